From an optimization exercise on the open Yosys and OpenROAD flow, aimed at small area, a short achievable clock period and few clock cycles per item; shortcuts taken in it are not production practice. Where RTL was checked, it was by simulation tests only, not by an equivalence proof against the original. Runs are listed by start time; runs that overlapped did not see each other's results, and the first one shown may already differ from the original design. The series may have gaps, and a smaller design here may also do less where the tests do not look. For runs 8 and 16, only the layout was checked, not whether the RTL still works. Power figures rest on the tool's default switching activity, not on a simulated workload.

<file path="flow/design.v">
module rgbe_channel (
    input  wire [7:0]  m,
    input  wire [7:0]  e,
    input  wire        mode,
    output reg  [31:0] f
);
    wire [63:0] pattern = {8{m}};
    reg [2:0] lz;
    always @(*) begin
        casez (m)
            8'b1???????: lz = 3'd0;
            8'b01??????: lz = 3'd1;
            8'b001?????: lz = 3'd2;
            8'b0001????: lz = 3'd3;
            8'b00001???: lz = 3'd4;
            8'b000001??: lz = 3'd5;
            8'b0000001?: lz = 3'd6;
            default:     lz = 3'd7;
        endcase
    end
    wire [63:0] norm = pattern << lz;
    wire [23:0] sig  = norm[63:40];      
    wire [39:0] rest = norm[39:0];       
    wire signed [10:0] exp_b = $signed({3'b000, e}) - 11'sd2 - $signed({8'b0, lz});
    wire        cr_guard = rest[39];
    wire        cr_round_n = cr_guard;                
    wire [24:0] cr_sig_n = {1'b0, sig} + {24'd0, cr_round_n};
    wire        cr_carry = cr_sig_n[24];
    wire [7:0]  cr_exp_n = exp_b[7:0] + {7'd0, cr_carry};
    wire [22:0] cr_frac_n = cr_carry ? 23'd0 : cr_sig_n[22:0];
    wire signed [10:0] sub_sh_s = 11'sd1 - exp_b;
    wire [3:0]  sub_sh = sub_sh_s[3:0];
    wire [63:0] cr_ext = {sig, rest} >> sub_sh;
    wire [23:0] cr_sub_q = cr_ext[63:40];
    wire        cr_sub_g = cr_ext[39];
    wire        cr_sub_round = cr_sub_g;              
    wire [31:0] cr_sub = {8'd0, cr_sub_q} + {31'd0, cr_sub_round};
    wire [31:0] cr_norm = {1'b0, cr_exp_n, cr_frac_n};
    wire [31:0] cr_res  = (exp_b >= 11'sd1) ? cr_norm : cr_sub;
    wire [23:0] q_sig = cr_carry ? 24'h800000 : cr_sig_n[23:0];
    wire signed [10:0] q_exp = exp_b + $signed({10'd0, cr_carry});
    wire [31:0] st_norm = {1'b0, q_exp[7:0], q_sig[22:0]};
    wire signed [10:0] st_sh_s = 11'sd1 - q_exp;
    wire [3:0]  st_sh = st_sh_s[3:0];
    wire [47:0] st_ext = {q_sig, 24'd0} >> st_sh;
    wire [23:0] st_sub_q = st_ext[47:24];
    wire        st_g = st_ext[23];
    wire        st_s = |st_ext[22:0];
    wire        st_round = st_g & (st_s | st_sub_q[0]);
    wire [31:0] st_sub = {8'd0, st_sub_q} + {31'd0, st_round};
    wire [31:0] st_res = (q_exp >= 11'sd1) ? st_norm : st_sub;
    always @(*) begin
        if (m == 8'd0)
            f = 32'd0;
        else if (mode)
            f = st_res;
        else
            f = cr_res;
    end
endmodule
module rgbe2rgba (
    input  wire        clk,
    input  wire        rst,         
    input  wire        in_valid,
    output wire        in_ready,
    input  wire [31:0] in_rgbe,     
    input  wire        in_mode,     
    output wire        out_valid,
    input  wire        out_ready,
    output wire [31:0] out_r,
    output wire [31:0] out_g,
    output wire [31:0] out_b,
    output wire [31:0] out_a
);
    localparam [31:0] ONE = 32'h3F800000;
    reg        s1_valid;
    reg [31:0] s1_rgbe;
    reg        s1_mode;
    reg        s2_valid;
    reg [31:0] s2_r, s2_g, s2_b;
    wire s2_load = !s2_valid || out_ready;
    wire s1_load = !s1_valid || s2_load;
    assign in_ready = s1_load;
    always @(posedge clk) begin
        if (rst) begin
            s1_valid <= 1'b0;
        end else if (s1_load) begin
            s1_valid <= in_valid;
        end
        if (s1_load && in_valid) begin
            s1_rgbe <= in_rgbe;
            s1_mode <= in_mode;
        end
    end
    wire [31:0] f_r, f_g, f_b;
    rgbe_channel u_r (.m(s1_rgbe[7:0]),   .e(s1_rgbe[31:24]), .mode(s1_mode), .f(f_r));
    rgbe_channel u_g (.m(s1_rgbe[15:8]),  .e(s1_rgbe[31:24]), .mode(s1_mode), .f(f_g));
    rgbe_channel u_b (.m(s1_rgbe[23:16]), .e(s1_rgbe[31:24]), .mode(s1_mode), .f(f_b));
    always @(posedge clk) begin
        if (rst) begin
            s2_valid <= 1'b0;
        end else if (s2_load) begin
            s2_valid <= s1_valid;
        end
        if (s2_load && s1_valid) begin
            s2_r <= f_r;
            s2_g <= f_g;
            s2_b <= f_b;
        end
    end
    assign out_valid = s2_valid;
    assign out_r = s2_r;
    assign out_g = s2_g;
    assign out_b = s2_b;
    assign out_a = ONE;
endmodule
</file>
<file path="flow/run.sh">
#!/bin/bash
# synth_recipe.tcl (not shown) runs the flow's synth.tcl, then flattens the netlist and writes it again
# the make line also repeats each setting of config.mk as NAME=value (left out here)
make -C /OpenROAD-flow-scripts/flow DESIGN_CONFIG=/design/flow/config.mk WORK_HOME=/design/flow/orfs CLKGATE_MAP_FILE= SYNTH_SCRIPT=/design/flow/synth_recipe.tcl finish
</file>
<file path="flow/config.mk">
export PLATFORM = sky130hd
export DESIGN_NAME = rgbe2rgba
export DESIGN_NICKNAME = rgbe2rgba
export VERILOG_FILES = /design/flow/design.v
export SDC_FILE = /design/flow/constraint.sdc
export NUM_CORES = 4
export LEC_CHECK = 0
export CAP_MARGIN = 20
export CORE_MARGIN = 2
export CORE_UTILIZATION = 40
export SLEW_MARGIN = 20
</file>
<file path="flow/constraint.sdc">
create_clock -name core_clock -period 7.0 [get_ports {clk}]
set_input_delay 1.4000 -clock core_clock [delete_from_list [all_inputs] [get_ports {clk}]]
set_output_delay 1.4000 -clock core_clock [all_outputs]
set_load 0.01 [all_outputs]
</file>
==> results.py, run 1 <==
metrics = {
    "placement": {
        "dp_hpwl_mm": 77.2,
        "place_inst": 3627,
        "gp_congestion": 1.01,
        "port_buffers": 131,
    },
    "setup_path": {
        "cp.required_ns": 7.27,
        "cp-start-kind": "flip-flop",
        "critPathMaxFanout": 22,
        "critPathKind": "reg -> reg",
        "slowest_delay_ns": 0.56,
        "worstPathArrival_ns": 6.94,
        "r2r_slack_ns": 0.33,
        "crit_family": "compound AO/OA/AOI/OAI gates",
        "reg2reg_depth": 26,
        "setup.worst_path.end_class": "flip-flop",
        "cpMaxStageDelayCell": "mux4_2",
        "worstReg2RegEnd": "s2_g[18]$_SDFFCE_PN0P_",
        "cp_num_buf_inv": 3,
        "path_common_cell": "ha_1",
        "reg2reg_from": "s1_rgbe[13]$_DFFE_PP_",
    },
    "layout": {
        "antennaDiodeCount": 0,
        "fin_cells": 3686,
        "nets": 3060,
        "syn_to_final_growth_pct": 17.2,
        "drive_above_1_share": 0.139,
    },
    "timing": {
        "period_minus_slack_ns": 6.67,
        "max_freq_mhz": 150,
        "setup_viol_count_final": 0,
        "finalHoldViolCount": 0,
        "maxSlewViolCount": 0,
        "slew-limit-headroom": 0.194,
        "finalClockSkew_ns": 0.0249,
        "min_period_over_period": 0.953,
        "worstMarginPinSlew_ns": 1.21,
    },
    "power_and_ir_drop": {
        "finalPower_mw": 5.92,
        "pwr-share-comb": 0.681,
        "p_clk_frac": 0.160,
        "p_sw_frac": 0.517,
        "seq_power_share": 0.159,
        "leakagePower_nw": 8.85,
        "power.internal_mw": 2.86,
        "ir_drop_mv": 0.192,
        "power_density_nw_per_um2": 238,
        "switchingPower_mw": 3.06,
    },
    "grt": {
        "grt_use_total": 0.352,
        "grt_pass1_vias": 22900,
        "antenna_found_initial": 0,
        "grt_first_pass_wirelength_mm": 147,
        "grt_max_degree": 63,
        "grt_overflow": 0,
    },
    "worst_hold_path": {
        "whs_path_depth": 2,
        "hp-class": "reg -> reg",
        "min_from": "s1_valid$_SDFFE_PP0N_",
        "hold_end": "s2_valid$_SDFFE_PP0P_",
    },
    "route": {
        "highest_layer": "met4",
        "wl_per_cell_um": 26.9,
        "first_pass_iters": 6,
        "drc": 0,
        "vias": 24800,
        "routed_wl_mm": 99.0,
        "wl_met2_mm": 45.3,
        "viasPerCell": 6.74,
        "ant_nets": 0,
        "wl_met3_mm": 7.47,
        "wl_met1_mm": 41.1,
        "drtIter0Drc": 3384,
    },
    "clock_network": {
        "numCtsBuffers": 17,
        "cts_hold_buf": 0,
        "insertion_delay_ns": 0.49,
        "clk_path_buf_depth": 2,
        "cts_max_level": 4,
        "clk_pin_slew_ns": 0.07,
        "cts_sinks": 128,
        "tritoncts": "built",
        "clockRootBuffer": "clkbuf_16",
    },
    "yosys": {
        "synth-main-ff-cell": "edfxtp_1",
        "synth_cell_type_count": 134,
        "seq_area_frac_synth": 0.180,
        "postSynthAreaPerCell_um2": 7.45,
        "synth_warnings": 2,
        "synthCells": 2843,
        "synth_edf_count": 126,
        "synth_seq_cells": 128,
        "syn_area_um2": 21200,
        "async_flop_share": 0,
    },
    "run": {
        "max_cap_violations": 0,
    },
    "floorplanning": {
        "num_rows": 84,
        "die_w_um": 234,
        "design.portCount": 167,
        "die_h_um": 234,
        "fp.dieArea_um2": 54800,
        "core_um2": 52400,
        "initial_core_util": 0.404,
    },
    "status": {
        "status": "timing/DRC/antenna clean",
    },
}
==> cell type report <==
cell class | instances | area (um^2)
inverter | 73 | 283
fill | 5233 | 27600
tap | 688 | 861
sequential | 128 | 3820
clock buffer | 17 | 425
multi-input combinational | 2434 | 16400
clock inverter | 15 | 170
timing repair buffer | 331 | 2850
==> kinds of logic after synthesis <==
group | share of synthesized area
multiplexers | 0.0433
XOR/XNOR | 0.0854
AO/OA/AOI/OAI | 0.335
buffers and inverters | 0.0673
adder cells (fa/ha/maj) | 0.0250
AND/OR/NAND/NOR | 0.263
other | 0.000354
flip-flops | 0.180
==> synth_stat cells (19+ instances only) <==
cell type,number,share of area
a211o_1,20,0.0083
a211oi_1,68,0.024
a21o_1,29,0.010
a21oi_1,193,0.046
a22oi_1,19,0.0067
a31oi_1,60,0.018
and2_1,30,0.0089
and3_1,30,0.0089
buf_2,45,0.011
buf_4,47,0.017
clkbuf_1,140,0.025
edfxtp_1,126,0.18
ha_1,35,0.021
inv_1,61,0.011
mux2i_1,43,0.020
nand2_1,277,0.049
nand2b_1,33,0.0097
nand3_1,100,0.024
nand4_1,45,0.013
nor2_1,270,0.048
nor2b_1,43,0.013
nor3_1,95,0.022
nor4_1,34,0.010
o211ai_1,43,0.015
o21ai_0,158,0.037
o21ai_1,23,0.0054
o221ai_1,21,0.0087
o22ai_1,41,0.012
o31ai_1,34,0.012
o32ai_1,20,0.0083
or3_1,19,0.0056
xnor2_1,121,0.050
xor2_1,56,0.023
==> power groups by stage <==
stage	sequential [mW]	combinational [mW]	clock [mW]
5_1_grt	0.947	4.26	0.991
3_3_place_gp	0.958	3.82	0
2_1_floorplan	0.965	2.52	0
3_5_place_dp	0.959	3.78	0
6_report	0.943	4.03	0.946
4_1_cts	0.943	3.80	0.965
==> sequential cells by signal, indices dropped and copies added (netlist names) <==
name      flops
s1_mode       1
s1_rgbe      32
s1_valid      1
s2_b         31
s2_g         31
s2_r         31
s2_valid      1
==> worst max path at each step <==
stage / start / endpoint / slack, ns / cells after the start
floorplan: s1_rgbe[4]$_DFFE_PP_ / s2_r[14]$_SDFFCE_PN0P_ / 0.01 / 33
global placement: s1_rgbe[12]$_DFFE_PP_ / s2_g[24]$_SDFFCE_PN0P_ / -0.10 / 19
detailed placement: s1_rgbe[12]$_DFFE_PP_ / s2_g[22]$_SDFFCE_PN0P_ / -0.07 / 26
CTS: s1_rgbe[12]$_DFFE_PP_ / s2_g[22]$_SDFFCE_PN0P_ / 0.009 / 26
global route: s1_rgbe[12]$_DFFE_PP_ / s2_g[22]$_SDFFCE_PN0P_ / -0.002 / 22
finish: s1_rgbe[13]$_DFFE_PP_ / s2_g[18]$_SDFFCE_PN0P_ / 0.33 / 26
==> tightest hold or removal path, delay by kind of cell, from the launching register on <==
| family | cells | cell delay [ns] |
|---|---|---|
| AND/OR/NAND/NOR | 2 | 0.15 |
| flip-flops | 1 | 0.34 |
==> per-layer routing <==
layer | vias up | GRT usage
li1 | 11200 | -
met1 | 12000 | 0.464
met2 | 1416 | 0.564
met3 | 242 | 0.0495
met4 | 0 | 0.170
met5 | - | 0
==> repair_timing <==
action	CTS	global route
setup buffers	0	27
setup endpoints to repair	5	58
endpoints found under the hold margin	0	0
pin swaps	0	5
resized for setup	2	53
==> metrics by stage <==
step | area, um^2 | setup WS, ns | hold slack, ns | utilization | TNS (ns)
6_report | 24800 | 0.326 | 0.526 | 0.474 | 0
3_3_place_gp | 23700 | -0.104 | 0.500 | 0.453 | -0.265
2_1_floorplan | 21400 | 0.0146 | 0.478 | - | 0
4_1_cts | 24400 | 0.00902 | 0.524 | 0.465 | 0
3_5_place_dp | 23800 | -0.0716 | 0.511 | 0.453 | -0.0994
5_1_grt | 24800 | -0.00234 | 0.571 | 0.474 | -0.00234
==> placed cells by master, fill, tap and decap left out, types with 31 or more instances in the layout <==
cell and n:
clkdlybuf4s50_1 131, xor2_1 55, o211ai_1 43, nand4_1 45, nor3_1 93, a31oi_1 60
nand3_1 100, inv_1 58, o22ai_1 39, a21oi_1 192, a211oi_1 65, nand2b_1 32
mux2i_1 43, o31ai_1 32, edfxtp_1 126, nor2_1 266, nor4_1 33, buf_4 194
nor2b_1 40, o21ai_0 157, xnor2_1 117, nand2_1 275, ha_1 31, conb_1 35
Testbench counts, summed over its fixed seeds: cycles 32,016, items 32,000.
==> run 2, diff against run 1 <==
==> flow/design.v (replaced) <==
module rgbe_channel (
    input  wire [7:0]  m,
    input  wire [7:0]  e,
    input  wire        mode,
    output wire [31:0] f
);
    reg [2:0] lz;
    always @(*) begin
        casez (m)
            8'b1???????: lz = 3'd0;
            8'b01??????: lz = 3'd1;
            8'b001?????: lz = 3'd2;
            8'b0001????: lz = 3'd3;
            8'b00001???: lz = 3'd4;
            8'b000001??: lz = 3'd5;
            8'b0000001?: lz = 3'd6;
            default:     lz = 3'd7;
        endcase
    end
    wire nz  = |m;
    wire all = &m;
    wire [3:0] thr    = {1'b0, lz} + 4'd3 - {3'd0, all};
    wire       normal = (e >= {4'd0, thr});
    wire [2:0]  amt = normal ? lz : (e[2:0] + 3'd5);
    wire [15:0] mm  = {m, m} << amt;
    wire [7:0]  rot = mm[15:8];
    wire [3:0] n = {1'b0, lz} + 4'd2 - e[3:0];
    reg  ones;
    always @(*) begin
        case (n)
            4'd0: ones = 1'b1;
            4'd1: ones = rot[6];
            4'd2: ones = &rot[6:5];
            4'd3: ones = &rot[6:4];
            4'd4: ones = &rot[6:3];
            4'd5: ones = &rot[6:2];
            4'd6: ones = &rot[6:1];
            4'd7: ones = &rot[6:0];
            default: ones = 1'b0;
        endcase
    end
    wire tie = mode & !normal & !rot[7] & rot[0] & ones;
    wire inc = rot[7] | tie;
    wire [7:0] lo = rot + {7'd0, inc};
    wire k22 = normal | (e[7:1] != 7'd0);
    wire k21 = normal | (e != 8'd0);
    wire [14:0] hi = all ? {!normal & e[0], !normal & !e[0], 13'd0}
                         : {rot[6] & k22, rot[5] & k21, rot[4:0], rot};
    wire [7:0] ex = (normal & nz) ? (e - 8'd2 - {5'd0, lz} + {7'd0, all}) : 8'd0;
    assign f = {1'b0, ex, hi, lo};
endmodule
module rgbe2rgba (
    input  wire        clk,
    input  wire        rst,         
    input  wire        in_valid,
    output wire        in_ready,
    input  wire [31:0] in_rgbe,     
    input  wire        in_mode,     
    output wire        out_valid,
    input  wire        out_ready,
    output wire [31:0] out_r,
    output wire [31:0] out_g,
    output wire [31:0] out_b,
    output wire [31:0] out_a
);
    localparam [31:0] ONE = 32'h3F800000;
    reg        s1_valid;
    reg [31:0] s1_rgbe;
    reg        s1_mode;
    wire s1_load = !s1_valid || out_ready;
    assign in_ready = s1_load;
    always @(posedge clk) begin
        if (rst) begin
            s1_valid <= 1'b0;
        end else if (s1_load) begin
            s1_valid <= in_valid;
        end
        if (s1_load) begin
            s1_rgbe <= in_rgbe;
            s1_mode <= in_mode;
        end
    end
    rgbe_channel u_r (.m(s1_rgbe[7:0]),   .e(s1_rgbe[31:24]), .mode(s1_mode), .f(out_r));
    rgbe_channel u_g (.m(s1_rgbe[15:8]),  .e(s1_rgbe[31:24]), .mode(s1_mode), .f(out_g));
    rgbe_channel u_b (.m(s1_rgbe[23:16]), .e(s1_rgbe[31:24]), .mode(s1_mode), .f(out_b));
    assign out_valid = s1_valid;
    assign out_a = ONE;
endmodule
==> run 2 against run 1 <==
- now fails the layout checks on negative setup slack
- utilization is 19 points higher
- critical path depth is 4 higher
- routed wire length is 80% lower
==> results.py, run 2 <==
metrics = {
    "status": {
        "status": "finished with violations",
        "check.faults": "negative setup slack",
    },
    "setup_path": {
        "cpMaxStageDelayCell": "fa_1",
        "cp-start-kind": "flip-flop",
        "path_common_cell": "buf_4",
        "critPathMaxFanout": 5,
        "setup.worst_path.end_class": "primary output",
        "critPathKind": "reg -> out",
        "cp.required_ns": 5.60,
        "slowest_delay_ns": 0.53,
        "worstPathArrival_ns": 6.06,
    },
    "floorplanning": {
        "die_h_um": 123,
        "core_um2": 13900,
        "initial_core_util": 0.410,
        "fp.dieArea_um2": 15200,
        "die_w_um": 123,
        "num_rows": 43,
        "design.portCount": 167,
    },
    "grt": {
        "grt_pass1_vias": 6285,
        "antenna_found_initial": 0,
        "grt_max_degree": 36,
        "grt_overflow": 0,
        "grt_use_total": 0.247,
        "grt_first_pass_wirelength_mm": 29.9,
    },
    "timing": {
        "setup_tns_ns": -2.11,
        "finalHoldViolCount": 0,
        "hold_slack_ns": 0.891,
        "fin_ws_ns": -0.461,
        "slew-limit-headroom": 0.535,
        "maxSlewViolCount": 0,
        "finalClockSkew_ns": 0.00534,
        "max_freq_mhz": 134,
        "rsz0062_at_grt": "yes",
        "period_minus_slack_ns": 7.46,
        "setup_viol_count_final": 12,
        "worstMarginPinSlew_ns": 0.692,
        "min_period_over_period": 1.07,
    },
    "route": {
        "routed_wl_mm": 19.4,
        "ant_nets": 0,
        "wl_per_cell_um": 16.5,
        "drtIter0Drc": 291,
        "drc": 0,
        "viasPerCell": 5.32,
        "first_pass_iters": 5,
        "vias": 6256,
    },
    "clock_network": {
        "cts_hold_buf": 0,
        "clk_pin_slew_ns": 0.06,
        "insertion_delay_ns": 0.29,
        "clk_path_buf_depth": 2,
        "cts_max_level": 2,
        "numCtsBuffers": 5,
        "cts_sinks": 34,
        "tritoncts": "built",
        "clockRootBuffer": "clkbuf_16",
    },
    "yosys": {
        "synthTopCellsByCount": "66 x nor2_1, 63 x ha_1, 61 x inv_1",
        "synth_cell_type_count": 84,
        "syn_area_um2": 5710,
        "async_flop_share": 0,
        "yosys.cell_count.top_type": "nor2_1",
        "synth-main-ff-cell": "edfxtp_1",
        "synthTopCellsByArea": "edfxtp_1 17%, ha_1 14%, mux2i_1 7.4%",
        "yosys.area.top_type": "edfxtp_1",
        "postSynthAreaPerCell_um2": 8.52,
        "synth_warnings": 2,
        "synth_top_area_frac": 0.174,
        "synthCells": 670,
        "synth_seq_cells": 34,
        "synth_edf_count": 33,
        "seq_area_frac_synth": 0.177,
    },
    "power_and_ir_drop": {
        "leakagePower_nw": 4.25,
        "finalPower_mw": 1.72,
        "power_density_nw_per_um2": 185,
        "ir_drop_mv": 0.130,
    },
    "worst_hold_path": {
        "hp-class": "reg -> reg",
    },
    "layout": {
        "largestRegisters": "s1_rgbe (32), s1_mode (1), s1_valid (1)",
        "nets": 1104,
        "largest_register": "s1_rgbe",
        "syn_to_final_growth_pct": 62.1,
        "mostFrequentLayoutCell": "buf_4",
        "post-route-cell-area_um2": 9260,
        "drive_above_1_share": 0.374,
        "layout_common_cells": "214 x buf_4, 96 x clkdlybuf4s50_1, 59 x nor2_1, 55 x inv_1, 52 x ha_1",
        "largest_register_ff_count": 32,
        "antennaDiodeCount": 0,
    },
    "run": {
        "max_cap_violations": 0,
    },
    "placement": {
        "dp_slack_ns": -0.528,
        "gp_congestion": 0.933,
        "port_buffers": 131,
        "placed_cell_area_um2": 7970,
        "dp_hpwl_mm": 13.7,
    },
}
## run 2: cell families after synthesis
family                     Yosys count  synth area share
other                                2           0.00132
DFF                                 34             0.177
xor gates and xnor gates            49            0.0752
AOI/OAI and AO/OA                  146             0.182
buffers and inverters              129             0.120
adders and majority gates           72             0.170
and+or+nand+nor                    181             0.164
muxes                               57             0.110
## run 2: worst max-delay path: cells and delay by family, from the launching register on
family          cells  cell delay, ns
flops               1            0.44
compound gates      9            1.51
mux                 2            0.30
fa+ha+maj           6            1.40
simple gates        4            0.95
buf+inv             8            1.01
xor+xnor            1            0.13
## run 2: worst paths after layout
path	start	endpoint	slack, ns	depth (start not counted)
max	s1_rgbe[23]$_DFFE_PP_	out_b[6]	-0.46	30
min	s1_valid$_SDFFE_PP0P_	s1_rgbe[24]$_DFFE_PP_	0.89	2
max reg2reg	s1_valid$_SDFFE_PP0P_	s1_rgbe[8]$_DFFE_PP_	5.83	2
min reg2reg	s1_valid$_SDFFE_PP0P_	s1_rgbe[24]$_DFFE_PP_	0.89	2
## run 2: area by class of cell
class | instances | area [um^2]
multi-input cells | 540 | 4670
repair buffers | 353 | 2930
well taps | 180 | 225
clock inverters | 3 | 68.8
flip-flops and latches | 34 | 1010
fillers | 1070 | 4680
clock buffers | 5 | 125
inverters | 61 | 229
## run 2: stage by stage
step	util	std cells
finish	0.664	1176
global route	0.664	1176
CTS	0.644	1157
detailed placement	0.572	1081
global placement	0.572	1081
floorplan	-	703
## run 2: repair_timing
action	4_1_cts	5_1_grt
endpoints found under the setup margin	25	46
resized for setup	128	90
setup buffers	69	20
pin swaps	47	34
## run 2: layer usage
layer  vias up  part of all wire  global-route usage
met5         -                 0                   0
met4         0             0.034               0.104
met3        61             0.057              0.0263
met2       281              0.50               0.435
met1      2946              0.41               0.304
li1       2968                 -                   -
## run 2: power by group
| part | total (mW) | internal (mW) | switching [mW] |
|---|---|---|---|
| clock | 0.295 | 0.205 | 0.0901 |
| combinational | 1.16 | 0.602 | 0.563 |
| sequential | 0.258 | 0.240 | 0.0179 |
| total | 1.72 | 1.05 | 0.671 |
Testbench counts for the RTL of run 2, summed over its fixed seeds: cycles 32,008, items 32,000.
==> run 3, diff against run 2 <==
==> flow/design.v (replaced) <==
module rgbe_channel (
    input  wire [7:0]  m,
    input  wire [7:0]  e,
    input  wire        mode,
    output wire [31:0] f
);
    integer k, i;
    wire nz  = |m;
    wire all = &m;
    wire [7:0] z;
    assign z[0] = 1'b1;
    genvar g;
    generate
        for (g = 1; g < 8; g = g + 1) begin : g_z
            assign z[g] = (m[7:8-g] == 0);
        end
    endgenerate
    reg [2:0] lz;
    always @(*) begin
        lz = 3'd7;
        for (k = 6; k >= 0; k = k - 1)
            if (z[k] && m[7-k]) lz = k[2:0];
        lz = lz;
    end
    wire [9:0] eq;
    generate
        for (g = 0; g < 10; g = g + 1) begin : g_eq
            assign eq[g] = (e == g);
        end
    endgenerate
    wire ebig = (e[7:4] != 4'd0) | (e[3:1] == 3'b101) | (e[3:2] == 2'b11);
    wire [7:0] ge;
    assign ge[7] = ebig;
    assign ge[6] = ebig;
    assign ge[5] = ge[6] | eq[9];
    assign ge[4] = ge[5] | eq[8];
    assign ge[3] = ge[4] | eq[7];
    assign ge[2] = ge[3] | eq[6];
    assign ge[1] = ge[2] | eq[5];
    assign ge[0] = ge[1] | eq[4];
    wire [7:0] a;
    generate
        for (g = 0; g < 8; g = g + 1) begin : g_a
            wire lzk = z[g] & m[7-g];
            wire tail = (g + 3 <= 9) ? (eq[(g + 3) % 10] & z[g]) : 1'b0;
            wire low  = (g >= 5) ? eq[(g + 3) % 8] : 1'b0;
            assign a[g] = !all & ((lzk & ge[g]) | tail | low);
        end
    endgenerate
    reg normal;
    always @(*) begin
        normal = (ebig & nz) | (all & !eq[0] & !eq[1]);
        for (k = 3; k <= 9; k = k + 1)
            normal = normal | (eq[k] & !z[k - 2]);
    end
    reg [7:0] rot;
    always @(*) begin
        rot = 8'd0;
        for (k = 0; k < 8; k = k + 1)
            for (i = 0; i < 8; i = i + 1)
                rot[i] = rot[i] | (a[k] & m[(i - k + 8) % 8]);
    end
    wire fix = mode & (((m[7:6] == 2'b01) & m[0] & eq[3]) |
                       (m[7] & ((eq[2] & (m[1:0] == 2'b10)) |
                                (eq[1] & (m[2:0] == 3'b101)) |
                                (eq[0] & (m[3:0] == 4'b1011)))));
    wire inc = rot[7] | fix;
    wire [7:0] lo = rot + {7'd0, inc};
    wire [14:0] hi = {(rot[6] & !eq[0] & !eq[1]) | (all & eq[1]),
                      (rot[5] & !eq[0]) | (all & eq[0]),
                      rot[4:0], rot};
    wire [3:0] kk = all ? 4'd1 : {1'b0, lz} + 4'd2;
    wire [7:0] ex = normal ? (e - {4'd0, kk}) : 8'd0;
    assign f = {1'b0, ex, hi, lo};
endmodule
module rgbe2rgba (
    input  wire        clk,
    input  wire        rst,         
    input  wire        in_valid,
    output wire        in_ready,
    input  wire [31:0] in_rgbe,     
    input  wire        in_mode,     
    output wire        out_valid,
    input  wire        out_ready,
    output wire [31:0] out_r,
    output wire [31:0] out_g,
    output wire [31:0] out_b,
    output wire [31:0] out_a
);
    localparam [31:0] ONE = 32'h3F800000;
    reg        s1_valid;
    reg [31:0] s1_rgbe;
    reg        s1_mode;
    wire s1_load = !s1_valid || out_ready;
    assign in_ready = s1_load;
    always @(posedge clk) begin
        if (rst) begin
            s1_valid <= 1'b0;
        end else if (s1_load) begin
            s1_valid <= in_valid;
        end
        if (s1_load) begin
            s1_rgbe <= in_rgbe;
            s1_mode <= in_mode;
        end
    end
    rgbe_channel u_r (.m(s1_rgbe[7:0]),   .e(s1_rgbe[31:24]), .mode(s1_mode), .f(out_r));
    rgbe_channel u_g (.m(s1_rgbe[15:8]),  .e(s1_rgbe[31:24]), .mode(s1_mode), .f(out_g));
    rgbe_channel u_b (.m(s1_rgbe[23:16]), .e(s1_rgbe[31:24]), .mode(s1_mode), .f(out_b));
    assign out_valid = s1_valid;
    assign out_a = ONE;
endmodule
==> run 3 against run 2 <==
- the run now finishes clean
- largest power group unchanged
- synthesized cell count grew 0.15%
- clock power decreased by 28%
- routed wire length down 6.1%
- hold slack worse by 0.017 ns
- combinational power shrank 59%
- clock skew decreased by 0.0030 ns
==> results.py, run 3 <==
metrics = {
    "route": {
        "drc": 0,
        "first_pass_iters": 6,
        "wl_per_cell_um": 19.8,
        "ant_nets": 0,
        "routed_wl_mm": 18.2,
        "viasPerCell": 6.12,
        "vias": 5622,
        "drtIter0Drc": 508,
    },
    "layout": {
        "syn_to_final_growth_pct": 25.7,
        "layout_common_cells": "131 x clkdlybuf4s50_1, 72 x nand2_1, 61 x nor2_1, 35 x conb_1",
        "mostFrequentLayoutCell": "clkdlybuf4s50_1",
        "nFillCells": 1234,
        "largest_register_ff_count": 32,
        "drive_above_1_share": 0.0360,
        "largestRegisters": "s1_rgbe (32), s1_mode (1), s1_valid (1)",
        "fin_cells": 919,
        "largest_register": "s1_rgbe",
        "final_core_utilization": 0.520,
        "nets": 811,
        "antennaDiodeCount": 0,
    },
    "setup_path": {
        "r2r_slack_ns": 5.86,
        "cp-start-kind": "flip-flop",
        "critPathKind": "reg -> out",
        "setup.worst_path.end_class": "primary output",
        "reg2reg_from": "s1_valid$_SDFFE_PP0P_",
        "critPathMaxFanout": 12,
        "worstReg2RegEnd": "s1_rgbe[9]$_DFFE_PP_",
        "cp.required_ns": 5.60,
        "worstPathArrival_ns": 4.71,
        "reg2reg_depth": 2,
    },
    "clock_network": {
        "cts_sinks": 34,
        "numCtsBuffers": 5,
        "cts_resized": 0,
        "clk_pin_slew_ns": 0.05,
        "tritoncts": "built",
        "clockRootBuffer": "clkbuf_16",
        "insertion_delay_ns": 0.29,
        "cts_max_level": 2,
        "clk_path_buf_depth": 2,
        "cts_hold_buf": 0,
        "post_cts_buffers": 0,
    },
    "grt": {
        "grt_max_degree": 36,
        "grt_overflow": 0,
        "grt_use_total": 0.269,
        "grt_pass1_vias": 5390,
        "antenna_found_initial": 0,
        "grt_first_pass_wirelength_mm": 28.3,
    },
    "yosys": {
        "postSynthAreaPerCell_um2": 7.47,
        "synthTopCellsByCount": "72 x nand2_1, 61 x nor2_1, 50 x buf_4",
        "synth_seq_cells": 34,
        "synth-main-ff-cell": "edfxtp_1",
        "seq_area_frac_synth": 0.202,
        "syn_area_um2": 5010,
        "yosys.cell_count.top_type": "nand2_1",
        "synth_edf_count": 33,
        "async_flop_share": 0,
        "synthTopCellsByArea": "edfxtp_1 20%, buf_4 7.5%, nand2_1 5.4%",
        "synth_top_area_frac": 0.198,
        "synthCells": 671,
        "synth_cell_type_count": 68,
        "synth_warnings": 2,
        "yosys.area.top_type": "edfxtp_1",
    },
    "power_and_ir_drop": {
        "ir_drop_mv": 0.116,
        "power_density_nw_per_um2": 156,
        "leakagePower_nw": 2.38,
        "finalPower_uw": 981,
    },
    "timing": {
        "period_minus_slack_ns": 6.11,
        "finalClockSkew_ns": 0.00231,
        "fin_ws_ns": 0.886,
        "max_freq_mhz": 164,
        "rsz0062_at_grt": "no",
        "finalHoldViolCount": 0,
        "setup_viol_count_final": 0,
        "slew-limit-headroom": 0.344,
        "worstMarginPinSlew_ns": 0.977,
        "maxSlewViolCount": 0,
        "setup_tns_ns": 0,
        "min_period_over_period": 0.873,
    },
    "placement": {
        "port_buffers": 131,
        "place_inst": 911,
        "gp_congestion": 0.963,
        "dp_hpwl_mm": 13.3,
        "dp_slack_ns": 1.30,
    },
    "floorplanning": {
        "die_h_um": 116,
        "core_um2": 12100,
        "die_w_um": 116,
        "num_rows": 40,
        "initial_core_util": 0.414,
        "fp.dieArea_um2": 13400,
        "design.portCount": 167,
    },
    "worst_hold_path": {
        "min_from": "s1_valid$_SDFFE_PP0P_",
        "whs_path_depth": 2,
        "hold_end": "s1_mode$_DFFE_PP_",
        "hp-class": "reg -> reg",
    },
    "run": {
        "max_cap_violations": 0,
    },
    "status": {
        "status": "timing/DRC/antenna clean",
    },
}
run 3: cell types whose count changed in the layout (fill, tap and decap cells not counted), moves of 12 or more:
cell and change:
nand4_1 +13, buf_4 -205, nand3_1 +12, clkdlybuf4s50_1 +35
buf_2 -16, mux2i_1 -25, mux2i_2 -16, nand2_1 +49
o21ai_0 +13, inv_1 -31, ha_1 -31, a221oi_1 +13
run 3: worst max path at each step:
| stage | cells past startpoint | endpoint | from | slack [ns] |
|---|---|---|---|---|
| 6_report | 11 | out_g[7] | s1_rgbe[29]$_DFFE_PP_ | 0.89 |
| 2_1_floorplan | 14 | out_r[6] | s1_rgbe[30]$_DFFE_PP_ | 2.40 |
| 3_3_place_gp | 11 | out_b[7] | s1_rgbe[30]$_DFFE_PP_ | 1.36 |
| 5_1_grt | 11 | out_g[7] | s1_rgbe[29]$_DFFE_PP_ | 0.54 |
| 4_1_cts | 11 | out_g[7] | s1_rgbe[29]$_DFFE_PP_ | 0.97 |
| 3_5_place_dp | 11 | out_b[6] | s1_rgbe[29]$_DFFE_PP_ | 1.30 |
run 3: power by group:
part	switching [mW]	internal [mW]	total (mW)
Combinational	0.228	0.249	0.477
Sequential	0.0516	0.240	0.292
Clock	0.0823	0.130	0.212
Total	0.362	0.619	0.981
run 3: cell families after synthesis:
| logic type | after synthesis | synth area share |
|---|---|---|
| muxes | 1 | 0.00200 |
| other | 2 | 0.00150 |
| buffers and inverters | 125 | 0.132 |
| xor gates and xnor gates | 36 | 0.0629 |
| adders and majority gates | 24 | 0.0644 |
| AOI/OAI and AO/OA | 192 | 0.283 |
| DFF | 34 | 0.202 |
| and+or+nand+nor | 257 | 0.253 |
run 3: final cells by class:
type	count	area [um^2]	area share
inverter	24	90.1	0.0143
clock inverter	2	8.76	0.00139
tap	168	210	0.0334
multi-input combinational	545	3470	0.551
timing repair buffer	140	1380	0.219
sequential	34	1010	0.160
clock buffer	6	129	0.0205
run 3: layer usage:
layer / GRT usage / vias up / share of wire
met3: 0.0528 / 46 / 0.091
met4: 0.112 / 0 / 0.027
met2: 0.419 / 366 / 0.46
li1: - / 2575 / -
met5: 0 / - / 0
met1: 0.366 / 2635 / 0.42
run 3: stage by stage:
step                      hold WS [ns]  area, um^2
after floorplan                   1.38        5130
after global placement           0.866        6150
after detailed placement         0.874        6150
after CTS                        0.892        6290
after global routing             0.926        6300
final                            0.874        6300
run 3: worst max-delay path: stages (launching register included):
cell and delay, ns:
edfxtp_1 0.55, nor4_1 0.46, nand4_1 0.68, a221oi_1 0.80, a22oi_1 0.15, nand3_1 0.19
a21o_1 0.12, ha_1 0.19, nand4_1 0.11, nor4b_1 0.39, xor2_1 0.20, clkdlybuf4s50_1 0.57
Testbench counts for the RTL of run 3, summed over its fixed seeds: cycles 32,008, items 32,000.
==> run 4, diff against run 3 <==
--- a/flow/design.v
+++ b/flow/design.v
@@ -4,3 +4,6 @@
     input  wire        mode,
-    output wire [31:0] f
+    output reg  [7:0]  rot,      
+    output wire        inc,      
+    output wire [1:0]  top,      
+    output wire [7:0]  ex        
 );
@@ -55,3 +58,2 @@
     end
-    reg [7:0] rot;
     always @(*) begin
@@ -66,10 +68,27 @@
                                 (eq[0] & (m[3:0] == 4'b1011)))));
-    wire inc = rot[7] | fix;
-    wire [7:0] lo = rot + {7'd0, inc};
-    wire [14:0] hi = {(rot[6] & !eq[0] & !eq[1]) | (all & eq[1]),
-                      (rot[5] & !eq[0]) | (all & eq[0]),
-                      rot[4:0], rot};
+    assign inc = rot[7] | fix;
+    assign top = {(rot[6] & !eq[0] & !eq[1]) | (all & eq[1]),
+                  (rot[5] & !eq[0]) | (all & eq[0])};
     wire [3:0] kk = all ? 4'd1 : {1'b0, lz} + 4'd2;
-    wire [7:0] ex = normal ? (e - {4'd0, kk}) : 8'd0;
-    assign f = {1'b0, ex, hi, lo};
+    assign ex = normal ? (e - {4'd0, kk}) : 8'd0;
+endmodule
+module rgbe_round (
+    input  wire [7:0]  rot,
+    input  wire        inc,
+    input  wire [1:0]  top,
+    input  wire [7:0]  ex,
+    output wire [31:0] f
+);
+    wire [7:0] lo;
+    genvar g;
+    generate
+        for (g = 0; g < 8; g = g + 1) begin : g_lo
+            if (g == 0) begin : g_b0
+                assign lo[g] = rot[g] ^ inc;
+            end else begin : g_bn
+                assign lo[g] = rot[g] ^ (inc & (&rot[g-1:0]));
+            end
+        end
+    endgenerate
+    assign f = {1'b0, ex, top, rot[4:0], rot, lo};
 endmodule
@@ -90,5 +109,14 @@
     localparam [31:0] ONE = 32'h3F800000;
+    wire [7:0] rot_r, rot_g, rot_b;
+    wire       inc_r, inc_g, inc_b;
+    wire [1:0] top_r, top_g, top_b;
+    wire [7:0] ex_r, ex_g, ex_b;
+    rgbe_channel u_r (.m(in_rgbe[7:0]),   .e(in_rgbe[31:24]), .mode(in_mode),
+                      .rot(rot_r), .inc(inc_r), .top(top_r), .ex(ex_r));
+    rgbe_channel u_g (.m(in_rgbe[15:8]),  .e(in_rgbe[31:24]), .mode(in_mode),
+                      .rot(rot_g), .inc(inc_g), .top(top_g), .ex(ex_g));
+    rgbe_channel u_b (.m(in_rgbe[23:16]), .e(in_rgbe[31:24]), .mode(in_mode),
+                      .rot(rot_b), .inc(inc_b), .top(top_b), .ex(ex_b));
     reg        s1_valid;
-    reg [31:0] s1_rgbe;
-    reg        s1_mode;
+    reg [18:0] s1_r, s1_g, s1_b;    
     wire s1_load = !s1_valid || out_ready;
@@ -102,9 +130,10 @@
         if (s1_load) begin
-            s1_rgbe <= in_rgbe;
-            s1_mode <= in_mode;
+            s1_r <= {ex_r, top_r, inc_r, rot_r};
+            s1_g <= {ex_g, top_g, inc_g, rot_g};
+            s1_b <= {ex_b, top_b, inc_b, rot_b};
         end
     end
-    rgbe_channel u_r (.m(s1_rgbe[7:0]),   .e(s1_rgbe[31:24]), .mode(s1_mode), .f(out_r));
-    rgbe_channel u_g (.m(s1_rgbe[15:8]),  .e(s1_rgbe[31:24]), .mode(s1_mode), .f(out_g));
-    rgbe_channel u_b (.m(s1_rgbe[23:16]), .e(s1_rgbe[31:24]), .mode(s1_mode), .f(out_b));
+    rgbe_round v_r (.rot(s1_r[7:0]), .inc(s1_r[8]), .top(s1_r[10:9]), .ex(s1_r[18:11]), .f(out_r));
+    rgbe_round v_g (.rot(s1_g[7:0]), .inc(s1_g[8]), .top(s1_g[10:9]), .ex(s1_g[18:11]), .f(out_g));
+    rgbe_round v_b (.rot(s1_b[7:0]), .inc(s1_b[8]), .top(s1_b[10:9]), .ex(s1_b[18:11]), .f(out_b));
     assign out_valid = s1_valid;
==> run 4 against run 3 <==
- still clean
- hold slack better by 0.21 ns
- power up 37%
- via count up 1.4%
- first-iteration DRC count up 47%
- routed wire length up 8.0%
==> results.py, run 4 <==
metrics = {
    "status": {
        "status": "timing/DRC/antenna clean",
    },
    "layout": {
        "drive_above_1_share": 0.0718,
        "layout_common_cells": "131 x clkdlybuf4s50_1, 57 x edfxtp_1, 55 x nor2_1, 53 x nand2_1",
        "syn_to_final_growth_pct": 24.8,
        "fin_cells": 932,
        "antennaDiodeCount": 0,
        "nFillCells": 1316,
        "nets": 805,
        "largestRegisters": "s1_b (19), s1_g (19), s1_r (19)",
        "mostFrequentLayoutCell": "clkdlybuf4s50_1",
    },
    "setup_path": {
        "path_cells": "clkdlybuf4s50_1, or4_1, inv_1, ha_1, nand2_1, ha_1, o21ai_0, nand2b_1, a2111oi_0, xnor2_1, nor2_1",
        "cpMaxStageDelayCell": "or4_1",
        "setup.worst_path.end_class": "flip-flop",
        "path_common_cell": "ha_1",
        "cp_num_buf_inv": 2,
        "critPathKind": "in -> reg",
        "cp-start-kind": "primary input",
        "crit_family": "simple AND/OR/NAND/NOR gates",
        "cp.required_ns": 7.05,
        "startpoint": "in_rgbe[5]",
        "worstPathArrival_ns": 4.74,
        "slowest_delay_ns": 0.77,
        "reg2reg_from": "s1_valid$_SDFFE_PP0P_",
        "critPathMaxFanout": 14,
    },
    "route": {
        "wl_per_cell_um": 21.1,
        "drtIter0Drc": 747,
        "drc": 0,
        "ant_nets": 0,
        "first_pass_iters": 8,
        "vias": 5699,
        "routed_wl_mm": 19.7,
        "viasPerCell": 6.11,
    },
    "yosys": {
        "seq_area_frac_synth": 0.301,
        "synth-main-ff-cell": "edfxtp_1",
        "synthTopCellsByArea": "edfxtp_1 30%, buf_4 6.6%, xnor2_1 4.1%",
        "synthTopCellsByCount": "57 x edfxtp_1, 55 x nor2_1, 53 x nand2_1",
        "yosys.area.top_type": "edfxtp_1",
        "synth_seq_cells": 58,
        "synth_warnings": 2,
        "synth_edf_count": 57,
        "synthCells": 667,
        "async_flop_share": 0,
        "yosys.cell_count.top_type": "edfxtp_1",
        "synth_cell_type_count": 80,
        "postSynthAreaPerCell_um2": 8.63,
        "synth_top_area_frac": 0.297,
        "syn_area_um2": 5760,
    },
    "floorplanning": {
        "design.portCount": 167,
        "num_rows": 43,
        "initial_core_util": 0.412,
        "die_w_um": 124,
        "die_h_um": 124,
        "core_um2": 14000,
        "fp.dieArea_um2": 15400,
    },
    "clock_network": {
        "numCtsBuffers": 9,
        "cts_sinks": 58,
        "tritoncts": "built",
        "clockRootBuffer": "clkbuf_16",
        "insertion_delay_ns": 0.34,
        "cts_resized": 0,
        "post_cts_buffers": 0,
        "clk_pin_slew_ns": 0.05,
        "cts_max_level": 3,
        "cts_hold_buf": 0,
        "clk_path_buf_depth": 2,
    },
    "timing": {
        "min_period_over_period": 0.670,
        "finalClockSkew_ns": 0.00618,
        "maxSlewViolCount": 0,
        "slew-limit-headroom": 0.317,
        "worstMarginPinSlew_ns": 1.02,
        "setup_viol_count_final": 0,
        "setup_tns_ns": 0,
        "period_minus_slack_ns": 4.69,
        "finalHoldViolCount": 0,
        "rsz0062_at_grt": "no",
        "max_freq_mhz": 213,
    },
    "run": {
        "max_cap_violations": 0,
    },
    "grt": {
        "grt_use_total": 0.256,
        "grt_first_pass_wirelength_mm": 29.8,
        "grt_pass1_vias": 5304,
        "grt_max_degree": 59,
        "grt_overflow": 0,
        "antenna_found_initial": 0,
    },
    "placement": {
        "dp_hpwl_mm": 14.2,
        "place_inst": 916,
        "gp_congestion": 0.971,
        "port_buffers": 131,
    },
    "power_and_ir_drop": {
        "leakagePower_nw": 2.56,
        "ir_drop_mv": 0.117,
        "power_density_nw_per_um2": 187,
    },
    "worst_hold_path": {
        "min_from": "s1_valid$_SDFFE_PP0P_",
        "hp-class": "reg -> reg",
    },
}
## run 4: per-layer routing
layer	vias up	track usage	wire [um]
met5	-	0	0
met4	0	0.107	565
met3	42	0.0485	1560
met1	2706	0.333	8300
li1	2609	-	-
met2	342	0.418	9240
## run 4: worst min-delay path: stages, from the launching register on
cell	delay [ns]
dfxtp_1	0.34
nand2b_2	0.11
buf_4	0.37
## run 4: through the flow
step | util | setup WS [ns] | hold WS, ns | instance area [um^2] | power, mW
floorplan | - | 2.71 | 1.47 | 5880 | 0.699
global placement | 0.491 | 1.96 | 1.07 | 6870 | 0.880
detailed placement | 0.491 | 1.98 | 1.12 | 6870 | 0.882
CTS | 0.514 | 2.31 | 1.13 | 7190 | 1.36
global route | 0.514 | 2.03 | 1.17 | 7190 | 1.41
finish | 0.514 | 2.31 | 1.09 | 7190 | 1.35
## run 4: report_power, final
part	internal (mW)	total, mW	switching, mW	leakage, nW
Sequential	0.437	0.464	0.0271	0.604
Combinational	0.204	0.412	0.208	1.80
Clock	0.321	0.470	0.149	0.151
## run 4: cell families (layout without fill, tap and decap cells)
logic type      count (synthesis)  in the layout  share of synthesized area
compound gates                200            200                      0.255
mux                             3              3                    0.00587
xor+xnor                       39             39                     0.0593
fa+ha+maj                      21             21                     0.0495
simple gates                  222            222                      0.209
other cells                     2             35                    0.00130
flops                          58             58                      0.301
buf+inv                       122            174                      0.119
## run 4: worst paths after layout
kind | slack, ns | endpoint | cells past startpoint
hold / removal | 1.09 | s1_r[1]$_DFFE_PP_ | 2
hold reg to reg | 1.09 | s1_r[1]$_DFFE_PP_ | 2
setup / recovery | 2.31 | s1_r[18]$_SDFFCE_PN0P_ | 11
setup reg to reg | 5.54 | s1_g[10]$_DFFE_PP_ | 2
## run 4: area by class of cell
| class | count | area, um^2 | area share |
|---|---|---|---|
| clock buffer | 14 | 254 | 0.0353 |
| clock inverter | 2 | 60.1 | 0.00836 |
| inverter | 22 | 82.6 | 0.0115 |
| multi-input combinational | 520 | 3480 | 0.485 |
| sequential | 58 | 1730 | 0.241 |
| tap | 180 | 225 | 0.0313 |
| timing repair buffer | 136 | 1350 | 0.188 |
Testbench counts for the RTL of run 4, summed over its fixed seeds: cycles 32,008, items 32,000.
==> run 5, diff against run 4 <==
--- a/flow/config.mk
+++ b/flow/config.mk
@@ -10,2 +10,3 @@
 export CORE_UTILIZATION = 40
+export SETUP_SLACK_MARGIN = 3.6
 export SLEW_MARGIN = 20
==> run 5 against run 4 <==
- still clean on timing, DRC and antenna
- power rose by 3.7%
- die area did not move
- sequential power hardly changed
- first-iteration DRC count shrank 7.4%
- global-route usage is 2.1 points higher
- synthesized cell count unchanged
- non-clock buffer count grew 80
- clock skew fell by 0.0020 ns
- worst setup slack improved by 1.2 ns
- clock power fell by 7.0%
- maximum frequency grew 34%
==> results.py, run 5 <==
metrics = {
    "worst_hold_path": {
        "hp-class": "reg -> reg",
    },
    "floorplanning": {
        "die_h_um": 124,
        "fp.dieArea_um2": 15400,
        "core_um2": 14000,
        "num_rows": 43,
        "design.portCount": 167,
        "initial_core_util": 0.412,
        "die_w_um": 124,
    },
    "layout": {
        "mostFrequentLayoutCell": "clkdlybuf4s50_1",
        "multiInputGateArea_um2": 4080,
        "drive_above_1_share": 0.303,
        "final_core_utilization": 0.609,
        "nets": 886,
        "layout_common_cells": "88 x clkdlybuf4s50_1, 78 x buf_4, 57 x edfxtp_1, 49 x nor2_1, 46 x nand2_1",
        "largestRegisters": "s1_b (19), s1_g (19), s1_r (19)",
        "nFillCells": 1215,
        "antennaDiodeCount": 0,
        "post-route-cell-area_um2": 8520,
        "regArea_um2": 1730,
        "syn_to_final_growth_pct": 48.0,
    },
    "timing": {
        "max_freq_mhz": 286,
        "period_minus_slack_ns": 3.49,
        "finalHoldViolCount": 0,
        "rsz0062_at_grt": "yes",
        "hold_slack_ns": 1.06,
        "finalClockSkew_ns": 0.00419,
        "worstMarginPinSlew_ns": 0.744,
        "min_period_over_period": 0.499,
        "setup_tns_ns": 0,
        "maxSlewViolCount": 0,
        "setup_viol_count_final": 0,
        "slew-limit-headroom": 0.504,
        "fin_ws_ns": 3.51,
    },
    "yosys": {
        "synthMuxAreaShare": 0.00587,
        "synth_top_area_frac": 0.297,
        "synthAdderAreaFrac": 0.0495,
        "synth_seq_cells": 58,
        "synth_xor_area_frac": 0.0593,
        "postSynthAreaPerCell_um2": 8.63,
        "async_flop_share": 0,
        "synthTopCellsByArea": "edfxtp_1 30%, buf_4 6.6%, xnor2_1 4.1%",
        "yosys.cell_count.top_type": "edfxtp_1",
        "synth-main-ff-cell": "edfxtp_1",
        "synth_comb_area_leader": "compound AO/OA/AOI/OAI gates",
        "synth_edf_count": 57,
        "syn_area_um2": 5760,
        "synth_cell_type_count": 80,
        "synth_warnings": 2,
        "yosys.area.top_type": "edfxtp_1",
        "synthCells": 667,
        "synth-compound-area-share": 0.255,
        "synthSimpleGateAreaFrac": 0.209,
        "synthTopCellsByCount": "57 x edfxtp_1, 55 x nor2_1, 53 x nand2_1",
        "seq_area_frac_synth": 0.301,
    },
    "run": {
        "max_cap_violations": 0,
    },
    "placement": {
        "placed_cell_area_um2": 7080,
        "port_buffers": 131,
        "gp_congestion": 1.00,
        "dp_slack_ns": 2.09,
        "dp_hpwl_mm": 14.3,
    },
    "route": {
        "first_pass_iters": 8,
        "vias": 6207,
        "drtIter0Drc": 692,
        "ant_nets": 0,
        "wl_per_cell_um": 21.5,
        "drc": 0,
        "viasPerCell": 6.13,
        "routed_wl_mm": 21.8,
    },
    "grt": {
        "grt_overflow": 0,
        "grt_first_pass_wirelength_mm": 32.0,
        "antenna_found_initial": 0,
        "grt_max_degree": 59,
        "grt_pass1_vias": 5554,
        "grt_use_total": 0.277,
    },
    "status": {
        "status": "timing/DRC/antenna clean",
    },
    "clock_network": {
        "cts_max_level": 3,
        "cts_sinks": 58,
        "tritoncts": "built",
        "numCtsBuffers": 9,
        "cts_hold_buf": 0,
        "clk_path_buf_depth": 2,
        "insertion_delay_ns": 0.34,
        "clk_pin_slew_ns": 0.06,
        "clockRootBuffer": "clkbuf_16",
    },
    "power_and_ir_drop": {
        "power_density_nw_per_um2": 164,
        "leakagePower_nw": 3.26,
        "ir_drop_mv": 0.100,
    },
    "setup_path": {
        "setup.worst_path.end_class": "flip-flop",
        "cp-start-kind": "primary input",
        "worstPathArrival_ns": 3.57,
        "critPathKind": "in -> reg",
        "critPathMaxFanout": 3,
        "r2r_slack_ns": 5.58,
        "cp.required_ns": 7.08,
    },
}
## run 5: worst max-delay path, cell delays in order
cell	delay (ns)
buf_12	0.10
or4_4	0.58
nor3_4	0.14
nand2_1	0.08
nand2_2	0.08
nand3_4	0.10
ha_4	0.18
fa_2	0.35
inv_2	0.06
a21o_1	0.13
a21oi_2	0.08
nand2_1	0.09
xor2_1	0.15
nor2_1	0.05
## run 5: report_power, final
part,switching [mW],total (mW),internal [mW],leakage (nW)
clock,0.164,0.437,0.274,0.135
sequential,0.0243,0.461,0.437,0.604
combinational,0.246,0.498,0.252,2.52
total,0.434,1.40,0.962,3.26
## run 5: what timing repair did
action,in CTS,in global routing
resized for setup,251,70
gates cloned,2,0
setup buffers,44,32
setup endpoints to repair,67,50
pin swaps,40,47
## run 5: metal layers
metal / vias up / GRT usage / wire [um]
li1: 2762 / - / -
met1: 2959 / 0.378 / 8870
met2: 424 / 0.422 / 10100
met3: 62 / 0.0618 / 2100
met4: 0 / 0.116 / 738
met5: - / 0 / 0
## run 5: kinds of logic after synthesis
| group | Yosys count |
|---|---|
| AO/OA/AOI/OAI | 200 |
| XOR/XNOR | 39 |
| adder cells (fa/ha/maj) | 21 |
| buffers and inverters | 122 |
| flip-flops | 58 |
| multiplexers | 3 |
| other | 2 |
| AND/OR/NAND/NOR | 222 |
## run 5: cell type report
type	instances	area share
Sequential cell	58	0.203
Multi-Input combinational cell	521	0.478
Inverter	22	0.0106
Clock buffer	9	0.0264
Clock inverter	7	0.00822
Tap cell	180	0.0264
Timing Repair Buffer	216	0.247
## run 5: worst paths after layout
check                                      startpoint                     end  cells past startpoint
worst min-delay path            s1_valid$_SDFFE_PP0P_      s1_g[10]$_DFFE_PP_                      2
worst max register to register  s1_valid$_SDFFE_PP0P_       s1_r[7]$_DFFE_PP_                      2
worst min register to register  s1_valid$_SDFFE_PP0P_      s1_g[10]$_DFFE_PP_                      2
worst max-delay path                      in_rgbe[21]  s1_b[17]$_SDFFCE_PN0P_                     14
## run 5: metrics by stage
| stage | power, mW | cells |
|---|---|---|
| 2_1_floorplan | 0.714 | 700 |
| 3_3_place_gp | 0.893 | 919 |
| 3_5_place_dp | 0.895 | 919 |
| 4_1_cts | 1.37 | 981 |
| 5_1_grt | 1.46 | 1013 |
| 6_report | 1.40 | 1013 |
==> run 6, diff against run 5 <==
--- a/flow/config.mk
+++ b/flow/config.mk
@@ -10,2 +10,3 @@
 export CORE_UTILIZATION = 40
+export CTS_BUF_LIST = sky130_fd_sc_hd__clkbuf_4 sky130_fd_sc_hd__clkbuf_8
 export SETUP_SLACK_MARGIN = 3.6
==> run 6 against run 5 <==
- count of clock-buffer cells in the layout stayed put
- synthesized area stayed put
- maximum frequency is 0.36% higher
- still clean on timing, DRC and antenna
==> results.py, run 6 <==
metrics = {
    "yosys": {
        "synth-main-ff-cell": "edfxtp_1",
        "synth_seq_cells": 58,
        "syn_area_um2": 5760,
        "yosys.area.top_type": "edfxtp_1",
        "seq_area_frac_synth": 0.301,
        "synth_top_area_frac": 0.297,
        "synthTopCellsByCount": "57 x edfxtp_1, 55 x nor2_1, 53 x nand2_1",
        "yosys.cell_count.top_type": "edfxtp_1",
        "synth_warnings": 2,
        "postSynthAreaPerCell_um2": 8.63,
        "synth_edf_count": 57,
        "synth_cell_type_count": 80,
        "async_flop_share": 0,
        "synthTopCellsByArea": "edfxtp_1 30%, buf_4 6.6%, xnor2_1 4.1%",
        "synthCells": 667,
    },
    "setup_path": {
        "reg2reg_depth": 2,
        "reg2reg_from": "s1_valid$_SDFFE_PP0P_",
        "slowest_delay_ns": 0.59,
        "crit_family": "simple AND/OR/NAND/NOR gates",
        "worst-path-stages": 14,
        "startpoint": "in_rgbe[21]",
        "path_common_cell": "nand2_1",
        "cp_num_buf_inv": 2,
        "path_cells": "buf_12, or4_4, nor3_4, nand2_1, nand2_2, nand3_4, ha_4, fa_2, inv_2, a21o_1, a21oi_2, nand2_1, xor2_1, nor2_1",
        "crit_end": "s1_b[17]$_SDFFCE_PN0P_",
        "setup.worst_path.end_class": "flip-flop",
        "r2r_slack_ns": 5.58,
        "cp.required_ns": 7.11,
        "worstReg2RegEnd": "s1_r[7]$_DFFE_PP_",
        "critPathKind": "in -> reg",
        "cp-start-kind": "primary input",
        "cpMaxStageDelayCell": "or4_4",
        "worstPathArrival_ns": 3.59,
        "critPathMaxFanout": 4,
    },
    "timing": {
        "max_freq_mhz": 287,
        "finalHoldViolCount": 0,
        "setup_tns_ns": 0,
        "rsz0062_at_grt": "yes",
        "min_period_over_period": 0.497,
        "maxSlewViolCount": 0,
        "slew-limit-headroom": 0.503,
        "setup_viol_count_final": 0,
        "worstMarginPinSlew_ns": 0.746,
        "period_minus_slack_ns": 3.48,
        "fin_ws_ns": 3.52,
        "finalClockSkew_ns": 0.00753,
    },
    "layout": {
        "antennaDiodeCount": 0,
        "final_core_utilization": 0.599,
        "post-route-cell-area_um2": 8380,
        "layout_common_cells": "88 x clkdlybuf4s50_1, 72 x buf_4, 57 x edfxtp_1, 49 x nor2_1, 47 x nand2_1",
        "multiInputGateArea_um2": 4080,
        "nFillCells": 1246,
        "drive_above_1_share": 0.295,
        "nets": 880,
        "mostFrequentLayoutCell": "clkdlybuf4s50_1",
        "regArea_um2": 1730,
        "syn_to_final_growth_pct": 45.4,
        "largestRegisters": "s1_b (19), s1_g (19), s1_r (19)",
    },
    "clock_network": {
        "clk_pin_slew_ns": 0.08,
        "clockRootBuffer": "clkbuf_8",
        "clk_path_buf_depth": 2,
        "insertion_delay_ns": 0.36,
        "cts_sinks": 58,
        "cts_max_level": 3,
        "tritoncts": "built",
        "cts_hold_buf": 0,
        "numCtsBuffers": 9,
    },
    "floorplanning": {
        "fp.dieArea_um2": 15400,
        "initial_core_util": 0.412,
        "num_rows": 43,
        "die_h_um": 124,
        "die_w_um": 124,
        "core_um2": 14000,
        "design.portCount": 167,
    },
    "route": {
        "vias": 6131,
        "drtIter0Drc": 678,
        "drc": 0,
        "first_pass_iters": 7,
        "ant_nets": 0,
        "wl_per_cell_um": 21.4,
        "routed_wl_mm": 21.6,
        "viasPerCell": 6.09,
    },
    "grt": {
        "antenna_found_initial": 0,
        "grt_max_degree": 59,
        "grt_use_total": 0.277,
        "grt_overflow": 0,
        "grt_pass1_vias": 5586,
        "grt_first_pass_wirelength_mm": 32.0,
    },
    "placement": {
        "port_buffers": 131,
        "dp_slack_ns": 2.09,
        "dp_hpwl_mm": 14.3,
        "placed_cell_area_um2": 7080,
        "gp_congestion": 1.00,
    },
    "status": {
        "status": "timing/DRC/antenna clean",
    },
    "power_and_ir_drop": {
        "power_density_nw_per_um2": 151,
        "leakagePower_nw": 3.18,
        "finalPower_mw": 1.27,
        "ir_drop_mv": 0.0891,
    },
    "worst_hold_path": {
        "min_from": "s1_valid$_SDFFE_PP0P_",
        "whs_path_depth": 2,
        "hp-class": "reg -> reg",
    },
    "run": {
        "max_cap_violations": 0,
    },
}
-- run 6: cell counts after synthesis --
Identical to the previous run, type by type.
-- run 6: cell families (layout without fill, tap and decap cells) --
| logic type | count (synthesis) | count (layout) | synth area share |
|---|---|---|---|
| flops | 58 | 58 | 0.301 |
| compound gates | 200 | 200 | 0.255 |
| simple gates | 222 | 223 | 0.209 |
| xor+xnor | 39 | 39 | 0.0593 |
| buf+inv | 122 | 248 | 0.119 |
| other cells | 2 | 35 | 0.00130 |
| mux | 3 | 3 | 0.00587 |
| fa+ha+maj | 21 | 21 | 0.0495 |
-- run 6: per-stage QoR --
step	hold WS, ns	instances
after global placement	1.07	919
after CTS	1.09	983
after global routing	1.15	1007
after detailed placement	1.06	919
final	1.07	1007
after floorplan	1.29	700
-- run 6: what timing repair did --
item,CTS,global route
cloned,2,0
endpoints found under the setup margin,67,48
gates resized for setup,239,84
pin swaps,33,46
setup buffers,46,24
-- run 6: layout make-up --
| cell class | count | area share |
|---|---|---|
| multi-input combinational | 521 | 0.487 |
| timing repair buffer | 210 | 0.245 |
| sequential | 58 | 0.207 |
| tap | 180 | 0.0269 |
| clock buffer | 9 | 0.0148 |
| inverter | 22 | 0.0112 |
| clock inverter | 7 | 0.00836 |
-- run 6: worst reg2reg max path: stages (launching register included) --
cell and delay [ns]:
dfxtp_1 0.33, nand2b_4 0.09, buf_4 0.60
-- run 6: routing by layer --
layer,up-vias,track usage,wire length (um)
met5,-,0,0
met4,0,0.116,611
met3,47,0.0650,2130
met2,383,0.422,10100
met1,2941,0.379,8790
li1,2760,-,-
-- run 6: worst min-delay path by stage --
stage	endpoint
floorplan	s1_valid$_SDFFE_PP0P_
global placement	s1_valid$_SDFFE_PP0P_
detailed placement	s1_b[11]$_SDFFCE_PN0P_
CTS	s1_g[10]$_DFFE_PP_
global route	s1_b[15]$_SDFFCE_PN0P_
finish	s1_g[10]$_DFFE_PP_
-- run 6: power breakdown --
group	leakage [nW]	switching (mW)	internal, mW	total, mW
Clock	0.0889	0.148	0.163	0.311
Sequential	0.604	0.0227	0.436	0.458
Combinational	2.49	0.246	0.250	0.497
==> run 7, diff against run 6 <==
--- a/flow/config.mk
+++ b/flow/config.mk
@@ -7,2 +7,3 @@
 export LEC_CHECK = 0
+export ABC_AREA = 1
 export CAP_MARGIN = 20
@@ -10,3 +11,2 @@
 export CORE_UTILIZATION = 40
-export CTS_BUF_LIST = sky130_fd_sc_hd__clkbuf_4 sky130_fd_sc_hd__clkbuf_8
 export SETUP_SLACK_MARGIN = 3.6
==> run 7 against run 6 <==
- cell area shrank 4.7%
- via count grew 1.1%
- combinational power shrank 11%
- still clean on timing, DRC and antenna
- worst setup slack lost 0.0017 ns
- maximum frequency is essentially flat
- synthesized area grew 0.39%
- highest routed layer unchanged
==> results.py, run 7 <==
metrics = {
    "status": {
        "status": "timing/DRC/antenna clean",
    },
    "power_and_ir_drop": {
        "power_density_nw_per_um2": 178,
        "finalPower_mw": 1.42,
        "ir_drop_mv": 0.111,
        "p_clk_frac": 0.368,
        "seq_power_share": 0.320,
        "leakagePower_nw": 3.63,
        "p_sw_frac": 0.299,
        "power.internal_uw": 998,
        "switchingPower_uw": 425,
        "pwr-share-comb": 0.311,
    },
    "setup_path": {
        "critPathMaxFanout": 5,
        "cp-start-kind": "primary input",
        "critPathKind": "in -> reg",
        "worstPathArrival_ns": 3.58,
        "reg2reg_depth": 2,
        "setup.worst_path.end_class": "flip-flop",
        "cp.required_ns": 7.10,
    },
    "floorplanning": {
        "die_h_um": 124,
        "die_w_um": 124,
        "initial_core_util": 0.413,
        "fp.dieArea_um2": 15400,
        "num_rows": 43,
        "core_um2": 14000,
        "design.portCount": 167,
    },
    "timing": {
        "min_period_over_period": 0.497,
        "hold_slack_ns": 1.06,
        "max_freq_mhz": 287,
        "worstMarginPinSlew_ns": 0.747,
        "finalHoldViolCount": 0,
        "period_minus_slack_ns": 3.48,
        "setup_viol_count_final": 0,
        "finalClockSkew_ns": 0.00540,
        "slew-limit-headroom": 0.502,
        "setup_tns_ns": 0,
        "rsz0062_at_grt": "yes",
        "maxSlewViolCount": 0,
    },
    "route": {
        "vias": 6196,
        "viasPerCell": 5.36,
        "drc": 0,
        "routed_wl_mm": 19.5,
        "drtIter0Drc": 736,
        "ant_nets": 0,
        "first_pass_iters": 5,
        "wl_per_cell_um": 16.9,
    },
    "worst_hold_path": {
        "whs_path_depth": 3,
        "hp-class": "reg -> reg",
    },
    "clock_network": {
        "clockRootBuffer": "clkbuf_16",
        "tritoncts": "built",
        "cts_sinks": 58,
        "numCtsBuffers": 9,
        "cts_max_level": 3,
        "cts_hold_buf": 0,
        "clk_path_buf_depth": 2,
        "insertion_delay_ns": 0.34,
        "clk_pin_slew_ns": 0.06,
    },
    "yosys": {
        "synth-main-ff-cell": "edfxtp_1",
        "synthTopCellsByArea": "edfxtp_1 30%, nand2_1 12%, buf_4 6.9%",
        "synth_edf_count": 57,
        "postSynthAreaPerCell_um2": 7.10,
        "synth_cell_type_count": 47,
        "yosys.area.top_type": "edfxtp_1",
        "yosys.cell_count.top_type": "nand2_1",
        "synth_top_area_frac": 0.296,
        "seq_area_frac_synth": 0.300,
        "synth_warnings": 2,
        "synthTopCellsByCount": "184 x nand2_1, 102 x nor2_1, 100 x inv_1",
        "async_flop_share": 0,
        "synthCells": 814,
        "synth_seq_cells": 58,
        "syn_area_um2": 5780,
    },
    "run": {
        "max_cap_violations": 0,
    },
    "grt": {
        "grt.met1_usage": 0.320,
        "grt_overflow": 0,
        "grt_pass1_vias": 5705,
        "grt_max_degree": 59,
        "use_met3": 0.0491,
        "grt_use_total": 0.240,
        "met2_usage": 0.390,
        "antenna_found_initial": 0,
        "gr-max-usage-layer": "met2",
        "grt_first_pass_wirelength_mm": 30.0,
    },
    "placement": {
        "dp_hpwl_mm": 14.4,
        "gp_congestion": 0.932,
        "port_buffers": 131,
        "placed_cell_area_um2": 7110,
    },
    "layout": {
        "drive_above_1_share": 0.216,
        "antennaDiodeCount": 0,
        "syn_to_final_growth_pct": 38.1,
        "mostFrequentLayoutCell": "nand2_1",
        "nets": 1030,
        "largestRegisters": "s1_b (19), s1_g (19), s1_r (19)",
        "layout_common_cells": "170 x nand2_1, 90 x inv_1, 88 x clkdlybuf4s50_1, 79 x nor2_1, 60 x nand3_1",
        "nFillCells": 1358,
        "final_core_utilization": 0.571,
        "post-route-cell-area_um2": 7980,
    },
}
-- run 7: cell types whose count changed in the layout (fill, tap and decap cells not counted), sizes merged, moves of 11 or more --
cell and change:
nor3 -12, buf -39, nor2 +59, inv +88, nand4 +11, nand3 +50, a222oi -15, o21ai -14
o22ai +21, nand2 +140, a22oi -26, xnor2 -21
-- run 7: power by group through the flow --
stage | combinational, mW | clock, mW | sequential (mW)
4_1_cts | 0.416 | 0.532 | 0.457
2_1_floorplan | 0.206 | 0 | 0.487
3_3_place_gp | 0.404 | 0 | 0.465
3_5_place_dp | 0.406 | 0 | 0.467
6_report | 0.443 | 0.524 | 0.456
5_1_grt | 0.478 | 0.549 | 0.461
-- run 7: cells by family (layout without fill, tap and decap cells) --
logic type,count (synthesis),in the layout,share of synthesized area
buffers and inverters,173,303,0.151
adder cells (fa/ha/maj),21,21,0.0493
AND/OR/NAND/NOR,423,423,0.341
AO/OA/AOI/OAI,110,110,0.116
XOR/XNOR,27,27,0.0409
flip-flops,58,58,0.300
other,2,35,0.00130
-- run 7: layout make-up --
class	count	area, um^2	area share
inverters	108	430	0.0539
multi-input cells	616	3660	0.459
flip-flops and latches	58	1730	0.217
clock inverters	7	125	0.0157
well taps	180	225	0.0282
clock buffers	9	225	0.0282
repair buffers	179	1580	0.198
-- run 7: worst max-delay path, cell delays in order --
cell and delay (ns):
buf_12 0.11, nor2_4 0.20, nand3_4 0.12, nor2_4 0.15
nor3_4 0.06, ha_1 0.30, nand2_2 0.07, ha_4 0.25
nand2_2 0.06, nor2_2 0.04, a211oi_2 0.22, or2_4 0.18
nand2_4 0.05, nor2_4 0.13, a21oi_2 0.06, o21ai_1 0.12
inv_1 0.05
-- run 7: routing by layer --
metal,routed length [um],vias up
met5,0,-
met3,1630,26
met4,283,0
li1,-,2960
met1,8150,2898
met2,9450,312
-- run 7: per-stage QoR --
stage,std cells,setup WS [ns]
after CTS,1130,3.50
after global placement,1095,2.58
after floorplan,847,3.43
after detailed placement,1095,2.52
final,1157,3.52
after global routing,1157,3.42
-- run 7: what timing repair did --
item | in CTS | in global routing
resized for setup | 153 | 99
setup buffers | 19 | 27
setup endpoints to repair | 65 | 47
pin swaps | 17 | 40
-- run 7: final timing paths --
path                         start  slack (ns)                endpoint
min reg2reg  s1_valid$_SDFFE_PP0P_        1.06   s1_valid$_SDFFE_PP0P_
min          s1_valid$_SDFFE_PP0P_        1.06   s1_valid$_SDFFE_PP0P_
max                    in_rgbe[15]        3.52  s1_g[18]$_SDFFCE_PN0P_
max reg2reg  s1_valid$_SDFFE_PP0P_        5.56       s1_b[2]$_DFFE_PP_
==> run 8, diff against run 7 <==
--- a/flow/design.v
+++ b/flow/design.v
@@ -4,3 +4,3 @@
     input  wire        mode,
-    output reg  [7:0]  rot,      
+    output wire [7:0]  rot,      
     output wire        inc,      
@@ -9,64 +9,54 @@
 );
-    integer k, i;
     wire nz  = |m;
     wire all = &m;
-    wire [7:0] z;
-    assign z[0] = 1'b1;
-    genvar g;
-    generate
-        for (g = 1; g < 8; g = g + 1) begin : g_z
-            assign z[g] = (m[7:8-g] == 0);
+    wire elo  = (e[7:2] == 6'd0) & (e[1:0] != 2'b11);      
+    wire ebig = (e[7:4] != 4'd0) | (e[3:1] == 3'b101) | (e[3:2] == 2'b11);
+    wire eq0  = (e == 8'd0);
+    wire eq1  = (e == 8'd1);
+    wire eq2  = (e == 8'd2);
+    wire eq3  = (e == 8'd3);
+    reg [7:0] lim, keep;
+    integer k;
+    always @(*) begin
+        lim  = 8'd0;
+        keep = 8'd0;
+        if (ebig) begin
+            lim  = 8'h01;
+            keep = 8'hFF;
+        end else begin
+            for (k = 3; k <= 9; k = k + 1)
+                if (e[3:0] == k) begin
+                    lim  = 8'd1 << (10 - k);
+                    keep = 8'hFF << (10 - k);
+                end
         end
-    endgenerate
-    reg [2:0] lz;
+    end
+    wire [7:0] ml = m | lim;
+    reg  [2:0] lz;
     always @(*) begin
-        lz = 3'd7;
-        for (k = 6; k >= 0; k = k - 1)
-            if (z[k] && m[7-k]) lz = k[2:0];
-        lz = lz;
+        casez (ml)
+            8'b1???????: lz = 3'd0;
+            8'b01??????: lz = 3'd1;
+            8'b001?????: lz = 3'd2;
+            8'b0001????: lz = 3'd3;
+            8'b00001???: lz = 3'd4;
+            8'b000001??: lz = 3'd5;
+            8'b0000001?: lz = 3'd6;
+            default:     lz = 3'd7;
+        endcase
     end
-    wire [9:0] eq;
-    generate
-        for (g = 0; g < 10; g = g + 1) begin : g_eq
-            assign eq[g] = (e == g);
-        end
-    endgenerate
-    wire ebig = (e[7:4] != 4'd0) | (e[3:1] == 3'b101) | (e[3:2] == 2'b11);
-    wire [7:0] ge;
-    assign ge[7] = ebig;
-    assign ge[6] = ebig;
-    assign ge[5] = ge[6] | eq[9];
-    assign ge[4] = ge[5] | eq[8];
-    assign ge[3] = ge[4] | eq[7];
-    assign ge[2] = ge[3] | eq[6];
-    assign ge[1] = ge[2] | eq[5];
-    assign ge[0] = ge[1] | eq[4];
-    wire [7:0] a;
-    generate
-        for (g = 0; g < 8; g = g + 1) begin : g_a
-            wire lzk = z[g] & m[7-g];
-            wire tail = (g + 3 <= 9) ? (eq[(g + 3) % 10] & z[g]) : 1'b0;
-            wire low  = (g >= 5) ? eq[(g + 3) % 8] : 1'b0;
-            assign a[g] = !all & ((lzk & ge[g]) | tail | low);
-        end
-    endgenerate
-    reg normal;
-    always @(*) begin
-        normal = (ebig & nz) | (all & !eq[0] & !eq[1]);
-        for (k = 3; k <= 9; k = k + 1)
-            normal = normal | (eq[k] & !z[k - 2]);
-    end
-    always @(*) begin
-        rot = 8'd0;
-        for (k = 0; k < 8; k = k + 1)
-            for (i = 0; i < 8; i = i + 1)
-                rot[i] = rot[i] | (a[k] & m[(i - k + 8) % 8]);
-    end
-    wire fix = mode & (((m[7:6] == 2'b01) & m[0] & eq[3]) |
-                       (m[7] & ((eq[2] & (m[1:0] == 2'b10)) |
-                                (eq[1] & (m[2:0] == 3'b101)) |
-                                (eq[0] & (m[3:0] == 4'b1011)))));
+    wire normal = all ? !(eq0 | eq1) : ((m & keep) != 8'd0);
+    wire [2:0] esub = e[2:0] + 3'd5;
+    wire [2:0] amt  = elo ? esub : lz;
+    wire [7:0] r1 = amt[2] ? {m[3:0], m[7:4]} : m;
+    wire [7:0] r2 = amt[1] ? {r1[5:0], r1[7:6]} : r1;
+    wire [7:0] r3 = amt[0] ? {r2[6:0], r2[7]} : r2;
+    assign rot = all ? 8'd0 : r3;
+    wire fix = mode & (((m[7:6] == 2'b01) & m[0] & eq3) |
+                       (m[7] & ((eq2 & (m[1:0] == 2'b10)) |
+                                (eq1 & (m[2:0] == 3'b101)) |
+                                (eq0 & (m[3:0] == 4'b1011)))));
     assign inc = rot[7] | fix;
-    assign top = {(rot[6] & !eq[0] & !eq[1]) | (all & eq[1]),
-                  (rot[5] & !eq[0]) | (all & eq[0])};
+    assign top = {(rot[6] & !eq0 & !eq1) | (all & eq1),
+                  (rot[5] & !eq0) | (all & eq0)};
     wire [3:0] kk = all ? 4'd1 : {1'b0, lz} + 4'd2;
--- a/flow/config.mk
+++ b/flow/config.mk
@@ -11,2 +11,3 @@
 export CORE_UTILIZATION = 40
+export CTS_BUF_LIST = sky130_fd_sc_hd__clkbuf_4 sky130_fd_sc_hd__clkbuf_8
 export SETUP_SLACK_MARGIN = 3.6
==> run 8 against run 7 <==
- synthesized area is 5.2% lower
- combinational power is 37% higher
- first-iteration DRC count is 65% lower
- count of clock-buffer cells in the layout is 5 higher
- maximum frequency is 17% lower
- critical path depth is 9 higher
- utilization is 8.0 points higher
- synthesized cell count is 5.2% lower
- clock power is 42% lower
- routed wire length is 9.8% lower
- critical endpoint is now s1_r[17]$_SDFFCE_PN0P_
==> results.py, run 8 <==
metrics = {
    "yosys": {
        "synthTopCellsByCount": "211 x nand2_1, 96 x nor2_1, 87 x inv_1",
        "yosys.area.top_type": "edfxtp_1",
        "synthTopCellsByArea": "edfxtp_1 31%, nand2_1 14%, buf_4 7.1%",
        "seq_area_frac_synth": 0.316,
        "synth-main-ff-cell": "edfxtp_1",
        "postSynthAreaPerCell_um2": 7.10,
        "synth_edf_count": 57,
        "yosys.cell_count.top_type": "nand2_1",
        "synth_seq_cells": 58,
        "syn_area_um2": 5480,
        "synth_top_area_frac": 0.312,
        "synth_cell_type_count": 43,
        "synth_warnings": 2,
        "synthCells": 772,
        "async_flop_share": 0,
    },
    "setup_path": {
        "critPathMaxFanout": 11,
        "reg2reg_depth": 2,
        "critPathKind": "in -> reg",
        "setup.worst_path.end_class": "flip-flop",
        "r2r_slack_ns": 5.71,
        "cp-start-kind": "primary input",
        "cp.required_ns": 7.10,
        "crit_end": "s1_r[17]$_SDFFCE_PN0P_",
        "reg2reg_from": "s1_valid$_SDFFE_PP0P_",
        "worstPathArrival_ns": 4.30,
        "startpoint": "in_rgbe[25]",
        "worstReg2RegEnd": "s1_b[10]$_DFFE_PP_",
    },
    "timing": {
        "worstMarginPinSlew_ns": 0.747,
        "period_minus_slack_ns": 4.20,
        "max_freq_mhz": 238,
        "maxSlewViolCount": 0,
        "min_period_over_period": 0.601,
        "setup_tns_ns": 0,
        "hold_slack_ns": 0.719,
        "slew-limit-headroom": 0.500,
        "rsz0062_at_grt": "yes",
        "setup_viol_count_final": 0,
        "finalClockSkew_ns": 0.0146,
        "finalHoldViolCount": 0,
    },
    "power_and_ir_drop": {
        "ir_drop_mv": 0.105,
        "power_density_nw_per_um2": 159,
        "leakagePower_nw": 3.90,
    },
    "floorplanning": {
        "design.portCount": 167,
        "core_um2": 13300,
        "die_h_um": 121,
        "fp.dieArea_um2": 14700,
        "num_rows": 42,
        "initial_core_util": 0.412,
        "die_w_um": 121,
    },
    "placement": {
        "port_buffers": 131,
        "dp_hpwl_mm": 12.3,
        "gp_congestion": 0.932,
    },
    "grt": {
        "grt_max_degree": 29,
        "grt_pass1_vias": 5290,
        "grt_overflow": 0,
        "grt_use_total": 0.231,
        "grt_first_pass_wirelength_mm": 26.1,
        "antenna_found_initial": 0,
    },
    "clock_network": {
        "cts_max_level": 3,
        "numCtsBuffers": 9,
        "insertion_delay_ns": 0.36,
        "clockRootBuffer": "clkbuf_8",
        "cts_sinks": 58,
        "clk_pin_slew_ns": 0.07,
        "clk_path_buf_depth": 2,
        "cts_hold_buf": 0,
        "tritoncts": "built",
    },
    "run": {
        "max_cap_violations": 0,
    },
    "layout": {
        "nets": 1033,
        "multiInputGateArea_um2": 4020,
        "nFillCells": 1109,
        "final_core_utilization": 0.651,
        "antennaDiodeCount": 0,
        "regArea_um2": 1730,
        "syn_to_final_growth_pct": 57.9,
        "drive_above_1_share": 0.346,
        "layout_common_cells": "145 x nand2_1, 107 x clkdlybuf4s50_1, 70 x nor2_1, 63 x buf_4, 60 x inv_1",
        "largestRegisters": "s1_b (19), s1_g (19), s1_r (19)",
        "mostFrequentLayoutCell": "nand2_1",
    },
    "route": {
        "drtIter0Drc": 260,
        "viasPerCell": 5.00,
        "wl_per_cell_um": 15.3,
        "ant_nets": 0,
        "routed_wl_mm": 17.6,
        "vias": 5757,
        "drc": 0,
        "first_pass_iters": 4,
    },
    "worst_hold_path": {
        "hp-class": "reg -> reg",
    },
    "status": {
        "status": "timing/DRC/antenna clean",
    },
}
-- run 8: cell count changes after synthesis, sizes merged, moves of 6 or more --
cell / change
nand3: -27
buf: -8
nor2: -9
or2: -6
inv: -11
nand2: +29
a21oi: -19
o22ai: -23
o211ai: -6
o21ai: +31
-- run 8: how the worst min path moves through the flow --
stage                               start                endpoint  slack (ns)  cells past startpoint
floorplan           s1_valid$_SDFFE_PP0P_   s1_valid$_SDFFE_PP0P_        0.97                      2
global placement    s1_valid$_SDFFE_PP0P_   s1_valid$_SDFFE_PP0P_        0.84                      2
detailed placement  s1_valid$_SDFFE_PP0P_   s1_valid$_SDFFE_PP0P_        0.86                      2
CTS                 s1_valid$_SDFFE_PP0P_  s1_b[12]$_SDFFCE_PN0P_        0.71                      1
global route        s1_valid$_SDFFE_PP0P_  s1_b[12]$_SDFFCE_PN0P_        0.73                      1
finish              s1_valid$_SDFFE_PP0P_  s1_b[12]$_SDFFCE_PN0P_        0.72                      1
-- run 8: cell families (layout without fill, tap and decap cells) --
| group | Yosys count | in the layout | share of synthesized area |
|---|---|---|---|
| simple gates | 418 | 419 | 0.342 |
| buf+inv | 157 | 327 | 0.148 |
| compound gates | 84 | 84 | 0.0861 |
| fa+ha+maj | 25 | 25 | 0.0612 |
| other cells | 2 | 35 | 0.00137 |
| xor+xnor | 28 | 28 | 0.0447 |
| flops | 58 | 58 | 0.316 |
-- run 8: worst max-delay path: stages --
cell and delay, ns:
buf_16 0.12, ha_4 0.15, inv_2 0.06, nor2_4 0.18, nor2_4 0.07, nand2_4 0.07, buf_6 0.09, buf_6 0.08
buf_6 0.08, buf_6 0.09, nand2_4 0.05, nor2_4 0.11, nand2_2 0.10, inv_4 0.11, nand2_2 0.06, nand4_1 0.15
ha_2 0.23, inv_2 0.05, fa_2 0.35, nand2_2 0.09, inv_2 0.05, o21ai_4 0.16, nand2_2 0.09, nor2_2 0.11
xor2_1 0.14, nor2_1 0.05
-- run 8: per-stage QoR --
| step | power (mW) | instances | worst slack (ns) | instance area (um^2) |
|---|---|---|---|---|
| after detailed placement | 0.973 | 1051 | 1.24 | 6870 |
| after CTS | 1.33 | 1129 | 2.77 | 8000 |
| after floorplan | 0.758 | 805 | 2.72 | 5780 |
| after global placement | 0.968 | 1051 | 1.35 | 6870 |
| after global routing | 1.45 | 1152 | 2.65 | 8650 |
| final | 1.38 | 1152 | 2.80 | 8650 |
-- run 8: timing repair --
action | in CTS | in global routing
endpoints found under the setup margin | 67 | 61
pin swaps | 83 | 73
hold endpoints to repair | 0 | 0
resized for setup | 213 | 131
gates cloned | 1 | 0
setup buffers | 61 | 23
-- run 8: power by group --
| part | internal (mW) | switching [mW] | leakage (nW) |
|---|---|---|---|
| registers | 0.444 | 0.0240 | 0.592 |
| clock network | 0.165 | 0.137 | 0.0995 |
| logic | 0.305 | 0.301 | 3.20 |
-- run 8: area by class of cell --
type / instances / share of cell area
Multi-Input combinational cell: 591 / 0.465
Tap cell: 176 / 0.0255
Timing Repair Buffer: 216 / 0.240
Clock inverter: 2 / 0.00145
Inverter: 95 / 0.0470
Sequential cell: 58 / 0.200
Clock buffer: 14 / 0.0208
-- run 8: per-layer routing --
| metal | wire length, um | up-vias | GRT usage |
|---|---|---|---|
| li1 | - | 2838 | - |
| met1 | 7720 | 2692 | 0.297 |
| met2 | 8430 | 195 | 0.379 |
| met3 | 996 | 32 | 0.0418 |
| met4 | 452 | 0 | 0.0988 |
| met5 | 0 | - | 0 |
==> run 9, diff against run 8 <==
==> flow/design.v: back to that of run 4 <==
==> flow/flow/run.sh (new file) <==
#!/bin/bash
# The standard layout (standard.sh: ORFS synthesis to finish), with
# one change: the port buffers that global placement inserts use the small
# sky130_fd_sc_hd__buf_1 instead of the cell the resizer picks by default.
# Timing repair still resizes any of them that a path needs.
set -euo pipefail
bash standard.sh "BUFFER_PORTS_ARGS=-buffer_cell sky130_fd_sc_hd__buf_1" finish > standard.log 2>&1
==> flow/standard.sh (new file) <==
#!/bin/bash
# synth_recipe.tcl (not shown) runs the flow's synth.tcl, then flattens the netlist and writes it again
# the make line also repeats each setting of config.mk as NAME=value (left out here)
make -C /OpenROAD-flow-scripts/flow DESIGN_CONFIG=/design/flow/config.mk WORK_HOME=/design/flow/orfs CLKGATE_MAP_FILE= SYNTH_SCRIPT=/design/flow/synth_recipe.tcl "${@:-finish}"
--- a/flow/config.mk
+++ b/flow/config.mk
@@ -11,3 +11,2 @@
 export CORE_UTILIZATION = 40
-export CTS_BUF_LIST = sky130_fd_sc_hd__clkbuf_4 sky130_fd_sc_hd__clkbuf_8
 export SETUP_SLACK_MARGIN = 3.6
removed: flow/run.sh
==> run 9 against run 8 <==
- non-clock buffer count is 56 lower
- hold slack better by 0.22 ns
- global-route usage is 0.67 points lower
- first-iteration DRC count is 80% higher
- power is 7.8% lower
- count of clock-buffer cells in the layout is 3 lower
- sequential share of layout area is 4.4 points higher
- synthesized area is 5.5% higher
- via count is 3.2% higher
- critical path type unchanged
==> results.py, run 9 <==
metrics = {
    "status": {
        "status": "timing/DRC/antenna clean",
    },
    "layout": {
        "mostFrequentLayoutCell": "nand2_1",
        "drive_above_1_share": 0.173,
        "largestRegisters": "s1_b (19), s1_g (19), s1_r (19)",
        "antennaDiodeCount": 0,
        "nets": 1011,
        "post-route-cell-area_um2": 7100,
        "syn_to_final_growth_pct": 22.8,
        "layout_common_cells": "176 x nand2_1, 108 x buf_1, 95 x inv_1, 84 x nor2_1, 61 x nand3_1",
        "fin_cells": 1138,
        "nFillCells": 1451,
    },
    "power_and_ir_drop": {
        "power_density_nw_per_um2": 179,
        "seq_power_share": 0.361,
        "leakagePower_nw": 3.21,
        "finalPower_mw": 1.27,
        "power.internal_uw": 875,
        "switchingPower_uw": 394,
        "pwr-share-comb": 0.265,
        "ir_drop_mv": 0.104,
        "p_clk_frac": 0.374,
        "p_sw_frac": 0.311,
    },
    "grt": {
        "grt_first_pass_wirelength_mm": 27.7,
        "grt_pass1_vias": 5399,
        "grt_use_total": 0.224,
        "antenna_found_initial": 0,
        "grt_overflow": 0,
        "grt_max_degree": 30,
    },
    "placement": {
        "place_inst": 1094,
        "placed_cell_area_um2": 6280,
        "dp_hpwl_mm": 13.2,
        "gp_congestion": 0.963,
        "dp_slack_ns": 2.90,
        "port_buffers": 131,
    },
    "yosys": {
        "syn_area_um2": 5780,
        "synth-main-ff-cell": "edfxtp_1",
        "yosys.area.top_type": "edfxtp_1",
        "synthTopCellsByCount": "184 x nand2_1, 102 x nor2_1, 100 x inv_1",
        "synth_warnings": 2,
        "synthTopCellsByArea": "edfxtp_1 30%, nand2_1 12%, buf_4 6.9%",
        "yosys.cell_count.top_type": "nand2_1",
        "synthCells": 814,
        "seq_area_frac_synth": 0.300,
        "synth_edf_count": 57,
        "synth_cell_type_count": 47,
        "synth_seq_cells": 58,
        "postSynthAreaPerCell_um2": 7.10,
        "async_flop_share": 0,
        "synth_top_area_frac": 0.296,
    },
    "timing": {
        "maxSlewViolCount": 0,
        "period_minus_slack_ns": 3.44,
        "fin_ws_ns": 3.56,
        "setup_tns_ns": 0,
        "max_freq_mhz": 290,
        "worstMarginPinSlew_ns": 0.523,
        "finalHoldViolCount": 0,
        "setup_viol_count_final": 0,
        "finalClockSkew_ns": 0.00604,
        "slew-limit-headroom": 0.651,
        "rsz0062_at_grt": "yes",
        "min_period_over_period": 0.492,
    },
    "clock_network": {
        "clk_path_buf_depth": 2,
        "numCtsBuffers": 9,
        "tritoncts": "built",
        "cts_sinks": 58,
        "cts_max_level": 3,
        "clockRootBuffer": "clkbuf_16",
        "cts_hold_buf": 0,
        "clk_pin_slew_ns": 0.05,
        "insertion_delay_ns": 0.34,
    },
    "setup_path": {
        "setup.worst_path.end_class": "flip-flop",
        "critPathKind": "in -> reg",
        "slowest_delay_ns": 0.28,
        "cpMaxStageDelayCell": "ha_1",
        "cp.required_ns": 7.10,
        "path_common_cell": "nor2_4",
        "path_cells": "buf_12, nor2_4, nand3_4, nor2_4, nor3_2, ha_1, nand2_2, ha_4, nand2_2, nor2_2, a211oi_2, or2_4, nand2_4, nor2_4, a21oi_2, o21ai_1, inv_1",
        "cp-start-kind": "primary input",
        "critPathMaxFanout": 5,
        "worstPathArrival_ns": 3.55,
    },
    "route": {
        "routed_wl_mm": 17.8,
        "wl_per_cell_um": 15.6,
        "drtIter0Drc": 469,
        "first_pass_iters": 5,
        "ant_nets": 0,
        "viasPerCell": 5.22,
        "vias": 5944,
        "drc": 0,
    },
    "floorplanning": {
        "die_w_um": 124,
        "core_um2": 14000,
        "num_rows": 43,
        "fp.dieArea_um2": 15400,
        "die_h_um": 124,
        "initial_core_util": 0.413,
        "design.portCount": 167,
    },
    "worst_hold_path": {
        "hp-class": "reg -> reg",
    },
    "run": {
        "max_cap_violations": 0,
    },
}
-- run 9: cell types whose count changed after synthesis, sizes merged, moves of 6 or more --
cell / before / now
inv: 95 / 106
o22ai: 0 / 23
or2: 1 / 7
o21ai: 57 / 26
nand2: 222 / 193
o211ai: 0 / 6
nor2: 106 / 115
buf: 57 / 65
a21oi: 17 / 36
nand3: 40 / 67
-- run 9: kinds of logic (layout without fill, tap and decap cells) --
kind of cell,Yosys count,after routing,synth area share
AO/OA/AOI/OAI,110,110,0.116
AND/OR/NAND/NOR,423,423,0.341
buffers and inverters,173,284,0.151
adder cells (fa/ha/maj),21,21,0.0493
flip-flops,58,58,0.300
XOR/XNOR,27,27,0.0409
other,2,35,0.00130
-- run 9: area by class of cell --
class | count | area [um^2] | area share
clock buffers | 11 | 243 | 0.0342
clock inverters | 5 | 77.6 | 0.0109
inverters | 108 | 422 | 0.0594
multi-input cells | 616 | 3560 | 0.501
flip-flops and latches | 58 | 1730 | 0.244
well taps | 180 | 225 | 0.0317
repair buffers | 160 | 842 | 0.119
-- run 9: through the flow --
stage,utilization,hold slack [ns]
2_1_floorplan,-,1.25
3_5_place_dp,0.449,0.980
4_1_cts,0.484,0.947
6_report,0.508,0.942
5_1_grt,0.508,0.969
3_3_place_gp,0.449,0.976
-- run 9: critical path, delay by kind of cell --
family	cells	cell delay [ns]
buffers and inverters	2	0.16
AND/OR/NAND/NOR	10	1.02
AO/OA/AOI/OAI	3	0.42
adder cells (fa/ha/maj)	2	0.54
-- run 9: power by group through the flow --
stage	Combinational [mW]	Sequential [mW]	Clock, mW
floorplan	0.206	0.487	0
global placement	0.300	0.466	0
detailed placement	0.299	0.466	0
CTS	0.312	0.460	0.485
global route	0.372	0.464	0.499
finish	0.336	0.458	0.475
-- run 9: path summary, 6_finish.rpt --
kind                          from                endpoint  slack [ns]  cells after the start
max                    in_rgbe[15]  s1_g[18]$_SDFFCE_PN0P_        3.56                     17
min          s1_valid$_SDFFE_PP0P_       s1_g[4]$_DFFE_PP_        0.94                      2
max reg2reg  s1_valid$_SDFFE_PP0P_       s1_b[2]$_DFFE_PP_        5.84                      3
min reg2reg  s1_valid$_SDFFE_PP0P_       s1_g[4]$_DFFE_PP_        0.94                      2
-- run 9: routing by layer --
metal  vias up  wire (um)  GRT usage
met3        41       1110     0.0400
met4         0        459     0.0952
met1      2757       7880      0.304
met5         -          0          0
met2       224       8320      0.351
li1       2922          -          -
-- run 9: timing repair --
item,in CTS,in global routing
setup buffers,3,23
pin swaps,3,22
gates resized for setup,37,52
cloned,2,0
setup endpoints to repair,16,20
Testbench counts for the RTL of run 9, summed over its fixed seeds: cycles 32,008, items 32,000.
==> run 10, diff against run 9 <==
--- a/flow/config.mk
+++ b/flow/config.mk
@@ -10,3 +10,4 @@
 export CORE_MARGIN = 2
-export CORE_UTILIZATION = 40
+export CORE_UTILIZATION = 60
+export CTS_BUF_LIST = sky130_fd_sc_hd__clkbuf_4 sky130_fd_sc_hd__clkbuf_8
 export SETUP_SLACK_MARGIN = 3.6
==> run 10 against run 9 <==
- sequential share of layout area is 0.50 points higher
- hold slack better by 0.18 ns
- clock skew grew 0.0026 ns
- utilization is 24 points higher
- synthesized area stayed put
- power fell by 14%
- maximum frequency is 1.8% lower
- critical endpoint unchanged
- largest power group is now registers
==> results.py, run 10 <==
metrics = {
    "status": {
        "status": "timing/DRC/antenna clean",
    },
    "power_and_ir_drop": {
        "finalPower_mw": 1.09,
        "power_density_nw_per_um2": 157,
        "leakagePower_nw": 3.15,
        "ir_drop_mv": 0.121,
    },
    "layout": {
        "nets": 1016,
        "layout_common_cells": "172 x nand2_1, 106 x buf_1, 91 x inv_1, 84 x nor2_1, 61 x nand3_1",
        "post-route-cell-area_um2": 6960,
        "syn_to_final_growth_pct": 20.3,
        "mostFrequentLayoutCell": "nand2_1",
        "antennaDiodeCount": 0,
        "regArea_um2": 1730,
        "drive_above_1_share": 0.191,
        "largestRegisters": "s1_b (19), s1_g (19), s1_r (19)",
        "nFillCells": 692,
        "multiInputGateArea_um2": 3620,
    },
    "timing": {
        "rsz0062_at_grt": "yes",
        "maxSlewViolCount": 0,
        "finalHoldViolCount": 0,
        "max_freq_mhz": 285,
        "finalClockSkew_ns": 0.00868,
        "period_minus_slack_ns": 3.51,
        "slew-limit-headroom": 0.502,
        "setup_viol_count_final": 0,
        "min_period_over_period": 0.501,
        "setup_tns_ns": 0,
        "fin_ws_ns": 3.49,
        "worstMarginPinSlew_ns": 0.747,
    },
    "floorplanning": {
        "fp.dieArea_um2": 10400,
        "design.portCount": 167,
        "die_h_um": 102,
        "num_rows": 35,
        "die_w_um": 102,
        "core_um2": 9280,
        "initial_core_util": 0.623,
    },
    "yosys": {
        "postSynthAreaPerCell_um2": 7.10,
        "synthTopCellsByCount": "184 x nand2_1, 102 x nor2_1, 100 x inv_1",
        "async_flop_share": 0,
        "seq_area_frac_synth": 0.300,
        "synth_warnings": 2,
        "synth_cell_type_count": 47,
        "synth_edf_count": 57,
        "yosys.cell_count.top_type": "nand2_1",
        "synthCells": 814,
        "synthTopCellsByArea": "edfxtp_1 30%, nand2_1 12%, buf_4 6.9%",
        "synth-main-ff-cell": "edfxtp_1",
        "synth_seq_cells": 58,
        "yosys.area.top_type": "edfxtp_1",
        "syn_area_um2": 5780,
        "synth_top_area_frac": 0.296,
    },
    "setup_path": {
        "critPathKind": "in -> reg",
        "slowest_delay_ns": 0.29,
        "crit_family": "simple AND/OR/NAND/NOR gates",
        "reg2reg_depth": 2,
        "r2r_slack_ns": 5.49,
        "cp_num_buf_inv": 2,
        "cp.required_ns": 7.12,
        "startpoint": "in_rgbe[15]",
        "cp-start-kind": "primary input",
        "setup.worst_path.end_class": "flip-flop",
        "reg2reg_from": "s1_valid$_SDFFE_PP0P_",
        "crit_end": "s1_g[18]$_SDFFCE_PN0P_",
        "worstPathArrival_ns": 3.63,
        "worst-path-stages": 17,
        "worstReg2RegEnd": "s1_r[2]$_DFFE_PP_",
        "path_common_cell": "nor2_4",
        "cpMaxStageDelayCell": "ha_1",
        "path_cells": "buf_12, nor2_4, nand3_4, nor2_4, nor3_4, ha_1, nand2_2, ha_4, nand2_4, nor2_4, a211oi_4, or2_4, nand2_4, nor2_4, a21oi_2, o21ai_1, inv_1",
        "critPathMaxFanout": 6,
    },
    "grt": {
        "grt_max_degree": 59,
        "antenna_found_initial": 0,
        "grt_first_pass_wirelength_mm": 27.7,
        "grt_overflow": 0,
        "grt_pass1_vias": 5753,
        "grt_use_total": 0.339,
    },
    "route": {
        "ant_nets": 0,
        "viasPerCell": 5.93,
        "drtIter0Drc": 621,
        "first_pass_iters": 6,
        "vias": 6473,
        "wl_per_cell_um": 17.3,
        "routed_wl_mm": 18.9,
        "drc": 0,
    },
    "placement": {
        "dp_slack_ns": 2.77,
        "placed_cell_area_um2": 6220,
        "gp_congestion": 1.03,
        "dp_hpwl_mm": 13.4,
        "port_buffers": 131,
    },
    "clock_network": {
        "clk_path_buf_depth": 2,
        "insertion_delay_ns": 0.35,
        "clockRootBuffer": "clkbuf_8",
        "tritoncts": "built",
        "numCtsBuffers": 9,
        "cts_max_level": 3,
        "clk_pin_slew_ns": 0.08,
        "cts_sinks": 58,
    },
    "run": {
        "max_cap_violations": 0,
    },
    "worst_hold_path": {
        "hp-class": "reg -> reg",
    },
}
run 10: cell counts after synthesis:
Identical to the previous run, type by type.
run 10: metrics by stage:
| step | hold slack (ns) | utilization | instances |
|---|---|---|---|
| finish | 1.12 | 0.749 | 1092 |
| floorplan | 1.25 | - | 847 |
| global route | 1.18 | 0.749 | 1092 |
| global placement | 1.06 | 0.670 | 1043 |
| CTS | 1.14 | 0.704 | 1064 |
| detailed placement | 1.13 | 0.670 | 1043 |
run 10: kinds of logic after synthesis:
logic type / after synthesis / share of synthesized area
xor+xnor: 27 / 0.0409
simple gates: 423 / 0.341
compound gates: 110 / 0.116
buf+inv: 173 / 0.151
flops: 58 / 0.300
other cells: 2 / 0.00130
fa+ha+maj: 21 / 0.0493
run 10: cell type report:
cell class / instances / area share
Clock buffer: 9 / 0.0178
Inverter: 108 / 0.0610
Timing Repair Buffer: 165 / 0.122
Tap cell: 129 / 0.0232
Clock inverter: 7 / 0.00665
Multi-Input combinational cell: 616 / 0.521
Sequential cell: 58 / 0.249
run 10: metal layers:
layer | vias up | GRT usage | routed length, um
met2 | 513 | 0.578 | 8940
met4 | 0 | 0.123 | 747
met3 | 99 | 0.0513 | 2170
li1 | 2929 | - | -
met5 | - | 0 | 0
met1 | 2932 | 0.438 | 7060
run 10: where the power goes:
part | internal [mW] | total, mW | switching [mW]
combinational | 0.123 | 0.354 | 0.231
clock | 0.127 | 0.282 | 0.155
sequential | 0.435 | 0.458 | 0.0227
total | 0.685 | 1.09 | 0.408
run 10: worst min-delay path: stages, from the launching register on:
cell,delay (ns)
dfxtp_1,0.35
nand2_2,0.13
buf_4,0.38
run 10: how the worst min path moves through the flow:
stage	cells past startpoint	end	startpoint	slack (ns)
after global routing	2	s1_b[12]$_SDFFCE_PN0P_	s1_valid$_SDFFE_PP0P_	1.18
after floorplan	2	s1_valid$_SDFFE_PP0P_	s1_valid$_SDFFE_PP0P_	1.25
after detailed placement	2	s1_b[13]$_SDFFCE_PN0P_	s1_valid$_SDFFE_PP0P_	1.13
final	2	s1_b[12]$_SDFFCE_PN0P_	s1_valid$_SDFFE_PP0P_	1.12
after global placement	3	s1_valid$_SDFFE_PP0P_	s1_valid$_SDFFE_PP0P_	1.06
after CTS	2	s1_b[13]$_SDFFCE_PN0P_	s1_valid$_SDFFE_PP0P_	1.14
run 10: what timing repair did:
item	in CTS	in global routing
pin swaps	8	30
setup buffers	5	28
gates resized for setup	48	69
setup endpoints to repair	17	16
hold buffers	0	0
==> run 11, diff against run 10 <==
==> flow/flow/run.sh (replaced) <==
#!/bin/bash
# The standard layout with two changes:
#  1. after the standard synthesis, the combinational gates are re-mapped
#     for area by ABC's default script (flow/resynth.tcl); every register and
#     tie cell keeps its instance name and cell type;
#  2. the port buffers that global placement inserts use the small
#     sky130_fd_sc_hd__buf_1 instead of the cell the resizer picks by default.
# Timing repair, CTS, routing and the rest are ORFS's own (standard.sh).
set -euo pipefail
here=$(pwd)
res=$here/orfs/results/$FLOW_PLATFORM/rgbe2rgba/base
bash standard.sh synth > standard_synth.log 2>&1
cp $res/1_2_yosys.v $here/std_1_2_yosys.v
RESYNTH_LIB=$FLOW_HOME/platforms/sky130hd/lib/sky130_fd_sc_hd__tt_025C_1v80.lib \
RESYNTH_IN=$here/std_1_2_yosys.v RESYNTH_OUT=$here/resynth.v \
  $FLOW_HOME/../tools/install/yosys/bin/yosys -c $here/flow/resynth.tcl > resynth.log 2>&1
if grep -E '^\s*(wire|input|output|reg)\b' resynth.v | sed 's/\[[0-9]*:[0-9]*\]//' | grep -q '[/:]'; then
  echo "resynth: bad net name" >&2; exit 1
fi
cp $here/resynth.v $res/1_2_yosys.v
rm -f $res/1_synth.odb $res/1_synth.sdc
bash standard.sh "BUFFER_PORTS_ARGS=-buffer_cell sky130_fd_sc_hd__buf_1" finish > standard.log 2>&1
==> flow/flow/resynth.tcl (new file) <==
# Re-map the combinational logic of the standard synthesis netlist for area.
# Every flip-flop and tie cell is kept as it is (same instance name and cell
# type); only the gates between them are re-mapped by ABC's default script.
yosys -import
set lib $::env(RESYNTH_LIB)
read_liberty -wb -ignore_miss_func $lib
blackbox =sky130_fd_sc_hd__edfxtp_1 =sky130_fd_sc_hd__dfxtp_1 =sky130_fd_sc_hd__conb_1
read_verilog $::env(RESYNTH_IN)
hierarchy -top $::env(FLOW_TOP)
flatten -wb
opt -purge
abc -liberty $lib -dont_use *lpflow* -dont_use *probe* -dont_use *clkdly* -dont_use *dlygate* -dont_use *dlymetal*
opt_clean -purge
setundef -zero
hilomap -singleton -hicell sky130_fd_sc_hd__conb_1 HI -locell sky130_fd_sc_hd__conb_1 LO
splitnets
opt_clean -purge
insbuf -buf sky130_fd_sc_hd__buf_4 A X
opt_clean -purge
stat -liberty $lib
write_verilog -noattr -noexpr -nohex -nodec $::env(RESYNTH_OUT)
--- a/flow/config.mk
+++ b/flow/config.mk
@@ -10,4 +10,3 @@
 export CORE_MARGIN = 2
-export CORE_UTILIZATION = 60
-export CTS_BUF_LIST = sky130_fd_sc_hd__clkbuf_4 sky130_fd_sc_hd__clkbuf_8
+export CORE_UTILIZATION = 40
 export SETUP_SLACK_MARGIN = 3.6
==> run 11 against run 10 <==
- cell area down 0.50%
- clock power increased by 95%
- sequential cell count did not move
- combinational power is 9.3% lower
- register-to-register slack worse by 0.02 ns
- via count down 15%
- hold slack gained 0.024 ns
- maximum frequency increased by 0.42%
- sequential power hardly changed
- synthesized area fell by 13%
- global-route usage fell by 9.7 points
- critical endpoint is now s1_r[10]$_DFFE_PP_
- highest routed layer unchanged
==> results.py, run 11 <==
metrics = {
    "setup_path": {
        "worstPathArrival_ns": 3.59,
        "critPathKind": "in -> reg",
        "setup.worst_path.end_class": "flip-flop",
        "cp.required_ns": 7.09,
        "critPathMaxFanout": 7,
        "cp-start-kind": "primary input",
    },
    "clock_network": {
        "cts_max_level": 3,
        "cts_hold_buf": 0,
        "insertion_delay_ns": 0.33,
        "numCtsBuffers": 9,
        "clk_path_buf_depth": 2,
        "clockRootBuffer": "clkbuf_16",
        "clk_pin_slew_ns": 0.06,
        "cts_sinks": 58,
        "tritoncts": "built",
    },
    "layout": {
        "fin_cells": 919,
        "nets": 783,
        "regArea_um2": 1730,
        "mostFrequentLayoutCell": "buf_1",
        "antennaDiodeCount": 0,
        "syn_to_final_growth_pct": 37.8,
        "drive_above_1_share": 0.268,
        "layout_common_cells": "100 x buf_1, 59 x buf_4, 57 x edfxtp_1, 52 x nor2_1, 46 x nand2_1",
        "multiInputGateArea_um2": 3440,
        "nFillCells": 1111,
        "largestRegisters": "s1_b (19), s1_g (19), s1_r (19)",
    },
    "timing": {
        "worstMarginPinSlew_ns": 0.735,
        "setup_viol_count_final": 0,
        "min_period_over_period": 0.499,
        "maxSlewViolCount": 0,
        "finalHoldViolCount": 0,
        "max_freq_mhz": 286,
        "setup_tns_ns": 0,
        "slew-limit-headroom": 0.510,
        "finalClockSkew_ns": 0.00536,
        "period_minus_slack_ns": 3.49,
        "fin_ws_ns": 3.51,
        "rsz0062_at_grt": "yes",
    },
    "grt": {
        "grt_first_pass_wirelength_mm": 25.4,
        "grt_overflow": 0,
        "antenna_found_initial": 0,
        "grt_use_total": 0.242,
        "grt_pass1_vias": 4718,
        "grt_max_degree": 59,
    },
    "yosys": {
        "syn_area_um2": 5020,
        "synth_warnings": 2,
        "synthCells": 581,
        "postSynthAreaPerCell_um2": 8.65,
    },
    "placement": {
        "gp_congestion": 0.935,
        "dp_hpwl_mm": 11.2,
        "place_inst": 841,
        "port_buffers": 131,
        "dp_slack_ns": 2.13,
    },
    "run": {
        "max_cap_violations": 0,
    },
    "power_and_ir_drop": {
        "finalPower_mw": 1.33,
        "leakagePower_nw": 2.48,
        "power_density_nw_per_um2": 192,
        "ir_drop_mv": 0.106,
    },
    "route": {
        "viasPerCell": 5.99,
        "wl_per_cell_um": 18.7,
        "drtIter0Drc": 719,
        "ant_nets": 0,
        "first_pass_iters": 8,
        "routed_wl_mm": 17.2,
        "drc": 0,
        "vias": 5506,
    },
    "floorplanning": {
        "initial_core_util": 0.413,
        "die_w_um": 116,
        "fp.dieArea_um2": 13500,
        "design.portCount": 167,
        "core_um2": 12200,
        "num_rows": 40,
        "die_h_um": 116,
    },
    "status": {
        "status": "timing/DRC/antenna clean",
    },
    "worst_hold_path": {
        "hp-class": "reg -> reg",
    },
}
-- run 11: report_power, final --
| part | leakage (nW) | internal (mW) | switching [mW] |
|---|---|---|---|
| logic | 1.70 | 0.120 | 0.201 |
| registers | 0.605 | 0.433 | 0.0247 |
| clock network | 0.176 | 0.383 | 0.167 |
| total | 2.48 | 0.936 | 0.393 |
-- run 11: worst max-delay path: stages --
cell	delay, ns
buf_12	0.11
or4_4	0.61
a211o_4	0.33
or2_4	0.28
o211a_4	0.16
a222oi_1	0.29
nand3_1	0.19
a22o_1	0.21
-- run 11: layer usage --
| layer | global-route usage | vias to the layer above | share of wire |
|---|---|---|---|
| met4 | 0.0794 | 0 | 0.020 |
| met5 | 0 | - | 0 |
| met2 | 0.371 | 349 | 0.47 |
| met1 | 0.341 | 2606 | 0.42 |
| li1 | - | 2523 | - |
| met3 | 0.0518 | 28 | 0.091 |
-- run 11: cell type report --
| cell class | instances | share of cell area |
|---|---|---|
| Clock buffer | 9 | 0.0325 |
| Clock inverter | 7 | 0.0204 |
| Inverter | 10 | 0.00578 |
| Multi-Input combinational cell | 473 | 0.497 |
| Sequential cell | 58 | 0.250 |
| Tap cell | 168 | 0.0304 |
| Timing Repair Buffer | 194 | 0.163 |
-- run 11: path summary, 6_finish.rpt --
path | from | end | slack [ns] | depth (start not counted)
setup reg to reg | s1_valid$_SDFFE_PP0P_ | s1_r[0]$_DFFE_PP_ | 5.47 | 2
hold reg to reg | s1_valid$_SDFFE_PP0P_ | s1_g[13]$_SDFFCE_PN0P_ | 1.14 | 2
setup / recovery | in_rgbe[30] | s1_r[10]$_DFFE_PP_ | 3.51 | 8
hold / removal | s1_valid$_SDFFE_PP0P_ | s1_g[13]$_SDFFCE_PN0P_ | 1.14 | 2
-- run 11: timing repair --
action | 4_1_cts | 5_1_grt
setup buffers | 31 | 30
gates resized for setup | 113 | 50
pin swaps | 25 | 26
endpoints found under the setup margin | 57 | 47
gates cloned | 1 | 0
-- run 11: stage by stage --
step,cell area (um^2),hold WS (ns),util
2_1_floorplan,5310,1.29,-
3_3_place_gp,5470,1.13,0.450
3_5_place_dp,5470,1.14,0.450
4_1_cts,6450,1.16,0.531
5_1_grt,6920,1.19,0.569
6_report,6920,1.14,0.569
==> run 12, diff against run 11 <==
--- a/flow/config.mk
+++ b/flow/config.mk
@@ -11,3 +11,3 @@
 export CORE_UTILIZATION = 40
-export SETUP_SLACK_MARGIN = 3.6
+export SETUP_SLACK_MARGIN = 3.9
 export SLEW_MARGIN = 20
==> run 12 against run 11 <==
- still clean on timing, DRC and antenna
- via count is 9.2% higher
- synthesized area stayed put
- utilization rose by 9.4 points
- register-to-register slack improved by 0.33 ns
- clock skew is 0.00079 ns higher
- non-clock buffer count increased by 58
- combinational power is 17% higher
- routed wire length is 11% higher
- critical path depth is 2 higher
- largest cell class unchanged
- highest routed layer unchanged
==> results.py, run 12 <==
metrics = {
    "run": {
        "max_cap_violations": 0,
    },
    "layout": {
        "mostFrequentLayoutCell": "buf_1",
        "regArea_um2": 1730,
        "nets": 841,
        "syn_to_final_growth_pct": 60.5,
        "drive_above_1_share": 0.387,
        "layout_common_cells": "98 x buf_1, 90 x buf_4, 57 x edfxtp_1, 43 x nor2_1, 43 x nand2_1",
        "multiInputGateArea_um2": 3880,
        "largestRegisters": "s1_b (19), s1_g (19), s1_r (19)",
        "nFillCells": 938,
        "antennaDiodeCount": 0,
    },
    "placement": {
        "gp_congestion": 0.918,
        "port_buffers": 131,
        "dp_hpwl_mm": 11.0,
    },
    "clock_network": {
        "cts_max_level": 3,
        "numCtsBuffers": 9,
        "cts_sinks": 58,
        "insertion_delay_ns": 0.33,
        "clk_pin_slew_ns": 0.05,
        "cts_hold_buf": 0,
        "clockRootBuffer": "clkbuf_16",
        "tritoncts": "built",
        "clk_path_buf_depth": 2,
    },
    "power_and_ir_drop": {
        "finalPower_mw": 1.40,
        "power_density_nw_per_um2": 174,
        "leakagePower_nw": 2.98,
        "ir_drop_mv": 0.115,
    },
    "yosys": {
        "syn_area_um2": 5020,
        "postSynthAreaPerCell_um2": 8.65,
        "synthCells": 581,
        "synth_warnings": 2,
    },
    "timing": {
        "rsz0062_at_grt": "yes",
        "min_period_over_period": 0.510,
        "setup_viol_count_final": 0,
        "finalHoldViolCount": 0,
        "period_minus_slack_ns": 3.57,
        "setup_tns_ns": 0,
        "maxSlewViolCount": 0,
        "max_freq_mhz": 280,
        "worstMarginPinSlew_ns": 0.806,
        "finalClockSkew_ns": 0.00614,
        "slew-limit-headroom": 0.461,
    },
    "route": {
        "viasPerCell": 6.15,
        "first_pass_iters": 7,
        "ant_nets": 0,
        "routed_wl_mm": 19.1,
        "drtIter0Drc": 976,
        "wl_per_cell_um": 19.5,
        "drc": 0,
        "vias": 6013,
    },
    "setup_path": {
        "crit_family": "simple AND/OR/NAND/NOR gates",
        "path_common_cell": "or4_4",
        "cpMaxStageDelayCell": "or4_4",
        "path_cells": "buf_12, or4_4, or4_4, a31oi_4, o21ai_2, a211oi_2, buf_4, o21ai_4, a31oi_1, nor3_2",
        "cp_num_buf_inv": 2,
        "cp-start-kind": "primary input",
        "critPathMaxFanout": 4,
        "setup.worst_path.end_class": "flip-flop",
        "cp.required_ns": 7.08,
        "slowest_delay_ns": 0.58,
        "critPathKind": "in -> reg",
        "worstPathArrival_ns": 3.66,
        "r2r_slack_ns": 5.80,
    },
    "floorplanning": {
        "die_h_um": 116,
        "num_rows": 40,
        "core_um2": 12200,
        "fp.dieArea_um2": 13500,
        "design.portCount": 167,
        "die_w_um": 116,
        "initial_core_util": 0.413,
    },
    "grt": {
        "grt_max_degree": 30,
        "antenna_found_initial": 0,
        "grt_pass1_vias": 5062,
        "grt_first_pass_wirelength_mm": 27.7,
        "grt_overflow": 0,
        "grt_use_total": 0.265,
    },
    "status": {
        "status": "timing/DRC/antenna clean",
    },
    "worst_hold_path": {
        "hp-class": "reg -> reg",
    },
}
## run 12: worst paths after layout
path | start | endpoint | cells after the start
min | s1_valid$_SDFFE_PP0P_ | s1_b[7]$_DFFE_PP_ | 3
min reg2reg | s1_valid$_SDFFE_PP0P_ | s1_b[7]$_DFFE_PP_ | 3
max reg2reg | s1_valid$_SDFFE_PP0P_ | s1_r[0]$_DFFE_PP_ | 3
max | in_rgbe[12] | s1_g[18]$_SDFFCE_PN0P_ | 10
## run 12: metal layers
metal	routed length, um	vias up	GRT usage
met5	0	-	0
met4	624	0	0.104
met3	1730	57	0.0523
met2	9020	414	0.409
met1	7690	2893	0.368
li1	-	2649	-
## run 12: timing repair
item / in CTS / in global routing
endpoints found under the setup margin: 65 / 67
endpoints found under the hold margin: 0 / 0
cloned: 3 / 0
setup buffers: 83 / 33
gates resized for setup: 207 / 58
pin swaps: 66 / 46
## run 12: per-stage QoR
stage / area, um^2 / utilization / setup WS, ns / cells / hold slack [ns]
2_1_floorplan: 5480 / - / 3.37 / 614 / 1.29
3_3_place_gp: 5650 / 0.465 / 2.57 / 842 / 0.961
3_5_place_dp: 5650 / 0.465 / 2.44 / 842 / 0.996
4_1_cts: 7600 / 0.625 / 3.42 / 944 / 0.933
5_1_grt: 8060 / 0.663 / 3.38 / 977 / 0.974
6_report: 8060 / 0.663 / 3.43 / 977 / 0.929
## run 12: area by class of cell
| cell class | count | share of cell area |
|---|---|---|
| well taps | 168 | 0.0261 |
| multi-input cells | 473 | 0.482 |
| clock inverters | 4 | 0.0149 |
| clock buffers | 12 | 0.0330 |
| repair buffers | 252 | 0.224 |
| flip-flops and latches | 58 | 0.215 |
| inverters | 10 | 0.00543 |
## run 12: power by group
group | internal [mW] | switching (mW)
Combinational | 0.153 | 0.223
Sequential | 0.433 | 0.0242
Clock | 0.413 | 0.156
## run 12: worst reg2reg max path: cells and delay by family, from the launching register on
family                 cells  cell delay, ns
buffers and inverters      2            0.47
AND/OR/NAND/NOR            1            0.09
flip-flops                 1            0.33
==> run 13, diff against run 12 <==
--- a/flow/flow/resynth.tcl
+++ b/flow/flow/resynth.tcl
@@ -2,3 +2,3 @@
 # Every flip-flop and tie cell is kept as it is (same instance name and cell
-# type); only the gates between them are re-mapped by ABC's default script.
+# type); only the gates between them are re-mapped for area by ABC (deepsyn, then dch and nf with area recovery).
 yosys -import
@@ -11,3 +11,3 @@
 opt -purge
-abc -liberty $lib -dont_use *lpflow* -dont_use *probe* -dont_use *clkdly* -dont_use *dlygate* -dont_use *dlymetal*
+abc -script "+strash;&get,-n;&deepsyn,-T,30;&dch,-f;&nf,-R,1000;&put" -liberty $lib -dont_use *lpflow* -dont_use *probe* -dont_use *clkdly* -dont_use *dlygate* -dont_use *dlymetal*
 opt_clean -purge
--- a/flow/config.mk
+++ b/flow/config.mk
@@ -11,3 +11,4 @@
 export CORE_UTILIZATION = 40
-export SETUP_SLACK_MARGIN = 3.9
+export CTS_BUF_LIST = sky130_fd_sc_hd__clkbuf_4 sky130_fd_sc_hd__clkbuf_8
+export SETUP_SLACK_MARGIN = 3.3
 export SLEW_MARGIN = 20
==> run 13 against run 12 <==
- sequential power is essentially flat
- worst setup slack lost 0.25 ns
- clock power shrank 42%
- non-clock buffer count shrank 48
- largest power group is now registers
- die area shrank 7.2%
- combinational power shrank 11%
- routed wire length shrank 21%
- via count shrank 18%
- critical path type unchanged
- sequential cell count is the same
- still clean
- count of clock-buffer cells in the layout shrank 3
- largest cell class unchanged
==> results.py, run 13 <==
metrics = {
    "yosys": {
        "syn_area_um2": 4650,
        "synthCells": 538,
        "synth_warnings": 2,
        "postSynthAreaPerCell_um2": 8.64,
    },
    "timing": {
        "max_freq_mhz": 261,
        "worstMarginPinSlew_ns": 0.805,
        "setup_tns_ns": 0,
        "finalClockSkew_ns": 0.00509,
        "fin_ws_ns": 3.17,
        "finalHoldViolCount": 0,
        "slew-limit-headroom": 0.463,
        "maxSlewViolCount": 0,
        "period_minus_slack_ns": 3.83,
        "min_period_over_period": 0.547,
        "rsz0062_at_grt": "yes",
        "setup_viol_count_final": 0,
    },
    "route": {
        "vias": 4943,
        "ant_nets": 0,
        "first_pass_iters": 10,
        "drc": 0,
        "drtIter0Drc": 562,
        "wl_per_cell_um": 17.5,
        "viasPerCell": 5.75,
        "routed_wl_mm": 15.1,
    },
    "floorplanning": {
        "design.portCount": 167,
        "num_rows": 39,
        "core_um2": 11400,
        "fp.dieArea_um2": 12500,
        "die_w_um": 112,
        "die_h_um": 112,
        "initial_core_util": 0.409,
    },
    "setup_path": {
        "reg2reg_from": "s1_valid$_SDFFE_PP0P_",
        "worstPathArrival_ns": 3.90,
        "worstReg2RegEnd": "s1_b[4]$_DFFE_PP_",
        "reg2reg_depth": 2,
        "setup.worst_path.end_class": "flip-flop",
        "cp-start-kind": "primary input",
        "cp.required_ns": 7.07,
        "r2r_slack_ns": 5.63,
        "critPathMaxFanout": 4,
        "critPathKind": "in -> reg",
    },
    "worst_hold_path": {
        "whs_path_depth": 3,
        "min_from": "s1_valid$_SDFFE_PP0P_",
        "hold_end": "s1_valid$_SDFFE_PP0P_",
        "hp-class": "reg -> reg",
    },
    "clock_network": {
        "cts_max_level": 3,
        "cts_hold_buf": 0,
        "cts_sinks": 58,
        "tritoncts": "built",
        "clk_path_buf_depth": 2,
        "insertion_delay_ns": 0.34,
        "numCtsBuffers": 9,
        "clk_pin_slew_ns": 0.07,
        "clockRootBuffer": "clkbuf_8",
    },
    "status": {
        "status": "timing/DRC/antenna clean",
    },
    "layout": {
        "largestRegisters": "s1_b (19), s1_g (19), s1_r (19)",
        "drive_above_1_share": 0.297,
        "mostFrequentLayoutCell": "buf_1",
        "nets": 749,
        "antennaDiodeCount": 0,
        "post-route-cell-area_um2": 6520,
        "syn_to_final_growth_pct": 40.3,
        "layout_common_cells": "100 x buf_1, 72 x buf_4, 71 x nor2_1, 57 x edfxtp_1",
    },
    "grt": {
        "antenna_found_initial": 0,
        "grt_max_degree": 59,
        "grt_first_pass_wirelength_mm": 22.6,
        "grt_overflow": 0,
        "grt_use_total": 0.226,
        "grt_pass1_vias": 4293,
    },
    "power_and_ir_drop": {
        "ir_drop_mv": 0.104,
        "power_density_nw_per_um2": 172,
        "leakagePower_nw": 2.47,
    },
    "placement": {
        "dp_slack_ns": 2.18,
        "port_buffers": 131,
        "gp_congestion": 0.923,
        "placed_cell_area_um2": 5040,
        "dp_hpwl_mm": 9.99,
    },
    "run": {
        "max_cap_violations": 0,
    },
}
[run 13: changes by cell type in the layout (fill, tap and decap cells not counted), sizes merged, moves of 5 or more]
| cell | before | now |
|---|---|---|
| clkinv | 10 | 17 |
| or4 | 7 | 2 |
| o21ai | 13 | 18 |
| nand3 | 35 | 18 |
| nand2 | 50 | 38 |
| nor2 | 62 | 89 |
| buf | 243 | 196 |
| nand4 | 14 | 5 |
| a31oi | 11 | 0 |
[run 13: report_power, final]
group | switching (mW) | internal, mW | total [mW]
combinational | 0.200 | 0.133 | 0.333
sequential | 0.0249 | 0.431 | 0.456
clock | 0.135 | 0.196 | 0.331
total | 0.360 | 0.760 | 1.12
[run 13: how the worst max path moves through the flow]
stage	to	start	slack, ns	depth (start not counted)
2_1_floorplan	s1_r[17]$_SDFFCE_PN0P_	in_rgbe[6]	3.06	13
3_3_place_gp	s1_r[18]$_SDFFCE_PN0P_	in_rgbe[1]	2.14	15
3_5_place_dp	s1_r[18]$_SDFFCE_PN0P_	in_rgbe[1]	2.18	15
4_1_cts	s1_r[17]$_SDFFCE_PN0P_	in_rgbe[7]	3.18	14
5_1_grt	s1_r[17]$_SDFFCE_PN0P_	in_rgbe[7]	3.02	14
6_report	s1_r[17]$_SDFFCE_PN0P_	in_rgbe[7]	3.17	14
[run 13: per-stage QoR]
| stage | hold slack (ns) | power (mW) | utilization | std cells |
|---|---|---|---|---|
| after global placement | 1.01 | 0.729 | 0.443 | 772 |
| final | 1.01 | 1.12 | 0.574 | 860 |
| after global routing | 1.09 | 1.18 | 0.574 | 860 |
| after CTS | 1.04 | 1.09 | 0.511 | 815 |
| after detailed placement | 1.01 | 0.728 | 0.443 | 772 |
| after floorplan | 1.29 | 0.663 | - | 571 |
[run 13: worst max-delay path, stage by stage]
cell and delay [ns]:
buf_12 0.10, or2_4 0.24, or4_4 0.44, nor2_4 0.18, nor3_4 0.07, xnor2_2 0.16, a21oi_2 0.17, a21boi_1 0.09
nor2_1 0.11, o31a_1 0.21, a21oi_4 0.09, or3_4 0.42, xnor2_2 0.16, nor2_1 0.05
[run 13: timing repair]
| item | in CTS | in global routing |
|---|---|---|
| setup endpoints to repair | 55 | 32 |
| endpoints found under the hold margin | 0 | 0 |
| gates cloned | 0 | 0 |
| pin swaps | 22 | 47 |
| setup buffers | 27 | 45 |
| resized for setup | 106 | 87 |
[run 13: per-layer routing]
layer  vias up  global-route usage  routed length, um
li1       2287                   -                  -
met1      2294               0.319               6300
met2       329               0.349               7040
met3        33              0.0316               1360
met4         0              0.0922                373
met5         -                   0                  0
[run 13: layout make-up]
cell class / instances / area [um^2]
fill: 1046 / 4850
multi-input combinational: 425 / 3050
sequential: 58 / 1730
timing repair buffer: 204 / 1290
tap: 143 / 179
clock buffer: 9 / 124
clock inverter: 7 / 83.8
inverter: 14 / 62.6
==> run 14, diff against run 13 <==
--- a/flow/flow/resynth.tcl
+++ b/flow/flow/resynth.tcl
@@ -2,3 +2,3 @@
 # Every flip-flop and tie cell is kept as it is (same instance name and cell
-# type); only the gates between them are re-mapped for area by ABC (deepsyn, then dch and nf with area recovery).
+# type); only the gates between them are re-mapped by ABC's default script.
 yosys -import
@@ -11,3 +11,3 @@
 opt -purge
-abc -script "+strash;&get,-n;&deepsyn,-T,30;&dch,-f;&nf,-R,1000;&put" -liberty $lib -dont_use *lpflow* -dont_use *probe* -dont_use *clkdly* -dont_use *dlygate* -dont_use *dlymetal*
+abc -liberty $lib -dont_use *lpflow* -dont_use *probe* -dont_use *clkdly* -dont_use *dlygate* -dont_use *dlymetal*
 opt_clean -purge
--- a/flow/config.mk
+++ b/flow/config.mk
@@ -11,4 +11,3 @@
 export CORE_UTILIZATION = 40
-export CTS_BUF_LIST = sky130_fd_sc_hd__clkbuf_4 sky130_fd_sc_hd__clkbuf_8
-export SETUP_SLACK_MARGIN = 3.3
+export SETUP_SLACK_MARGIN = 3.0
 export SLEW_MARGIN = 20
==> run 14 against run 13 <==
- synthesized area rose by 8.1%
- hold slack is essentially flat
- worst setup slack lost 0.22 ns
- synthesized cell count grew 8.0%
- combinational power down 19%
- count of clock-buffer cells in the layout rose by 5
- power rose by 5.6%
- sequential share of layout area is 3.3 points higher
- cell count up 0.23%
==> results.py, run 14 <==
metrics = {
    "power_and_ir_drop": {
        "power.internal_uw": 828,
        "finalPower_mw": 1.18,
        "seq_power_share": 0.388,
        "ir_drop_mv": 0.0897,
        "switchingPower_uw": 356,
        "leakagePower_nw": 2.02,
        "p_clk_frac": 0.385,
        "power_density_nw_per_um2": 204,
        "pwr-share-comb": 0.228,
        "p_sw_frac": 0.300,
    },
    "layout": {
        "antennaDiodeCount": 0,
        "fin_cells": 862,
        "layout_common_cells": "112 x buf_1, 59 x nor2_1, 57 x edfxtp_1, 50 x nand2_1",
        "nFillCells": 1230,
        "final_core_utilization": 0.477,
        "nets": 726,
        "mostFrequentLayoutCell": "buf_1",
        "largestRegisters": "s1_b (19), s1_g (19), s1_r (19)",
        "post-route-cell-area_um2": 5800,
        "drive_above_1_share": 0.0850,
        "syn_to_final_growth_pct": 15.5,
    },
    "route": {
        "highest_layer": "met4",
        "wl_met1_mm": 6.69,
        "wl_met2_mm": 7.20,
        "drtIter0Drc": 577,
        "wl_met3_mm": 1.32,
        "viasPerCell": 6.07,
        "wl_per_cell_um": 18.1,
        "ant_nets": 0,
        "drc": 0,
        "first_pass_iters": 10,
        "vias": 5233,
        "routed_wl_mm": 15.6,
    },
    "setup_path": {
        "reg2reg_depth": 2,
        "critPathMaxFanout": 10,
        "reg2reg_from": "s1_valid$_SDFFE_PP0P_",
        "cp.required_ns": 7.08,
        "worstReg2RegEnd": "s1_b[0]$_DFFE_PP_",
        "startpoint": "in_rgbe[31]",
        "slowest_delay_ns": 0.65,
        "cp_num_buf_inv": 1,
        "crit_end": "s1_r[9]$_DFFE_PP_",
        "worstPathArrival_ns": 4.12,
        "worst-path-stages": 9,
        "setup.worst_path.end_class": "flip-flop",
        "critPathKind": "in -> reg",
        "path_cells": "buf_1, or4_4, nor3_1, nor2_1, o21a_1, a222oi_1, nand2_1, nand4bb_1, mux2_1",
        "cp-start-kind": "primary input",
        "r2r_slack_ns": 5.65,
        "crit_family": "simple AND/OR/NAND/NOR gates",
        "cpMaxStageDelayCell": "or4_4",
    },
    "grt": {
        "grt_pass1_vias": 4517,
        "antenna_found_initial": 0,
        "grt_first_pass_wirelength_mm": 23.6,
        "grt_overflow": 0,
        "grt_max_degree": 60,
        "grt_use_total": 0.223,
    },
    "timing": {
        "rsz0062_at_grt": "yes",
        "finalHoldViolCount": 0,
        "maxSlewViolCount": 0,
        "finalClockSkew_ns": 0.00435,
        "worstMarginPinSlew_ns": 0.883,
        "period_minus_slack_ns": 4.04,
        "setup_tns_ns": 0,
        "min_period_over_period": 0.578,
        "max_freq_mhz": 247,
        "slew-limit-headroom": 0.412,
        "setup_viol_count_final": 0,
    },
    "floorplanning": {
        "die_h_um": 116,
        "fp.dieArea_um2": 13500,
        "core_um2": 12200,
        "die_w_um": 116,
        "initial_core_util": 0.413,
        "design.portCount": 167,
        "num_rows": 40,
    },
    "placement": {
        "placed_cell_area_um2": 5340,
        "port_buffers": 131,
        "gp_congestion": 0.928,
        "dp_hpwl_mm": 10.7,
        "place_inst": 844,
    },
    "clock_network": {
        "numCtsBuffers": 9,
        "cts_hold_buf": 0,
        "cts_max_level": 3,
        "clockRootBuffer": "clkbuf_16",
        "cts_sinks": 58,
        "tritoncts": "built",
        "clk_path_buf_depth": 2,
        "insertion_delay_ns": 0.33,
        "clk_pin_slew_ns": 0.05,
    },
    "yosys": {
        "synth_warnings": 2,
        "syn_area_um2": 5020,
        "postSynthAreaPerCell_um2": 8.65,
        "synthCells": 581,
    },
    "worst_hold_path": {
        "hp-class": "reg -> reg",
        "min_from": "s1_valid$_SDFFE_PP0P_",
    },
    "status": {
        "status": "timing/DRC/antenna clean",
    },
    "run": {
        "max_cap_violations": 0,
    },
}
## run 14: worst min path at each step
stage | end | cells past startpoint
global route | s1_g[0]$_DFFE_PP_ | 2
finish | s1_g[4]$_DFFE_PP_ | 2
CTS | s1_b[15]$_SDFFCE_PN0P_ | 2
detailed placement | s1_g[0]$_DFFE_PP_ | 2
floorplan | s1_valid$_SDFFE_PP0P_ | 2
global placement | s1_valid$_SDFFE_PP0P_ | 3
## run 14: routing by layer
| metal | vias up | track usage |
|---|---|---|
| met4 | 0 | 0.0722 |
| met2 | 315 | 0.352 |
| met3 | 37 | 0.0455 |
| met1 | 2478 | 0.309 |
| li1 | 2403 | - |
| met5 | - | 0 |
## run 14: worst min-delay path, delay by kind of cell (launching register included)
family | cells | cell delay, ns
DFF | 1 | 0.34
and+or+nand+nor | 1 | 0.06
buffers and inverters | 1 | 0.34
## run 14: repair_timing
action / 4_1_cts / 5_1_grt
setup buffers: 1 / 1
gates resized for setup: 20 / 30
endpoints found under the hold margin: 0 / 0
cloned: 0 / 0
pin swaps: 1 / 1
endpoints found under the setup margin: 49 / 38
## run 14: metrics by stage
step / setup slack, ns / hold slack, ns
after floorplan: 3.18 / 1.29
after global placement: 2.16 / 0.972
after detailed placement: 2.10 / 1.01
after CTS: 2.87 / 1.03
after global routing: 2.81 / 1.07
final: 2.96 / 1.01
## run 14: cell type report
class	instances	area, um^2	share of cell area
inverters	10	37.5	0.00647
well taps	168	210	0.0362
clock inverters	2	35.0	0.00604
flip-flops and latches	58	1730	0.298
multi-input cells	472	2940	0.507
repair buffers	138	574	0.0989
clock buffers	14	274	0.0472
## run 14: power groups by stage
stage               clock, mW  sequential, mW  combinational (mW)
floorplan                   0           0.475               0.185
global placement            0           0.463               0.259
detailed placement          0           0.466               0.259
CTS                     0.464           0.460               0.264
global route            0.480           0.464               0.299
finish                  0.455           0.459               0.270
==> run 15, diff against run 14 <==
--- a/flow/config.mk
+++ b/flow/config.mk
@@ -11,3 +11,3 @@
 export CORE_UTILIZATION = 40
-export SETUP_SLACK_MARGIN = 3.0
+export SETUP_SLACK_MARGIN = 3.3
 export SLEW_MARGIN = 20
==> run 15 against run 14 <==
- still clean
- non-clock buffer count up 31
- utilization up 4.4 points
- critical path depth rose by 1
- clock skew up 0.0049 ns
- cell area is 9.2% higher
- sequential share of layout area shrank 2.5 points
- maximum frequency up 9.8%
- global-route usage is 0.73 points higher
- power shrank 0.87%
- worst setup slack gained 0.36 ns
- sequential power hardly changed
- clock power down 7.9%
- highest routed layer unchanged
==> results.py, run 15 <==
metrics = {
    "status": {
        "status": "timing/DRC/antenna clean",
    },
    "placement": {
        "dp_hpwl_mm": 10.9,
        "port_buffers": 131,
        "gp_congestion": 0.924,
    },
    "timing": {
        "max_freq_mhz": 272,
        "finalHoldViolCount": 0,
        "worstMarginPinSlew_ns": 0.559,
        "setup_viol_count_final": 0,
        "maxSlewViolCount": 0,
        "finalClockSkew_ns": 0.00926,
        "min_period_over_period": 0.526,
        "slew-limit-headroom": 0.627,
        "setup_tns_ns": 0,
        "period_minus_slack_ns": 3.68,
        "rsz0062_at_grt": "yes",
    },
    "floorplanning": {
        "design.portCount": 167,
        "num_rows": 40,
        "initial_core_util": 0.413,
        "die_h_um": 116,
        "fp.dieArea_um2": 13500,
        "core_um2": 12200,
        "die_w_um": 116,
    },
    "grt": {
        "grt_use_total": 0.231,
        "grt_pass1_vias": 4551,
        "antenna_found_initial": 0,
        "grt_max_degree": 60,
        "grt_first_pass_wirelength_mm": 24.2,
        "grt_overflow": 0,
    },
    "setup_path": {
        "critPathKind": "in -> reg",
        "setup.worst_path.end_class": "flip-flop",
        "reg2reg_from": "s1_valid$_SDFFE_PP0P_",
        "worstPathArrival_ns": 3.88,
        "critPathMaxFanout": 10,
        "startpoint": "in_rgbe[29]",
        "cp-start-kind": "primary input",
        "cp.required_ns": 7.20,
    },
    "route": {
        "routed_wl_mm": 16.4,
        "drc": 0,
        "drtIter0Drc": 643,
        "wl_per_cell_um": 18.4,
        "first_pass_iters": 8,
        "ant_nets": 0,
        "vias": 5388,
        "viasPerCell": 6.04,
    },
    "clock_network": {
        "clk_path_buf_depth": 2,
        "cts_sinks": 58,
        "tritoncts": "built",
        "insertion_delay_ns": 0.33,
        "clk_pin_slew_ns": 0.05,
        "clockRootBuffer": "clkbuf_16",
        "cts_max_level": 3,
        "numCtsBuffers": 9,
        "cts_hold_buf": 0,
    },
    "yosys": {
        "synth_warnings": 2,
        "syn_area_um2": 5020,
        "synthCells": 581,
        "postSynthAreaPerCell_um2": 8.65,
    },
    "worst_hold_path": {
        "hp-class": "reg -> reg",
        "min_from": "s1_valid$_SDFFE_PP0P_",
    },
    "power_and_ir_drop": {
        "leakagePower_nw": 2.24,
        "ir_drop_mv": 0.101,
        "power_density_nw_per_um2": 185,
        "finalPower_mw": 1.17,
    },
    "layout": {
        "largestRegisters": "s1_b (19), s1_g (19), s1_r (19)",
        "layout_common_cells": "100 x buf_1, 57 x edfxtp_1, 56 x nor2_1, 48 x nand2_1, 36 x buf_4",
        "drive_above_1_share": 0.198,
        "syn_to_final_growth_pct": 26.2,
        "nFillCells": 1179,
        "nets": 757,
        "antennaDiodeCount": 0,
        "mostFrequentLayoutCell": "buf_1",
    },
    "run": {
        "max_cap_violations": 0,
    },
}
==> run 15: power breakdown <==
| part | switching [mW] | internal (mW) | total (mW) |
|---|---|---|---|
| Sequential | 0.0253 | 0.434 | 0.459 |
| Clock | 0.150 | 0.269 | 0.419 |
| Combinational | 0.192 | 0.103 | 0.295 |
| Total | 0.368 | 0.806 | 1.17 |
==> run 15: worst max-delay path: stages <==
cell	delay (ns)
buf_2	0.18
or4_4	0.63
buf_2	0.23
nor2_2	0.17
nand4_1	0.24
buf_4	0.26
a21oi_1	0.31
a222oi_1	0.17
nand3_1	0.13
mux2_1	0.14
==> run 15: final cells by class <==
type | count | area (um^2) | area share
Inverter | 10 | 42.5 | 0.00671
Timing Repair Buffer | 169 | 825 | 0.130
Tap cell | 168 | 210 | 0.0331
Clock buffer | 10 | 229 | 0.0361
Clock inverter | 5 | 46.3 | 0.00730
Multi-Input combinational cell | 472 | 3260 | 0.514
Sequential cell | 58 | 1730 | 0.273
==> run 15: path summary, 6_finish.rpt <==
path	end	depth (start not counted)	slack, ns
max	s1_g[9]$_DFFE_PP_	10	3.32
min	s1_valid$_SDFFE_PP0P_	3	0.96
max reg2reg	s1_r[3]$_DFFE_PP_	2	5.81
min reg2reg	s1_valid$_SDFFE_PP0P_	3	0.96
==> run 15: per-layer routing <==
layer	vias up	share of wire	track usage	wire (um)
met5	-	0	0	0
met4	0	0.022	0.0722	356
met3	33	0.081	0.0408	1330
met2	323	0.47	0.367	7770
met1	2567	0.42	0.320	6940
li1	2465	-	-	-
==> run 15: timing repair <==
item / CTS / global route
setup endpoints to repair: 58 / 51
setup buffers: 5 / 30
endpoints found under the hold margin: 0 / 0
gates resized for setup: 67 / 63
pin swaps: 4 / 17
==> run 15: per-stage QoR <==
step | hold WS, ns | worst slack, ns | instances | utilization | cell area, um^2
floorplan | 1.29 | 3.31 | 614 | - | 5190
global placement | 0.977 | 2.39 | 842 | 0.440 | 5360
detailed placement | 1.02 | 2.36 | 842 | 0.440 | 5360
CTS | 0.916 | 3.23 | 862 | 0.485 | 5900
global route | 1.04 | 3.25 | 892 | 0.521 | 6340
finish | 0.964 | 3.32 | 892 | 0.521 | 6340
==> run 16, diff against run 15 <==
--- a/flow/design.v
+++ b/flow/design.v
@@ -43,11 +43,2 @@
     assign ge[0] = ge[1] | eq[4];
-    wire [7:0] a;
-    generate
-        for (g = 0; g < 8; g = g + 1) begin : g_a
-            wire lzk = z[g] & m[7-g];
-            wire tail = (g + 3 <= 9) ? (eq[(g + 3) % 10] & z[g]) : 1'b0;
-            wire low  = (g >= 5) ? eq[(g + 3) % 8] : 1'b0;
-            assign a[g] = !all & ((lzk & ge[g]) | tail | low);
-        end
-    endgenerate
     reg normal;
@@ -58,8 +49,10 @@
     end
-    always @(*) begin
-        rot = 8'd0;
-        for (k = 0; k < 8; k = k + 1)
-            for (i = 0; i < 8; i = i + 1)
-                rot[i] = rot[i] | (a[k] & m[(i - k + 8) % 8]);
-    end
+    wire [7:0] n1 = lz[2] ? {m[3:0], 4'd0} : m;
+    wire [7:0] n2 = lz[1] ? {n1[5:0], 2'd0} : n1;
+    wire [7:0] n3 = lz[0] ? {n2[6:0], 1'd0} : n2;
+    wire [2:0] esub = e[2:0] + 3'd5;
+    wire [7:0] s1 = esub[2] ? {m[3:0], m[7:4]} : m;
+    wire [7:0] s2 = esub[1] ? {s1[5:0], s1[7:6]} : s1;
+    wire [7:0] s3 = esub[0] ? {s2[6:0], s2[7]} : s2;
+    always @(*) rot = all ? 8'd0 : (normal ? n3 : s3);
     wire fix = mode & (((m[7:6] == 2'b01) & m[0] & eq[3]) |
@@ -69,4 +62,4 @@
     assign inc = rot[7] | fix;
-    assign top = {(rot[6] & !eq[0] & !eq[1]) | (all & eq[1]),
-                  (rot[5] & !eq[0]) | (all & eq[0])};
+    assign top = {(eq[0] | eq[1]) ? (all & eq[1]) : rot[6],
+                  eq[0] ? all : rot[5]};
     wire [3:0] kk = all ? 4'd1 : {1'b0, lz} + 4'd2;
==> run 16 against run 15 <==
- clock power increased by 24%
- cell area rose by 6.9%
- non-clock buffer count down 6
- hold slack worse by 0.024 ns
- critical endpoint unchanged
- largest power group is now the clock network
==> results.py, run 16 <==
metrics = {
    "timing": {
        "maxSlewViolCount": 0,
        "finalClockSkew_ns": 0.00636,
        "finalHoldViolCount": 0,
        "period_minus_slack_ns": 3.70,
        "max_freq_mhz": 270,
        "fin_ws_ns": 3.30,
        "setup_viol_count_final": 0,
        "rsz0062_at_grt": "yes",
        "slew-limit-headroom": 0.515,
        "setup_tns_ns": 0,
        "min_period_over_period": 0.529,
        "worstMarginPinSlew_ns": 0.726,
        "hold_slack_ns": 0.939,
    },
    "clock_network": {
        "cts_sinks": 58,
        "clk_path_buf_depth": 2,
        "clockRootBuffer": "clkbuf_16",
        "clk_pin_slew_ns": 0.05,
        "cts_hold_buf": 0,
        "numCtsBuffers": 9,
        "tritoncts": "built",
        "cts_max_level": 3,
        "insertion_delay_ns": 0.34,
    },
    "run": {
        "max_cap_violations": 0,
    },
    "setup_path": {
        "reg2reg_depth": 2,
        "critPathMaxFanout": 16,
        "cp-start-kind": "primary input",
        "critPathKind": "in -> reg",
        "cp.required_ns": 7.08,
        "worstPathArrival_ns": 3.79,
        "setup.worst_path.end_class": "flip-flop",
    },
    "floorplanning": {
        "core_um2": 13200,
        "design.portCount": 167,
        "fp.dieArea_um2": 14400,
        "die_h_um": 120,
        "num_rows": 42,
        "initial_core_util": 0.409,
        "die_w_um": 120,
    },
    "placement": {
        "dp_slack_ns": 2.21,
        "place_inst": 884,
        "dp_hpwl_mm": 11.0,
        "gp_congestion": 0.946,
        "port_buffers": 131,
        "placed_cell_area_um2": 5780,
    },
    "layout": {
        "fin_cells": 932,
        "post-route-cell-area_um2": 6780,
        "antennaDiodeCount": 0,
        "largestRegisters": "s1_b (19), s1_g (19), s1_r (19)",
        "nets": 788,
        "mostFrequentLayoutCell": "buf_1",
        "syn_to_final_growth_pct": 25.6,
        "final_core_utilization": 0.514,
        "drive_above_1_share": 0.176,
        "layout_common_cells": "106 x buf_1, 76 x nand2_1, 57 x edfxtp_1, 45 x nor2_1, 42 x mux2i_1",
    },
    "yosys": {
        "synth_warnings": 2,
        "postSynthAreaPerCell_um2": 8.79,
        "synthCells": 614,
        "syn_area_um2": 5400,
    },
    "route": {
        "routed_wl_mm": 16.2,
        "ant_nets": 0,
        "drc": 0,
        "first_pass_iters": 5,
        "drtIter0Drc": 460,
        "vias": 5385,
        "viasPerCell": 5.78,
        "wl_per_cell_um": 17.3,
    },
    "grt": {
        "grt_use_total": 0.216,
        "grt_pass1_vias": 4919,
        "grt_first_pass_wirelength_mm": 25.1,
        "grt_max_degree": 60,
        "antenna_found_initial": 0,
        "grt_overflow": 0,
    },
    "power_and_ir_drop": {
        "power_density_nw_per_um2": 204,
        "leakagePower_nw": 2.55,
        "ir_drop_mv": 0.119,
        "finalPower_mw": 1.38,
    },
    "worst_hold_path": {
        "hp-class": "reg -> reg",
        "whs_path_depth": 3,
    },
    "status": {
        "status": "timing/DRC/antenna clean",
    },
}
run 16: repair_timing:
item,4_1_cts,5_1_grt
resized for setup,70,35
setup buffers,20,8
pin swaps,13,6
gates cloned,4,0
setup endpoints to repair,52,42
run 16: worst paths after layout:
path                                       startpoint                     to  slack (ns)
worst min-delay path            s1_valid$_SDFFE_PP0P_  s1_valid$_SDFFE_PP0P_        0.94
worst max-delay path                      in_rgbe[25]      s1_g[9]$_DFFE_PP_        3.30
worst max register to register  s1_valid$_SDFFE_PP0P_      s1_b[6]$_DFFE_PP_        5.83
worst min register to register  s1_valid$_SDFFE_PP0P_  s1_valid$_SDFFE_PP0P_        0.94
run 16: worst max-delay path: stages:
cell and delay, ns:
buf_2 0.32, nand2b_2 0.29, and2_1 0.31, buf_4 0.29, mux4_2 0.55, mux2i_1 0.23
a211oi_2 0.12, mux2_4 0.27
run 16: layout make-up:
class	count	area [um^2]
clock buffers	11	253
clock inverters	5	100
fillers	1218	6410
inverters	11	43.8
multi-input cells	508	3600
flip-flops and latches	58	1730
well taps	176	220
repair buffers	163	830
run 16: per-layer routing:
metal | global-route usage | share of wire
met5 | 0 | 0
met3 | 0.0356 | 0.083
met4 | 0.0728 | 0.015
met1 | 0.287 | 0.42
met2 | 0.357 | 0.48
run 16: power breakdown:
part	total [mW]	internal, mW	leakage, nW	switching [mW]
clock	0.520	0.365	0.176	0.155
sequential	0.462	0.435	0.590	0.0262
combinational	0.400	0.152	1.79	0.248
total	1.38	0.953	2.55	0.429
==> run 17, diff against run 16 <==
--- a/flow/design.v
+++ b/flow/design.v
@@ -43,2 +43,11 @@
     assign ge[0] = ge[1] | eq[4];
+    wire [7:0] a;
+    generate
+        for (g = 0; g < 8; g = g + 1) begin : g_a
+            wire lzk = z[g] & m[7-g];
+            wire tail = (g + 3 <= 9) ? (eq[(g + 3) % 10] & z[g]) : 1'b0;
+            wire low  = (g >= 5) ? eq[(g + 3) % 8] : 1'b0;
+            assign a[g] = !all & ((lzk & ge[g]) | tail | low);
+        end
+    endgenerate
     reg normal;
@@ -49,10 +58,8 @@
     end
-    wire [7:0] n1 = lz[2] ? {m[3:0], 4'd0} : m;
-    wire [7:0] n2 = lz[1] ? {n1[5:0], 2'd0} : n1;
-    wire [7:0] n3 = lz[0] ? {n2[6:0], 1'd0} : n2;
-    wire [2:0] esub = e[2:0] + 3'd5;
-    wire [7:0] s1 = esub[2] ? {m[3:0], m[7:4]} : m;
-    wire [7:0] s2 = esub[1] ? {s1[5:0], s1[7:6]} : s1;
-    wire [7:0] s3 = esub[0] ? {s2[6:0], s2[7]} : s2;
-    always @(*) rot = all ? 8'd0 : (normal ? n3 : s3);
+    always @(*) begin
+        rot = 8'd0;
+        for (k = 0; k < 8; k = k + 1)
+            for (i = 0; i < 8; i = i + 1)
+                rot[i] = rot[i] | (a[k] & m[(i - k + 8) % 8]);
+    end
     wire fix = mode & (((m[7:6] == 2'b01) & m[0] & eq[3]) |
@@ -62,4 +69,4 @@
     assign inc = rot[7] | fix;
-    assign top = {(eq[0] | eq[1]) ? (all & eq[1]) : rot[6],
-                  eq[0] ? all : rot[5]};
+    assign top = {(rot[6] & !eq[0] & !eq[1]) | (all & eq[1]),
+                  (rot[5] & !eq[0]) | (all & eq[0])};
     wire [3:0] kk = all ? 4'd1 : {1'b0, lz} + 4'd2;
==> flow/flow/run.sh (replaced) <==
#!/bin/bash
# The standard layout (standard.sh: ORFS synthesis to finish), with
# one change: the port buffers that global placement inserts use the small
# sky130_fd_sc_hd__buf_1 instead of the cell the resizer picks by default.
# Timing repair still resizes any of them that a path needs.
set -euo pipefail
bash standard.sh "BUFFER_PORTS_ARGS=-buffer_cell sky130_fd_sc_hd__buf_1" finish > standard.log 2>&1
removed: flow/flow/resynth.tcl
==> run 17 against run 16 <==
- cell count grew 19%
- non-clock buffer count shrank 28
- cell area shrank 3.3%
- sequential power is essentially flat
- global-route usage grew 0.35 points
- hold slack lost 0.34 ns
- routed wire length grew 6.7%
- critical endpoint is now s1_g[18]$_SDFFCE_PN0P_
- utilization shrank 4.5 points
- die area grew 6.9%
- first-iteration DRC count grew 20%
- worst setup slack gained 0.061 ns
==> results.py, run 17 <==
metrics = {
    "power_and_ir_drop": {
        "seq_power_share": 0.399,
        "power.internal_uw": 780,
        "leakagePower_nw": 2.96,
        "ir_drop_mv": 0.132,
        "pwr-share-comb": 0.258,
        "power_density_nw_per_um2": 176,
        "switchingPower_uw": 375,
        "p_clk_frac": 0.343,
        "p_sw_frac": 0.325,
    },
    "timing": {
        "rsz0062_at_grt": "yes",
        "worstMarginPinSlew_ns": 0.737,
        "max_freq_mhz": 274,
        "setup_viol_count_final": 0,
        "period_minus_slack_ns": 3.64,
        "setup_tns_ns": 0,
        "fin_ws_ns": 3.36,
        "slew-limit-headroom": 0.508,
        "min_period_over_period": 0.521,
        "hold_slack_ns": 0.597,
        "maxSlewViolCount": 0,
        "finalHoldViolCount": 0,
        "finalClockSkew_ns": 0.00498,
    },
    "grt": {
        "grt_max_degree": 58,
        "grt_overflow": 0,
        "grt_first_pass_wirelength_mm": 27.6,
        "antenna_found_initial": 0,
        "grt_use_total": 0.219,
        "grt_pass1_vias": 5473,
    },
    "yosys": {
        "yosys.area.top_type": "edfxtp_1",
        "seq_area_frac_synth": 0.300,
        "synth_seq_cells": 58,
        "synth_top_area_frac": 0.296,
        "synthCells": 814,
        "synth_cell_type_count": 47,
        "synthTopCellsByCount": "184 x nand2_1, 102 x nor2_1, 100 x inv_1",
        "postSynthAreaPerCell_um2": 7.10,
        "synth_warnings": 2,
        "synthTopCellsByArea": "edfxtp_1 30%, nand2_1 12%, buf_4 6.9%",
        "syn_area_um2": 5780,
        "yosys.cell_count.top_type": "nand2_1",
        "async_flop_share": 0,
        "synth_edf_count": 57,
        "synth-main-ff-cell": "edfxtp_1",
    },
    "clock_network": {
        "clockRootBuffer": "clkbuf_16",
        "cts_max_level": 3,
        "tritoncts": "built",
        "insertion_delay_ns": 0.34,
        "clk_pin_slew_ns": 0.05,
        "numCtsBuffers": 9,
        "cts_hold_buf": 0,
        "clk_path_buf_depth": 2,
        "cts_sinks": 58,
    },
    "floorplanning": {
        "core_um2": 14000,
        "fp.dieArea_um2": 15400,
        "die_w_um": 124,
        "num_rows": 43,
        "design.portCount": 167,
        "initial_core_util": 0.413,
        "die_h_um": 124,
    },
    "setup_path": {
        "worstPathArrival_ns": 3.74,
        "r2r_slack_ns": 5.50,
        "cp.required_ns": 7.10,
        "cpMaxStageDelayCell": "ha_1",
        "path_common_cell": "nand2_1",
        "critPathKind": "in -> reg",
        "setup.worst_path.end_class": "flip-flop",
        "reg2reg_depth": 2,
        "cp-start-kind": "primary input",
        "slowest_delay_ns": 0.33,
        "worstReg2RegEnd": "s1_g[10]$_DFFE_PP_",
        "crit_family": "simple AND/OR/NAND/NOR gates",
        "critPathMaxFanout": 9,
        "cp_num_buf_inv": 2,
        "path_cells": "buf_2, nor2_4, nand2_1, nor2_2, nor3_2, ha_1, nand2_1, ha_1, nand2_1, nor2_1, a211oi_2, or2_4, nand2_1, nor2_2, a21oi_1, o21ai_1, inv_1",
        "reg2reg_from": "s1_valid$_SDFFE_PP0P_",
    },
    "status": {
        "status": "timing/DRC/antenna clean",
    },
    "route": {
        "first_pass_iters": 5,
        "drc": 0,
        "vias": 5900,
        "wl_per_cell_um": 15.5,
        "routed_wl_mm": 17.2,
        "drtIter0Drc": 553,
        "ant_nets": 0,
        "viasPerCell": 5.30,
    },
    "worst_hold_path": {
        "whs_path_depth": 2,
        "hp-class": "reg -> reg",
        "hold_end": "s1_valid$_SDFFE_PP0P_",
        "min_from": "s1_valid$_SDFFE_PP0P_",
    },
    "layout": {
        "final_core_utilization": 0.469,
        "layout_common_cells": "182 x nand2_1, 113 x buf_1, 99 x inv_1, 98 x nor2_1, 63 x nand3_1",
        "drive_above_1_share": 0.0965,
        "nets": 986,
        "multiInputGateArea_um2": 3370,
        "nFillCells": 1447,
        "mostFrequentLayoutCell": "nand2_1",
        "largestRegisters": "s1_b (19), s1_g (19), s1_r (19)",
        "syn_to_final_growth_pct": 13.4,
        "antennaDiodeCount": 0,
        "regArea_um2": 1730,
    },
    "placement": {
        "port_buffers": 131,
        "dp_slack_ns": 2.56,
        "dp_hpwl_mm": 13.1,
        "gp_congestion": 0.975,
    },
    "run": {
        "max_cap_violations": 0,
    },
}
[run 17: changes by cell type in the layout (fill, tap and decap cells not counted), sizes merged, moves of 10 or more]
cell	change
buf	-29
nand2	+116
o22ai	+21
and3	-10
nor2	+68
a31oi	-15
o21ai	-12
nand4	+22
nand3	+56
ha	+18
inv	+105
clkinv	-11
mux2i	-42
xnor2	-19
[run 17: routing by layer]
metal	vias to the layer above	part of all wire	track usage
met5	-	0	0
met2	309	0.46	0.345
li1	2858	-	-
met4	0	0.022	0.0760
met3	40	0.081	0.0465
met1	2693	0.43	0.299
[run 17: power groups by stage]
stage	Clock (mW)	Sequential [mW]	Combinational, mW
floorplan	0	0.487	0.197
global placement	0	0.467	0.291
detailed placement	0	0.468	0.290
CTS	0.407	0.463	0.292
global route	0.422	0.468	0.330
finish	0.397	0.461	0.298
[run 17: how the worst max path moves through the flow]
| stage | startpoint | to | slack, ns | cells after the start |
|---|---|---|---|---|
| CTS | in_rgbe[14] | s1_g[18]$_SDFFCE_PN0P_ | 3.29 | 17 |
| finish | in_rgbe[15] | s1_g[18]$_SDFFCE_PN0P_ | 3.36 | 17 |
| global placement | in_rgbe[10] | s1_g[18]$_SDFFCE_PN0P_ | 2.56 | 15 |
| global route | in_rgbe[15] | s1_g[18]$_SDFFCE_PN0P_ | 3.19 | 17 |
| floorplan | in_rgbe[15] | s1_g[18]$_SDFFCE_PN0P_ | 3.32 | 17 |
| detailed placement | in_rgbe[10] | s1_g[18]$_SDFFCE_PN0P_ | 2.56 | 15 |
[run 17: kinds of logic after synthesis]
kind of cell,synth area share
compound gates,0.116
other cells,0.00130
xor+xnor,0.0409
buf+inv,0.151
fa+ha+maj,0.0493
simple gates,0.341
flops,0.300
[run 17: area by class of cell]
cell class / instances / area share
clock buffer: 15 / 0.0393
clock inverter: 1 / 0.000764
inverter: 108 / 0.0649
multi-input combinational: 616 / 0.513
sequential: 58 / 0.264
tap: 180 / 0.0344
timing repair buffer: 135 / 0.0830
[run 17: through the flow]
stage | cell area, um^2 | instances | power [mW]
6_report | 6560 | 1113 | 1.16
5_1_grt | 6560 | 1113 | 1.22
4_1_cts | 6470 | 1111 | 1.16
3_5_place_dp | 6180 | 1094 | 0.758
3_3_place_gp | 6180 | 1094 | 0.759
2_1_floorplan | 5910 | 847 | 0.683
[run 17: worst min-delay path, delay by kind of cell (launching register included)]
kind | cells | cell delay, ns
flops | 1 | 0.31
simple gates | 1 | 0.15
compound gates | 1 | 0.09
[run 17: what timing repair did]
item,4_1_cts,5_1_grt
setup buffers,1,2
pin swaps,0,1
resized for setup,8,27
endpoints found under the setup margin,7,10
Testbench counts for the RTL of run 17, summed over its fixed seeds: cycles 32,008, items 32,000.
==> run 18, diff against run 17 <==
==> flow/flow/run.sh (replaced) <==
#!/bin/bash
# The standard layout with two changes:
#  1. after the standard synthesis, the combinational gates are re-mapped
#     for area by ABC's default script (flow/resynth.tcl); every register and
#     tie cell keeps its instance name and cell type;
#  2. the port buffers that global placement inserts use the small
#     sky130_fd_sc_hd__buf_1 instead of the cell the resizer picks by default.
# Timing repair, CTS, routing and the rest are ORFS's own (standard.sh).
set -euo pipefail
here=$(pwd)
res=$here/orfs/results/$FLOW_PLATFORM/rgbe2rgba/base
bash standard.sh synth > standard_synth.log 2>&1
cp $res/1_2_yosys.v $here/std_1_2_yosys.v
RESYNTH_LIB=$FLOW_HOME/platforms/sky130hd/lib/sky130_fd_sc_hd__tt_025C_1v80.lib \
RESYNTH_IN=$here/std_1_2_yosys.v RESYNTH_OUT=$here/resynth.v \
  $FLOW_HOME/../tools/install/yosys/bin/yosys -c $here/flow/resynth.tcl > resynth.log 2>&1
if grep -E '^\s*(wire|input|output|reg)\b' resynth.v | sed 's/\[[0-9]*:[0-9]*\]//' | grep -q '[/:]'; then
  echo "resynth: bad net name" >&2; exit 1
fi
cp $here/resynth.v $res/1_2_yosys.v
rm -f $res/1_synth.odb $res/1_synth.sdc
bash standard.sh "BUFFER_PORTS_ARGS=-buffer_cell sky130_fd_sc_hd__buf_1" finish > standard.log 2>&1
==> flow/flow/resynth.tcl (new file) <==
# Re-map the combinational logic of the standard synthesis netlist for area.
# Every flip-flop and tie cell is kept as it is (same instance name and cell
# type); only the gates between them are re-mapped by ABC's default script.
yosys -import
set lib $::env(RESYNTH_LIB)
read_liberty -wb -ignore_miss_func $lib
blackbox =sky130_fd_sc_hd__edfxtp_1 =sky130_fd_sc_hd__dfxtp_1 =sky130_fd_sc_hd__conb_1
read_verilog $::env(RESYNTH_IN)
hierarchy -top $::env(FLOW_TOP)
flatten -wb
opt -purge
abc -liberty $lib -dont_use *lpflow* -dont_use *probe* -dont_use *clkdly* -dont_use *dlygate* -dont_use *dlymetal*
opt_clean -purge
setundef -zero
hilomap -singleton -hicell sky130_fd_sc_hd__conb_1 HI -locell sky130_fd_sc_hd__conb_1 LO
splitnets
opt_clean -purge
insbuf -buf sky130_fd_sc_hd__buf_4 A X
opt_clean -purge
stat -liberty $lib
write_verilog -noattr -noexpr -nohex -nodec $::env(RESYNTH_OUT)
--- a/flow/config.mk
+++ b/flow/config.mk
@@ -10,3 +10,4 @@
 export CORE_MARGIN = 2
-export CORE_UTILIZATION = 40
+export CORE_UTILIZATION = 55
+export PLACE_DENSITY = 0.7
 export SETUP_SLACK_MARGIN = 3.3
==> run 18 against run 17 <==
- power is 3.0% lower
- non-clock buffer count increased by 13
- clock skew increased by 0.0056 ns
- critical path depth down 8
- sequential share of layout area increased by 2.5 points
- utilization is 21 points higher
- critical path type unchanged
==> results.py, run 18 <==
metrics = {
    "status": {
        "status": "timing/DRC/antenna clean",
    },
    "route": {
        "first_pass_iters": 9,
        "drtIter0Drc": 748,
        "viasPerCell": 6.64,
        "drc": 0,
        "routed_wl_mm": 16.0,
        "ant_nets": 0,
        "vias": 5402,
        "wl_per_cell_um": 19.6,
    },
    "floorplanning": {
        "design.portCount": 167,
        "die_h_um": 99.6,
        "initial_core_util": 0.571,
        "num_rows": 34,
        "core_um2": 8810,
        "fp.dieArea_um2": 9920,
        "die_w_um": 99.6,
    },
    "layout": {
        "multiInputGateArea_um2": 3170,
        "mostFrequentLayoutCell": "buf_1",
        "drive_above_1_share": 0.160,
        "layout_common_cells": "101 x buf_1, 59 x nor2_1, 57 x edfxtp_1, 49 x nand2_1, 35 x conb_1",
        "largestRegisters": "s1_b (19), s1_g (19), s1_r (19)",
        "antennaDiodeCount": 0,
        "syn_to_final_growth_pct": 19.0,
        "nets": 737,
        "regArea_um2": 1730,
        "nFillCells": 762,
    },
    "timing": {
        "finalHoldViolCount": 0,
        "period_minus_slack_ns": 3.70,
        "worstMarginPinSlew_ns": 0.691,
        "setup_viol_count_final": 0,
        "setup_tns_ns": 0,
        "max_freq_mhz": 270,
        "maxSlewViolCount": 0,
        "finalClockSkew_ns": 0.0106,
        "rsz0062_at_grt": "yes",
        "min_period_over_period": 0.529,
        "slew-limit-headroom": 0.533,
    },
    "setup_path": {
        "critPathMaxFanout": 11,
        "worstPathArrival_ns": 3.80,
        "cp-start-kind": "primary input",
        "cp.required_ns": 7.10,
        "critPathKind": "in -> reg",
        "setup.worst_path.end_class": "flip-flop",
    },
    "worst_hold_path": {
        "hp-class": "reg -> reg",
    },
    "placement": {
        "port_buffers": 131,
        "gp_congestion": 0.985,
        "dp_hpwl_mm": 10.7,
    },
    "clock_network": {
        "clockRootBuffer": "clkbuf_8",
        "cts_sinks": 58,
        "numCtsBuffers": 9,
        "insertion_delay_ns": 0.35,
        "clk_path_buf_depth": 2,
        "cts_max_level": 3,
        "tritoncts": "built",
        "cts_hold_buf": 0,
        "clk_pin_slew_ns": 0.08,
    },
    "grt": {
        "grt_first_pass_wirelength_mm": 24.2,
        "grt_use_total": 0.308,
        "antenna_found_initial": 0,
        "grt_max_degree": 60,
        "grt_pass1_vias": 4656,
        "grt_overflow": 0,
    },
    "power_and_ir_drop": {
        "leakagePower_nw": 2.09,
        "power_density_nw_per_um2": 187,
        "ir_drop_mv": 0.0974,
        "finalPower_mw": 1.12,
    },
    "run": {
        "max_cap_violations": 0,
    },
    "yosys": {
        "synthCells": 581,
        "syn_area_um2": 5020,
        "postSynthAreaPerCell_um2": 8.65,
        "synth_warnings": 2,
    },
}
==> run 18: cell types whose count changed in the layout (fill, tap and decap cells not counted), moves of 13 or more <==
| cell | previous run | this run |
|---|---|---|
| nand2_1 | 182 | 49 |
| inv_1 | 99 | 0 |
| nor2_1 | 98 | 59 |
| a222oi_1 | 0 | 31 |
| nand3_1 | 63 | 34 |
| o22ai_1 | 23 | 3 |
| ha_1 | 18 | 0 |
| a22oi_1 | 0 | 16 |
| xnor2_1 | 6 | 22 |
| buf_2 | 6 | 19 |
==> run 18: through the flow <==
step / util / std cells / cell area [um^2] / hold WS, ns / worst slack, ns
floorplan: - / 614 / 5190 / 1.29 / 3.31
global placement: 0.601 / 784 / 5300 / 0.960 / 2.43
detailed placement: 0.601 / 784 / 5300 / 0.992 / 2.40
CTS: 0.652 / 804 / 5740 / 0.901 / 3.26
global route: 0.679 / 813 / 5980 / 1.01 / 3.24
finish: 0.679 / 813 / 5980 / 0.951 / 3.30
==> run 18: layout make-up <==
cell class | count | area share
clock buffer | 11 | 0.0220
clock inverter | 5 | 0.0172
inverter | 10 | 0.00690
multi-input combinational | 473 | 0.530
sequential | 58 | 0.290
tap | 108 | 0.0226
timing repair buffer | 148 | 0.112
==> run 18: path summary, 6_finish.rpt <==
| path | start | end | slack, ns | cells past startpoint |
|---|---|---|---|---|
| setup / recovery | in_rgbe[29] | s1_g[9]$_DFFE_PP_ | 3.30 | 9 |
| hold / removal | s1_valid$_SDFFE_PP0P_ | s1_valid$_SDFFE_PP0P_ | 0.95 | 3 |
| setup reg to reg | s1_valid$_SDFFE_PP0P_ | s1_r[3]$_DFFE_PP_ | 5.82 | 2 |
| hold reg to reg | s1_valid$_SDFFE_PP0P_ | s1_valid$_SDFFE_PP0P_ | 0.95 | 3 |
==> run 18: routing by layer <==
metal / GRT usage / vias up / wire length (um)
met4: 0.106 / 0 / 396
met3: 0.0689 / 48 / 1850
met2: 0.482 / 429 / 7500
li1: - / 2427 / -
met5: 0 / - / 0
met1: 0.421 / 2498 / 6220
==> run 18: timing repair <==
item	4_1_cts	5_1_grt
gates resized for setup	54	54
setup buffers	3	9
endpoints found under the hold margin	0	0
gates cloned	1	0
pin swaps	3	7
setup endpoints to repair	58	51
==> run 18: power by group <==
part           total, mW  switching, mW  internal (mW)  leakage (nW)
clock network      0.380          0.144          0.236         0.114
logic              0.284          0.189         0.0952          1.37
registers          0.457         0.0245          0.433         0.605
total               1.12          0.357          0.764          2.09
==> run 18: worst max-delay path, stage by stage <==
cell and delay [ns]:
buf_2 0.17, or4_4 0.62, a211o_4 0.38, or2_4 0.30
nand3_1 0.13, o21ai_2 0.12, a22oi_2 0.22, nand3_1 0.12
mux2_1 0.32
==> run 19, diff against run 18 <==
--- a/flow/config.mk
+++ b/flow/config.mk
@@ -10,4 +10,4 @@
 export CORE_MARGIN = 2
-export CORE_UTILIZATION = 55
-export PLACE_DENSITY = 0.7
+export CORE_UTILIZATION = 65
+export PLACE_DENSITY = 0.82
 export SETUP_SLACK_MARGIN = 3.3
==> run 19 against run 18 <==
- first-iteration DRC count grew 34%
- clock power shrank 6.6%
- critical path depth shrank 1
- worst setup slack lost 0.023 ns
- non-clock buffer count grew 1
==> results.py, run 19 <==
metrics = {
    "setup_path": {
        "setup.worst_path.end_class": "flip-flop",
        "critPathMaxFanout": 7,
        "path_common_cell": "nand2_1",
        "path_cells": "buf_2, or4_4, nor4_2, nand2_1, o32ai_1, a22o_1, nand2_1, nand4_1",
        "cpMaxStageDelayCell": "or4_4",
        "cp_num_buf_inv": 1,
        "slowest_delay_ns": 0.59,
        "crit_family": "simple AND/OR/NAND/NOR gates",
        "cp.required_ns": 7.21,
        "cp-start-kind": "primary input",
        "worstPathArrival_ns": 3.94,
        "critPathKind": "in -> reg",
    },
    "timing": {
        "setup_viol_count_final": 0,
        "setup_tns_ns": 0,
        "max_freq_mhz": 268,
        "min_period_over_period": 0.532,
        "finalHoldViolCount": 0,
        "slew-limit-headroom": 0.478,
        "worstMarginPinSlew_ns": 0.777,
        "rsz0062_at_grt": "yes",
        "finalClockSkew_ns": 0.00645,
        "period_minus_slack_ns": 3.73,
        "maxSlewViolCount": 0,
        "fin_ws_ns": 3.27,
    },
    "power_and_ir_drop": {
        "seq_power_share": 0.415,
        "power.internal_uw": 742,
        "p_clk_frac": 0.322,
        "leakagePower_nw": 2.10,
        "p_sw_frac": 0.327,
        "pwr-share-comb": 0.263,
        "power_density_nw_per_um2": 185,
        "switchingPower_uw": 361,
        "ir_drop_mv": 0.129,
    },
    "layout": {
        "post-route-cell-area_um2": 5980,
        "drive_above_1_share": 0.170,
        "antennaDiodeCount": 0,
        "syn_to_final_growth_pct": 18.9,
        "mostFrequentLayoutCell": "buf_1",
        "largestRegisters": "s1_b (19), s1_g (19), s1_r (19)",
        "nets": 738,
        "layout_common_cells": "99 x buf_1, 57 x edfxtp_1, 56 x nor2_1, 49 x nand2_1, 35 x conb_1",
    },
    "grt": {
        "grt_use_total": 0.350,
        "grt_max_degree": 60,
        "grt_first_pass_wirelength_mm": 23.7,
        "antenna_found_initial": 0,
        "grt_overflow": 0,
        "grt_pass1_vias": 4602,
    },
    "floorplanning": {
        "die_h_um": 91.9,
        "core_um2": 7610,
        "num_rows": 32,
        "design.portCount": 167,
        "initial_core_util": 0.661,
        "die_w_um": 91.9,
        "fp.dieArea_um2": 8450,
    },
    "placement": {
        "placed_cell_area_um2": 5280,
        "port_buffers": 131,
        "dp_slack_ns": 2.23,
        "dp_hpwl_mm": 10.6,
        "gp_congestion": 1.04,
    },
    "clock_network": {
        "cts_max_level": 3,
        "clk_pin_slew_ns": 0.07,
        "clk_path_buf_depth": 2,
        "clockRootBuffer": "clkbuf_8",
        "cts_sinks": 58,
        "numCtsBuffers": 9,
        "insertion_delay_ns": 0.35,
        "cts_hold_buf": 0,
        "tritoncts": "built",
    },
    "route": {
        "routed_wl_mm": 16.2,
        "drtIter0Drc": 1005,
        "viasPerCell": 6.99,
        "ant_nets": 0,
        "wl_per_cell_um": 20.1,
        "drc": 0,
        "vias": 5651,
        "first_pass_iters": 7,
    },
    "yosys": {
        "syn_area_um2": 5020,
        "synthCells": 581,
        "postSynthAreaPerCell_um2": 8.65,
        "synth_warnings": 2,
    },
    "run": {
        "max_cap_violations": 0,
    },
    "status": {
        "status": "timing/DRC/antenna clean",
    },
    "worst_hold_path": {
        "hp-class": "reg -> reg",
    },
}
-- run 19: area by class of cell --
class | count | area (um^2)
clock buffer | 15 | 196
clock inverter | 1 | 30.0
fill | 519 | 1630
inverter | 10 | 37.5
multi-input combinational | 473 | 3170
sequential | 58 | 1730
tap | 102 | 128
timing repair buffer | 149 | 686
-- run 19: path summary, 6_finish.rpt --
| kind | startpoint | to | slack, ns | cells after the start |
|---|---|---|---|---|
| min reg2reg | s1_valid$_SDFFE_PP0P_ | s1_g[16]$_SDFFCE_PN0P_ | 0.90 | 2 |
| max | in_rgbe[31] | s1_b[8]$_DFFE_PP_ | 3.27 | 8 |
| min | s1_valid$_SDFFE_PP0P_ | s1_g[16]$_SDFFCE_PN0P_ | 0.90 | 2 |
| max reg2reg | s1_valid$_SDFFE_PP0P_ | s1_r[1]$_DFFE_PP_ | 5.79 | 2 |
-- run 19: per-layer routing --
metal	vias to the layer above	share of wire	track usage
li1	2439	-	-
met1	2589	0.36	0.490
met2	534	0.47	0.556
met3	89	0.13	0.0608
met4	0	0.041	0.109
met5	-	0	0
-- run 19: through the flow --
step                      power [mW]  hold WS, ns  utilization  instances
final                           1.10        0.896        0.786        808
after global routing            1.14        0.952        0.786        808
after CTS                       1.08        0.910        0.749        796
after detailed placement       0.728         1.00        0.694        777
after global placement         0.715        0.958        0.694        777
after floorplan                0.661         1.29            -        614
-- run 19: worst reg2reg max path, stage by stage, from the launching register on --
cell      delay, ns
dfxtp_1        0.32
nand2b_2       0.07
buf_6          0.43
-- run 19: timing repair --
item / 4_1_cts / 5_1_grt
pin swaps: 4 / 9
gates cloned: 1 / 0
setup endpoints to repair: 58 / 50
setup buffers: 2 / 12
gates resized for setup: 57 / 50
-- run 19: power groups by stage --
| stage | logic (mW) | clock network (mW) | registers (mW) |
|---|---|---|---|
| floorplan | 0.187 | 0 | 0.475 |
| global placement | 0.253 | 0 | 0.462 |
| detailed placement | 0.262 | 0 | 0.466 |
| CTS | 0.271 | 0.351 | 0.458 |
| global route | 0.311 | 0.367 | 0.463 |
| finish | 0.290 | 0.355 | 0.458 |
==> run 20, diff against run 19 <==
--- a/flow/config.mk
+++ b/flow/config.mk
@@ -10,4 +10,5 @@
 export CORE_MARGIN = 2
-export CORE_UTILIZATION = 65
-export PLACE_DENSITY = 0.82
+export CORE_UTILIZATION = 55
+export CTS_BUF_LIST = sky130_fd_sc_hd__clkbuf_4 sky130_fd_sc_hd__clkbuf_8
+export PLACE_DENSITY = 0.7
 export SETUP_SLACK_MARGIN = 3.3
==> run 20 against run 19 <==
- register-to-register slack better by 0.02 ns
- sequential share of layout area down 0.12 points
- worst setup slack better by 0.0058 ns
- combinational power down 2%
- non-clock buffer count fell by 1
- global-route usage fell by 4.2 points
- power is 2.5% higher
- synthesized cell count unchanged
- via count fell by 4.4%
==> results.py, run 20 <==
metrics = {
    "clock_network": {
        "clk_pin_slew_ns": 0.08,
        "numCtsBuffers": 9,
        "clockRootBuffer": "clkbuf_8",
        "cts_sinks": 58,
        "clk_path_buf_depth": 2,
        "cts_hold_buf": 0,
        "insertion_delay_ns": 0.36,
        "cts_max_level": 3,
        "tritoncts": "built",
    },
    "status": {
        "status": "timing/DRC/antenna clean",
    },
    "yosys": {
        "synth_warnings": 2,
        "postSynthAreaPerCell_um2": 8.65,
        "synthCells": 581,
        "syn_area_um2": 5020,
    },
    "grt": {
        "grt_max_degree": 60,
        "grt_overflow": 0,
        "grt_pass1_vias": 4671,
        "grt_use_total": 0.308,
        "grt_first_pass_wirelength_mm": 24.2,
        "antenna_found_initial": 0,
    },
    "floorplanning": {
        "num_rows": 34,
        "design.portCount": 167,
        "core_um2": 8810,
        "fp.dieArea_um2": 9920,
        "die_w_um": 99.6,
        "die_h_um": 99.6,
        "initial_core_util": 0.571,
    },
    "power_and_ir_drop": {
        "switchingPower_uw": 358,
        "leakagePower_nw": 2.09,
        "ir_drop_mv": 0.0966,
        "power.internal_uw": 772,
        "seq_power_share": 0.405,
        "finalPower_mw": 1.13,
        "p_sw_frac": 0.317,
        "power_density_nw_per_um2": 188,
        "p_clk_frac": 0.344,
        "pwr-share-comb": 0.252,
    },
    "placement": {
        "port_buffers": 131,
        "gp_congestion": 0.985,
        "dp_hpwl_mm": 10.7,
    },
    "setup_path": {
        "reg2reg_depth": 2,
        "crit_family": "simple AND/OR/NAND/NOR gates",
        "cpMaxStageDelayCell": "or4_4",
        "worstReg2RegEnd": "s1_r[3]$_DFFE_PP_",
        "path_cells": "buf_2, or4_4, a211o_4, or2_4, nand3_1, o21ai_2, a22oi_2, nand3_1, mux2_1",
        "setup.worst_path.end_class": "flip-flop",
        "reg2reg_from": "s1_valid$_SDFFE_PP0P_",
        "r2r_slack_ns": 5.81,
        "cp_num_buf_inv": 1,
        "worstPathArrival_ns": 3.82,
        "cp-start-kind": "primary input",
        "critPathKind": "in -> reg",
        "path_common_cell": "nand3_1",
        "slowest_delay_ns": 0.62,
        "cp.required_ns": 7.10,
        "critPathMaxFanout": 11,
    },
    "timing": {
        "slew-limit-headroom": 0.538,
        "setup_tns_ns": 0,
        "max_freq_mhz": 269,
        "period_minus_slack_ns": 3.72,
        "hold_slack_ns": 0.953,
        "setup_viol_count_final": 0,
        "maxSlewViolCount": 0,
        "rsz0062_at_grt": "yes",
        "min_period_over_period": 0.532,
        "finalHoldViolCount": 0,
        "worstMarginPinSlew_ns": 0.684,
        "finalClockSkew_ns": 0.0115,
    },
    "route": {
        "wl_per_cell_um": 19.7,
        "routed_wl_mm": 16.0,
        "vias": 5400,
        "drc": 0,
        "ant_nets": 0,
        "drtIter0Drc": 798,
        "first_pass_iters": 12,
        "viasPerCell": 6.64,
    },
    "run": {
        "max_cap_violations": 0,
    },
    "worst_hold_path": {
        "min_from": "s1_valid$_SDFFE_PP0P_",
        "hold_end": "s1_valid$_SDFFE_PP0P_",
        "whs_path_depth": 3,
        "hp-class": "reg -> reg",
    },
    "layout": {
        "final_core_utilization": 0.682,
        "largestRegisters": "s1_b (19), s1_g (19), s1_r (19)",
        "drive_above_1_share": 0.163,
        "layout_common_cells": "102 x buf_1, 59 x nor2_1, 57 x edfxtp_1, 49 x nand2_1, 35 x conb_1",
        "nFillCells": 757,
        "mostFrequentLayoutCell": "buf_1",
        "syn_to_final_growth_pct": 19.4,
        "antennaDiodeCount": 0,
        "nets": 737,
    },
}
## run 20: cell count changes in the layout (fill, tap and decap cells not counted), moves of 3 or more
cell | previous run | this run
buf_2 | 23 | 18
clkbuf_8 | 14 | 10
nor4_4 | 0 | 4
buf_1 | 99 | 102
nor2_1 | 56 | 59
nor4_2 | 6 | 3
## run 20: worst max path at each step
stage	startpoint	endpoint	slack [ns]	depth (start not counted)
2_1_floorplan	in_rgbe[12]	s1_g[18]$_SDFFCE_PN0P_	3.31	8
6_report	in_rgbe[29]	s1_g[9]$_DFFE_PP_	3.28	9
5_1_grt	in_rgbe[29]	s1_g[9]$_DFFE_PP_	3.22	9
3_3_place_gp	in_rgbe[27]	s1_r[9]$_DFFE_PP_	2.43	9
3_5_place_dp	in_rgbe[1]	s1_r[17]$_SDFFCE_PN0P_	2.40	9
4_1_cts	in_rgbe[31]	s1_b[10]$_DFFE_PP_	3.26	9
## run 20: layer usage
metal / vias up / wire (um) / track usage
met5: - / 0 / 0
met1: 2515 / 6330 / 0.418
met2: 407 / 7570 / 0.481
li1: 2431 / - / -
met4: 0 / 373 / 0.107
met3: 47 / 1720 / 0.0745
## run 20: metrics by stage
step,std cells,setup slack (ns),instance area (um^2)
after floorplan,614,3.31,5190
after global placement,784,2.43,5300
after detailed placement,784,2.40,5300
after CTS,804,3.26,5750
after global routing,813,3.22,6000
final,813,3.28,6000
## run 20: layout make-up
class | instances | area [um^2] | area share
flip-flops and latches | 58 | 1730 | 0.289
multi-input cells | 473 | 3180 | 0.531
repair buffers | 148 | 668 | 0.111
clock inverters | 5 | 103 | 0.0171
clock buffers | 11 | 139 | 0.0231
inverters | 10 | 41.3 | 0.00688
well taps | 108 | 135 | 0.0225
## run 20: worst min-delay path, delay by kind of cell (launching register included)
kind,cells,cell delay (ns)
DFF,1,0.34
buffers and inverters,1,0.31
and+or+nand+nor,1,0.06
AOI/OAI and AO/OA,1,0.20
## run 20: power groups by stage
stage               Clock [mW]  Combinational (mW)  Sequential (mW)
global placement             0               0.256            0.462
finish                   0.388               0.284            0.457
global route             0.407               0.310            0.462
CTS                      0.389               0.270            0.457
detailed placement           0               0.260            0.465
floorplan                    0               0.187            0.475
## run 20: repair_timing
item                                    in CTS  in global routing
pin swaps                                    3                  9
setup buffers                                3                  9
resized for setup                           54                 54
cloned                                       1                  0
endpoints found under the setup margin      58                 51
==> run 21, diff against run 20 <==
--- a/flow/config.mk
+++ b/flow/config.mk
@@ -11,5 +11,4 @@
 export CORE_UTILIZATION = 55
-export CTS_BUF_LIST = sky130_fd_sc_hd__clkbuf_4 sky130_fd_sc_hd__clkbuf_8
 export PLACE_DENSITY = 0.7
-export SETUP_SLACK_MARGIN = 3.3
+export SETUP_SLACK_MARGIN = 3.15
 export SLEW_MARGIN = 20
==> run 21 against run 20 <==
- still clean on timing, DRC and antenna
- cell count down 0.62%
- maximum frequency down 2.8%
- hold slack worse by 0.060 ns
- sequential share of layout area up 1.1 points
- combinational power down 3%
- clock skew down 0.0038 ns
- count of clock-buffer cells in the layout down 1
- routed wire length down 4.2%
- non-clock buffer count down 4
==> results.py, run 21 <==
metrics = {
    "setup_path": {
        "cp-start-kind": "primary input",
        "setup.worst_path.end_class": "flip-flop",
        "worstPathArrival_ns": 3.99,
        "critPathMaxFanout": 14,
        "cp.required_ns": 7.16,
        "critPathKind": "in -> reg",
    },
    "clock_network": {
        "clk_pin_slew_ns": 0.07,
        "clk_path_buf_depth": 2,
        "cts_hold_buf": 0,
        "insertion_delay_ns": 0.34,
        "tritoncts": "built",
        "cts_max_level": 3,
        "cts_sinks": 58,
        "numCtsBuffers": 9,
        "clockRootBuffer": "clkbuf_8",
    },
    "floorplanning": {
        "core_um2": 8810,
        "fp.dieArea_um2": 9920,
        "num_rows": 34,
        "design.portCount": 167,
        "initial_core_util": 0.571,
        "die_h_um": 99.6,
        "die_w_um": 99.6,
    },
    "run": {
        "max_cap_violations": 0,
    },
    "timing": {
        "rsz0062_at_grt": "yes",
        "maxSlewViolCount": 0,
        "setup_tns_ns": 0,
        "slew-limit-headroom": 0.465,
        "setup_viol_count_final": 0,
        "finalHoldViolCount": 0,
        "period_minus_slack_ns": 3.83,
        "min_period_over_period": 0.547,
        "worstMarginPinSlew_ns": 0.796,
        "finalClockSkew_ns": 0.00773,
        "max_freq_mhz": 261,
    },
    "yosys": {
        "synth_warnings": 2,
        "synthCells": 581,
        "syn_area_um2": 5020,
        "postSynthAreaPerCell_um2": 8.65,
    },
    "route": {
        "ant_nets": 0,
        "first_pass_iters": 9,
        "routed_wl_mm": 15.3,
        "drc": 0,
        "wl_per_cell_um": 19.0,
        "vias": 5249,
        "drtIter0Drc": 579,
        "viasPerCell": 6.50,
    },
    "placement": {
        "port_buffers": 131,
        "place_inst": 783,
        "placed_cell_area_um2": 5260,
        "gp_congestion": 0.923,
        "dp_hpwl_mm": 10.5,
    },
    "grt": {
        "antenna_found_initial": 0,
        "grt_overflow": 0,
        "grt_first_pass_wirelength_mm": 23.4,
        "grt_pass1_vias": 4601,
        "grt_use_total": 0.295,
        "grt_max_degree": 60,
    },
    "layout": {
        "nets": 732,
        "mostFrequentLayoutCell": "buf_1",
        "drive_above_1_share": 0.124,
        "nFillCells": 806,
        "syn_to_final_growth_pct": 14.9,
        "final_core_utilization": 0.656,
        "antennaDiodeCount": 0,
        "post-route-cell-area_um2": 5770,
        "largestRegisters": "s1_b (19), s1_g (19), s1_r (19)",
        "fin_cells": 808,
        "layout_common_cells": "107 x buf_1, 58 x nor2_1, 57 x edfxtp_1, 50 x nand2_1",
    },
    "power_and_ir_drop": {
        "finalPower_mw": 1.07,
        "ir_drop_mv": 0.114,
        "leakagePower_nw": 2.03,
        "power_density_nw_per_um2": 186,
    },
    "status": {
        "status": "timing/DRC/antenna clean",
    },
    "worst_hold_path": {
        "hp-class": "reg -> reg",
    },
}
[run 21: power breakdown]
group / internal, mW / total (mW) / switching (mW)
Clock: 0.198 / 0.343 / 0.145
Sequential: 0.433 / 0.457 / 0.0242
Combinational: 0.0925 / 0.275 / 0.182
Total: 0.723 / 1.07 / 0.351
[run 21: final cells by class]
class                           instances  area [um^2]  area share
Clock buffer                           10          128      0.0221
Inverter                               10         37.5     0.00650
Clock inverter                          6         81.3      0.0141
Tap cell                              108          135      0.0234
Sequential cell                        58         1730       0.300
Multi-Input combinational cell        472         3040       0.526
Timing Repair Buffer                  144          626       0.108
[run 21: worst max-delay path: stages]
cell and delay [ns]:
buf_2 0.20, or4_4 0.58, or4_1 0.48, a31oi_4 0.22, o21ai_1 0.14, a211oi_2 0.29, o21ai_0 0.18, and4_1 0.24
nor3_1 0.24
[run 21: stage by stage]
| stage | hold WS [ns] | setup WS, ns |
|---|---|---|
| after floorplan | 1.29 | 3.18 |
| after global placement | 0.967 | 2.00 |
| after detailed placement | 1.01 | 2.04 |
| after CTS | 1.02 | 3.09 |
| after global routing | 0.941 | 3.05 |
| final | 0.892 | 3.17 |
[run 21: layer usage]
metal,GRT usage,vias up,part of all wire
met1,0.404,2443,0.41
met5,0,-,0
met2,0.479,360,0.47
li1,-,2411,-
met4,0.0885,0,0.021
met3,0.0527,35,0.096
[run 21: worst paths after layout]
path                    startpoint                endpoint  slack [ns]  cells past startpoint
max                    in_rgbe[15]  s1_g[18]$_SDFFCE_PN0P_        3.17                      9
min reg2reg  s1_valid$_SDFFE_PP0P_       s1_g[1]$_DFFE_PP_        0.89                      2
min          s1_valid$_SDFFE_PP0P_       s1_g[1]$_DFFE_PP_        0.89                      2
max reg2reg  s1_valid$_SDFFE_PP0P_       s1_r[1]$_DFFE_PP_        5.80                      2
[run 21: timing repair]
action / CTS / global route
gates resized for setup: 36 / 40
setup endpoints to repair: 57 / 42
endpoints found under the hold margin: 0 / 0
setup buffers: 3 / 6
pin swaps: 2 / 5

re-timing with driven ports:
In the flow no input, the clock included, has a driving cell. The finished layouts below were timed again as built, in two steps. Step 1, drivers: a clkbuf_16 drives clk and a buf_2 each remaining input, both assumed. Step 2, shift: input delay + t, output delay - t, t = (earliest + latest rising clock arrival at the registers) / 2. This alone moves slack from input paths to output paths. Three values: ideal, step 1, step 2; two values: the first two.
run | t (ns) | setup WS [ns] | worst slew at a driven data input, ns
run 1 | 0.536 | 0.326 / 0.326 / 0.326 | 0.05
run 2 | 0.322 | -0.461 / -0.499 / -0.177 | 0.06
run 3 | 0.325 | 0.886 / 0.849 / 1.173 | 0.06
run 4 | 0.375 | 2.308 / 2.326 / 1.951 | 0.04
run 5 | 0.380 | 3.508 / 3.504 / 3.124 | 0.06
run 6 | 0.396 | 3.521 / 3.514 / 3.118 | 0.07
run 7 | 0.381 | 3.519 / 3.518 / 3.137 | 0.06
run 8 | 0.393 | 2.795 / 2.731 / 2.339 | 0.10
run 9 | 0.386 | 3.555 / 3.546 / 3.161 | 0.06
run 10 | 0.382 | 3.491 / 3.476 / 3.094 | 0.06
run 11 | 0.369 | 3.506 / 3.492 / 3.122 | 0.07
run 12 | 0.370 | 3.427 / 3.422 / 3.051 | 0.07
run 13 | 0.372 | 3.174 / 3.159 / 2.787 | 0.07
run 14 | 0.369 | 2.957 / 2.976 / 2.607 | 0.04
run 15 | 0.366 | 3.317 / 3.327 / 2.960 | 0.04
run 16 | 0.369 | 3.295 / 3.310 / 2.941 | 0.07
run 17 | 0.380 | 3.356 / 3.366 / 2.986 | 0.04
run 18 | 0.378 | 3.297 / 3.308 / 2.931 | 0.04
run 19 | 0.377 | 3.273 / 3.274 / 2.897 | 0.04
run 20 | 0.382 | 3.279 / 3.290 / 2.908 | 0.04
run 21 | 0.374 | 3.171 / 3.184 / 2.810 | 0.04
The setup slack of run 8, which loses most, moves by -0.064 ns with the drivers and by -0.456 ns with both steps.
